Context: an optimization exercise on an open-source flow, tuned for small area, a short achievable clock period and few clock cycles. The choices shown serve that exercise and are no tape-out recipe.
RTL that was checked went through simulation tests only; none was proved equivalent to the original.
Runs are listed by start time; runs that overlapped did not see each other's results, and the first one shown may already differ from the original design.
Not every run is shown, and edits may drop behaviour that the tests do not exercise.
The RTL of runs 2 and 3 was laid out without a check of its function.
Power and IR drop assume default switching activity.

**flow/run.sh**
```bash
#!/bin/bash
# synth_recipe.tcl (not shown) runs the flow's synth.tcl, then flattens the netlist and writes it again
# the make line also repeats each setting of config.mk as NAME=value (left out here)
make -C /OpenROAD-flow-scripts/flow DESIGN_CONFIG=/design/flow/config.mk WORK_HOME=/design/flow/orfs CLKGATE_MAP_FILE= SYNTH_SCRIPT=/design/flow/synth_recipe.tcl finish
```
**flow/config.mk**
```make
export PLATFORM = sky130hd
export DESIGN_NAME = dlls_core
export DESIGN_NICKNAME = dlls_core
export VERILOG_FILES = /design/flow/design.v
export SDC_FILE = /design/flow/constraint.sdc
export NUM_CORES = 4
export LEC_CHECK = 0
export CAP_MARGIN = 20
export CORE_MARGIN = 2
export CORE_UTILIZATION = 40
export SLEW_MARGIN = 20
```
**flow/design.v**
```verilog
module dlls_core #(
    parameter RXBUF_DEPTH = 32,    
    parameter TXQ_DEPTH   = 16     
) (
    input  wire        clk,
    input  wire        rst,          
    input  wire        cmd_valid,
    output wire        cmd_ready,
    input  wire [31:0] cmd,
    output reg         resp_valid,
    output reg  [31:0] resp
);
    localparam RXW = $clog2(RXBUF_DEPTH);
    localparam TXW = $clog2(TXQ_DEPTH);
    localparam [7:0] OP_NOP        = 8'h00, OP_CFG_WR     = 8'h01,
                     OP_CSR_RD     = 8'h02, OP_CFG_COMMIT = 8'h03,
                     OP_SOFT_RESET = 8'h04, OP_STUFF      = 8'h10,
                     OP_ENG_CLR    = 8'h20, OP_ENG_BYTE   = 8'h21,
                     OP_ENG_COMPUTE= 8'h22, OP_ENG_VERIFY = 8'h23,
                     OP_TX_BYTE    = 8'h30, OP_TX_END     = 8'h31,
                     OP_TX_POP     = 8'h32, OP_RX_FEED    = 8'h40,
                     OP_RX_EXTRACT = 8'h41, OP_RX_PRD     = 8'h42,
                     OP_RX_FLUSH   = 8'h43;
    localparam [3:0] ST_OK = 4'h0, ST_ILLEGAL = 4'h1, ST_ECFG = 4'h2,
                     ST_EFULL = 4'h3, ST_EEMPTY = 4'h4, ST_ERANGE = 4'h5,
                     ST_EBADCFG = 4'h6;
    localparam [1:0] OC_NONE = 2'd0, OC_FRAME = 2'd1, OC_INCOMPLETE = 2'd2,
                     OC_DAMAGED = 2'd3;
    localparam DS_SEEK = 1'b0, DS_ACC = 1'b1;
    function [7:0] crc_step;
        input [7:0] r;
        input       b;
        input [8:0] g;
        input [3:0] d;
        reg   [8:0] t;
        reg   [8:0] mask;
        begin
            t = {r, b};
            if (t[d]) t = t ^ g;
            mask = (9'd1 << d) - 9'd1;
            crc_step = t[7:0] & mask[7:0];
        end
    endfunction
    function [7:0] crc_byte;
        input [7:0] r;
        input [7:0] b;
        input [8:0] g;
        input [3:0] d;
        integer i;
        reg [7:0] x;
        begin
            x = r;
            for (i = 7; i >= 0; i = i - 1)
                x = crc_step(x, b[i], g, d);
            crc_byte = x;
        end
    endfunction
    function [7:0] crc_final;
        input [7:0] r;
        input [8:0] g;
        input [3:0] d;
        integer i;
        reg [7:0] x;
        begin
            x = r;
            for (i = 0; i < 8; i = i + 1)
                if (i < d) x = crc_step(x, 1'b0, g, d);
            crc_final = x;
        end
    endfunction
    reg  [1:0]  ctrl;             
    reg  [7:0]  r_start, r_stop, r_esc, r_evenmk, r_oddmk;
    reg  [8:0]  r_gen;
    reg  [3:0]  r_deg;
    reg  [15:0] r_fmax;
    reg         cfg_valid;
    reg  [3:0]  cfg_err;
    reg  [7:0]  eng_crc;
    reg         eng_par;
    reg         tx_inf;
    reg  [15:0] tx_cnt;
    reg  [7:0]  tx_crc;
    reg         tx_par;
    reg  [7:0]  txq [0:TXQ_DEPTH-1];
    reg  [TXW-1:0] txq_head;
    reg  [TXW:0]   txq_cnt;
    reg  [7:0]  rxbuf [0:RXBUF_DEPTH-1];
    reg  [RXW-1:0] rx_head;
    reg  [RXW:0]   rx_cnt;
    reg         dstate;
    reg  [7:0]  rxpay [0:RXBUF_DEPTH-1];
    reg  [RXW:0]   rxpay_len;
    reg  [1:0]  lastout;
    reg  [15:0] resync_cnt;
    reg  [15:0] damaged_cnt;
    wire scheme_crc = ctrl[0];
    wire codepos    = ctrl[1];
    localparam S_IDLE = 1'b0, S_SCAN = 1'b1;
    reg state;
    assign cmd_ready = (state == S_IDLE);
    wire take = cmd_valid && cmd_ready;
    wire [7:0]  op  = cmd[31:24];
    wire [7:0]  a   = cmd[23:16];
    wire [15:0] d16 = cmd[15:0];
    wire [7:0]  b   = cmd[7:0];
    reg legal;
    always @* begin
        case (op)
            OP_NOP, OP_CFG_COMMIT, OP_SOFT_RESET, OP_ENG_CLR, OP_ENG_COMPUTE,
            OP_TX_END, OP_TX_POP, OP_RX_EXTRACT, OP_RX_FLUSH:
                legal = (cmd[23:0] == 24'd0);
            OP_STUFF, OP_ENG_BYTE, OP_ENG_VERIFY, OP_TX_BYTE, OP_RX_FEED:
                legal = (cmd[23:8] == 16'd0);
            OP_CSR_RD:  legal = (cmd[15:0] == 16'd0);
            OP_CFG_WR:  legal = 1'b1;
            OP_RX_PRD:  legal = (cmd[23:16] == 8'd0);
            default:    legal = 1'b0;
        endcase
    end
    reg needs_cfg;
    always @* begin
        case (op)
            OP_STUFF, OP_ENG_CLR, OP_ENG_BYTE, OP_ENG_COMPUTE, OP_ENG_VERIFY,
            OP_TX_BYTE, OP_TX_END, OP_RX_FEED, OP_RX_EXTRACT:
                needs_cfg = 1'b1;
            default:
                needs_cfg = 1'b0;
        endcase
    end
    function is_reserved;
        input [7:0] x;
        begin
            is_reserved = (x == r_start) || (x == r_stop) || (x == r_esc) ||
                          (!scheme_crc && ((x == r_evenmk) || (x == r_oddmk)));
        end
    endfunction
    wire [7:0] eng_code = scheme_crc ? crc_final(eng_crc, r_gen, r_deg)
                                     : (eng_par ? r_oddmk : r_evenmk);
    reg [7:0]  tx_out [0:5];
    reg [2:0]  tx_out_len;
    reg        nx_inf;
    reg [15:0] nx_cnt;
    reg [7:0]  nx_crc;
    reg        nx_par;
    reg        close_now;
    reg [7:0]  close_code;
    integer    k;
    always @* begin
        for (k = 0; k < 6; k = k + 1) tx_out[k] = 8'h00;
        tx_out_len = 3'd0;
        nx_inf = tx_inf;
        nx_cnt = tx_cnt;
        nx_crc = tx_crc;
        nx_par = tx_par;
        close_now = 1'b0;
        if (op == OP_TX_BYTE) begin
            if (!tx_inf) begin
                tx_out[tx_out_len] = r_start;
                tx_out_len = tx_out_len + 3'd1;
                nx_cnt = 16'd0;
                nx_crc = 8'h00;
                nx_par = 1'b0;
            end
            if (is_reserved(b)) begin
                tx_out[tx_out_len] = r_esc;
                tx_out_len = tx_out_len + 3'd1;
            end
            tx_out[tx_out_len] = b;
            tx_out_len = tx_out_len + 3'd1;
            nx_par = nx_par ^ (^b);
            if (scheme_crc) nx_crc = crc_byte(nx_crc, b, r_gen, r_deg);
            nx_cnt = nx_cnt + 16'd1;
            if (nx_cnt == r_fmax) close_now = 1'b1;
            else                  nx_inf = 1'b1;
        end else if (op == OP_TX_END) begin
            if (tx_inf) close_now = 1'b1;
        end
        close_code = scheme_crc ? crc_final(nx_crc, r_gen, r_deg)
                                : (nx_par ? r_oddmk : r_evenmk);
        if (close_now) begin
            if (codepos) begin
                tx_out[tx_out_len] = r_stop;
                tx_out_len = tx_out_len + 3'd1;
                tx_out[tx_out_len] = close_code;
                tx_out_len = tx_out_len + 3'd1;
            end else begin
                if (scheme_crc && ((close_code == r_start) || (close_code == r_stop) ||
                                   (close_code == r_esc))) begin
                    tx_out[tx_out_len] = r_esc;
                    tx_out_len = tx_out_len + 3'd1;
                end
                tx_out[tx_out_len] = close_code;
                tx_out_len = tx_out_len + 3'd1;
                tx_out[tx_out_len] = r_stop;
                tx_out_len = tx_out_len + 3'd1;
            end
            nx_inf = 1'b0;
            nx_cnt = 16'd0;
            nx_crc = 8'h00;
            nx_par = 1'b0;
        end
    end
    wire [TXW:0] txq_free = TXQ_DEPTH[TXW:0] - txq_cnt;
    wire         tx_fits  = ({{(TXW-2){1'b0}}, tx_out_len} <= txq_free);
    reg [3:0] first_failed;
    always @* begin
        first_failed = 4'd0;
        if ((r_start == r_stop) || (r_start == r_esc) || (r_stop == r_esc))
            first_failed = 4'd1;
        else if (r_fmax == 16'd0)
            first_failed = 4'd2;
        else if (!scheme_crc) begin
            if (r_evenmk == r_oddmk)
                first_failed = 4'd3;
            else if ((r_evenmk == r_start) || (r_evenmk == r_stop) || (r_evenmk == r_esc) ||
                     (r_oddmk  == r_start) || (r_oddmk  == r_stop) || (r_oddmk  == r_esc))
                first_failed = 4'd4;
        end else begin
            if ((r_deg < 4'd1) || (r_deg > 4'd8))
                first_failed = 4'd5;
            else if (!r_gen[r_deg] || ((r_gen >> (r_deg + 4'd1)) != 9'd0))
                first_failed = 4'd6;
            else if (!r_gen[0])
                first_failed = 4'd7;
        end
    end
    reg [15:0] csr_val;
    reg        csr_ok;
    always @* begin
        csr_ok  = 1'b1;
        csr_val = 16'h0000;
        case (a)
            8'h00: csr_val = {14'd0, ctrl};
            8'h01: csr_val = {8'd0, r_start};
            8'h02: csr_val = {8'd0, r_stop};
            8'h03: csr_val = {8'd0, r_esc};
            8'h04: csr_val = {8'd0, r_evenmk};
            8'h05: csr_val = {8'd0, r_oddmk};
            8'h06: csr_val = {7'd0, r_gen};
            8'h07: csr_val = {12'd0, r_deg};
            8'h08: csr_val = r_fmax;
            8'h10: csr_val = {4'd0, cfg_err, 2'd0, lastout, 1'b0, tx_inf, dstate, cfg_valid};
            8'h11: csr_val = {{(15-RXW){1'b0}}, rx_cnt};
            8'h12: csr_val = {{(15-RXW){1'b0}}, rxpay_len};
            8'h13: csr_val = {{(15-TXW){1'b0}}, txq_cnt};
            8'h14: csr_val = tx_cnt;
            8'h15: csr_val = resync_cnt;
            8'h16: csr_val = damaged_cnt;
            8'h17: csr_val = {7'd0, eng_par, eng_crc};
            8'h18: csr_val = {7'd0, tx_par, tx_crc};
            default: csr_ok = 1'b0;
        endcase
    end
    reg [RXW:0]   sc_p;       
    reg [RXW:0]   sc_base;    
    reg           sc_ds;      
    reg           sc_esc;     
    reg           sc_stop;    
    reg [RXW:0]   sc_alen;    
    reg [7:0]     sc_last;    
    reg [7:0]     sc_crc;     
    reg           sc_par;     
    wire [RXW-1:0] sc_idx  = rx_head + sc_p[RXW-1:0];
    wire [7:0]     sc_byte = rxbuf[sc_idx];
    wire           sc_end  = (sc_p == rx_cnt);
    wire [7:0] sc_crc_all = (sc_alen != 0) ? crc_byte(sc_crc, sc_last, r_gen, r_deg) : sc_crc;
    wire       sc_par_all = (sc_alen != 0) ? (sc_par ^ (^sc_last)) : sc_par;
    wire [7:0] vf_code  = codepos ? sc_byte : sc_last;
    wire [7:0] vf_calc  = scheme_crc ? crc_final(sc_crc, r_gen, r_deg)
                                     : (sc_par ? r_oddmk : r_evenmk);
    wire       vf_ok    = (vf_code == vf_calc);
    integer j;
    always @(posedge clk) begin
        resp_valid <= 1'b0;
        if (rst || (take && legal && op == OP_SOFT_RESET)) begin
            ctrl      <= 2'd0;
            r_start   <= 8'h00;
            r_stop    <= 8'h00;
            r_esc     <= 8'h00;
            r_evenmk  <= 8'h00;
            r_oddmk   <= 8'h00;
            r_gen     <= 9'h000;
            r_deg     <= 4'd0;
            r_fmax    <= 16'd0;
            cfg_valid <= 1'b0;
            cfg_err   <= 4'd0;
            eng_crc   <= 8'h00;
            eng_par   <= 1'b0;
            tx_inf    <= 1'b0;
            tx_cnt    <= 16'd0;
            tx_crc    <= 8'h00;
            tx_par    <= 1'b0;
            txq_head  <= {TXW{1'b0}};
            txq_cnt   <= {(TXW+1){1'b0}};
            rx_head   <= {RXW{1'b0}};
            rx_cnt    <= {(RXW+1){1'b0}};
            dstate    <= DS_SEEK;
            rxpay_len <= {(RXW+1){1'b0}};
            lastout   <= OC_NONE;
            resync_cnt  <= 16'd0;
            damaged_cnt <= 16'd0;
            state     <= S_IDLE;
            if (!rst) begin
                resp_valid <= 1'b1;
                resp       <= 32'h0000_0000;
            end
        end else if (state == S_IDLE) begin
            if (take) begin
                resp_valid <= 1'b1;
                resp       <= 32'h0000_0000;
                if (!legal) begin
                    resp <= {ST_ILLEGAL, 28'd0};
                end else if (needs_cfg && !cfg_valid) begin
                    resp <= {ST_ECFG, 28'd0};
                end else begin
                    case (op)
                        OP_CFG_WR: begin
                            if (a > 8'h08) begin
                                resp <= {ST_ERANGE, 28'd0};
                            end else begin
                                cfg_valid <= 1'b0;
                                case (a[3:0])
                                    4'h0: ctrl     <= d16[1:0];
                                    4'h1: r_start  <= d16[7:0];
                                    4'h2: r_stop   <= d16[7:0];
                                    4'h3: r_esc    <= d16[7:0];
                                    4'h4: r_evenmk <= d16[7:0];
                                    4'h5: r_oddmk  <= d16[7:0];
                                    4'h6: r_gen    <= d16[8:0];
                                    4'h7: r_deg    <= d16[3:0];
                                    default: r_fmax <= d16;
                                endcase
                            end
                        end
                        OP_CSR_RD: begin
                            if (csr_ok) resp <= {ST_OK, 12'd0, csr_val};
                            else        resp <= {ST_ERANGE, 28'd0};
                        end
                        OP_CFG_COMMIT: begin
                            eng_crc   <= 8'h00;
                            eng_par   <= 1'b0;
                            tx_inf    <= 1'b0;
                            tx_cnt    <= 16'd0;
                            tx_crc    <= 8'h00;
                            tx_par    <= 1'b0;
                            txq_cnt   <= {(TXW+1){1'b0}};
                            rx_cnt    <= {(RXW+1){1'b0}};
                            dstate    <= DS_SEEK;
                            rxpay_len <= {(RXW+1){1'b0}};
                            lastout   <= OC_NONE;
                            resync_cnt  <= 16'd0;
                            damaged_cnt <= 16'd0;
                            cfg_err   <= first_failed;
                            cfg_valid <= (first_failed == 4'd0);
                            if (first_failed != 4'd0)
                                resp <= {ST_EBADCFG, 4'd0, 4'd0, first_failed, 16'd0};
                        end
                        OP_STUFF: begin
                            if (is_reserved(b)) resp <= {ST_OK, 4'd0, 8'd2, b, r_esc};
                            else                resp <= {ST_OK, 4'd0, 8'd1, 8'd0, b};
                        end
                        OP_ENG_CLR: begin
                            eng_crc <= 8'h00;
                            eng_par <= 1'b0;
                        end
                        OP_ENG_BYTE: begin
                            eng_par <= eng_par ^ (^b);
                            if (scheme_crc) eng_crc <= crc_byte(eng_crc, b, r_gen, r_deg);
                        end
                        OP_ENG_COMPUTE: resp <= {ST_OK, 12'd0, 8'd0, eng_code};
                        OP_ENG_VERIFY:  resp <= {ST_OK, 12'd0, 15'd0, (b == eng_code)};
                        OP_TX_BYTE, OP_TX_END: begin
                            if (!tx_fits) begin
                                resp <= {ST_EFULL, 28'd0};
                            end else begin
                                for (j = 0; j < 6; j = j + 1)
                                    if (j < tx_out_len)
                                        txq[txq_head + txq_cnt[TXW-1:0] + j[TXW-1:0]] <= tx_out[j];
                                txq_cnt <= txq_cnt + {{(TXW-2){1'b0}}, tx_out_len};
                                tx_inf  <= nx_inf;
                                tx_cnt  <= nx_cnt;
                                tx_crc  <= nx_crc;
                                tx_par  <= nx_par;
                                resp    <= {ST_OK, 4'd0, 5'd0, tx_out_len, 16'd0};
                            end
                        end
                        OP_TX_POP: begin
                            if (txq_cnt == 0) begin
                                resp <= {ST_EEMPTY, 28'd0};
                            end else begin
                                resp     <= {ST_OK, 12'd0, 8'd0, txq[txq_head]};
                                txq_head <= txq_head + 1'b1;
                                txq_cnt  <= txq_cnt - 1'b1;
                            end
                        end
                        OP_RX_FEED: begin
                            if (rx_cnt == RXBUF_DEPTH) begin
                                resp <= {ST_EFULL, 28'd0};
                            end else begin
                                rxbuf[rx_head + rx_cnt[RXW-1:0]] <= b;
                                rx_cnt <= rx_cnt + 1'b1;
                            end
                        end
                        OP_RX_EXTRACT: begin
                            resp_valid <= 1'b0;
                            state   <= S_SCAN;
                            sc_p    <= {(RXW+1){1'b0}};
                            sc_base <= {(RXW+1){1'b0}};
                            sc_ds   <= dstate;
                            sc_esc  <= 1'b0;
                            sc_stop <= 1'b0;
                            sc_alen <= {(RXW+1){1'b0}};
                            sc_last <= 8'h00;
                            sc_crc  <= 8'h00;
                            sc_par  <= 1'b0;
                        end
                        OP_RX_PRD: begin
                            if (d16 >= {{(15-RXW){1'b0}}, rxpay_len})
                                resp <= {ST_ERANGE, 28'd0};
                            else
                                resp <= {ST_OK, 12'd0, 8'd0, rxpay[d16[RXW-1:0]]};
                        end
                        OP_RX_FLUSH: begin
                            rx_cnt    <= {(RXW+1){1'b0}};
                            dstate    <= DS_SEEK;
                            rxpay_len <= {(RXW+1){1'b0}};
                            lastout   <= OC_NONE;
                        end
                        default: ;  
                    endcase
                end
            end
        end else begin
            if (sc_ds == DS_SEEK) begin
                if (sc_end) begin
                    rx_head   <= rx_head + sc_p[RXW-1:0];
                    rx_cnt    <= {(RXW+1){1'b0}};
                    dstate    <= DS_SEEK;
                    rxpay_len <= {(RXW+1){1'b0}};
                    lastout   <= OC_INCOMPLETE;
                    resp_valid <= 1'b1;
                    resp      <= {ST_OK, 4'd0, 6'd0, OC_INCOMPLETE, 16'd0};
                    state     <= S_IDLE;
                end else begin
                    if (sc_byte == r_start) begin
                        sc_ds   <= DS_ACC;
                        sc_base <= sc_p + 1'b1;
                    end
                    sc_p <= sc_p + 1'b1;
                end
            end else if (sc_end) begin
                rx_head   <= rx_head + sc_base[RXW-1:0];
                rx_cnt    <= rx_cnt - sc_base;
                dstate    <= DS_ACC;
                rxpay_len <= {(RXW+1){1'b0}};
                lastout   <= OC_INCOMPLETE;
                resp_valid <= 1'b1;
                resp      <= {ST_OK, 4'd0, 6'd0, OC_INCOMPLETE, 16'd0};
                state     <= S_IDLE;
            end else if (sc_stop || (!sc_esc && sc_byte == r_stop && !codepos)) begin
                rx_head <= rx_head + sc_p[RXW-1:0] + 1'b1;
                rx_cnt  <= rx_cnt - sc_p - 1'b1;
                dstate  <= DS_SEEK;
                resp_valid <= 1'b1;
                state   <= S_IDLE;
                if (sc_alen != 0 && vf_ok) begin
                    rxpay_len <= codepos ? sc_alen : (sc_alen - 1'b1);
                    lastout   <= OC_FRAME;
                    resp      <= {ST_OK, 4'd0, 6'd0, OC_FRAME, {(15-RXW){1'b0}},
                                  (codepos ? sc_alen : (sc_alen - 1'b1))};
                end else if (codepos && vf_ok) begin
                    rxpay_len <= {(RXW+1){1'b0}};
                    lastout   <= OC_FRAME;
                    resp      <= {ST_OK, 4'd0, 6'd0, OC_FRAME, 16'd0};
                end else begin
                    rxpay_len   <= {(RXW+1){1'b0}};
                    lastout     <= OC_DAMAGED;
                    damaged_cnt <= damaged_cnt + 1'b1;
                    resp        <= {ST_OK, 4'd0, 6'd0, OC_DAMAGED, 16'd0};
                end
            end else begin
                sc_p <= sc_p + 1'b1;
                if (sc_esc) begin
                    sc_esc <= 1'b0;
                    if (sc_alen != 0) begin
                        sc_crc <= sc_crc_all;
                        sc_par <= sc_par_all;
                    end
                    sc_last <= sc_byte;
                    if (sc_alen < RXBUF_DEPTH) rxpay[sc_alen[RXW-1:0]] <= sc_byte;
                    sc_alen <= sc_alen + 1'b1;
                end else if (sc_byte == r_esc) begin
                    sc_esc <= 1'b1;
                end else if (sc_byte == r_start) begin
                    sc_base    <= sc_p + 1'b1;
                    sc_alen    <= {(RXW+1){1'b0}};
                    sc_crc     <= 8'h00;
                    sc_par     <= 1'b0;
                    resync_cnt <= resync_cnt + 1'b1;
                end else if (sc_byte == r_stop) begin
                    sc_stop <= 1'b1;
                    sc_crc  <= sc_crc_all;
                    sc_par  <= sc_par_all;
                end else begin
                    if (sc_alen != 0) begin
                        sc_crc <= sc_crc_all;
                        sc_par <= sc_par_all;
                    end
                    sc_last <= sc_byte;
                    if (sc_alen < RXBUF_DEPTH) rxpay[sc_alen[RXW-1:0]] <= sc_byte;
                    sc_alen <= sc_alen + 1'b1;
                end
            end
        end
    end
endmodule
```
**flow/constraint.sdc**
```tcl
create_clock -name core_clock -period 25.0 [get_ports {clk}]
set_input_delay 5.0000 -clock core_clock [delete_from_list [all_inputs] [get_ports {clk}]]
set_output_delay 5.0000 -clock core_clock [all_outputs]
set_load 0.01 [all_outputs]
```
==> impl_metrics.tcl, run 1 <==
set metrics [dict create \
    die_h_um 409 \
    routed-via-count 67000 \
    cpMaxStageDelayCell "or4_4" \
    hpwlAfterDp_mm 219 \
    fmax_mhz 40.8 \
    rsz0062_at_grt "yes" \
    synth_top_cell_area_share_pct 32.0 \
    numCtsBuffers 90 \
    finalWirelength_mm 316 \
    die_area_sq_um 167000 \
    crit_top_cell "buf_4" \
    syn-instance-count 7181 \
    ios 69 \
    end_kind "register" \
    dr.pass1.iters 9 \
    cts_sinks 877 \
    crit_fanout 10 \
    root_buffer "clkbuf_16" \
    synth_top_flop_cell "edfxtp_1" \
    power.density_nw_per_um2 38.8 \
    cts_tree "done" \
    use_met2_pct 51.3 \
    dr.first_iter.drc_count 10500 \
    placed_cells 9761 \
    clk_latency_ns 0.73 \
    synthArstFlopShare_pct 0 \
    leakage_nw 26.8 \
    status "no timing/DRC/antenna violations" \
    initial_core_util_pct 40.3 \
    finalSetupViolCount 0 \
    grt_pass1_vias 62200 \
    yosysSeqAreaShare_pct 37.4 \
    vias_per_cell 6.71 \
    synth_top_area_cell "edfxtp_1" \
    cts.path.max_buffers 3 \
    drive_above_1_share_pct 22.0 \
    yosysWarnings 2 \
    ys_seq_elements 877 \
    die_w_um 409 \
    grtUsageMet3_pct 12.3 \
    nNetsFinal 7849 \
    design_area_sq_um 79400 \
    grt_pass1_wl_mm 449 \
    grt_max_degree 77 \
    gp_congestion 1.06 \
    required_ns 25.43 \
    p_total_mw 3.08 \
    syn_area_per_cell_sq_um 9.14 \
    place_area_sq_um 74400 \
    track_usage_pct 36.3 \
    top_usage_layer "met2" \
    grt_overflow 0 \
    finalHoldViolations 0 \
    cp.arrival_ns 24.94 \
    tightest_slew_ns 1.31 \
    period_needed_ns 24.52 \
    crit_path_max_incr_delay_ns 0.57 \
    hold_class "register to register" \
    cts.clk_slew.worst_paths_ns 0.06 \
    drcViolationCount 0 \
    fin_cells 9978 \
    portBuffers 58 \
    synth_cell_type_count 129 \
    cap_violations 0 \
    coreArea_sq_um 163000 \
    met1_usage_pct 49.5 \
    finalCoreUtilization_pct 48.8 \
    reg2regPathDepth 97 \
    start_kind "input port" \
    holdPathStages 2 \
    maxSlewViolCount 0 \
    synth-edff-count 700 \
    slew_headroom_pct 12.3 \
    whs_ns 0.508 \
    syn-cell-area_sq_um 65600 \
    detail_route.wl_per_cell_um 31.7 \
    peakVddDrop_mv 0.0664 \
    fillerInstances 15300 \
    syn2layout_area_growth_pct 21.0 \
    ant_nets 0 \
    num_rows 148 \
    fin_skew_ns 0.0545 \
    netlist_top_cells_area "edfxtp_1, mux4_2, dfxtp_1" \
    antenna_found_initial 24 \
    finalCritPeriodShare_pct 98.1 \
    worstSetupPathType "input port to register" \
    htreeDepth 3 \
]
==> critical path: cells and delay by family <==
family          cells  cell delay, ns
compound gates     33            8.27
mux                 7            1.65
simple gates       29            5.22
buf+inv            19            3.22
fa+ha+maj           4            1.14
xor+xnor            2            0.40
==> power breakdown <==
group	internal, mW	switching, mW
logic	0.0390	0.0748
registers	1.56	0.000581
clock network	0.778	0.628
==> cells in the mapped netlist, types with 49 or more instances <==
cell type	count
a221oi_1	155
o21ai_0	332
and3_1	60
nor4_1	67
o22ai_1	74
nand4_1	70
dfxtp_1	177
nand2_1	881
a211oi_1	95
a21oi_1	436
clkbuf_1	419
o221ai_1	53
xor2_1	240
inv_1	109
a22oi_1	144
o21ai_1	75
a22o_1	49
ha_1	87
mux2i_1	166
a31oi_1	74
nand3_1	169
buf_1	85
mux4_2	205
xnor2_1	330
nor3_1	123
nor2_1	879
edfxtp_1	700
o211ai_1	101
==> area by class of cell <==
class,instances,area (sq um),share of cell area [%]
Multi-Input combinational cell,5635,40200,50.7
Sequential cell,877,24600,31.0
Timing Repair Buffer,999,8290,10.4
Tap cell,2175,2720,3.43
Clock buffer,102,2330,2.93
Clock inverter,66,749,0.944
Inverter,117,444,0.560
Antenna cell,7,17.5,0.0221
==> through the flow <==
step / setup TNS (ns) / worst slack [ns]
finish: 0 / 0.481
floorplan: 0 / 0.00182
global route: -39.02 / -0.264
detailed placement: -251.19 / -1.28
global placement: -204.84 / -1.13
CTS: 0 / 0.0560
==> metal layers <==
layer,vias up,share of wire (%)
met3,1153,14
met4,30,5.8
met1,32500,39
met5,-,0.062
li1,28300,-
met2,5058,41
==> cells in the final DEF, fill, tap and decap left out, types with 41 or more instances in the layout <==
| cell type | synthesis | layout |
|---|---|---|
| o211ai_1 | 101 | 101 |
| o21ai_1 | 75 | 86 |
| nand2_1 | 881 | 858 |
| nor3_1 | 123 | 106 |
| a21oi_1 | 436 | 427 |
| nor2_1 | 879 | 850 |
| ha_1 | 87 | 85 |
| xor2_1 | 240 | 235 |
| a22oi_1 | 144 | 143 |
| a21o_1 | 41 | 41 |
| clkbuf_16 | 0 | 93 |
| o21ai_0 | 332 | 310 |
| clkdlybuf4s50_1 | 0 | 50 |
| nand2b_1 | 47 | 44 |
| mux4_2 | 205 | 205 |
| dfxtp_1 | 177 | 163 |
| o221ai_1 | 53 | 51 |
| xnor2_1 | 330 | 322 |
| edfxtp_1 | 700 | 700 |
| nand3_1 | 169 | 162 |
| o31ai_1 | 47 | 43 |
| nor4_1 | 67 | 55 |
| inv_1 | 109 | 107 |
| and3_1 | 60 | 55 |
| nand4_1 | 70 | 70 |
| a22o_1 | 49 | 49 |
| a31oi_1 | 74 | 68 |
| o22ai_1 | 74 | 66 |
| buf_4 | 21 | 866 |
| mux2i_1 | 166 | 159 |
| a221oi_1 | 155 | 151 |
| a211oi_1 | 95 | 81 |
==> sequential cells by signal, indices dropped and copies added, names as in the netlist, 9 cells and up, named ones only <==
signal       count
rxbuf          256
rxpay          256
txq            128
resp            22
damaged_cnt     16
r_fmax          16
resync_cnt      16
tx_cnt          16
r_gen            9
==> worst paths after layout <==
path / startpoint / to / slack [ns]
setup / recovery: cmd[7] / txq[7][0]$_DFFE_PP_ / 0.48
hold reg to reg: resync_cnt[9]$_SDFFE_PP0P_ / resync_cnt[9]$_SDFFE_PP0P_ / 0.51
hold / removal: resync_cnt[9]$_SDFFE_PP0P_ / resync_cnt[9]$_SDFFE_PP0P_ / 0.51
setup reg to reg: r_deg[0]$_SDFFE_PP0P_ / txq[7][0]$_DFFE_PP_ / 2.40
==> kinds of logic (layout without fill, tap and decap cells) <==
family,count (synthesis),after routing,share of synthesized area [%]
DFF,877,877,37.4
buffers and inverters,679,1284,4.08
muxes,403,403,10.1
AOI/OAI and AO/OA,2039,2040,21.8
other,1,17,0.00571
adders and majority gates,95,95,1.89
xor gates and xnor gates,570,570,7.61
and+or+nand+nor,2517,2517,17.1
==> what timing repair did <==
| item | 4_1_cts | 5_1_grt |
|---|---|---|
| pin swaps | 6 | 117 |
| setup buffers | 4 | 36 |
| cloned | 0 | 2 |
| gates resized for setup | 16 | 313 |
| endpoints found under the hold margin | 0 | 0 |
| setup endpoints to repair | 256 | 292 |
| hold buffers | 0 | 0 |
Testbench counts, summed over its fixed seeds: cycles 71,340.
==> run 2, diff against run 1 <==
==> flow/design.v (replaced) <==
module dlls_core (
    input  wire        clk,
    input  wire        rst,          
    input  wire        cmd_valid,
    output wire        cmd_ready,
    input  wire [31:0] cmd,
    output reg         resp_valid,
    output reg  [31:0] resp
);
    localparam [3:0] ST_OK = 4'h0, ST_ILLEGAL = 4'h1, ST_ECFG = 4'h2,
                     ST_EFULL = 4'h3, ST_EEMPTY = 4'h4, ST_ERANGE = 4'h5,
                     ST_EBADCFG = 4'h6;
    localparam [1:0] OC_NONE = 2'd0, OC_FRAME = 2'd1, OC_INCOMPLETE = 2'd2,
                     OC_DAMAGED = 2'd3;
    localparam F_NOP = 0, F_WR = 1, F_RD = 2, F_COMMIT = 3, F_SRESET = 4,
               F_STUFF = 5, F_ECLR = 6, F_EBYTE = 7, F_ECOMP = 8, F_EVER = 9,
               F_TXB = 10, F_TXE = 11, F_POP = 12, F_FEED = 13, F_EXT = 14,
               F_PRD = 15, F_FLUSH = 16, F_NEEDCFG = 17, F_RDCRC = 18,
               F_BIG = 19, NF = 20;
    function [7:0] stepa_byte;
        input [7:0] r;
        input [7:0] b;
        input [7:0] g;
        integer i;
        reg [7:0] x;
        begin
            x = r;
            for (i = 7; i >= 0; i = i - 1)
                x = {x[6:0], 1'b0} ^ ((x[7] ^ b[i]) ? g : 8'h00);
            stepa_byte = x;
        end
    endfunction
    function [7:0] div_x4;
        input [7:0] r;
        input [3:0] en;
        input [8:0] g9;
        integer i;
        reg [8:0] x;
        begin
            x = {1'b0, r};
            for (i = 0; i < 4; i = i + 1)
                if (en[i]) x = {1'b0, ((x[0] ? (x ^ g9) : x) >> 1)};
            div_x4 = x[7:0];
        end
    endfunction
    reg  [1:0]  ctrl;             
    reg  [7:0]  r_start, r_stop, r_esc, r_evenmk, r_oddmk;
    reg  [8:0]  r_gen;
    reg  [3:0]  r_deg;
    reg  [15:0] r_fmax;
    reg         cfg_valid;
    reg  [3:0]  cfg_err;
    reg  [2:0]  k_sh;             
    reg  [7:0]  k_g;              
    reg  [8:0]  k_g9;             
    reg  [7:0]  k_en;             
    reg  [7:0]  eng_a;            
    reg         eng_par;
    reg         tx_inf;
    reg  [15:0] tx_cnt;
    reg  [7:0]  tx_a;             
    reg         tx_par;
    reg  [7:0]  txq [0:15];
    reg  [3:0]  txq_head;
    reg  [3:0]  txq_tail;
    reg  [4:0]  txq_cnt;
    reg  [7:0]  rxbuf [0:31];
    reg  [4:0]  rx_head;
    reg  [4:0]  rx_tail;
    reg  [5:0]  rx_cnt;
    reg         dstate;
    reg  [7:0]  rxpay [0:31];
    reg  [5:0]  rxpay_len;
    reg  [4:0]  pay_off;
    reg  [1:0]  lastout;
    reg  [15:0] resync_cnt;
    reg  [15:0] damaged_cnt;
    wire scheme_crc = ctrl[0];
    wire codepos    = ctrl[1];
    reg  [5:0]  sc_n;
    reg         sc_ds;
    reg         sc_esc;
    reg         sc_stop;
    reg  [5:0]  sc_bn;            
    reg  [5:0]  sc_alen;
    reg  [7:0]  sc_last;
    reg  [7:0]  sc_a;             
    reg         sc_par;
    reg  [4:0]  sc_wb;            
    reg  [4:0]  sc_wp;            
    reg  [5:0]  sc_rsy;           
    reg         pf_v;
    reg  [7:0]  pf_b;
    reg         pf_s, pf_p, pf_e;
    reg         p_v;
    reg         p_dmg;
    reg  [5:0]  p_n;              
    reg  [5:0]  p_len;            
    reg  [4:0]  p_off;
    reg  [5:0]  p_rsy;
    reg         ph;
    reg  [7:0]  tmp;
    function [NF+3:0] pdec;       
        input [31:0] w;
        reg [7:0] o;
        reg z23_8, z7_0, z15_0, z23_16;
        reg [NF-1:0] f;
        reg s, p, e, r;
        begin
            o = w[31:24];
            z23_16 = (w[23:16] == 8'd0);
            z15_0  = (w[15:0] == 16'd0);
            z7_0   = (w[7:0] == 8'd0);
            z23_8  = z23_16 && (w[15:8] == 8'd0);
            f = {NF{1'b0}};
            f[F_NOP]    = (o == 8'h00) && z23_8 && z7_0;
            f[F_WR]     = (o == 8'h01);
            f[F_RD]     = (o == 8'h02) && z15_0;
            f[F_COMMIT] = (o == 8'h03) && z23_8 && z7_0;
            f[F_SRESET] = (o == 8'h04) && z23_8 && z7_0;
            f[F_STUFF]  = (o == 8'h10) && z23_8;
            f[F_ECLR]   = (o == 8'h20) && z23_8 && z7_0;
            f[F_EBYTE]  = (o == 8'h21) && z23_8;
            f[F_ECOMP]  = (o == 8'h22) && z23_8 && z7_0;
            f[F_EVER]   = (o == 8'h23) && z23_8;
            f[F_TXB]    = (o == 8'h30) && z23_8;
            f[F_TXE]    = (o == 8'h31) && z23_8 && z7_0;
            f[F_POP]    = (o == 8'h32) && z23_8 && z7_0;
            f[F_FEED]   = (o == 8'h40) && z23_8;
            f[F_EXT]    = (o == 8'h41) && z23_8 && z7_0;
            f[F_PRD]    = (o == 8'h42) && z23_16;
            f[F_FLUSH]  = (o == 8'h43) && z23_8 && z7_0;
            f[F_NEEDCFG] = f[F_STUFF] | f[F_ECLR] | f[F_EBYTE] | f[F_ECOMP] |
                           f[F_EVER] | f[F_TXB] | f[F_TXE] | f[F_FEED] | f[F_EXT];
            f[F_RDCRC]  = (w[23:16] == 8'h17) || (w[23:16] == 8'h18);
            f[F_BIG]    = (w[15:6] != 10'd0);
            s = (w[7:0] == r_start);
            p = (w[7:0] == r_stop);
            e = (w[7:0] == r_esc);
            r = s || p || e || (!scheme_crc && ((w[7:0] == r_evenmk) || (w[7:0] == r_oddmk)));
            pdec = {r, e, p, s, f};
        end
    endfunction
    reg         c_v;
    reg  [NF-1:0] c_f;
    reg  [23:0] c_d;
    reg         c_s, c_p, c_e, c_res;
    reg         sk_v;
    reg  [31:0] sk_r;
    assign cmd_ready = !sk_v;
    wire take = cmd_valid && !sk_v;
    wire [NF+3:0] dec_in = pdec(sk_v ? sk_r : cmd);
    wire [7:0]  a   = c_d[23:16];
    wire [15:0] d16 = c_d[15:0];
    wire [7:0]  b   = c_d[7:0];
    wire any_f  = |c_f[F_FLUSH:F_NOP];
    wire cfg_ok = cfg_valid || !c_f[F_NEEDCFG];
    wire x_ill  = c_v && !any_f;
    wire x_ecfg = c_v && c_f[F_NEEDCFG] && !cfg_valid;
    wire x_wr     = c_v && c_f[F_WR];
    wire x_rd     = c_v && c_f[F_RD];
    wire x_commit = c_v && c_f[F_COMMIT];
    wire x_sreset = c_v && c_f[F_SRESET];
    wire x_stuff  = c_v && c_f[F_STUFF] && cfg_valid;
    wire x_eclr   = c_v && c_f[F_ECLR]  && cfg_valid;
    wire x_ebyte  = c_v && c_f[F_EBYTE] && cfg_valid;
    wire x_ecomp  = c_v && c_f[F_ECOMP] && cfg_valid;
    wire x_ever   = c_v && c_f[F_EVER]  && cfg_valid;
    wire x_txb    = c_v && c_f[F_TXB]   && cfg_valid;
    wire x_txe    = c_v && c_f[F_TXE]   && cfg_valid;
    wire x_pop    = c_v && c_f[F_POP];
    wire x_feed   = c_v && c_f[F_FEED]  && cfg_valid;
    wire x_ext    = c_v && c_f[F_EXT]   && cfg_valid;
    wire x_prd    = c_v && c_f[F_PRD];
    wire x_flush  = c_v && c_f[F_FLUSH];
    wire caught    = (sc_n == rx_cnt);
    wire rx_full   = rx_cnt[5];
    wire x_feed_ok = x_feed && !rx_full;
    wire ext_stall = x_ext && !p_v && !caught;
    wire        tx_cl     = ((tx_cnt + 16'd1) == r_fmax);
    wire        tx_stall  = x_txb && scheme_crc && tx_cl && !ph;
    wire        rd_stall  = x_rd && c_f[F_RDCRC] && !ph;
    wire        stall     = ext_stall || tx_stall || rd_stall;
    wire [7:0]  crc_out   = stepa_byte(c_f[F_EBYTE] ? eng_a : tx_a, b, k_g);
    wire        b_par     = ^b;
    wire        close_now = x_txb ? tx_cl : (x_txe && tx_inf);
    wire        close_p   = c_f[F_TXB] ? (tx_par ^ b_par) : tx_par;
    wire [7:0]  close_a   = c_f[F_TXB] ? tmp : tx_a;
    wire [7:0]  close_code = scheme_crc ? (close_a >> k_sh) : (close_p ? r_oddmk : r_evenmk);
    wire        code_esc  = scheme_crc && !codepos &&
                            ((close_code == r_start) || (close_code == r_stop) ||
                             (close_code == r_esc));
    reg [7:0]  tx_out [0:5];
    reg [2:0]  tx_out_len;
    integer    k;
    always @* begin
        for (k = 0; k < 6; k = k + 1) tx_out[k] = 8'h00;
        tx_out_len = 3'd0;
        if (c_f[F_TXB]) begin
            if (!tx_inf) begin
                tx_out[tx_out_len] = r_start;
                tx_out_len = tx_out_len + 3'd1;
            end
            if (c_res) begin
                tx_out[tx_out_len] = r_esc;
                tx_out_len = tx_out_len + 3'd1;
            end
            tx_out[tx_out_len] = b;
            tx_out_len = tx_out_len + 3'd1;
        end
        if (c_f[F_TXB] ? tx_cl : tx_inf) begin
            if (codepos) begin
                tx_out[tx_out_len] = r_stop;
                tx_out_len = tx_out_len + 3'd1;
                tx_out[tx_out_len] = close_code;
                tx_out_len = tx_out_len + 3'd1;
            end else begin
                if (code_esc) begin
                    tx_out[tx_out_len] = r_esc;
                    tx_out_len = tx_out_len + 3'd1;
                end
                tx_out[tx_out_len] = close_code;
                tx_out_len = tx_out_len + 3'd1;
                tx_out[tx_out_len] = r_stop;
                tx_out_len = tx_out_len + 3'd1;
            end
        end
    end
    wire [4:0] txq_free = 5'd16 - txq_cnt;
    wire       tx_fits  = ({2'b00, tx_out_len} <= txq_free);
    wire       tx_go    = (x_txb && !tx_stall || x_txe) && tx_fits;
    reg [3:0] first_failed;
    always @* begin
        first_failed = 4'd0;
        if ((r_start == r_stop) || (r_start == r_esc) || (r_stop == r_esc))
            first_failed = 4'd1;
        else if (r_fmax == 16'd0)
            first_failed = 4'd2;
        else if (!scheme_crc) begin
            if (r_evenmk == r_oddmk)
                first_failed = 4'd3;
            else if ((r_evenmk == r_start) || (r_evenmk == r_stop) || (r_evenmk == r_esc) ||
                     (r_oddmk  == r_start) || (r_oddmk  == r_stop) || (r_oddmk  == r_esc))
                first_failed = 4'd4;
        end else begin
            if ((r_deg < 4'd1) || (r_deg > 4'd8))
                first_failed = 4'd5;
            else if (!r_gen[r_deg] || ((r_gen >> (r_deg + 4'd1)) != 9'd0))
                first_failed = 4'd6;
            else if (!r_gen[0])
                first_failed = 4'd7;
        end
    end
    wire [2:0] new_sh = 3'd0 - r_deg[2:0];            
    wire [7:0] new_g  = r_gen[7:0] << new_sh;         
    wire [8:0] new_g9 = r_gen & ~(9'h1FE << r_deg);
    wire [7:0] new_en = ~(8'hFF << r_deg);
    wire [7:0] rd_a    = a[3] ? tx_a : eng_a;         
    wire [7:0] rd_half = div_x4(rd_a >> k_sh, k_en[3:0], k_g9);
    wire [7:0] rd_rem  = div_x4(tmp, k_en[7:4], k_g9);
    reg [15:0] csr_val;
    reg        csr_ok;
    always @* begin
        csr_ok  = 1'b1;
        csr_val = 16'h0000;
        case (a)
            8'h00: csr_val = {14'd0, ctrl};
            8'h01: csr_val = {8'd0, r_start};
            8'h02: csr_val = {8'd0, r_stop};
            8'h03: csr_val = {8'd0, r_esc};
            8'h04: csr_val = {8'd0, r_evenmk};
            8'h05: csr_val = {8'd0, r_oddmk};
            8'h06: csr_val = {7'd0, r_gen};
            8'h07: csr_val = {12'd0, r_deg};
            8'h08: csr_val = r_fmax;
            8'h10: csr_val = {4'd0, cfg_err, 2'd0, lastout, 1'b0, tx_inf, dstate, cfg_valid};
            8'h11: csr_val = {10'd0, rx_cnt};
            8'h12: csr_val = {10'd0, rxpay_len};
            8'h13: csr_val = {11'd0, txq_cnt};
            8'h14: csr_val = tx_cnt;
            8'h15: csr_val = resync_cnt;
            8'h16: csr_val = damaged_cnt;
            8'h17: csr_val = {7'd0, eng_par, rd_rem};
            8'h18: csr_val = {7'd0, tx_par, rd_rem};
            default: csr_ok = 1'b0;
        endcase
    end
    wire       ext_go  = x_ext && !ext_stall;
    wire [5:0] ext_rm  = p_v ? p_n : (sc_ds ? sc_bn : rx_cnt);
    wire [5:0] ext_rsy = p_v ? p_rsy : (sc_ds ? sc_rsy : 6'd0);
    wire       sc_have = caught ? x_feed_ok : (pf_v && cfg_valid);
    wire [7:0] sc_byte = caught ? b : pf_b;
    wire       is_start = caught ? c_s : pf_s;
    wire       is_stop  = caught ? c_p : pf_p;
    wire       is_esc   = caught ? c_e : pf_e;
    wire sc_close = sc_ds && (sc_stop || (!sc_esc && is_stop && !codepos));
    wire sc_datab = sc_ds && !sc_close && (sc_esc || (!is_esc && !is_start && !is_stop));
    wire sc_rsyb  = sc_ds && !sc_close && !sc_esc && !is_esc && is_start;
    wire sc_stopb = sc_ds && !sc_close && !sc_esc && !is_esc && !is_start && is_stop;
    wire sc_escb  = sc_ds && !sc_close && !sc_esc && is_esc;
    wire sc_sync  = !sc_ds && is_start;
    wire [5:0] prot_v   = (x_ext && !p_v) ? 6'd0 : rxpay_len;
    wire [5:0] prot_p   = p_v ? p_len : 6'd0;
    wire [6:0] prot_all = {1'b0, prot_v} + {1'b0, prot_p} + {1'b0, sc_alen};
    wire       no_room  = (prot_all >= 7'd32);
    wire sc_hold = (sc_close && p_v) || (sc_datab && no_room);
    wire sc_go   = sc_have && !sc_hold;
    wire       alen_nz    = (sc_alen != 6'd0);
    wire [7:0] sc_a_all   = alen_nz ? stepa_byte(sc_a, sc_last, k_g) : sc_a;
    wire       sc_par_all = alen_nz ? (sc_par ^ (^sc_last)) : sc_par;
    wire [7:0] vf_code  = codepos ? sc_byte : sc_last;
    wire [7:0] vf_calc  = scheme_crc ? (sc_a >> k_sh) : (sc_par ? r_oddmk : r_evenmk);
    wire       vf_ok    = (vf_code == vf_calc);
    wire       vf_frame = vf_ok && (codepos || alen_nz);
    wire [4:0] new_wb = p_v ? (p_off + p_len[4:0]) : (pay_off + rxpay_len[4:0]);
    wire       pf_load = !caught && !pf_v;
    wire [7:0] pf_in   = rxbuf[rx_head + sc_n[4:0]];
    wire [7:0] eng_code = scheme_crc ? (eng_a >> k_sh) : (eng_par ? r_oddmk : r_evenmk);
    reg [31:0] resp_n;
    always @* begin
        resp_n = 32'h0000_0000;
        if (x_ill)  resp_n = {ST_ILLEGAL, 28'd0};
        if (x_ecfg) resp_n = {ST_ECFG, 28'd0};
        if (x_wr && a > 8'h08) resp_n = {ST_ERANGE, 28'd0};
        if (x_rd) resp_n = csr_ok ? {ST_OK, 12'd0, csr_val} : {ST_ERANGE, 28'd0};
        if (x_commit && first_failed != 4'd0)
            resp_n = {ST_EBADCFG, 4'd0, 4'd0, first_failed, 16'd0};
        if (x_stuff) resp_n = c_res ? {ST_OK, 4'd0, 8'd2, b, r_esc} : {ST_OK, 4'd0, 8'd1, 8'd0, b};
        if (x_ecomp) resp_n = {ST_OK, 12'd0, 8'd0, eng_code};
        if (x_ever)  resp_n = {ST_OK, 12'd0, 15'd0, (b == eng_code)};
        if (x_txb || x_txe)
            resp_n = tx_fits ? {ST_OK, 4'd0, 5'd0, tx_out_len, 16'd0} : {ST_EFULL, 28'd0};
        if (x_pop)
            resp_n = (txq_cnt == 5'd0) ? {ST_EEMPTY, 28'd0} : {ST_OK, 12'd0, 8'd0, txq[txq_head]};
        if (x_feed && rx_full) resp_n = {ST_EFULL, 28'd0};
        if (x_ext)
            resp_n = {ST_OK, 4'd0, 6'd0, (p_v ? (p_dmg ? OC_DAMAGED : OC_FRAME) : OC_INCOMPLETE),
                      10'd0, (p_v ? p_len : 6'd0)};
        if (x_prd)
            resp_n = (c_f[F_BIG] || d16[5:0] >= rxpay_len) ? {ST_ERANGE, 28'd0}
                     : {ST_OK, 12'd0, 8'd0, rxpay[pay_off + d16[4:0]]};
    end
    integer j;
    always @(posedge clk) begin
        if (rst) begin
            c_v  <= 1'b0;
            sk_v <= 1'b0;
        end else if (!stall) begin
            c_v  <= sk_v || take;
            {c_res, c_e, c_p, c_s, c_f} <= dec_in;
            c_d  <= sk_v ? sk_r[23:0] : cmd[23:0];
            sk_v <= 1'b0;
        end else if (take) begin
            sk_v <= 1'b1;
            sk_r <= cmd;
        end
        resp_valid <= c_v && !stall && !rst;
        resp       <= resp_n;
        if (rst || x_sreset) begin
            ctrl      <= 2'd0;
            r_start   <= 8'h00;
            r_stop    <= 8'h00;
            r_esc     <= 8'h00;
            r_evenmk  <= 8'h00;
            r_oddmk   <= 8'h00;
            r_gen     <= 9'h000;
            r_deg     <= 4'd0;
            r_fmax    <= 16'd0;
            cfg_valid <= 1'b0;
            cfg_err   <= 4'd0;
            k_sh      <= 3'd0;
            k_g       <= 8'h00;
            k_g9      <= 9'h000;
            k_en      <= 8'h00;
            eng_a     <= 8'h00;
            eng_par   <= 1'b0;
            tx_inf    <= 1'b0;
            tx_cnt    <= 16'd0;
            tx_a      <= 8'h00;
            tx_par    <= 1'b0;
            txq_head  <= 4'd0;
            txq_tail  <= 4'd0;
            txq_cnt   <= 5'd0;
            rx_head   <= 5'd0;
            rx_tail   <= 5'd0;
            rx_cnt    <= 6'd0;
            dstate    <= 1'b0;
            rxpay_len <= 6'd0;
            pay_off   <= 5'd0;
            lastout   <= OC_NONE;
            resync_cnt  <= 16'd0;
            damaged_cnt <= 16'd0;
            sc_n      <= 6'd0;
            sc_ds     <= 1'b0;
            sc_rsy    <= 6'd0;
            p_v       <= 1'b0;
            pf_v      <= 1'b0;
            ph        <= 1'b0;
        end else begin
            if (stall && !ext_stall) begin
                ph  <= 1'b1;
                tmp <= c_f[F_RD] ? rd_half : crc_out;
            end else begin
                ph  <= 1'b0;
            end
            if (pf_load) begin
                pf_v <= 1'b1;
                pf_b <= pf_in;
                pf_s <= (pf_in == r_start);
                pf_p <= (pf_in == r_stop);
                pf_e <= (pf_in == r_esc);
            end else if (!caught && sc_go) begin
                pf_v <= 1'b0;
            end
            if (sc_go) begin
                if (sc_sync) begin
                    sc_ds   <= 1'b1;
                    sc_bn   <= sc_n + 6'd1;
                    sc_esc  <= 1'b0;
                    sc_stop <= 1'b0;
                    sc_alen <= 6'd0;
                    sc_a    <= 8'h00;
                    sc_par  <= 1'b0;
                    sc_wb   <= new_wb;
                    sc_wp   <= new_wb;
                end else if (sc_close) begin
                    p_v    <= 1'b1;
                    p_dmg  <= !vf_frame;
                    p_n    <= sc_n + 6'd1;
                    p_len  <= !vf_frame ? 6'd0 : codepos ? sc_alen : (sc_alen - 6'd1);
                    p_off  <= sc_wb;
                    p_rsy  <= sc_rsy;
                    sc_ds  <= 1'b0;
                    sc_rsy <= 6'd0;
                end else if (sc_escb) begin
                    sc_esc <= 1'b1;
                end else if (sc_rsyb) begin
                    sc_bn   <= sc_n + 6'd1;
                    sc_alen <= 6'd0;
                    sc_wp   <= sc_wb;
                    sc_a    <= 8'h00;
                    sc_par  <= 1'b0;
                    sc_rsy  <= sc_rsy + 6'd1;
                end else if (sc_stopb) begin
                    sc_stop <= 1'b1;
                    sc_a    <= sc_a_all;
                    sc_par  <= sc_par_all;
                end else if (sc_datab) begin
                    sc_esc  <= 1'b0;
                    sc_a    <= sc_a_all;
                    sc_par  <= sc_par_all;
                    sc_last <= sc_byte;
                    rxpay[sc_wp] <= sc_byte;
                    sc_alen <= sc_alen + 6'd1;
                    sc_wp   <= sc_wp + 5'd1;
                end
            end
            if (ext_go) begin
                sc_n <= sc_n + {5'd0, sc_go} - ext_rm;
                if (sc_go && (sc_sync || sc_rsyb))
                    sc_bn <= sc_n + 6'd1 - ext_rm;
                else
                    sc_bn <= sc_bn - ext_rm;
                if (!p_v && sc_ds) sc_rsy <= 6'd0;
            end else if (sc_go) begin
                sc_n <= sc_n + 6'd1;
            end
            if (x_wr && a <= 8'h08) begin
                cfg_valid <= 1'b0;
                case (a[3:0])
                    4'h0: ctrl     <= d16[1:0];
                    4'h1: r_start  <= d16[7:0];
                    4'h2: r_stop   <= d16[7:0];
                    4'h3: r_esc    <= d16[7:0];
                    4'h4: r_evenmk <= d16[7:0];
                    4'h5: r_oddmk  <= d16[7:0];
                    4'h6: r_gen    <= d16[8:0];
                    4'h7: r_deg    <= d16[3:0];
                    default: r_fmax <= d16;
                endcase
            end
            if (x_commit) begin
                cfg_err   <= first_failed;
                cfg_valid <= (first_failed == 4'd0);
                k_sh      <= new_sh;
                k_g       <= new_g;
                k_g9      <= new_g9;
                k_en      <= new_en;
            end
            if (x_commit || x_eclr) begin
                eng_a   <= 8'h00;
                eng_par <= 1'b0;
            end
            if (x_ebyte) begin
                eng_par <= eng_par ^ b_par;
                if (scheme_crc) eng_a <= crc_out;
            end
            if (tx_go) begin
                for (j = 0; j < 6; j = j + 1)
                    if (j < tx_out_len)
                        txq[txq_tail + j[3:0]] <= tx_out[j];
                txq_cnt  <= txq_cnt + {2'b00, tx_out_len};
                txq_tail <= txq_tail + {1'b0, tx_out_len};
                if (close_now) begin
                    tx_inf <= 1'b0;
                    tx_cnt <= 16'd0;
                    tx_a   <= 8'h00;
                    tx_par <= 1'b0;
                end else if (x_txb) begin
                    tx_inf <= 1'b1;
                    tx_cnt <= tx_cnt + 16'd1;
                    tx_par <= tx_par ^ b_par;
                    if (scheme_crc) tx_a <= crc_out;
                end
            end
            if (x_pop && txq_cnt != 5'd0) begin
                txq_head <= txq_head + 4'd1;
                txq_cnt  <= txq_cnt - 5'd1;
            end
            if (x_commit) begin
                tx_inf   <= 1'b0;
                tx_cnt   <= 16'd0;
                tx_a     <= 8'h00;
                tx_par   <= 1'b0;
                txq_cnt  <= 5'd0;
                txq_tail <= txq_head;
            end
            if (x_feed_ok) begin
                rxbuf[rx_tail] <= b;
                rx_tail <= rx_tail + 5'd1;
                rx_cnt  <= rx_cnt + 6'd1;
            end
            if (ext_go) begin
                rx_head    <= rx_head + ext_rm[4:0];
                rx_cnt     <= rx_cnt - ext_rm;
                resync_cnt <= resync_cnt + {10'd0, ext_rsy};
                if (p_v) begin
                    p_v     <= 1'b0;
                    dstate  <= 1'b0;
                    pay_off <= p_off;
                    rxpay_len <= p_len;
                    if (!p_dmg) begin
                        lastout <= OC_FRAME;
                    end else begin
                        lastout     <= OC_DAMAGED;
                        damaged_cnt <= damaged_cnt + 16'd1;
                    end
                end else begin
                    dstate    <= sc_ds;
                    rxpay_len <= 6'd0;
                    pay_off   <= sc_wb;
                    lastout   <= OC_INCOMPLETE;
                end
            end
            if (x_commit || x_flush) begin
                rx_cnt    <= 6'd0;
                rx_tail   <= rx_head;
                dstate    <= 1'b0;
                rxpay_len <= 6'd0;
                lastout   <= OC_NONE;
                sc_n      <= 6'd0;
                sc_ds     <= 1'b0;
                sc_rsy    <= 6'd0;
                p_v       <= 1'b0;
                pf_v      <= 1'b0;
            end
            if (x_commit) begin
                resync_cnt  <= 16'd0;
                damaged_cnt <= 16'd0;
            end
        end
    end
endmodule
==> run 2 against run 1 <==
Clock skew grew 0.035 ns. Sequential share of layout area increased by 9.5 points. Final cell count decreased by 13%. Register-to-register slack improved by 12 ns. Utilization fell by 4.3 points. Largest power group unchanged.
==> impl_metrics.tcl, run 2 <==
set metrics [dict create \
    placed_cells 8428 \
    root_buffer "clkbuf_16" \
    leakage_nw 23.8 \
    grt_pass1_wl_mm 376 \
    grt_pass1_vias 52400 \
    grt_overflow 0 \
    syn_area_per_cell_sq_um 10.1 \
    hold_class "register to register" \
    finalSetupViolCount 0 \
    rsz0062_at_grt "no" \
    dr.first_iter.drc_count 7613 \
    portBuffers 58 \
    end_kind "register" \
    grt_max_degree 78 \
    post-cts-setup-buffers 0 \
    synth.most_common_cell "edfxtp_1" \
    synth_top_cell_area_share_pct 36.9 \
    routed-via-count 56100 \
    slew_headroom_pct 12.6 \
    status "no timing/DRC/antenna violations" \
    syn-instance-count 6494 \
    fin_skew_ns 0.0893 \
    synthTopCellsByCount "edfxtp_1, nand2_1, nor2_1" \
    drive_above_1_share_pct 11.7 \
    power.density_nw_per_um2 54.4 \
    ctsHoldBuffers 0 \
    final_cell_mix "edfxtp_1, nand2_1, nor2_1" \
    ant_nets 0 \
    numCtsBuffers 115 \
    num_rows 148 \
    start_kind "register" \
    cpMaxStageDelayCell "o311a_1" \
    cts_resized 0 \
    finalHoldViolations 0 \
    antenna_found_initial 15 \
    syn2layout_area_growth_pct 10.6 \
    cts.path.max_buffers 3 \
    initial_core_util_pct 40.2 \
    ys_seq_elements 1061 \
    final_common_cell "edfxtp_1" \
    peakVddDrop_mv 0.0570 \
    worstSetupPathType "register to register" \
    fmax_mhz 93.9 \
    hpwlAfterDp_mm 181 \
    synth-edff-count 804 \
    vias_per_cell 6.49 \
    die_w_um 408 \
    cp_top_family "compound AO/OA/AOI/OAI gates" \
    syn-cell-area_sq_um 65400 \
    synth_cell_type_count 111 \
    dr.pass1.iters 7 \
    path_buf_inv 2 \
    cts_tree "done" \
    detail_route.wl_per_cell_um 30.4 \
    crit_path_max_incr_delay_ns 0.86 \
    finalCritPeriodShare_pct 42.6 \
    place_area_sq_um 68400 \
    finalCoreUtilization_pct 44.5 \
    drcViolationCount 0 \
    ios 69 \
    track_usage_pct 30.5 \
    netlist_top_cells_area "edfxtp_1, dfxtp_1, mux4_2" \
    htreeDepth 3 \
    synthArstFlopShare_pct 0 \
    finalWirelength_mm 263 \
    die_area_sq_um 167000 \
    yosysWarnings 2 \
    period_needed_ns 10.64 \
    yosysSeqAreaShare_pct 44.8 \
    synth_top_area_cell "edfxtp_1" \
    tightest_slew_ns 1.31 \
    cp.arrival_ns 11.15 \
    fin_cells 8649 \
    fillerInstances 15400 \
    synth_top_flop_cell "edfxtp_1" \
    maxSlewViolCount 0 \
    coreArea_sq_um 163000 \
    crit_fanout 18 \
    gp_congestion 1.09 \
    required_ns 25.50 \
    cts.clk_slew.worst_paths_ns 0.07 \
    nNetsFinal 6536 \
    final.setup.tns_ns 0 \
    cts_sinks 1061 \
    design_area_sq_um 72300 \
    cap_violations 0 \
    die_h_um 408 \
    clk_latency_ns 0.81 \
]
==> run 2: path summary, 6_finish.rpt <==
check,startpoint,end,slack [ns],depth (start not counted)
hold / removal,resync_cnt[5]$_SDFFE_PP0P_,resync_cnt[5]$_SDFFE_PP0P_,0.50,2
setup / recovery,c_d[4]$_DFFE_PP_,txq[13][7]$_DFFE_PP_,14.36,30
hold reg to reg,resync_cnt[5]$_SDFFE_PP0P_,resync_cnt[5]$_SDFFE_PP0P_,0.50,2
setup reg to reg,c_d[4]$_DFFE_PP_,txq[13][7]$_DFFE_PP_,14.36,30
==> run 2: worst register-to-register path, delay by kind of cell, from the launching register on <==
family	cells	cell delay, ns
XOR/XNOR	4	1.17
flip-flops	1	0.33
AND/OR/NAND/NOR	9	3.33
buffers and inverters	2	0.65
AO/OA/AOI/OAI	12	3.90
adder cells (fa/ha/maj)	3	0.99
==> run 2: where the power goes <==
| group | total, mW | internal [mW] | switching [mW] | leakage (nW) |
|---|---|---|---|---|
| Combinational | 0.278 | 0.0817 | 0.196 | 12.6 |
| Sequential | 1.91 | 1.90 | 0.0105 | 9.38 |
| Clock | 1.75 | 0.994 | 0.751 | 1.87 |
==> run 2: kinds of logic after synthesis <==
family,share of synthesized area (%)
muxes,11.3
adders and majority gates,2.73
AOI/OAI and AO/OA,16.1
buffers and inverters,3.85
DFF,44.8
xor gates and xnor gates,6.73
and+or+nand+nor,14.5
other,0.00574
==> run 2: routing by layer <==
layer	global-route usage (%)	wire length (um)	up-vias
met5	0	63	-
met4	17.7	18100	10
met3	8.31	30800	985
met2	44.6	111000	3690
met1	40.6	103000	27500
li1	-	-	24000
==> run 2: area by class of cell <==
cell class | count | area [sq um] | area share (%)
Sequential cell | 1061 | 29300 | 40.5
Antenna cell | 4 | 10.0 | 0.0138
Tap cell | 2175 | 2720 | 3.76
Clock buffer | 144 | 3100 | 4.29
Inverter | 144 | 541 | 0.748
Clock inverter | 73 | 726 | 1.00
Timing Repair Buffer | 243 | 1970 | 2.72
Multi-Input combinational cell | 4805 | 33900 | 46.9
==> run 2: metrics by stage <==
step	hold WS (ns)	worst slack [ns]	power, mW
after global routing	0.508	13.99	4.03
final	0.495	14.36	3.93
after global placement	0.466	15.05	2.21
after detailed placement	0.474	14.83	2.22
after floorplan	0.436	16.08	2.11
after CTS	0.486	14.79	3.95
==> run 3, diff against run 2 <==
--- a/flow/design.v
+++ b/flow/design.v
@@ -177,58 +177,77 @@
     wire rx_full   = rx_cnt[5];
     wire x_feed_ok = x_feed && !rx_full;
     wire ext_stall = x_ext && !p_v && !caught;
-    wire        tx_cl     = ((tx_cnt + 16'd1) == r_fmax);
+    wire        is_txb    = c_f[F_TXB];
     wire        tx_stall  = x_txb && scheme_crc && tx_cl && !ph;
     wire        rd_stall  = x_rd && c_f[F_RDCRC] && !ph;
-    wire        stall     = ext_stall || tx_stall || rd_stall;
+    wire        cm_stall  = x_commit && !ph;
+    wire        stall     = ext_stall || tx_stall || rd_stall || cm_stall;
     wire [7:0]  crc_out   = stepa_byte(c_f[F_EBYTE] ? eng_a : tx_a, b, k_g);
     wire        b_par     = ^b;
-    wire        close_now = x_txb ? tx_cl : (x_txe && tx_inf);
-    wire        close_p   = c_f[F_TXB] ? (tx_par ^ b_par) : tx_par;
-    wire [7:0]  close_a   = c_f[F_TXB] ? tmp : tx_a;
-    wire [7:0]  close_code = scheme_crc ? (close_a >> k_sh) : (close_p ? r_oddmk : r_evenmk);
+    wire        close     = is_txb ? tx_cl : tx_inf;
+    wire        close_p   = is_txb ? (tx_par ^ b_par) : tx_par;
+    wire [7:0]  crc_code  = (is_txb ? tmp : tx_a) >> k_sh;
+    wire [7:0]  close_code = scheme_crc ? crc_code : (close_p ? r_oddmk : r_evenmk);
     wire        code_esc  = scheme_crc && !codepos &&
-                            ((close_code == r_start) || (close_code == r_stop) ||
-                             (close_code == r_esc));
-    reg [7:0]  tx_out [0:5];
-    reg [2:0]  tx_out_len;
-    integer    k;
+                            ((crc_code == r_start) || (crc_code == r_stop) ||
+                             (crc_code == r_esc));
+    wire        pre0      = is_txb && !tx_inf;           
+    wire [1:0]  n_pre     = is_txb ? (2'd1 + {1'b0, pre0} + {1'b0, c_res}) : 2'd0;
+    wire [3:0]  npre_hot  = 4'b0001 << n_pre;
+    wire [2:0]  len_ne    = {1'b0, n_pre} + (close ? 3'd2 : 3'd0);
+    wire        len_x     = close && code_esc;           
+    wire [2:0]  tx_len    = len_ne + {2'b00, len_x};
+    reg  [7:0]  pre_b [0:2];
     always @* begin
-        for (k = 0; k < 6; k = k + 1) tx_out[k] = 8'h00;
-        tx_out_len = 3'd0;
-        if (c_f[F_TXB]) begin
-            if (!tx_inf) begin
-                tx_out[tx_out_len] = r_start;
-                tx_out_len = tx_out_len + 3'd1;
-            end
-            if (c_res) begin
-                tx_out[tx_out_len] = r_esc;
-                tx_out_len = tx_out_len + 3'd1;
-            end
-            tx_out[tx_out_len] = b;
-            tx_out_len = tx_out_len + 3'd1;
+        pre_b[0] = pre0 ? r_start : (c_res ? r_esc : b);
+        pre_b[1] = (pre0 && c_res) ? r_esc : b;
+        pre_b[2] = b;
+    end
+    wire [7:0]  cl_b0 = codepos ? r_stop : (code_esc ? r_esc : close_code);
+    wire [7:0]  cl_b1 = codepos ? close_code : (code_esc ? close_code : r_stop);
+    wire [7:0]  cl_b2 = r_stop;
+    reg  [7:0]  slot_b [0:5];
+    reg  [5:0]  slot_v;
+    integer     k;
+    always @* begin
+        for (k = 0; k < 6; k = k + 1) begin
+            slot_b[k] = 8'h00;
+            slot_v[k] = 1'b0;
         end
-        if (c_f[F_TXB] ? tx_cl : tx_inf) begin
-            if (codepos) begin
-                tx_out[tx_out_len] = r_stop;
-                tx_out_len = tx_out_len + 3'd1;
-                tx_out[tx_out_len] = close_code;
-                tx_out_len = tx_out_len + 3'd1;
-            end else begin
-                if (code_esc) begin
-                    tx_out[tx_out_len] = r_esc;
-                    tx_out_len = tx_out_len + 3'd1;
-                end
-                tx_out[tx_out_len] = close_code;
-                tx_out_len = tx_out_len + 3'd1;
-                tx_out[tx_out_len] = r_stop;
-                tx_out_len = tx_out_len + 3'd1;
-            end
+        if (npre_hot[0]) begin
+            slot_b[0] = cl_b0; slot_b[1] = cl_b1; slot_b[2] = cl_b2;
         end
+        if (npre_hot[1]) begin
+            slot_b[0] = pre_b[0];
+            slot_b[1] = cl_b0; slot_b[2] = cl_b1; slot_b[3] = cl_b2;
+        end
+        if (npre_hot[2]) begin
+            slot_b[0] = pre_b[0]; slot_b[1] = pre_b[1];
+            slot_b[2] = cl_b0; slot_b[3] = cl_b1; slot_b[4] = cl_b2;
+        end
+        if (npre_hot[3]) begin
+            slot_b[0] = pre_b[0]; slot_b[1] = pre_b[1]; slot_b[2] = pre_b[2];
+            slot_b[3] = cl_b0; slot_b[4] = cl_b1; slot_b[5] = cl_b2;
+        end
+        for (k = 0; k < 6; k = k + 1)
+            slot_v[k] = (k < n_pre) || (close && (k < n_pre + 2 + len_x));
     end
-    wire [4:0] txq_free = 5'd16 - txq_cnt;
-    wire       tx_fits  = ({2'b00, tx_out_len} <= txq_free);
-    wire       tx_go    = (x_txb && !tx_stall || x_txe) && tx_fits;
+    wire [5:0]  fge;
+    genvar gi;
+    generate
+        for (gi = 1; gi <= 6; gi = gi + 1) begin : g_fge
+            assign fge[gi-1] = (txq_cnt <= 5'd16 - gi);
+        end
+    endgenerate
+    wire        fits_ne   = (len_ne == 3'd0) || fge[len_ne - 3'd1];
+    wire        fits_x    = fge[len_ne];
+    wire        tx_fits   = len_x ? fits_x : fits_ne;
+    wire        tx_go     = (x_txb && !tx_stall || x_txe) && tx_fits;
+    wire [15:0] tail_hot  = 16'h0001 << txq_tail;
+    wire [3:0]  tail_ne   = txq_tail + {1'b0, len_ne};
+    wire [4:0]  cnt_ne    = txq_cnt + {2'b00, len_ne};
+    wire        tx_cl_nx  = ((tx_cnt + 16'd2) == r_fmax);
+    wire        fmax_one  = (r_fmax == 16'd1);
     reg [3:0] first_failed;
     always @* begin
         first_failed = 4'd0;
@@ -299,11 +318,12 @@
     wire sc_stopb = sc_ds && !sc_close && !sc_esc && !is_esc && !is_start && is_stop;
     wire sc_escb  = sc_ds && !sc_close && !sc_esc && is_esc;
     wire sc_sync  = !sc_ds && is_start;
-    wire [5:0] prot_v   = (x_ext && !p_v) ? 6'd0 : rxpay_len;
+    wire [5:0] prot_v   = x_ext ? 6'd0 : rxpay_len;
     wire [5:0] prot_p   = p_v ? p_len : 6'd0;
     wire [6:0] prot_all = {1'b0, prot_v} + {1'b0, prot_p} + {1'b0, sc_alen};
-    wire       no_room  = (prot_all >= 7'd32);
-    wire sc_hold = (sc_close && p_v) || (sc_datab && no_room);
+    reg        no_room;
+    wire sc_wr   = sc_datab && !sc_alen[5];          
+    wire sc_hold = (sc_close && p_v) || (sc_wr && no_room);
     wire sc_go   = sc_have && !sc_hold;
     wire       alen_nz    = (sc_alen != 6'd0);
     wire [7:0] sc_a_all   = alen_nz ? stepa_byte(sc_a, sc_last, k_g) : sc_a;
@@ -316,32 +336,39 @@
     wire       pf_load = !caught && !pf_v;
     wire [7:0] pf_in   = rxbuf[rx_head + sc_n[4:0]];
     wire [7:0] eng_code = scheme_crc ? (eng_a >> k_sh) : (eng_par ? r_oddmk : r_evenmk);
-    reg [31:0] resp_n;
-    always @* begin
-        resp_n = 32'h0000_0000;
-        if (x_ill)  resp_n = {ST_ILLEGAL, 28'd0};
-        if (x_ecfg) resp_n = {ST_ECFG, 28'd0};
-        if (x_wr && a > 8'h08) resp_n = {ST_ERANGE, 28'd0};
-        if (x_rd) resp_n = csr_ok ? {ST_OK, 12'd0, csr_val} : {ST_ERANGE, 28'd0};
-        if (x_commit && first_failed != 4'd0)
-            resp_n = {ST_EBADCFG, 4'd0, 4'd0, first_failed, 16'd0};
-        if (x_stuff) resp_n = c_res ? {ST_OK, 4'd0, 8'd2, b, r_esc} : {ST_OK, 4'd0, 8'd1, 8'd0, b};
-        if (x_ecomp) resp_n = {ST_OK, 12'd0, 8'd0, eng_code};
-        if (x_ever)  resp_n = {ST_OK, 12'd0, 15'd0, (b == eng_code)};
-        if (x_txb || x_txe)
-            resp_n = tx_fits ? {ST_OK, 4'd0, 5'd0, tx_out_len, 16'd0} : {ST_EFULL, 28'd0};
-        if (x_pop)
-            resp_n = (txq_cnt == 5'd0) ? {ST_EEMPTY, 28'd0} : {ST_OK, 12'd0, 8'd0, txq[txq_head]};
-        if (x_feed && rx_full) resp_n = {ST_EFULL, 28'd0};
-        if (x_ext)
-            resp_n = {ST_OK, 4'd0, 6'd0, (p_v ? (p_dmg ? OC_DAMAGED : OC_FRAME) : OC_INCOMPLETE),
-                      10'd0, (p_v ? p_len : 6'd0)};
-        if (x_prd)
-            resp_n = (c_f[F_BIG] || d16[5:0] >= rxpay_len) ? {ST_ERANGE, 28'd0}
-                     : {ST_OK, 12'd0, 8'd0, rxpay[pay_off + d16[4:0]]};
-    end
-    integer j;
+    wire [31:0] w_tx   = tx_fits ? {ST_OK, 4'd0, 5'd0, tx_len, 16'd0} : {ST_EFULL, 28'd0};
+    wire [31:0] w_pop  = (txq_cnt == 5'd0) ? {ST_EEMPTY, 28'd0} : {ST_OK, 12'd0, 8'd0, txq[txq_head]};
+    wire [31:0] w_prd  = (c_f[F_BIG] || d16[5:0] >= rxpay_len) ? {ST_ERANGE, 28'd0}
+                         : {ST_OK, 12'd0, 8'd0, rxpay[pay_off + d16[4:0]]};
+    wire [31:0] w_ext  = {ST_OK, 4'd0, 6'd0, (p_v ? (p_dmg ? OC_DAMAGED : OC_FRAME) : OC_INCOMPLETE),
+                          10'd0, (p_v ? p_len : 6'd0)};
+    wire [31:0] w_rd   = csr_ok ? {ST_OK, 12'd0, csr_val} : {ST_ERANGE, 28'd0};
+    wire [31:0] w_stuff = c_res ? {ST_OK, 4'd0, 8'd2, b, r_esc} : {ST_OK, 4'd0, 8'd1, 8'd0, b};
+    wire [31:0] resp_n =
+          ({32{x_ill}}                     & {ST_ILLEGAL, 28'd0})
+        | ({32{x_ecfg}}                    & {ST_ECFG, 28'd0})
+        | ({32{x_wr && a > 8'h08}}         & {ST_ERANGE, 28'd0})
+        | ({32{x_rd}}                      & w_rd)
+        | ({32{x_commit && ff_r != 4'd0}}  & {ST_EBADCFG, 4'd0, 4'd0, ff_r, 16'd0})
+        | ({32{x_stuff}}                   & w_stuff)
+        | ({32{x_ecomp}}                   & {ST_OK, 12'd0, 8'd0, eng_code})
+        | ({32{x_ever}}                    & {ST_OK, 12'd0, 15'd0, (b == eng_code)})
+        | ({32{x_txb || x_txe}}            & w_tx)
+        | ({32{x_pop}}                     & w_pop)
+        | ({32{x_feed && rx_full}}         & {ST_EFULL, 28'd0})
+        | ({32{x_ext}}                     & w_ext)
+        | ({32{x_prd}}                     & w_prd);
+    reg        rst_r;             
+    reg        tx_cl;             
+    reg  [3:0] ff_r;              
+    wire       arst = rst_r || x_sreset;
+    wire       x_cgo = x_commit && ph;       
+    wire [5:0] sc_n_rm  = sc_n - ext_rm;
+    wire [5:0] sc_n1_rm = sc_n + 6'd1 - ext_rm;
+    integer i, r;
     always @(posedge clk) begin
+        rst_r <= rst;
+        ff_r  <= first_failed;
         if (rst) begin
             c_v  <= 1'b0;
             sk_v <= 1'b0;
@@ -356,7 +383,8 @@
         end
         resp_valid <= c_v && !stall && !rst;
         resp       <= resp_n;
-        if (rst || x_sreset) begin
+        no_room <= ((prot_all + {6'd0, sc_go && sc_wr}) >= 7'd32);
+        if (arst) begin
             ctrl      <= 2'd0;
             r_start   <= 8'h00;
             r_stop    <= 8'h00;
@@ -378,6 +406,7 @@
             tx_cnt    <= 16'd0;
             tx_a      <= 8'h00;
             tx_par    <= 1'b0;
+            tx_cl     <= 1'b0;
             txq_head  <= 4'd0;
             txq_tail  <= 4'd0;
             txq_cnt   <= 5'd0;
@@ -415,7 +444,6 @@
             if (sc_go) begin
                 if (sc_sync) begin
                     sc_ds   <= 1'b1;
-                    sc_bn   <= sc_n + 6'd1;
                     sc_esc  <= 1'b0;
                     sc_stop <= 1'b0;
                     sc_alen <= 6'd0;
@@ -435,7 +463,6 @@
                 end else if (sc_escb) begin
                     sc_esc <= 1'b1;
                 end else if (sc_rsyb) begin
-                    sc_bn   <= sc_n + 6'd1;
                     sc_alen <= 6'd0;
                     sc_wp   <= sc_wb;
                     sc_a    <= 8'h00;
@@ -450,20 +477,21 @@
                     sc_a    <= sc_a_all;
                     sc_par  <= sc_par_all;
                     sc_last <= sc_byte;
-                    rxpay[sc_wp] <= sc_byte;
+                    if (!sc_alen[5]) rxpay[sc_wp] <= sc_byte;
                     sc_alen <= sc_alen + 6'd1;
                     sc_wp   <= sc_wp + 5'd1;
                 end
             end
             if (ext_go) begin
-                sc_n <= sc_n + {5'd0, sc_go} - ext_rm;
+                sc_n <= sc_go ? sc_n1_rm : sc_n_rm;
                 if (sc_go && (sc_sync || sc_rsyb))
-                    sc_bn <= sc_n + 6'd1 - ext_rm;
+                    sc_bn <= sc_n1_rm;
                 else
                     sc_bn <= sc_bn - ext_rm;
                 if (!p_v && sc_ds) sc_rsy <= 6'd0;
             end else if (sc_go) begin
                 sc_n <= sc_n + 6'd1;
+                if (sc_sync || sc_rsyb) sc_bn <= sc_n + 6'd1;
             end
             if (x_wr && a <= 8'h08) begin
                 cfg_valid <= 1'b0;
@@ -479,15 +507,15 @@
                     default: r_fmax <= d16;
                 endcase
             end
-            if (x_commit) begin
-                cfg_err   <= first_failed;
-                cfg_valid <= (first_failed == 4'd0);
+            if (x_cgo) begin
+                cfg_err   <= ff_r;
+                cfg_valid <= (ff_r == 4'd0);
                 k_sh      <= new_sh;
                 k_g       <= new_g;
                 k_g9      <= new_g9;
                 k_en      <= new_en;
             end
-            if (x_commit || x_eclr) begin
+            if (x_cgo || x_eclr) begin
                 eng_a   <= 8'h00;
                 eng_par <= 1'b0;
             end
@@ -496,20 +524,23 @@
                 if (scheme_crc) eng_a <= crc_out;
             end
             if (tx_go) begin
-                for (j = 0; j < 6; j = j + 1)
-                    if (j < tx_out_len)
-                        txq[txq_tail + j[3:0]] <= tx_out[j];
-                txq_cnt  <= txq_cnt + {2'b00, tx_out_len};
-                txq_tail <= txq_tail + {1'b0, tx_out_len};
-                if (close_now) begin
+                for (i = 0; i < 16; i = i + 1)
+                    for (r = 0; r < 6; r = r + 1)
+                        if (tail_hot[(i - r) & 15] && slot_v[r])
+                            txq[i] <= slot_b[r];
+                txq_cnt  <= cnt_ne + {4'd0, len_x};
+                txq_tail <= tail_ne + {3'd0, len_x};
+                if (close) begin
                     tx_inf <= 1'b0;
                     tx_cnt <= 16'd0;
                     tx_a   <= 8'h00;
                     tx_par <= 1'b0;
-                end else if (x_txb) begin
+                    tx_cl  <= fmax_one;
+                end else if (is_txb) begin
                     tx_inf <= 1'b1;
                     tx_cnt <= tx_cnt + 16'd1;
                     tx_par <= tx_par ^ b_par;
+                    tx_cl  <= tx_cl_nx;
                     if (scheme_crc) tx_a <= crc_out;
                 end
             end
@@ -517,11 +548,12 @@
                 txq_head <= txq_head + 4'd1;
                 txq_cnt  <= txq_cnt - 5'd1;
             end
-            if (x_commit) begin
+            if (x_cgo) begin
                 tx_inf   <= 1'b0;
                 tx_cnt   <= 16'd0;
                 tx_a     <= 8'h00;
                 tx_par   <= 1'b0;
+                tx_cl    <= fmax_one;
                 txq_cnt  <= 5'd0;
                 txq_tail <= txq_head;
             end
@@ -552,7 +584,7 @@
                     lastout   <= OC_INCOMPLETE;
                 end
             end
-            if (x_commit || x_flush) begin
+            if (x_cgo || x_flush) begin
                 rx_cnt    <= 6'd0;
                 rx_tail   <= rx_head;
                 dstate    <= 1'b0;
@@ -564,7 +596,7 @@
                 p_v       <= 1'b0;
                 pf_v      <= 1'b0;
             end
-            if (x_commit) begin
+            if (x_cgo) begin
                 resync_cnt  <= 16'd0;
                 damaged_cnt <= 16'd0;
             end
==> run 3 against run 2 <==
Global-route usage decreased by 2.1 points. Combinational power down 18%. Register-to-register slack better by 2.7 ns. Synthesized cell count shrank 9.1%. Fmax increased by 35%. Utilization up 0.29 points. Non-clock buffer count shrank 23. Worst setup slack gained 2.7 ns. Sequential power hardly changed. Critical path depth shrank 13. Sequential share of layout area increased by 1.9 points. Largest power group unchanged.
==> impl_metrics.tcl, run 3 <==
set metrics [dict create \
    r2r_start "k_sh[0]$_SDFFE_PP0P_" \
    grt_pass1_vias 48700 \
    vias_per_cell 6.41 \
    ff2ff_setup_slack_ns 17.09 \
    required_ns 25.34 \
    syn-cell-area_sq_um 62300 \
    swShare_pct 23.7 \
    slew_headroom_pct 11.7 \
    die_h_um 399 \
    p_total_mw 3.93 \
    die_w_um 399 \
    yosysSeqAreaShare_pct 47.1 \
    pwr-share-clk_pct 45.6 \
    synth_cell_type_count 101 \
    fillerInstances 14200 \
    syn_area_per_cell_sq_um 10.6 \
    numCtsBuffers 117 \
    num_rows 144 \
    cts.path.max_buffers 3 \
    status "no timing/DRC/antenna violations" \
    synthTopCellsByCount "edfxtp_1, nand2_1, nor2_1" \
    cts_sinks 1063 \
    finalCoreUtilization_pct 44.8 \
    final_common_cell "edfxtp_1" \
    final.setup.tns_ns 0 \
    detail_route.wl_per_cell_um 28.9 \
    cts_resized 0 \
    ys_seq_elements 1063 \
    hold_class "register to register" \
    synth-edff-count 804 \
    p_int_mw 3.00 \
    antenna_found_initial 6 \
    grt_overflow 0 \
    cts_tree "done" \
    multi_input_area_sq_um 30900 \
    rr_endpoint "txq[8][0]$_DFFE_PP_" \
    synth_top_cell_area_share_pct 38.8 \
    period_needed_ns 7.91 \
    whs_ns 0.469 \
    synth.most_common_cell "edfxtp_1" \
    die_area_sq_um 159000 \
    endpoint "txq[8][0]$_DFFE_PP_" \
    netlist_top_cells_area "edfxtp_1, dfxtp_1, mux4_2" \
    synthArstFlopShare_pct 0 \
    worstSetupPathType "register to register" \
    syn-instance-count 5903 \
    ctsHoldBuffers 0 \
    crit_fanout 42 \
    grt_pass1_wl_mm 335 \
    final_cell_mix "edfxtp_1, nand2_1, nor2_1" \
    end_kind "register" \
    leakage_nw 22.9 \
    seqPwrFrac_pct 48.7 \
    hpwlAfterDp_mm 155 \
    fin_cells 7969 \
    dr.first_iter.drc_count 7074 \
    cts.clk_slew.worst_paths_ns 0.07 \
    coreArea_sq_um 154000 \
    regArea_sq_um 29300 \
    ant_nets 0 \
    post-place-ws_ns 17.14 \
    fmax_mhz 126 \
    drcViolationCount 0 \
    dr.pass1.iters 13 \
    portBuffers 58 \
    synth_top_area_cell "edfxtp_1" \
    place_area_sq_um 65100 \
    reg2regPathDepth 17 \
    post-cts-setup-buffers 0 \
    p_sw_mw 0.931 \
    finalCritPeriodShare_pct 31.6 \
    fin_skew_ns 0.0745 \
    routed-via-count 51100 \
    root_buffer "clkbuf_16" \
    peakVddDrop_mv 0.0643 \
    combPwrFrac_pct 5.8 \
    cp.arrival_ns 8.25 \
    track_usage_pct 28.4 \
    crit_start "k_sh[0]$_SDFFE_PP0P_" \
    start_kind "register" \
    finalHoldViolations 0 \
    grt_max_degree 65 \
    layout_setup_ws_ns 17.09 \
    maxSlewViolCount 0 \
    finalSetupViolCount 0 \
    finalWirelength_mm 230 \
    placed_cells 7743 \
    tightest_slew_ns 1.32 \
    initial_core_util_pct 40.3 \
    clk_latency_ns 0.79 \
    syn2layout_area_growth_pct 11.0 \
    synth_top_flop_cell "edfxtp_1" \
    htreeDepth 3 \
    rsz0062_at_grt "no" \
    gp_congestion 1.06 \
    power.density_nw_per_um2 56.9 \
    ios 69 \
    nNetsFinal 5978 \
    cap_violations 0 \
    design_area_sq_um 69100 \
    yosysWarnings 4 \
    drive_above_1_share_pct 11.4 \
]
-- run 3: cell types whose count changed in the layout (fill, tap and decap cells not counted), moves of 28 or more --
cell	before	now
nand3_1	146	107
nor3_1	115	83
nor2_1	666	562
o22ai_1	89	54
nand2_1	750	643
o21ai_0	309	177
o221ai_1	46	121
xnor2_1	318	261
a221oi_1	64	108
mux4_2	209	181
a21oi_1	426	390
-- run 3: power by group through the flow --
stage               clock [mW]  combinational [mW]  sequential [mW]
global route              1.88               0.237             1.91
floorplan                    0               0.133             1.95
finish                    1.79               0.227             1.91
CTS                       1.81               0.221             1.91
global placement             0               0.219             1.95
detailed placement           0               0.221             1.95
-- run 3: routing by layer --
metal / part of all wire (%) / vias up / GRT usage (%)
met5: 0.0035 / - / 0
met4: 7.2 / 2 / 16.5
met3: 10 / 916 / 7.35
met2: 44 / 3176 / 43.8
met1: 38 / 24900 / 36.0
li1: - / 22100 / -
-- run 3: how the worst min path moves through the flow --
stage	start	cells past startpoint	endpoint
final	dstate$_SDFFE_PP0P_	2	dstate$_SDFFE_PP0P_
after global routing	cfg_err[0]$_SDFFE_PP0P_	2	cfg_err[0]$_SDFFE_PP0P_
after CTS	cfg_err[0]$_SDFFE_PP0P_	2	cfg_err[0]$_SDFFE_PP0P_
after detailed placement	cfg_err[0]$_SDFFE_PP0P_	2	cfg_err[0]$_SDFFE_PP0P_
after global placement	dstate$_SDFFE_PP0P_	2	dstate$_SDFFE_PP0P_
after floorplan	cfg_err[1]$_SDFFE_PP0P_	2	cfg_err[1]$_SDFFE_PP0P_
-- run 3: area by class of cell --
| cell class | instances | share of cell area (%) |
|---|---|---|
| well taps | 2044 | 3.70 |
| diodes | 4 | 0.0145 |
| clock inverters | 71 | 1.21 |
| clock buffers | 149 | 4.56 |
| multi-input cells | 4267 | 44.6 |
| repair buffers | 220 | 2.61 |
| flip-flops and latches | 1063 | 42.4 |
| inverters | 151 | 0.820 |
-- run 3: cells by family (layout without fill, tap and decap cells) --
logic type / Yosys count / in the layout / share of synthesized area (%)
other cells: 1 / 14 / 0.00602
buf+inv: 582 / 591 / 3.67
simple gates: 1771 / 1771 / 12.7
mux: 434 / 434 / 10.8
fa+ha+maj: 123 / 123 / 2.74
xor+xnor: 474 / 474 / 6.87
flops: 1063 / 1063 / 47.1
compound gates: 1455 / 1455 / 16.1
-- run 3: worst max-delay path, cell delays in order (launching register included) --
cell and delay, ns:
dfxtp_1 0.31, buf_4 0.40, or2_1 0.48, o22ai_1 0.16, o31ai_2 0.51, xnor2_1 0.18, nand4b_1 0.25, or2_1 0.48
a211oi_1 0.94, ha_1 0.33, inv_1 0.08, ha_1 0.20, nand2b_1 0.65, nor2_1 0.88, nand2_1 0.42, nand2_1 0.39
a21oi_1 0.07, a21oi_1 0.72
==> run 4, diff against run 3 <==
--- a/flow/design.v
+++ b/flow/design.v
@@ -15,8 +15,8 @@
     localparam F_NOP = 0, F_WR = 1, F_RD = 2, F_COMMIT = 3, F_SRESET = 4,
                F_STUFF = 5, F_ECLR = 6, F_EBYTE = 7, F_ECOMP = 8, F_EVER = 9,
                F_TXB = 10, F_TXE = 11, F_POP = 12, F_FEED = 13, F_EXT = 14,
-               F_PRD = 15, F_FLUSH = 16, F_NEEDCFG = 17, F_RDCRC = 18,
-               F_BIG = 19, NF = 20;
+               F_PRD = 15, F_FLUSH = 16, F_ZH = 17, F_ZM = 18, F_ZL = 19,
+               F_RDCRC = 20, F_BIG = 21, NF = 22;
     function [7:0] stepa_byte;
         input [7:0] r;
         input [7:0] b;
@@ -103,35 +103,31 @@
     function [NF+3:0] pdec;       
         input [31:0] w;
         reg [7:0] o;
-        reg z23_8, z7_0, z15_0, z23_16;
         reg [NF-1:0] f;
         reg s, p, e, r;
         begin
             o = w[31:24];
-            z23_16 = (w[23:16] == 8'd0);
-            z15_0  = (w[15:0] == 16'd0);
-            z7_0   = (w[7:0] == 8'd0);
-            z23_8  = z23_16 && (w[15:8] == 8'd0);
             f = {NF{1'b0}};
-            f[F_NOP]    = (o == 8'h00) && z23_8 && z7_0;
+            f[F_NOP]    = (o == 8'h00);
             f[F_WR]     = (o == 8'h01);
-            f[F_RD]     = (o == 8'h02) && z15_0;
-            f[F_COMMIT] = (o == 8'h03) && z23_8 && z7_0;
-            f[F_SRESET] = (o == 8'h04) && z23_8 && z7_0;
-            f[F_STUFF]  = (o == 8'h10) && z23_8;
-            f[F_ECLR]   = (o == 8'h20) && z23_8 && z7_0;
-            f[F_EBYTE]  = (o == 8'h21) && z23_8;
-            f[F_ECOMP]  = (o == 8'h22) && z23_8 && z7_0;
-            f[F_EVER]   = (o == 8'h23) && z23_8;
-            f[F_TXB]    = (o == 8'h30) && z23_8;
-            f[F_TXE]    = (o == 8'h31) && z23_8 && z7_0;
-            f[F_POP]    = (o == 8'h32) && z23_8 && z7_0;
-            f[F_FEED]   = (o == 8'h40) && z23_8;
-            f[F_EXT]    = (o == 8'h41) && z23_8 && z7_0;
-            f[F_PRD]    = (o == 8'h42) && z23_16;
-            f[F_FLUSH]  = (o == 8'h43) && z23_8 && z7_0;
-            f[F_NEEDCFG] = f[F_STUFF] | f[F_ECLR] | f[F_EBYTE] | f[F_ECOMP] |
-                           f[F_EVER] | f[F_TXB] | f[F_TXE] | f[F_FEED] | f[F_EXT];
+            f[F_RD]     = (o == 8'h02);
+            f[F_COMMIT] = (o == 8'h03);
+            f[F_SRESET] = (o == 8'h04);
+            f[F_STUFF]  = (o == 8'h10);
+            f[F_ECLR]   = (o == 8'h20);
+            f[F_EBYTE]  = (o == 8'h21);
+            f[F_ECOMP]  = (o == 8'h22);
+            f[F_EVER]   = (o == 8'h23);
+            f[F_TXB]    = (o == 8'h30);
+            f[F_TXE]    = (o == 8'h31);
+            f[F_POP]    = (o == 8'h32);
+            f[F_FEED]   = (o == 8'h40);
+            f[F_EXT]    = (o == 8'h41);
+            f[F_PRD]    = (o == 8'h42);
+            f[F_FLUSH]  = (o == 8'h43);
+            f[F_ZH]     = (w[23:16] == 8'd0);
+            f[F_ZM]     = (w[15:8] == 8'd0);
+            f[F_ZL]     = (w[7:0] == 8'd0);
             f[F_RDCRC]  = (w[23:16] == 8'h17) || (w[23:16] == 8'h18);
             f[F_BIG]    = (w[15:6] != 10'd0);
             s = (w[7:0] == r_start);
@@ -145,34 +141,54 @@
     reg  [NF-1:0] c_f;
     reg  [23:0] c_d;
     reg         c_s, c_p, c_e, c_res;
-    reg         sk_v;
-    reg  [31:0] sk_r;
-    assign cmd_ready = !sk_v;
-    wire take = cmd_valid && !sk_v;
-    wire [NF+3:0] dec_in = pdec(sk_v ? sk_r : cmd);
+    reg         rdy_q;
+    assign cmd_ready = rdy_q;
+    wire take = cmd_valid && rdy_q;
+    wire [NF+3:0] dec_in = pdec(cmd);
     wire [7:0]  a   = c_d[23:16];
     wire [15:0] d16 = c_d[15:0];
     wire [7:0]  b   = c_d[7:0];
-    wire any_f  = |c_f[F_FLUSH:F_NOP];
-    wire cfg_ok = cfg_valid || !c_f[F_NEEDCFG];
+    wire z23_8 = c_f[F_ZH] && c_f[F_ZM];
+    wire z_all = z23_8 && c_f[F_ZL];
+    wire [16:0] lg;
+    assign lg[F_NOP]    = c_f[F_NOP]    && z_all;
+    assign lg[F_WR]     = c_f[F_WR];
+    assign lg[F_RD]     = c_f[F_RD]     && c_f[F_ZM] && c_f[F_ZL];
+    assign lg[F_COMMIT] = c_f[F_COMMIT] && z_all;
+    assign lg[F_SRESET] = c_f[F_SRESET] && z_all;
+    assign lg[F_STUFF]  = c_f[F_STUFF]  && z23_8;
+    assign lg[F_ECLR]   = c_f[F_ECLR]   && z_all;
+    assign lg[F_EBYTE]  = c_f[F_EBYTE]  && z23_8;
+    assign lg[F_ECOMP]  = c_f[F_ECOMP]  && z_all;
+    assign lg[F_EVER]   = c_f[F_EVER]   && z23_8;
+    assign lg[F_TXB]    = c_f[F_TXB]    && z23_8;
+    assign lg[F_TXE]    = c_f[F_TXE]    && z_all;
+    assign lg[F_POP]    = c_f[F_POP]    && z_all;
+    assign lg[F_FEED]   = c_f[F_FEED]   && z23_8;
+    assign lg[F_EXT]    = c_f[F_EXT]    && z_all;
+    assign lg[F_PRD]    = c_f[F_PRD]    && c_f[F_ZH];
+    assign lg[F_FLUSH]  = c_f[F_FLUSH]  && z_all;
+    wire any_f  = |lg;
+    wire needs_cfg = lg[F_STUFF] | lg[F_ECLR] | lg[F_EBYTE] | lg[F_ECOMP] |
+                     lg[F_EVER] | lg[F_TXB] | lg[F_TXE] | lg[F_FEED] | lg[F_EXT];
     wire x_ill  = c_v && !any_f;
-    wire x_ecfg = c_v && c_f[F_NEEDCFG] && !cfg_valid;
-    wire x_wr     = c_v && c_f[F_WR];
-    wire x_rd     = c_v && c_f[F_RD];
-    wire x_commit = c_v && c_f[F_COMMIT];
-    wire x_sreset = c_v && c_f[F_SRESET];
-    wire x_stuff  = c_v && c_f[F_STUFF] && cfg_valid;
-    wire x_eclr   = c_v && c_f[F_ECLR]  && cfg_valid;
-    wire x_ebyte  = c_v && c_f[F_EBYTE] && cfg_valid;
-    wire x_ecomp  = c_v && c_f[F_ECOMP] && cfg_valid;
-    wire x_ever   = c_v && c_f[F_EVER]  && cfg_valid;
-    wire x_txb    = c_v && c_f[F_TXB]   && cfg_valid;
-    wire x_txe    = c_v && c_f[F_TXE]   && cfg_valid;
-    wire x_pop    = c_v && c_f[F_POP];
-    wire x_feed   = c_v && c_f[F_FEED]  && cfg_valid;
-    wire x_ext    = c_v && c_f[F_EXT]   && cfg_valid;
-    wire x_prd    = c_v && c_f[F_PRD];
-    wire x_flush  = c_v && c_f[F_FLUSH];
+    wire x_ecfg = c_v && needs_cfg && !cfg_valid;
+    wire x_wr     = c_v && lg[F_WR];
+    wire x_rd     = c_v && lg[F_RD];
+    wire x_commit = c_v && lg[F_COMMIT];
+    wire x_sreset = c_v && lg[F_SRESET];
+    wire x_stuff  = c_v && lg[F_STUFF] && cfg_valid;
+    wire x_eclr   = c_v && lg[F_ECLR]  && cfg_valid;
+    wire x_ebyte  = c_v && lg[F_EBYTE] && cfg_valid;
+    wire x_ecomp  = c_v && lg[F_ECOMP] && cfg_valid;
+    wire x_ever   = c_v && lg[F_EVER]  && cfg_valid;
+    wire x_txb    = c_v && lg[F_TXB]   && cfg_valid;
+    wire x_txe    = c_v && lg[F_TXE]   && cfg_valid;
+    wire x_pop    = c_v && lg[F_POP];
+    wire x_feed   = c_v && lg[F_FEED]  && cfg_valid;
+    wire x_ext    = c_v && lg[F_EXT]   && cfg_valid;
+    wire x_prd    = c_v && lg[F_PRD];
+    wire x_flush  = c_v && lg[F_FLUSH];
     wire caught    = (sc_n == rx_cnt);
     wire rx_full   = rx_cnt[5];
     wire x_feed_ok = x_feed && !rx_full;
@@ -192,11 +208,13 @@
                             ((crc_code == r_start) || (crc_code == r_stop) ||
                              (crc_code == r_esc));
     wire        pre0      = is_txb && !tx_inf;           
-    wire [1:0]  n_pre     = is_txb ? (2'd1 + {1'b0, pre0} + {1'b0, c_res}) : 2'd0;
-    wire [3:0]  npre_hot  = 4'b0001 << n_pre;
+    wire [3:0]  npre_hot  = {is_txb && pre0 && c_res, is_txb && (pre0 ^ c_res),
+                             is_txb && !pre0 && !c_res, !is_txb};
+    wire [1:0]  n_pre     = {npre_hot[3] | npre_hot[2], npre_hot[3] | npre_hot[1]};
     wire [2:0]  len_ne    = {1'b0, n_pre} + (close ? 3'd2 : 3'd0);
     wire        len_x     = close && code_esc;           
-    wire [2:0]  tx_len    = len_ne + {2'b00, len_x};
+    wire [2:0]  len_ne1   = len_ne + 3'd1;
+    wire [2:0]  tx_len    = len_x ? len_ne1 : len_ne;
     reg  [7:0]  pre_b [0:2];
     always @* begin
         pre_b[0] = pre0 ? r_start : (c_res ? r_esc : b);
@@ -207,12 +225,17 @@
     wire [7:0]  cl_b1 = codepos ? close_code : (code_esc ? close_code : r_stop);
     wire [7:0]  cl_b2 = r_stop;
     reg  [7:0]  slot_b [0:5];
-    reg  [5:0]  slot_v;
+    reg  [5:0]  slot_ne;          
+    reg  [5:0]  slot_x;           
     integer     k;
     always @* begin
         for (k = 0; k < 6; k = k + 1) begin
             slot_b[k] = 8'h00;
-            slot_v[k] = 1'b0;
+            slot_ne[k] = (npre_hot[3] && (k < 3 || close && k < 5)) ||
+                         (npre_hot[2] && (k < 2 || close && k < 4)) ||
+                         (npre_hot[1] && (k < 1 || close && k < 3)) ||
+                         (npre_hot[0] && (close && k < 2));
+            slot_x[k]  = close && (k >= 2) && npre_hot[(k - 2) & 3] && (k <= 5);
         end
         if (npre_hot[0]) begin
             slot_b[0] = cl_b0; slot_b[1] = cl_b1; slot_b[2] = cl_b2;
@@ -229,23 +252,45 @@
             slot_b[0] = pre_b[0]; slot_b[1] = pre_b[1]; slot_b[2] = pre_b[2];
             slot_b[3] = cl_b0; slot_b[4] = cl_b1; slot_b[5] = cl_b2;
         end
-        for (k = 0; k < 6; k = k + 1)
-            slot_v[k] = (k < n_pre) || (close && (k < n_pre + 2 + len_x));
     end
-    wire [5:0]  fge;
+    wire [6:0]  fge;
     genvar gi;
     generate
-        for (gi = 1; gi <= 6; gi = gi + 1) begin : g_fge
-            assign fge[gi-1] = (txq_cnt <= 5'd16 - gi);
+        for (gi = 0; gi <= 6; gi = gi + 1) begin : g_fge
+            assign fge[gi] = (txq_cnt <= 5'd16 - gi);
         end
     endgenerate
-    wire        fits_ne   = (len_ne == 3'd0) || fge[len_ne - 3'd1];
-    wire        fits_x    = fge[len_ne];
+    wire        fits_ne   = close ? (npre_hot[0] & fge[2] | npre_hot[1] & fge[3] |
+                                     npre_hot[2] & fge[4] | npre_hot[3] & fge[5])
+                                  : (npre_hot[0] | npre_hot[1] & fge[1] |
+                                     npre_hot[2] & fge[2] | npre_hot[3] & fge[3]);
+    wire        fits_x    = npre_hot[0] & fge[3] | npre_hot[1] & fge[4] |
+                            npre_hot[2] & fge[5] | npre_hot[3] & fge[6];
     wire        tx_fits   = len_x ? fits_x : fits_ne;
-    wire        tx_go     = (x_txb && !tx_stall || x_txe) && tx_fits;
+    wire        go_base   = x_txb && !tx_stall || x_txe;
+    wire        tx_go     = go_base && tx_fits;
     wire [15:0] tail_hot  = 16'h0001 << txq_tail;
+    reg  [15:0] en_ne, en_x;
+    reg  [7:0]  ent_b [0:15];
+    integer     ei, er;
+    always @* begin
+        for (ei = 0; ei < 16; ei = ei + 1) begin
+            en_ne[ei] = 1'b0;
+            en_x[ei]  = 1'b0;
+            ent_b[ei] = 8'h00;
+            for (er = 0; er < 6; er = er + 1) begin
+                en_ne[ei] = en_ne[ei] | (tail_hot[(ei - er) & 15] & slot_ne[er]);
+                en_x[ei]  = en_x[ei]  | (tail_hot[(ei - er) & 15] & slot_x[er]);
+                ent_b[ei] = ent_b[ei] | ({8{tail_hot[(ei - er) & 15]}} & slot_b[er]);
+            end
+        end
+    end
+    wire [15:0] ent_we = len_x ? ({16{go_base && fits_x}} & (en_ne | en_x))
+                               : ({16{go_base && fits_ne}} & en_ne);
     wire [3:0]  tail_ne   = txq_tail + {1'b0, len_ne};
+    wire [3:0]  tail_x    = txq_tail + {1'b0, len_ne} + 4'd1;
     wire [4:0]  cnt_ne    = txq_cnt + {2'b00, len_ne};
+    wire [4:0]  cnt_x     = txq_cnt + {2'b00, len_ne} + 5'd1;
     wire        tx_cl_nx  = ((tx_cnt + 16'd2) == r_fmax);
     wire        fmax_one  = (r_fmax == 16'd1);
     reg [3:0] first_failed;
@@ -322,6 +367,8 @@
     wire [5:0] prot_p   = p_v ? p_len : 6'd0;
     wire [6:0] prot_all = {1'b0, prot_v} + {1'b0, prot_p} + {1'b0, sc_alen};
     reg        no_room;
+    wire [6:0] prot_room = {1'b0, prot_v} + {1'b0, prot_p} +
+                           ((sc_go && (sc_sync || sc_rsyb)) ? 7'd0 : {1'b0, sc_alen});
     wire sc_wr   = sc_datab && !sc_alen[5];          
     wire sc_hold = (sc_close && p_v) || (sc_wr && no_room);
     wire sc_go   = sc_have && !sc_hold;
@@ -358,6 +405,11 @@
         | ({32{x_feed && rx_full}}         & {ST_EFULL, 28'd0})
         | ({32{x_ext}}                     & w_ext)
         | ({32{x_prd}}                     & w_prd);
+    wire u_one     = (rx_cnt == sc_n + 6'd1);
+    wire ext_ok_nx = (caught ? (!x_feed_ok || sc_go) : (u_one && sc_go && !x_feed_ok)) ||
+                     (p_v && !x_ext) || (sc_go && sc_close);
+    wire tx_cl_pred = tx_cl || (x_txb && tx_cl_nx) ||
+                      (fmax_one && (x_txb || x_txe || x_commit));
     reg        rst_r;             
     reg        tx_cl;             
     reg  [3:0] ff_r;              
@@ -369,21 +421,20 @@
     always @(posedge clk) begin
         rst_r <= rst;
         ff_r  <= first_failed;
+        rdy_q <= rst || (stall ? !(x_ext && !ext_ok_nx)
+                               : !(take && (dec_in[F_COMMIT] || dec_in[F_RD] && dec_in[F_RDCRC] ||
+                                            dec_in[F_TXB] && scheme_crc && tx_cl_pred ||
+                                            dec_in[F_EXT] && !ext_ok_nx)));
         if (rst) begin
             c_v  <= 1'b0;
-            sk_v <= 1'b0;
         end else if (!stall) begin
-            c_v  <= sk_v || take;
+            c_v  <= take;
             {c_res, c_e, c_p, c_s, c_f} <= dec_in;
-            c_d  <= sk_v ? sk_r[23:0] : cmd[23:0];
-            sk_v <= 1'b0;
-        end else if (take) begin
-            sk_v <= 1'b1;
-            sk_r <= cmd;
+            c_d  <= cmd[23:0];
         end
         resp_valid <= c_v && !stall && !rst;
         resp       <= resp_n;
-        no_room <= ((prot_all + {6'd0, sc_go && sc_wr}) >= 7'd32);
+        no_room <= ((prot_room + {6'd0, sc_go && sc_wr}) >= 7'd32);
         if (arst) begin
             ctrl      <= 2'd0;
             r_start   <= 8'h00;
@@ -524,12 +575,8 @@
                 if (scheme_crc) eng_a <= crc_out;
             end
             if (tx_go) begin
-                for (i = 0; i < 16; i = i + 1)
-                    for (r = 0; r < 6; r = r + 1)
-                        if (tail_hot[(i - r) & 15] && slot_v[r])
-                            txq[i] <= slot_b[r];
-                txq_cnt  <= cnt_ne + {4'd0, len_x};
-                txq_tail <= tail_ne + {3'd0, len_x};
+                txq_cnt  <= len_x ? cnt_x : cnt_ne;
+                txq_tail <= len_x ? tail_x : tail_ne;
                 if (close) begin
                     tx_inf <= 1'b0;
                     tx_cnt <= 16'd0;
@@ -557,6 +604,8 @@
                 txq_cnt  <= 5'd0;
                 txq_tail <= txq_head;
             end
+            for (i = 0; i < 16; i = i + 1)
+                if (ent_we[i]) txq[i] <= ent_b[i];
             if (x_feed_ok) begin
                 rxbuf[rx_tail] <= b;
                 rx_tail <= rx_tail + 5'd1;
==> flow/flow/run.sh (new file) <==
#!/bin/bash
# Layout flow: the standard layout (standard.sh, unchanged synthesis and
# steps), except that buffer_ports puts sky130_fd_sc_hd__buf_4 on every input
# and output port instead of the cell it picks by default (a slow delay
# buffer).  All tool output goes to standard.log in this folder; ORFS keeps
# its per-step logs under orfs/logs.
set -euo pipefail
export BUFFER_PORTS_ARGS="-buffer_cell sky130_fd_sc_hd__buf_4"
bash standard.sh > standard.log 2>&1
==> flow/standard.sh (new file) <==
#!/bin/bash
# synth_recipe.tcl (not shown) runs the flow's synth.tcl, then flattens the netlist and writes it again
# the make line also repeats each setting of config.mk as NAME=value (left out here)
make -C /OpenROAD-flow-scripts/flow DESIGN_CONFIG=/design/flow/config.mk WORK_HOME=/design/flow/orfs CLKGATE_MAP_FILE= SYNTH_SCRIPT=/design/flow/synth_recipe.tcl "${@:-finish}"
--- a/flow/config.mk
+++ b/flow/config.mk
@@ -8,4 +8,7 @@
 export CAP_MARGIN = 20
 export CORE_MARGIN = 2
 export CORE_UTILIZATION = 40
+export CTS_BUF_LIST = sky130_fd_sc_hd__clkbuf_16
+export CTS_CLUSTER_DIAMETER = 80
+export CTS_CLUSTER_SIZE = 30
 export SLEW_MARGIN = 20
removed: flow/run.sh
==> run 4 against run 3 <==
Count of clock-buffer cells in the layout fell by 81. Still clean. Routed wire length fell by 4.2%. Worst setup slack improved by 1.6 ns. Global-route usage fell by 1.0 points. Final cell count fell by 2.0%. Largest cell class unchanged. Die area fell by 1.8%. Register-to-register slack improved by 1.7 ns. Critical path type is now input port to register.
==> impl_metrics.tcl, run 4 <==
set metrics [dict create \
    final_cell_mix "edfxtp_1, nor2_1, nand2_1" \
    cts_tree "done" \
    vias_per_cell 6.39 \
    dr.first_iter.drc_count 7164 \
    synth_top_cell_area_share_pct 38.0 \
    synth-edff-count 774 \
    tightest_slew_ns 1.26 \
    worstSetupPathType "input port to register" \
    nNetsFinal 5878 \
    fin_cells 7812 \
    clk_latency_ns 0.72 \
    finalCoreUtilization_pct 43.5 \
    finalSetupViolCount 0 \
    ys_seq_elements 1033 \
    fmax_mhz 158 \
    synth_cell_type_count 110 \
    grt_overflow 0 \
    placed_cells 7685 \
    crit_path_max_incr_delay_ns 0.78 \
    num_rows 143 \
    slew_headroom_pct 15.9 \
    cts_sinks 1033 \
    htreeDepth 3 \
    root_buffer "clkbuf_16" \
    detail_route.wl_per_cell_um 28.2 \
    finalWirelength_mm 221 \
    dr.pass1.iters 12 \
    cp_top_family "simple AND/OR/NAND/NOR gates" \
    antenna_found_initial 9 \
    die_h_um 395 \
    synth_top_flop_cell "edfxtp_1" \
    peakVddDrop_mv 0.0571 \
    r2r_start "rx_cnt[1]$_SDFFE_PP0P_" \
    post-cts-setup-buffers 0 \
    drcViolationCount 0 \
    syn2layout_area_growth_pct 8.10 \
    synthArstFlopShare_pct 0 \
    track_usage_pct 27.4 \
    final.setup.tns_ns 0 \
    rsz0062_at_grt "no" \
    netlist_top_cells_area "edfxtp_1, dfxtp_1, mux4_2" \
    whs_ns 0.471 \
    min-delay-start "ff_r[0]$_SDFF_PP1_" \
    initial_core_util_pct 40.3 \
    crit_fanout 2 \
    leakage_nw 21.9 \
    grt_pass1_vias 46500 \
    die_w_um 395 \
    period_needed_ns 6.31 \
    routed-via-count 49900 \
    numCtsBuffers 67 \
    final_common_cell "edfxtp_1" \
    gp_congestion 0.984 \
    grt_pass1_wl_mm 322 \
    drive_above_1_share_pct 11.6 \
    hpwlAfterDp_mm 147 \
    yosysWarnings 5 \
    start_kind "input port" \
    status "no timing/DRC/antenna violations" \
    syn-instance-count 5943 \
    crit_chain "buf_4, or3_1, nor3b_2, a221oi_1, o32ai_1, nand2b_1" \
    path_buf_inv 1 \
    finalHoldViolations 0 \
    required_ns 25.60 \
    cpMaxStageDelayCell "nor3b_2" \
    crit_start "cmd[21]" \
    ant_nets 0 \
    hold_class "register to register" \
    fin_skew_ns 0.0523 \
    die_area_sq_um 156000 \
    yosysSeqAreaShare_pct 46.5 \
    portBuffers 58 \
    ctsHoldBuffers 0 \
    synthTopCellsByCount "edfxtp_1, nor2_1, nand2_1" \
    cts.clk_slew.worst_paths_ns 0.10 \
    cts_resized 0 \
    cts.path.max_buffers 3 \
    power.density_nw_per_um2 49.6 \
    finalCritPeriodShare_pct 25.2 \
    end_kind "register" \
    syn-cell-area_sq_um 61100 \
    cp.arrival_ns 6.91 \
    ios 69 \
    synth_top_area_cell "edfxtp_1" \
    synth.most_common_cell "edfxtp_1" \
    p_total_mw 3.28 \
    grt_max_degree 65 \
    cap_violations 0 \
    maxSlewViolCount 0 \
    syn_area_per_cell_sq_um 10.3 \
    coreArea_sq_um 152000 \
]
## run 4: changes by cell type in the layout (fill, tap and decap cells not counted), sizes merged, moves of 48 or more
cell           before  now
o22ai              54  164
nor2              570  633
buf               162  224
clkbuf            149   69
a221oi            110   55
clkdlybuf4s50      58    0
o221ai            121   37
nand2             645  597
## run 4: final cells by class
type / instances / area [sq um]
well taps: 2030 / 2540
multi-input cells: 4284 / 30500
diodes: 5 / 12.5
clock inverters: 53 / 767
inverters: 114 / 428
flip-flops and latches: 1033 / 28400
fillers: 14300 / 85800
repair buffers: 225 / 1690
clock buffers: 68 / 1700
## run 4: worst paths after layout
path / cells after the start / to / slack [ns]
setup / recovery: 6 / rdy_q$_DFF_P_ / 18.69
hold / removal: 2 / cfg_err[0]$_SDFFE_PN0P_ / 0.47
setup reg to reg: 23 / no_room$_DFF_P_ / 18.79
hold reg to reg: 2 / cfg_err[0]$_SDFFE_PN0P_ / 0.47
## run 4: where the power goes
| group | leakage, nW | switching [mW] | total (mW) | internal (mW) |
|---|---|---|---|---|
| Combinational | 11.5 | 0.104 | 0.148 | 0.0447 |
| Clock | 1.20 | 0.717 | 1.28 | 0.568 |
| Sequential | 9.22 | 0.00909 | 1.85 | 1.84 |
## run 4: logic make-up after synthesis
kind of cell | count (synthesis) | synth area share [%]
other | 1 | 0.00613
and+or+nand+nor | 1820 | 13.2
buffers and inverters | 635 | 4.09
xor gates and xnor gates | 495 | 7.29
DFF | 1033 | 46.5
muxes | 400 | 10.5
AOI/OAI and AO/OA | 1441 | 15.8
adders and majority gates | 118 | 2.66
## run 4: stage by stage
| step | setup WS (ns) | instance area (sq um) |
|---|---|---|
| after floorplan | 17.45 | 61200 |
| after CTS | 18.72 | 66100 |
| final | 18.69 | 66100 |
| after detailed placement | 18.01 | 63600 |
| after global placement | 18.00 | 63600 |
| after global routing | 18.46 | 66100 |
## run 4: tightest hold or removal path: stages (launching register included)
cell,delay [ns]
dfxtp_1,0.33
nand2_1,0.06
a21oi_1,0.05
## run 4: per-layer routing
layer  GRT usage (%)  vias to the layer above  part of all wire, %
met2            42.2                     3078                   44
met3            5.72                      581                   11
met5               0                        -                0.012
met1            37.5                    24500                   40
met4            11.3                        4                  4.9
li1                -                    21800                    -
Testbench counts for the RTL of run 4, summed over its fixed seeds: cycles 34,779.
==> run 5, diff against run 4 <==
--- a/flow/design.v
+++ b/flow/design.v
@@ -98,6 +98,10 @@
     reg  [5:0]  p_len;            
     reg  [4:0]  p_off;
     reg  [5:0]  p_rsy;
+    reg         dc_v;
+    reg  [7:0]  dc_code;
+    reg         dc_esc;
+    reg  [3:0]  dc_pos;
     reg         ph;
     reg  [7:0]  tmp;
     function [NF+3:0] pdec;       
@@ -189,7 +193,7 @@
     wire x_ext    = c_v && lg[F_EXT]   && cfg_valid;
     wire x_prd    = c_v && lg[F_PRD];
     wire x_flush  = c_v && lg[F_FLUSH];
-    wire caught    = (sc_n == rx_cnt);
+    reg  caught;                  
     wire rx_full   = rx_cnt[5];
     wire x_feed_ok = x_feed && !rx_full;
     wire ext_stall = x_ext && !p_v && !caught;
@@ -197,7 +201,8 @@
     wire        tx_stall  = x_txb && scheme_crc && tx_cl && !ph;
     wire        rd_stall  = x_rd && c_f[F_RDCRC] && !ph;
     wire        cm_stall  = x_commit && !ph;
-    wire        stall     = ext_stall || tx_stall || rd_stall || cm_stall;
+    wire        dc_stall  = dc_v && (x_txb || x_txe);
+    wire        stall     = ext_stall || tx_stall || rd_stall || cm_stall || dc_stall;
     wire [7:0]  crc_out   = stepa_byte(c_f[F_EBYTE] ? eng_a : tx_a, b, k_g);
     wire        b_par     = ^b;
     wire        close     = is_txb ? tx_cl : tx_inf;
@@ -224,35 +229,15 @@
     wire [7:0]  cl_b0 = codepos ? r_stop : (code_esc ? r_esc : close_code);
     wire [7:0]  cl_b1 = codepos ? close_code : (code_esc ? close_code : r_stop);
     wire [7:0]  cl_b2 = r_stop;
-    reg  [7:0]  slot_b [0:5];
-    reg  [5:0]  slot_ne;          
-    reg  [5:0]  slot_x;           
-    integer     k;
-    always @* begin
-        for (k = 0; k < 6; k = k + 1) begin
-            slot_b[k] = 8'h00;
-            slot_ne[k] = (npre_hot[3] && (k < 3 || close && k < 5)) ||
-                         (npre_hot[2] && (k < 2 || close && k < 4)) ||
-                         (npre_hot[1] && (k < 1 || close && k < 3)) ||
-                         (npre_hot[0] && (close && k < 2));
-            slot_x[k]  = close && (k >= 2) && npre_hot[(k - 2) & 3] && (k <= 5);
-        end
-        if (npre_hot[0]) begin
-            slot_b[0] = cl_b0; slot_b[1] = cl_b1; slot_b[2] = cl_b2;
-        end
-        if (npre_hot[1]) begin
-            slot_b[0] = pre_b[0];
-            slot_b[1] = cl_b0; slot_b[2] = cl_b1; slot_b[3] = cl_b2;
-        end
-        if (npre_hot[2]) begin
-            slot_b[0] = pre_b[0]; slot_b[1] = pre_b[1];
-            slot_b[2] = cl_b0; slot_b[3] = cl_b1; slot_b[4] = cl_b2;
-        end
-        if (npre_hot[3]) begin
-            slot_b[0] = pre_b[0]; slot_b[1] = pre_b[1]; slot_b[2] = pre_b[2];
-            slot_b[3] = cl_b0; slot_b[4] = cl_b1; slot_b[5] = cl_b2;
-        end
-    end
+    wire [7:0]  dcl_b0 = codepos ? r_stop : (dc_esc ? r_esc : dc_code);
+    wire [7:0]  dcl_b1 = codepos ? dc_code : (dc_esc ? dc_code : r_stop);
+    wire [7:0]  slot_b0 = dc_v ? dcl_b0 : (is_txb ? pre_b[0] : cl_b0);
+    wire [7:0]  slot_b1 = dc_v ? dcl_b1 : (is_txb ? pre_b[1] : cl_b1);
+    wire [7:0]  slot_b2 = (dc_v || !is_txb) ? r_stop : b;
+    wire [2:0]  slot_ne = dc_v   ? 3'b011 :
+                          is_txb ? {npre_hot[3], npre_hot[3] | npre_hot[2], 1'b1} :
+                                   {1'b0, close, close};
+    wire        slot_x2 = dc_v ? (dc_esc && !codepos) : (!is_txb && len_x);
     wire [6:0]  fge;
     genvar gi;
     generate
@@ -267,26 +252,23 @@
     wire        fits_x    = npre_hot[0] & fge[3] | npre_hot[1] & fge[4] |
                             npre_hot[2] & fge[5] | npre_hot[3] & fge[6];
     wire        tx_fits   = len_x ? fits_x : fits_ne;
-    wire        go_base   = x_txb && !tx_stall || x_txe;
+    wire        go_base   = x_txb && !tx_stall && !dc_v || x_txe && !dc_v;
     wire        tx_go     = go_base && tx_fits;
-    wire [15:0] tail_hot  = 16'h0001 << txq_tail;
+    wire [15:0] base_hot  = 16'h0001 << (dc_v ? dc_pos : txq_tail);
     reg  [15:0] en_ne, en_x;
     reg  [7:0]  ent_b [0:15];
-    integer     ei, er;
+    integer     ei;
     always @* begin
         for (ei = 0; ei < 16; ei = ei + 1) begin
-            en_ne[ei] = 1'b0;
-            en_x[ei]  = 1'b0;
-            ent_b[ei] = 8'h00;
-            for (er = 0; er < 6; er = er + 1) begin
-                en_ne[ei] = en_ne[ei] | (tail_hot[(ei - er) & 15] & slot_ne[er]);
-                en_x[ei]  = en_x[ei]  | (tail_hot[(ei - er) & 15] & slot_x[er]);
-                ent_b[ei] = ent_b[ei] | ({8{tail_hot[(ei - er) & 15]}} & slot_b[er]);
-            end
+            en_ne[ei] = (base_hot[ei] & slot_ne[0]) | (base_hot[(ei - 1) & 15] & slot_ne[1]) |
+                        (base_hot[(ei - 2) & 15] & slot_ne[2]);
+            en_x[ei]  = base_hot[(ei - 2) & 15];
+            ent_b[ei] = ({8{base_hot[ei]}} & slot_b0) | ({8{base_hot[(ei - 1) & 15]}} & slot_b1) |
+                        ({8{base_hot[(ei - 2) & 15]}} & slot_b2);
         end
     end
-    wire [15:0] ent_we = len_x ? ({16{go_base && fits_x}} & (en_ne | en_x))
-                               : ({16{go_base && fits_ne}} & en_ne);
+    wire        we_any = dc_v || go_base && (len_x ? fits_x : fits_ne);
+    wire [15:0] ent_we = {16{we_any}} & (en_ne | ({16{slot_x2}} & en_x));
     wire [3:0]  tail_ne   = txq_tail + {1'b0, len_ne};
     wire [3:0]  tail_x    = txq_tail + {1'b0, len_ne} + 4'd1;
     wire [4:0]  cnt_ne    = txq_cnt + {2'b00, len_ne};
@@ -367,8 +349,10 @@
     wire [5:0] prot_p   = p_v ? p_len : 6'd0;
     wire [6:0] prot_all = {1'b0, prot_v} + {1'b0, prot_p} + {1'b0, sc_alen};
     reg        no_room;
-    wire [6:0] prot_room = {1'b0, prot_v} + {1'b0, prot_p} +
-                           ((sc_go && (sc_sync || sc_rsyb)) ? 7'd0 : {1'b0, sc_alen});
+    wire [6:0] prot_vp = {1'b0, prot_v} + {1'b0, prot_p};
+    wire       nr_a    = (prot_all >= 7'd31);
+    wire       nr_b    = (prot_all >= 7'd32);
+    wire       nr_c    = (prot_vp >= 7'd32);
     wire sc_wr   = sc_datab && !sc_alen[5];          
     wire sc_hold = (sc_close && p_v) || (sc_wr && no_room);
     wire sc_go   = sc_have && !sc_hold;
@@ -424,6 +408,7 @@
         rdy_q <= rst || (stall ? !(x_ext && !ext_ok_nx)
                                : !(take && (dec_in[F_COMMIT] || dec_in[F_RD] && dec_in[F_RDCRC] ||
                                             dec_in[F_TXB] && scheme_crc && tx_cl_pred ||
+                                            (dec_in[F_TXB] || dec_in[F_TXE]) && x_txb && close ||
                                             dec_in[F_EXT] && !ext_ok_nx)));
         if (rst) begin
             c_v  <= 1'b0;
@@ -434,7 +419,7 @@
         end
         resp_valid <= c_v && !stall && !rst;
         resp       <= resp_n;
-        no_room <= ((prot_room + {6'd0, sc_go && sc_wr}) >= 7'd32);
+        no_room <= (sc_go && (sc_sync || sc_rsyb)) ? nr_c : (sc_go && sc_wr) ? nr_a : nr_b;
         if (arst) begin
             ctrl      <= 2'd0;
             r_start   <= 8'h00;
@@ -471,11 +456,13 @@
             resync_cnt  <= 16'd0;
             damaged_cnt <= 16'd0;
             sc_n      <= 6'd0;
+            caught    <= 1'b1;
             sc_ds     <= 1'b0;
             sc_rsy    <= 6'd0;
             p_v       <= 1'b0;
             pf_v      <= 1'b0;
             ph        <= 1'b0;
+            dc_v      <= 1'b0;
         end else begin
             if (stall && !ext_stall) begin
                 ph  <= 1'b1;
@@ -533,6 +520,10 @@
                     sc_wp   <= sc_wp + 5'd1;
                 end
             end
+            if (caught)
+                caught <= !(x_feed_ok && !sc_go);
+            else
+                caught <= u_one && sc_go && !x_feed_ok;
             if (ext_go) begin
                 sc_n <= sc_go ? sc_n1_rm : sc_n_rm;
                 if (sc_go && (sc_sync || sc_rsyb))
@@ -574,6 +565,13 @@
                 eng_par <= eng_par ^ b_par;
                 if (scheme_crc) eng_a <= crc_out;
             end
+            dc_v <= 1'b0;
+            if (tx_go && is_txb && close) begin
+                dc_v    <= 1'b1;
+                dc_code <= close_code;
+                dc_esc  <= code_esc;
+                dc_pos  <= txq_tail + {2'b00, n_pre};
+            end
             if (tx_go) begin
                 txq_cnt  <= len_x ? cnt_x : cnt_ne;
                 txq_tail <= len_x ? tail_x : tail_ne;
@@ -640,6 +638,7 @@
                 rxpay_len <= 6'd0;
                 lastout   <= OC_NONE;
                 sc_n      <= 6'd0;
+            caught    <= 1'b1;
                 sc_ds     <= 1'b0;
                 sc_rsy    <= 6'd0;
                 p_v       <= 1'b0;
==> run 5 against run 4 <==
Sequential share of layout area increased by 3.3 points. Synthesized cell count decreased by 11%. Final cell count decreased by 9.8%. Still clean on timing, DRC and antenna. First-iteration DRC count decreased by 23%. Total power decreased by 3.9%. Register-to-register slack improved by 0.09 ns. Sequential cell count increased by 15.
==> impl_metrics.tcl, run 5 <==
set metrics [dict create \
    design_area_sq_um 62300 \
    maxSlewViolCount 0 \
    fin_skew_ns 0.0442 \
    ios 69 \
    cp.arrival_ns 1.20 \
    coreArea_sq_um 144000 \
    cp.depth 1 \
    crit_path_max_incr_delay_ns 0.36 \
    gp_congestion 1.05 \
    numCtsBuffers 56 \
    slew_headroom_pct 20.8 \
    final.setup.tns_ns 0 \
    drcViolationCount 0 \
    routed-via-count 43100 \
    peakVddDrop_mv 0.0580 \
    post-cts-setup-buffers 0 \
    detail_route.wl_per_cell_um 27.4 \
    synth-adder-area-share_pct 2.82 \
    synth-edff-count 787 \
    die_area_sq_um 148000 \
    yosysWarnings 4 \
    p_total_mw 3.15 \
    root_buffer "clkbuf_16" \
    syn-cell-area_sq_um 57900 \
    ys_seq_elements 1048 \
    status "no timing/DRC/antenna violations" \
    initial_core_util_pct 40.3 \
    synth.area.mux_share_pct 11.3 \
    track_usage_pct 25.6 \
    drive_above_1_share_pct 11.1 \
    cp_top_family "flip-flops" \
    grt_max_degree 88 \
    cts_resized 0 \
    cap_violations 0 \
    synth_comb_area_leader "compound AO/OA/AOI/OAI gates" \
    cpMaxStageDelayCell "dfxtp_1" \
    synthArstFlopShare_pct 0 \
    r2r_start "c_f[10]$_DFFE_PP_" \
    required_ns 20.00 \
    synthTopCellsByCount "edfxtp_1, nand2_1, nor2_1" \
    reg2regPathDepth 13 \
    place_area_sq_um 60200 \
    netlist_top_cells_area "edfxtp_1, dfxtp_1, mux4_2" \
    end_kind "output pin" \
    yosysSeqAreaShare_pct 49.8 \
    grt_pass1_vias 41100 \
    final_common_cell "edfxtp_1" \
    cts_tree "done" \
    cts_sinks 1048 \
    start_kind "register" \
    hpwlAfterDp_mm 135 \
    crit_fanout 3 \
    crit_chain "buf_4" \
    period_needed_ns 6.20 \
    grt_pass1_wl_mm 282 \
    crit_start "rdy_q$_DFF_P_" \
    synth.most_common_cell "edfxtp_1" \
    grt_overflow 0 \
    synth_top_flop_cell "edfxtp_1" \
    syn_area_per_cell_sq_um 11.0 \
    cts.clk_slew.worst_paths_ns 0.10 \
    leakage_nw 20.6 \
    ctsHoldBuffers 0 \
    hold_class "register to register" \
    holdPathStages 2 \
    worstSetupPathType "register to output pin" \
    syn-instance-count 5263 \
    num_rows 139 \
    finalSetupViolCount 0 \
    synth_cell_type_count 93 \
    path_buf_inv 1 \
    synth-compound-area-share_pct 12.5 \
    cts.path.max_buffers 3 \
    power.density_nw_per_um2 50.6 \
    ant_nets 0 \
    rsz0062_at_grt "no" \
    finalHoldViolations 0 \
    dr.first_iter.drc_count 5522 \
    yosys.area_share.xor_xnor_pct 7.72 \
    die_h_um 385 \
    die_w_um 385 \
    portBuffers 58 \
    ff2ff_setup_slack_ns 18.88 \
    clk_latency_ns 0.72 \
    synth_top_cell_area_share_pct 40.8 \
    dr.pass1.iters 19 \
    yosys.area_share.simple_pct 12.3 \
    finalWirelength_mm 193 \
    synth_top_area_cell "edfxtp_1" \
    fmax_mhz 161 \
    antenna_found_initial 10 \
    htreeDepth 2 \
    rr_endpoint "tx_a[3]$_SDFFE_PP0P_" \
    final_cell_mix "edfxtp_1, nand2_1, nor2_1" \
    endpoint "cmd_ready" \
    finalCritPeriodShare_pct 24.8 \
    vias_per_cell 6.12 \
    syn2layout_area_growth_pct 7.55 \
    tightest_slew_ns 1.18 \
    nNetsFinal 5251 \
]
-- run 5: changes by cell type in the layout (fill, tap and decap cells not counted), sizes merged, moves of 45 or more --
cell,change
buf,-48
o21ai,-61
o22ai,-117
a22oi,-45
nor2,-108
o211ai,-47
nand3,-53
nor3,-49
o221ai,+73
a21oi,-96
-- run 5: per-layer routing --
layer | part of all wire [%] | vias to the layer above | GRT usage (%) | wire [um]
li1 | - | 19200 | - | -
met1 | 41 | 21400 | 34.7 | 78600
met2 | 45 | 2130 | 39.4 | 85900
met3 | 9.0 | 434 | 4.96 | 17400
met4 | 5.7 | 10 | 12.5 | 11000
met5 | 0.034 | - | 0.130 | 65
-- run 5: cells by family after synthesis --
group                    Yosys count
AND/OR/NAND/NOR                 1596
adder cells (fa/ha/maj)          121
flip-flops                      1048
multiplexers                     415
XOR/XNOR                         495
other                              1
buffers and inverters            530
AO/OA/AOI/OAI                   1057
-- run 5: worst reg2reg max path, cell delays in order (launching register included) --
cell,delay (ns)
edfxtp_1,0.33
buf_4,0.47
mux4_2,0.63
mux2_2,0.28
mux2_2,0.33
xor2_1,0.16
nor3_1,0.18
nand3_1,0.16
a311oi_4,0.70
mux2_2,0.32
nand3b_1,0.65
nor2_2,0.87
nand3_1,0.63
o21ai_0,0.33
-- run 5: area by class of cell --
type	count	area (sq um)
fill	13500	81400
sequential	1048	28900
multi-input combinational	3694	27200
tap	1903	2380
clock buffer	58	1450
timing repair buffer	176	1320
clock inverter	47	622
inverter	119	447
antenna	5	12.5
-- run 5: report_power, final --
group / leakage [nW] / switching [mW] / internal [mW]
combinational: 10.3 / 0.0898 / 0.0408
sequential: 9.31 / 0.00917 / 1.86
clock: 1.04 / 0.670 / 0.477
-- run 5: worst min path at each step --
stage                       startpoint                      end  slack [ns]
2_1_floorplan  cfg_err[2]$_SDFFE_PN0P_  cfg_err[2]$_SDFFE_PN0P_        0.44
3_3_place_gp      k_sh[1]$_SDFFE_PN0P_     k_sh[1]$_SDFFE_PN0P_        0.44
3_5_place_dp      k_sh[1]$_SDFFE_PN0P_     k_sh[1]$_SDFFE_PN0P_        0.45
4_1_cts           k_sh[1]$_SDFFE_PN0P_     k_sh[1]$_SDFFE_PN0P_        0.46
5_1_grt        cfg_err[1]$_SDFFE_PN0P_  cfg_err[1]$_SDFFE_PN0P_        0.49
6_report          k_sh[1]$_SDFFE_PN0P_     k_sh[1]$_SDFFE_PN0P_        0.46
-- run 5: stage by stage --
stage	setup slack, ns	util [%]	cells	hold WS (ns)
after floorplan	17.43	-	5272	0.436
after global placement	18.31	41.9	6940	0.443
after detailed placement	18.28	41.9	6940	0.450
after CTS	18.76	43.4	7045	0.464
after global routing	18.59	43.4	7045	0.490
final	18.80	43.4	7050	0.462
Testbench counts for the RTL of run 5, summed over its fixed seeds: cycles 34,779.
==> run 6, diff against run 5 <==
--- a/flow/design.v
+++ b/flow/design.v
@@ -627,7 +627,7 @@
                 end else begin
                     dstate    <= sc_ds;
                     rxpay_len <= 6'd0;
-                    pay_off   <= sc_wb;
+                    if (sc_ds) pay_off <= sc_wb;
                     lastout   <= OC_INCOMPLETE;
                 end
             end
--- a/flow/config.mk
+++ b/flow/config.mk
@@ -10,5 +10,5 @@
 export CORE_UTILIZATION = 40
 export CTS_BUF_LIST = sky130_fd_sc_hd__clkbuf_16
 export CTS_CLUSTER_DIAMETER = 80
-export CTS_CLUSTER_SIZE = 30
+export CTS_CLUSTER_SIZE = 24
 export SLEW_MARGIN = 20
==> run 6 against run 5 <==
Total power grew 2.0%. Critical endpoint unchanged. Still clean on timing, DRC and antenna. Largest cell class unchanged. Fmax grew 0.20%. Combinational power grew 3%.
==> impl_metrics.tcl, run 6 <==
set metrics [dict create \
    syn-instance-count 5273 \
    vias_per_cell 6.17 \
    maxSlewViolCount 0 \
    finalCritPeriodShare_pct 24.7 \
    hold_class "register to register" \
    ys_seq_elements 1048 \
    syn-cell-area_sq_um 58100 \
    ant_nets 0 \
    drive_above_1_share_pct 11.3 \
    die_h_um 385 \
    final.setup.tns_ns 0 \
    coreArea_sq_um 144000 \
    grt_pass1_vias 41200 \
    synth-compound-area-share_pct 12.5 \
    required_ns 20.00 \
    fin_skew_ns 0.0449 \
    detail_route.wl_per_cell_um 27.4 \
    num_rows 139 \
    start_kind "register" \
    leakage_nw 21.1 \
    htreeDepth 3 \
    synth.area.mux_share_pct 11.5 \
    path_buf_inv 1 \
    worstSetupPathType "register to output pin" \
    cts_resized 0 \
    cts_sinks 1048 \
    synthTopCellsByCount "edfxtp_1, nand2_1, nor2_1" \
    hpwlAfterDp_mm 134 \
    cp.arrival_ns 1.19 \
    numCtsBuffers 66 \
    finalSetupViolCount 0 \
    cts.path.max_buffers 3 \
    cp_top_family "flip-flops" \
    final_cell_mix "edfxtp_1, nand2_1, nor2_1" \
    crit_fanout 2 \
    dr.pass1.iters 6 \
    rsz0062_at_grt "no" \
    antenna_found_initial 13 \
    ctsHoldBuffers 0 \
    yosys.area_share.xor_xnor_pct 7.78 \
    crit_path_max_incr_delay_ns 0.35 \
    period_needed_ns 6.18 \
    cpMaxStageDelayCell "dfxtp_1" \
    grt_overflow 0 \
    cap_violations 0 \
    drcViolationCount 0 \
    dr.first_iter.drc_count 6091 \
    yosysWarnings 4 \
    root_buffer "clkbuf_16" \
    cts_tree "done" \
    die_w_um 385 \
    routed-via-count 43700 \
    portBuffers 58 \
    synth_comb_area_leader "compound AO/OA/AOI/OAI gates" \
    finalHoldViolations 0 \
    synthArstFlopShare_pct 0 \
    cts.clk_slew.worst_paths_ns 0.10 \
    crit_chain "buf_4" \
    final_common_cell "edfxtp_1" \
    grt_pass1_wl_mm 283 \
    finalCoreUtilization_pct 43.5 \
    synth_top_cell_area_share_pct 40.7 \
    clk_latency_ns 0.72 \
    tightest_slew_ns 1.19 \
    netlist_top_cells_area "edfxtp_1, dfxtp_1, mux4_2" \
    syn2layout_area_growth_pct 7.75 \
    status "no timing/DRC/antenna violations" \
    synth-adder-area-share_pct 2.81 \
    power.density_nw_per_um2 51.4 \
    fmax_mhz 162 \
    synth_cell_type_count 105 \
    syn_area_per_cell_sq_um 11.0 \
    track_usage_pct 25.8 \
    gp_congestion 1.00 \
    yosys.area_share.simple_pct 12.2 \
    die_area_sq_um 148000 \
    grt_max_degree 65 \
    synth_top_flop_cell "edfxtp_1" \
    synth_top_area_cell "edfxtp_1" \
    synth.most_common_cell "edfxtp_1" \
    initial_core_util_pct 40.4 \
    peakVddDrop_mv 0.0431 \
    end_kind "output pin" \
    synth-edff-count 787 \
    slew_headroom_pct 18.1 \
    nNetsFinal 5283 \
    ios 69 \
    yosysSeqAreaShare_pct 49.7 \
    finalWirelength_mm 194 \
    post-cts-setup-buffers 0 \
]
## run 6: cell types whose count changed after synthesis, sizes merged, moves of 15 or more
cell | previous run | this run
nand2 | 586 | 658
o22ai | 47 | 14
a22oi | 54 | 81
mux2i | 183 | 209
nor2b | 54 | 32
a211oi | 76 | 56
mux2 | 46 | 31
o211ai | 22 | 37
or3 | 16 | 31
## run 6: report_power, final
group	internal, mW	switching [mW]
registers	1.86	0.00709
clock network	0.544	0.663
logic	0.0410	0.0944
## run 6: area by class of cell
class,instances,area (sq um)
fillers,13300,81200
flip-flops and latches,1048,28900
multi-input cells,3719,27300
well taps,1903,2380
clock buffers,68,1700
repair buffers,186,1400
clock inverters,49,497
inverters,106,398
diodes,4,10.0
## run 6: routing by layer
layer / part of all wire [%] / track usage, % / vias to the layer above / routed length, um
li1: - / - / 19200 / -
met2: 43 / 37.8 / 2319 / 83600
met3: 10 / 6.33 / 450 / 20100
met1: 42 / 36.5 / 21700 / 81800
met4: 4.6 / 10.8 / 12 / 8890
met5: 0.035 / 0 / - / 69
## run 6: final timing paths
path | cells past startpoint | end | start | slack (ns)
max | 1 | cmd_ready | rdy_q$_DFF_P_ | 18.82
min | 0 | p_off[4]$_DFFE_PP_ | sc_wb[4]$_DFFE_PP_ | 0.49
max reg2reg | 10 | rxpay[1][2]$_DFFE_PP_ | caught$_SDFF_PP1_ | 19.07
min reg2reg | 0 | p_off[4]$_DFFE_PP_ | sc_wb[4]$_DFFE_PP_ | 0.49
## run 6: metrics by stage
step	hold slack [ns]	power, mW	setup WS, ns	std cells	instance area (sq um)
floorplan	0.436	1.99	17.43	5282	58100
global placement	0.452	2.04	18.41	6962	60400
detailed placement	0.471	2.04	18.38	6962	60400
CTS	0.490	3.23	18.76	7079	62600
global route	0.491	3.30	18.73	7079	62600
finish	0.488	3.21	18.82	7083	62600
## run 6: logic make-up (layout without fill, tap and decap cells)
family	after synthesis	in the layout
buf+inv	515	409
flops	1048	1048
xor+xnor	495	495
compound gates	1048	1048
other cells	1	14
simple gates	1619	1619
fa+ha+maj	121	121
mux	426	426
Testbench counts for the RTL of run 6, summed over its fixed seeds: cycles 34,779.
==> run 7, diff against run 6 <==
--- a/flow/design.v
+++ b/flow/design.v
@@ -53,7 +53,6 @@
     reg  [2:0]  k_sh;             
     reg  [7:0]  k_g;              
     reg  [8:0]  k_g9;             
-    reg  [7:0]  k_en;             
     reg  [7:0]  eng_a;            
     reg         eng_par;
     reg         tx_inf;
@@ -203,7 +202,9 @@
     wire        cm_stall  = x_commit && !ph;
     wire        dc_stall  = dc_v && (x_txb || x_txe);
     wire        stall     = ext_stall || tx_stall || rd_stall || cm_stall || dc_stall;
-    wire [7:0]  crc_out   = stepa_byte(c_f[F_EBYTE] ? eng_a : tx_a, b, k_g);
+    wire        e_crc     = c_v && (c_f[F_EBYTE] || c_f[F_TXB]);
+    wire [7:0]  crc_out   = stepa_byte(e_crc ? (c_f[F_EBYTE] ? eng_a : tx_a) : sc_a,
+                                       e_crc ? b : sc_last, k_g);
     wire        b_par     = ^b;
     wire        close     = is_txb ? tx_cl : tx_inf;
     wire        close_p   = is_txb ? (tx_par ^ b_par) : tx_par;
@@ -300,7 +301,7 @@
     wire [2:0] new_sh = 3'd0 - r_deg[2:0];            
     wire [7:0] new_g  = r_gen[7:0] << new_sh;         
     wire [8:0] new_g9 = r_gen & ~(9'h1FE << r_deg);
-    wire [7:0] new_en = ~(8'hFF << r_deg);
+    wire [7:0] k_en   = 8'hFF >> k_sh;                 
     wire [7:0] rd_a    = a[3] ? tx_a : eng_a;         
     wire [7:0] rd_half = div_x4(rd_a >> k_sh, k_en[3:0], k_g9);
     wire [7:0] rd_rem  = div_x4(tmp, k_en[7:4], k_g9);
@@ -354,10 +355,11 @@
     wire       nr_b    = (prot_all >= 7'd32);
     wire       nr_c    = (prot_vp >= 7'd32);
     wire sc_wr   = sc_datab && !sc_alen[5];          
-    wire sc_hold = (sc_close && p_v) || (sc_wr && no_room);
+    wire sc_fold = (sc_datab || sc_stopb) && (sc_alen != 6'd0);    
+    wire sc_hold = (sc_close && p_v) || (sc_wr && no_room) || (sc_fold && e_crc);
     wire sc_go   = sc_have && !sc_hold;
     wire       alen_nz    = (sc_alen != 6'd0);
-    wire [7:0] sc_a_all   = alen_nz ? stepa_byte(sc_a, sc_last, k_g) : sc_a;
+    wire [7:0] sc_a_all   = alen_nz ? crc_out : sc_a;
     wire       sc_par_all = alen_nz ? (sc_par ^ (^sc_last)) : sc_par;
     wire [7:0] vf_code  = codepos ? sc_byte : sc_last;
     wire [7:0] vf_calc  = scheme_crc ? (sc_a >> k_sh) : (sc_par ? r_oddmk : r_evenmk);
@@ -435,7 +437,6 @@
             k_sh      <= 3'd0;
             k_g       <= 8'h00;
             k_g9      <= 9'h000;
-            k_en      <= 8'h00;
             eng_a     <= 8'h00;
             eng_par   <= 1'b0;
             tx_inf    <= 1'b0;
@@ -555,7 +556,6 @@
                 k_sh      <= new_sh;
                 k_g       <= new_g;
                 k_g9      <= new_g9;
-                k_en      <= new_en;
             end
             if (x_cgo || x_eclr) begin
                 eng_a   <= 8'h00;
==> run 7 against run 6 <==
Still clean on timing, DRC and antenna. Sequential power barely moved. Count of clock-buffer cells in the layout up 5. Via count shrank 3.5%. Largest power group unchanged.
==> impl_metrics.tcl, run 7 <==
set metrics [dict create \
    wl_met3_mm 17.4 \
    drt-met1-wl_mm 76.0 \
    nNetsFinal 5101 \
    cp.arrival_ns 1.33 \
    syn-cell-area_sq_um 56500 \
    die_area_sq_um 144000 \
    initial_core_util_pct 40.4 \
    portBuffers 58 \
    ys_seq_elements 1040 \
    synthTopCellsByCount "edfxtp_1, nand2_1, nor2_1" \
    synth_cell_type_count 109 \
    fmax_mhz 158 \
    gp_congestion 0.988 \
    placed_cells 6748 \
    finalCritPeriodShare_pct 25.3 \
    num_rows 137 \
    antenna_found_initial 17 \
    synth_top_flop_cell "edfxtp_1" \
    fin_cells 6884 \
    p_total_mw 3.34 \
    ant_nets 0 \
    final_common_cell "edfxtp_1" \
    die_h_um 380 \
    grt_pass1_vias 39700 \
    synth_top_cell_area_share_pct 41.8 \
    coreArea_sq_um 140000 \
    slew_headroom_pct 14.6 \
    routed-via-count 42100 \
    root_buffer "clkbuf_16" \
    cap_violations 0 \
    final_cell_mix "edfxtp_1, nand2_1, nor2_1" \
    crit_chain "buf_4" \
    vias_per_cell 6.12 \
    leakage_nw 20.8 \
    synthArstFlopShare_pct 0 \
    crit_fanout 1 \
    post-place-ws_ns 18.45 \
    finalHoldViolations 0 \
    htreeDepth 3 \
    grt_max_degree 66 \
    cts.path.max_buffers 3 \
    dr.first_iter.drc_count 5391 \
    period_needed_ns 6.33 \
    drive_above_1_share_pct 12.4 \
    whs_ns 0.465 \
    end_kind "output pin" \
    final.setup.tns_ns 0 \
    crit_path_max_incr_delay_ns 0.43 \
    grt_overflow 0 \
    yosysSeqAreaShare_pct 50.8 \
    tightest_slew_ns 1.28 \
    track_usage_pct 25.0 \
    layout_setup_ws_ns 18.67 \
    syn_area_per_cell_sq_um 11.2 \
    worstSetupPathType "register to output pin" \
    required_ns 20.00 \
    start_kind "register" \
    status "no timing/DRC/antenna violations" \
    ios 69 \
    place_area_sq_um 58900 \
    hold_class "register to register" \
    power.density_nw_per_um2 54.2 \
    post-cts-setup-buffers 0 \
    finalWirelength_mm 185 \
    syn2layout_area_growth_pct 8.87 \
    met2WireLength_mm 83.3 \
    cpMaxStageDelayCell "dfxtp_1" \
    yosysWarnings 4 \
    finalSetupViolCount 0 \
    synth-edff-count 787 \
    cts.clk_slew.worst_paths_ns 0.10 \
    finalCoreUtilization_pct 44.0 \
    clk_latency_ns 0.75 \
    fin_skew_ns 0.0474 \
    hpwlAfterDp_mm 127 \
    detail_route.wl_per_cell_um 26.9 \
    path_buf_inv 1 \
    cts_sinks 1040 \
    syn-instance-count 5048 \
    peakVddDrop_mv 0.0601 \
    rsz0062_at_grt "no" \
    cp_top_family "flip-flops" \
    die_w_um 380 \
    dr.pass1.iters 12 \
    synth_top_area_cell "edfxtp_1" \
    design_area_sq_um 61500 \
    drcViolationCount 0 \
    dr.max_layer_used "met5" \
    ctsHoldBuffers 0 \
    netlist_top_cells_area "edfxtp_1, dfxtp_1, mux4_2" \
    cts_tree "done" \
    numCtsBuffers 72 \
    grt_pass1_wl_mm 271 \
    maxSlewViolCount 0 \
    synth.most_common_cell "edfxtp_1" \
    cts_resized 0 \
]
[run 7: area by class of cell]
type                    instances  area [sq um]
fillers                     13100         78300
diodes                          2          5.00
inverters                     142           533
clock inverters                61           777
flip-flops and latches       1040         28700
repair buffers                187          1410
clock buffers                  73          1830
well taps                    1876          2350
multi-input cells            3503         25900
[run 7: layer usage]
metal	vias up	global-route usage (%)
met5	-	0
met2	2120	38.8
met1	20900	34.1
met3	437	5.20
li1	18600	-
met4	26	10.1
[run 7: cell families (layout without fill, tap and decap cells)]
| group | after synthesis | in the layout | share of synthesized area (%) |
|---|---|---|---|
| flip-flops | 1040 | 1040 | 50.8 |
| XOR/XNOR | 435 | 435 | 6.99 |
| buffers and inverters | 514 | 463 | 3.67 |
| AND/OR/NAND/NOR | 1422 | 1422 | 11.2 |
| other | 1 | 12 | 0.00663 |
| multiplexers | 389 | 389 | 11.1 |
| AO/OA/AOI/OAI | 1127 | 1127 | 13.3 |
| adder cells (fa/ha/maj) | 120 | 120 | 2.87 |
[run 7: report_power, final]
part	internal [mW]	leakage, nW	switching, mW
sequential	1.85	9.11	0.00838
clock	0.631	1.30	0.712
combinational	0.0416	10.4	0.0935
total	2.52	20.8	0.814
[run 7: worst paths after layout]
check                           slack, ns               startpoint  depth (start not counted)                       to
worst max register to register      18.74        c_f[10]$_DFFE_PP_                         15     tx_a[5]$_SDFFE_PP0P_
worst max-delay path                18.67       resp_valid$_DFF_P_                          1               resp_valid
worst min register to register       0.47  cfg_err[2]$_SDFFE_PN0P_                          2  cfg_err[2]$_SDFFE_PN0P_
worst min-delay path                 0.47  cfg_err[2]$_SDFFE_PN0P_                          2  cfg_err[2]$_SDFFE_PN0P_
Testbench counts for the RTL of run 7, summed over its fixed seeds: cycles 34,779.
==> run 8, diff against run 7 <==
--- a/flow/design.v
+++ b/flow/design.v
@@ -256,6 +256,17 @@
     wire        go_base   = x_txb && !tx_stall && !dc_v || x_txe && !dc_v;
     wire        tx_go     = go_base && tx_fits;
     wire [15:0] base_hot  = 16'h0001 << (dc_v ? dc_pos : txq_tail);
+    wire [1:0]  base_lo   = dc_v ? dc_pos[1:0] : txq_tail[1:0];
+    reg  [7:0]  bank_d [0:3];
+    integer     bk;
+    always @* begin
+        for (bk = 0; bk < 4; bk = bk + 1)
+            case ((bk - base_lo) & 2'd3)
+                2'd0:    bank_d[bk] = slot_b0;
+                2'd1:    bank_d[bk] = slot_b1;
+                default: bank_d[bk] = slot_b2;
+            endcase
+    end
     reg  [15:0] en_ne, en_x;
     reg  [7:0]  ent_b [0:15];
     integer     ei;
@@ -264,8 +275,7 @@
             en_ne[ei] = (base_hot[ei] & slot_ne[0]) | (base_hot[(ei - 1) & 15] & slot_ne[1]) |
                         (base_hot[(ei - 2) & 15] & slot_ne[2]);
             en_x[ei]  = base_hot[(ei - 2) & 15];
-            ent_b[ei] = ({8{base_hot[ei]}} & slot_b0) | ({8{base_hot[(ei - 1) & 15]}} & slot_b1) |
-                        ({8{base_hot[(ei - 2) & 15]}} & slot_b2);
+            ent_b[ei] = bank_d[ei & 3];
         end
     end
     wire        we_any = dc_v || go_base && (len_x ? fits_x : fits_ne);
@@ -292,7 +302,7 @@
         end else begin
             if ((r_deg < 4'd1) || (r_deg > 4'd8))
                 first_failed = 4'd5;
-            else if (!r_gen[r_deg] || ((r_gen >> (r_deg + 4'd1)) != 9'd0))
+            else if (((r_gen & (9'h001 << r_deg)) == 9'd0) || ((r_gen & (9'h1FE << r_deg)) != 9'd0))
                 first_failed = 4'd6;
             else if (!r_gen[0])
                 first_failed = 4'd7;
==> run 8 against run 7 <==
Still clean. Synthesized cell count decreased by 2.8%. Clock skew increased by 0.00071 ns. First-iteration DRC count decreased by 7.6%. Sequential cell count unchanged.
==> impl_metrics.tcl, run 8 <==
set metrics [dict create \
    status "no timing/DRC/antenna violations" \
    netlist_top_cells_area "edfxtp_1, dfxtp_1, mux4_2" \
    synthArstFlopShare_pct 0 \
    finalWirelength_mm 178 \
    syn-cell-area_sq_um 55700 \
    dr.first_iter.drc_count 4979 \
    p_total_mw 3.22 \
    portBuffers 58 \
    grt_overflow 0 \
    vias_per_cell 6.07 \
    nNetsFinal 4977 \
    synth_top_area_cell "edfxtp_1" \
    yosysWarnings 5 \
    syn2layout_area_growth_pct 8.40 \
    end_kind "register" \
    start_kind "input port" \
    synth-edff-count 787 \
    antenna_found_initial 7 \
    finalCritPeriodShare_pct 25.9 \
    root_buffer "clkbuf_16" \
    die_h_um 377 \
    ios 69 \
    fillerInstances 12700 \
    syn-instance-count 4909 \
    synthTopCellsByCount "edfxtp_1, nor2_1, nand2_1" \
    peakVddDrop_mv 0.0474 \
    gp_congestion 1.00 \
    cts.path.max_buffers 3 \
    fin_skew_ns 0.0481 \
    num_rows 136 \
    cts.clk_slew.worst_paths_ns 0.09 \
    grt_pass1_wl_mm 261 \
    cts_sinks 1040 \
    die_w_um 377 \
    final.setup.tns_ns 0 \
    hpwlAfterDp_mm 125 \
    initial_core_util_pct 40.4 \
    yosysSeqAreaShare_pct 51.5 \
    power.density_nw_per_um2 53.3 \
    leakage_nw 20.2 \
    tightest_slew_ns 1.18 \
    die_area_sq_um 142000 \
    cp.arrival_ns 7.07 \
    ctsHoldBuffers 0 \
    ys_seq_elements 1040 \
    post-cts-setup-buffers 0 \
    synth_top_flop_cell "edfxtp_1" \
    synth_cell_type_count 99 \
    slew_headroom_pct 20.5 \
    worstSetupPathType "input port to register" \
    whs_ns 0.461 \
    grt_pass1_vias 38300 \
    multi_input_area_sq_um 25400 \
    fin_cells 6665 \
    crit_chain "buf_4, or3_1, nor3b_2, a21oi_1, a311o_1, a21o_1" \
    crit_path_max_incr_delay_ns 0.88 \
    detail_route.wl_per_cell_um 26.7 \
    cap_violations 0 \
    hold_class "register to register" \
    finalHoldViolations 0 \
    placed_cells 6539 \
    maxSlewViolCount 0 \
    regArea_sq_um 28700 \
    final_cell_mix "edfxtp_1, nor2_1, nand2_1" \
    syn_area_per_cell_sq_um 11.4 \
    cpMaxStageDelayCell "nor3b_2" \
    coreArea_sq_um 138000 \
    synth.most_common_cell "edfxtp_1" \
    synth_top_cell_area_share_pct 42.4 \
    numCtsBuffers 66 \
    rsz0062_at_grt "no" \
    crit_fanout 2 \
    dr.pass1.iters 6 \
    grt_max_degree 68 \
    htreeDepth 3 \
    cts_resized 0 \
    clk_latency_ns 0.73 \
    fmax_mhz 155 \
    drive_above_1_share_pct 11.6 \
    required_ns 25.60 \
    routed-via-count 40500 \
    track_usage_pct 24.7 \
    ant_nets 0 \
    cts_tree "done" \
    period_needed_ns 6.47 \
    final_common_cell "edfxtp_1" \
    finalSetupViolCount 0 \
    drcViolationCount 0 \
]
run 8: final timing paths:
kind	startpoint	to	slack, ns	depth (start not counted)
worst max-delay path	cmd[21]	rdy_q$_DFF_P_	18.53	6
worst min-delay path	cfg_err[0]$_SDFFE_PN0P_	cfg_err[0]$_SDFFE_PN0P_	0.46	2
worst max register to register	c_f[10]$_DFFE_PP_	tx_cnt[14]$_SDFFE_PP0P_	18.57	14
worst min register to register	cfg_err[0]$_SDFFE_PN0P_	cfg_err[0]$_SDFFE_PN0P_	0.46	2
run 8: metrics by stage:
| step | utilization (%) | worst slack [ns] | cell area, sq um |
|---|---|---|---|
| finish | 43.8 | 18.53 | 60400 |
| global route | 43.8 | 18.18 | 60400 |
| CTS | 43.8 | 18.67 | 60400 |
| detailed placement | 42.1 | 17.91 | 58100 |
| global placement | 42.1 | 17.91 | 58100 |
| floorplan | - | 17.45 | 55800 |
run 8: cells by family (layout without fill, tap and decap cells):
group / count (synthesis) / after routing / share of synthesized area, %
AOI/OAI and AO/OA: 1030 / 1030 / 12.0
xor gates and xnor gates: 432 / 432 / 6.98
adders and majority gates: 126 / 126 / 3.04
buffers and inverters: 474 / 426 / 3.33
DFF: 1040 / 1040 / 51.5
muxes: 429 / 429 / 11.9
other: 1 / 11 / 0.00673
and+or+nand+nor: 1377 / 1377 / 11.2
run 8: critical path: cells and delay by family:
kind                   cells  cell delay, ns
AO/OA/AOI/OAI              3            0.67
buffers and inverters      1            0.11
AND/OR/NAND/NOR            2            1.28
run 8: report_power, final:
group	internal (mW)	total, mW	switching, mW
logic	0.0428	0.136	0.0936
registers	1.85	1.86	0.00928
clock network	0.553	1.22	0.669
total	2.45	3.22	0.771
run 8: area by class of cell:
class,count,area share [%]
Tap cell,1794,3.72
Timing Repair Buffer,182,2.26
Clock inverter,54,0.969
Multi-Input combinational cell,3404,42.0
Inverter,122,0.758
Antenna cell,1,0.00414
Clock buffer,68,2.82
Sequential cell,1040,47.5
run 8: per-layer routing:
layer  wire length, um  global-route usage [%]  vias up
met5                23                       0        -
met2             79300                    37.7     1903
li1                  -                       -    18100
met1             74700                    34.1    20100
met4              8580                    10.7        4
met3             15500                    4.68      352
Testbench counts for the RTL of run 8, summed over its fixed seeds: cycles 34,779.
==> run 9, diff against run 8 <==
--- a/flow/design.v
+++ b/flow/design.v
@@ -103,6 +103,10 @@
     reg  [3:0]  dc_pos;
     reg         ph;
     reg  [7:0]  tmp;
+    reg         phb;              
+    reg         tmp_esc;          
+    reg         tx_esc;           
+    reg         tx_a_chg;         
     function [NF+3:0] pdec;       
         input [31:0] w;
         reg [7:0] o;
@@ -201,18 +205,18 @@
     wire        rd_stall  = x_rd && c_f[F_RDCRC] && !ph;
     wire        cm_stall  = x_commit && !ph;
     wire        dc_stall  = dc_v && (x_txb || x_txe);
-    wire        stall     = ext_stall || tx_stall || rd_stall || cm_stall || dc_stall;
-    wire        e_crc     = c_v && (c_f[F_EBYTE] || c_f[F_TXB]);
-    wire [7:0]  crc_out   = stepa_byte(e_crc ? (c_f[F_EBYTE] ? eng_a : tx_a) : sc_a,
-                                       e_crc ? b : sc_last, k_g);
+    wire        tx_stall2 = x_txb && scheme_crc && tx_cl && ph && !phb;
+    wire        txe_stall = x_txe && tx_a_chg;
+    wire        stall     = ext_stall || tx_stall || tx_stall2 || txe_stall || rd_stall || cm_stall || dc_stall;
+    wire [7:0]  crc_out   = stepa_byte(c_f[F_EBYTE] ? eng_a : tx_a, b, k_g);
     wire        b_par     = ^b;
     wire        close     = is_txb ? tx_cl : tx_inf;
     wire        close_p   = is_txb ? (tx_par ^ b_par) : tx_par;
     wire [7:0]  crc_code  = (is_txb ? tmp : tx_a) >> k_sh;
     wire [7:0]  close_code = scheme_crc ? crc_code : (close_p ? r_oddmk : r_evenmk);
-    wire        code_esc  = scheme_crc && !codepos &&
-                            ((crc_code == r_start) || (crc_code == r_stop) ||
-                             (crc_code == r_esc));
+    wire        code_esc  = scheme_crc && !codepos && (is_txb ? tmp_esc : tx_esc);
+    wire [7:0]  tx_code   = tx_a >> k_sh;
+    wire [7:0]  tmp_code  = tmp >> k_sh;
     wire        pre0      = is_txb && !tx_inf;           
     wire [3:0]  npre_hot  = {is_txb && pre0 && c_res, is_txb && (pre0 ^ c_res),
                              is_txb && !pre0 && !c_res, !is_txb};
@@ -253,7 +257,7 @@
     wire        fits_x    = npre_hot[0] & fge[3] | npre_hot[1] & fge[4] |
                             npre_hot[2] & fge[5] | npre_hot[3] & fge[6];
     wire        tx_fits   = len_x ? fits_x : fits_ne;
-    wire        go_base   = x_txb && !tx_stall && !dc_v || x_txe && !dc_v;
+    wire        go_base   = (x_txb || x_txe) && !(tx_stall || tx_stall2 || txe_stall || dc_v);
     wire        tx_go     = go_base && tx_fits;
     wire [15:0] base_hot  = 16'h0001 << (dc_v ? dc_pos : txq_tail);
     wire [1:0]  base_lo   = dc_v ? dc_pos[1:0] : txq_tail[1:0];
@@ -365,11 +369,10 @@
     wire       nr_b    = (prot_all >= 7'd32);
     wire       nr_c    = (prot_vp >= 7'd32);
     wire sc_wr   = sc_datab && !sc_alen[5];          
-    wire sc_fold = (sc_datab || sc_stopb) && (sc_alen != 6'd0);    
-    wire sc_hold = (sc_close && p_v) || (sc_wr && no_room) || (sc_fold && e_crc);
+    wire sc_hold = (sc_close && p_v) || (sc_wr && no_room);
     wire sc_go   = sc_have && !sc_hold;
     wire       alen_nz    = (sc_alen != 6'd0);
-    wire [7:0] sc_a_all   = alen_nz ? crc_out : sc_a;
+    wire [7:0] sc_a_all   = alen_nz ? stepa_byte(sc_a, sc_last, k_g) : sc_a;
     wire       sc_par_all = alen_nz ? (sc_par ^ (^sc_last)) : sc_par;
     wire [7:0] vf_code  = codepos ? sc_byte : sc_last;
     wire [7:0] vf_calc  = scheme_crc ? (sc_a >> k_sh) : (sc_par ? r_oddmk : r_evenmk);
@@ -402,10 +405,9 @@
         | ({32{x_ext}}                     & w_ext)
         | ({32{x_prd}}                     & w_prd);
     wire u_one     = (rx_cnt == sc_n + 6'd1);
-    wire ext_ok_nx = (caught ? (!x_feed_ok || sc_go) : (u_one && sc_go && !x_feed_ok)) ||
-                     (p_v && !x_ext) || (sc_go && sc_close);
-    wire tx_cl_pred = tx_cl || (x_txb && tx_cl_nx) ||
-                      (fmax_one && (x_txb || x_txe || x_commit));
+    wire ext_ok_nx = caught && (!x_feed_ok || (!p_v && !(sc_ds && no_room))) || (p_v && !x_ext);
+    wire p_txb     = x_txb || scheme_crc && (tx_cl || fmax_one && (x_txe || x_commit));
+    wire p_txe     = x_txb || x_txe || x_commit;
     reg        rst_r;             
     reg        tx_cl;             
     reg  [3:0] ff_r;              
@@ -417,10 +419,12 @@
     always @(posedge clk) begin
         rst_r <= rst;
         ff_r  <= first_failed;
-        rdy_q <= rst || (stall ? !(x_ext && !ext_ok_nx)
+        tx_esc   <= (tx_code == r_start) || (tx_code == r_stop) || (tx_code == r_esc);
+        tx_a_chg <= rst_r || x_sreset || tx_go || x_cgo;
+        rdy_q <= rst || (stall ? !(x_ext && !ext_ok_nx || tx_stall)
                                : !(take && (dec_in[F_COMMIT] || dec_in[F_RD] && dec_in[F_RDCRC] ||
-                                            dec_in[F_TXB] && scheme_crc && tx_cl_pred ||
-                                            (dec_in[F_TXB] || dec_in[F_TXE]) && x_txb && close ||
+                                            dec_in[F_TXB] && p_txb ||
+                                            dec_in[F_TXE] && p_txe ||
                                             dec_in[F_EXT] && !ext_ok_nx)));
         if (rst) begin
             c_v  <= 1'b0;
@@ -473,11 +477,14 @@
             p_v       <= 1'b0;
             pf_v      <= 1'b0;
             ph        <= 1'b0;
+            phb       <= 1'b0;
             dc_v      <= 1'b0;
         end else begin
+            phb <= tx_stall2;
             if (stall && !ext_stall) begin
                 ph  <= 1'b1;
-                tmp <= c_f[F_RD] ? rd_half : crc_out;
+                if (!ph) tmp <= c_f[F_RD] ? rd_half : crc_out;
+                tmp_esc <= (tmp_code == r_start) || (tmp_code == r_stop) || (tmp_code == r_esc);
             end else begin
                 ph  <= 1'b0;
             end
==> run 9 against run 8 <==
Final cell count increased by 2.9%. Via count grew 0.24%. Routed wire length decreased by 2.8%. Non-clock buffer count grew 1. Total power grew 0.33%. Design area rose by 1.7%. Die area is 1.5% higher.
==> impl_metrics.tcl, run 9 <==
set metrics [dict create \
    fin_skew_ns 0.103 \
    yosysWarnings 5 \
    leakage_nw 20.6 \
    die_area_sq_um 145000 \
    regArea_sq_um 28800 \
    post-place-ws_ns 18.26 \
    syn2layout_area_growth_pct 8.59 \
    finalCritPeriodShare_pct 25.1 \
    hold_class "register to register" \
    wl_met3_mm 15.1 \
    drive_above_1_share_pct 11.4 \
    synthArstFlopShare_pct 0 \
    cp_top_family "flip-flops" \
    root_buffer "clkbuf_16" \
    cts.clk_slew.worst_paths_ns 0.09 \
    whs_ns 0.435 \
    layout_setup_ws_ns 18.72 \
    cap_violations 0 \
    initial_core_util_pct 40.1 \
    place_area_sq_um 59000 \
    slew_headroom_pct 14.7 \
    die_h_um 380 \
    final_common_cell "edfxtp_1" \
    crit_fanout 2 \
    cts.path.max_buffers 3 \
    nNetsFinal 5074 \
    crit_path_max_incr_delay_ns 0.40 \
    htreeDepth 3 \
    yosysSeqAreaShare_pct 50.9 \
    design_area_sq_um 61500 \
    maxSlewViolCount 0 \
    final_cell_mix "edfxtp_1, nand2_1, nor2_1" \
    crit_chain "buf_4" \
    power.density_nw_per_um2 52.6 \
    rsz0062_at_grt "no" \
    period_needed_ns 6.28 \
    die_w_um 380 \
    path_buf_inv 1 \
    required_ns 20.00 \
    cp.arrival_ns 1.28 \
    synth_top_cell_area_share_pct 41.8 \
    portBuffers 58 \
    drcViolationCount 0 \
    ctsHoldBuffers 0 \
    start_kind "register" \
    cts_resized 0 \
    ios 69 \
    dr.first_iter.drc_count 4529 \
    vias_per_cell 5.91 \
    grt_max_degree 65 \
    synth_cell_type_count 102 \
    netlist_top_cells_area "edfxtp_1, dfxtp_1, mux4_2" \
    finalCoreUtilization_pct 43.6 \
    gp_congestion 0.997 \
    coreArea_sq_um 141000 \
    routed-via-count 40600 \
    ys_seq_elements 1044 \
    cts_sinks 1044 \
    cts_tree "done" \
    peakVddDrop_mv 0.0985 \
    antenna_found_initial 11 \
    num_rows 138 \
    synth-edff-count 788 \
    hpwlAfterDp_mm 121 \
    drt-met1-wl_mm 72.0 \
    fillerInstances 13200 \
    syn-cell-area_sq_um 56600 \
    end_kind "output pin" \
    met2WireLength_mm 78.9 \
    synthTopCellsByCount "edfxtp_1, nand2_1, nor2_1" \
    ant_nets 0 \
    detail_route.wl_per_cell_um 25.2 \
    post-cts-setup-buffers 0 \
    numCtsBuffers 68 \
    grt_overflow 0 \
    synth_top_area_cell "edfxtp_1" \
    finalWirelength_mm 173 \
    dr.max_layer_used "met5" \
    grt_pass1_wl_mm 257 \
    synth_top_flop_cell "edfxtp_1" \
    cpMaxStageDelayCell "dfxtp_1" \
    finalHoldViolations 0 \
    multi_input_area_sq_um 26200 \
    track_usage_pct 23.4 \
    clk_latency_ns 0.76 \
    synth.most_common_cell "edfxtp_1" \
    tightest_slew_ns 1.28 \
    final.setup.tns_ns 0 \
    syn_area_per_cell_sq_um 11.3 \
    fmax_mhz 159 \
    syn-instance-count 5017 \
    dr.pass1.iters 8 \
    worstSetupPathType "register to output pin" \
    ff2ff_setup_slack_ns 19.11 \
    status "no timing/DRC/antenna violations" \
    finalSetupViolCount 0 \
    grt_pass1_vias 38700 \
]
## run 9: cell count changes in the layout (fill, tap and decap cells not counted), sizes merged, moves of 9 or more
cell	before	now
a22oi	89	64
xnor2	262	301
nor2	497	488
a21oi	339	298
mux2	36	27
inv	154	140
o22ai	11	20
nand2	424	517
a211oi	57	74
xor2	166	221
nor3	60	47
mux2i	211	227
## run 9: final cells by class
cell class	instances	share of cell area, %
well taps	1890	3.85
multi-input cells	3507	42.6
clock buffers	68	2.77
clock inverters	56	1.05
diodes	3	0.0122
repair buffers	183	2.25
flip-flops and latches	1044	46.9
inverters	108	0.660
## run 9: worst paths after layout
path,startpoint,endpoint,depth (start not counted)
max,rdy_q$_DFF_P_,cmd_ready,1
min,phb$_SDFF_PN0_,phb$_SDFF_PN0_,1
max reg2reg,c_f[7]$_DFFE_PP_,tmp[4]$_DFFE_PP_,15
min reg2reg,phb$_SDFF_PN0_,phb$_SDFF_PN0_,1
## run 9: logic make-up after synthesis
| family | synth area share, % |
|---|---|
| and+or+nand+nor | 11.3 |
| DFF | 50.9 |
| AOI/OAI and AO/OA | 11.5 |
| xor gates and xnor gates | 8.24 |
| buffers and inverters | 3.26 |
| muxes | 11.9 |
| adders and majority gates | 3.02 |
| other | 0.00663 |
## run 9: per-layer routing
metal	up-vias	GRT usage, %
li1	18300	-
met1	20100	31.8
met2	1763	36.9
met3	373	5.03
met4	12	8.59
met5	-	0
## run 9: where the power goes
group / switching, mW / internal [mW]
clock network: 0.680 / 0.558
logic: 0.0853 / 0.0407
registers: 0.00726 / 1.86
## run 9: per-stage QoR
stage / power (mW) / cells
finish: 3.23 / 6859
global route: 3.32 / 6856
CTS: 3.25 / 6854
detailed placement: 2.03 / 6730
global placement: 2.03 / 6730
floorplan: 1.98 / 5026
Testbench counts for the RTL of run 9, summed over its fixed seeds: cycles 34,862.
==> run 10, diff against run 9 <==
--- a/flow/design.v
+++ b/flow/design.v
@@ -149,8 +149,9 @@
     reg  [23:0] c_d;
     reg         c_s, c_p, c_e, c_res;
     reg         rdy_q;
+    reg         nrdy_q;
     assign cmd_ready = rdy_q;
-    wire take = cmd_valid && rdy_q;
+    wire take = cmd_valid && !nrdy_q;
     wire [NF+3:0] dec_in = pdec(cmd);
     wire [7:0]  a   = c_d[23:16];
     wire [15:0] d16 = c_d[15:0];
@@ -408,6 +409,11 @@
     wire ext_ok_nx = caught && (!x_feed_ok || (!p_v && !(sc_ds && no_room))) || (p_v && !x_ext);
     wire p_txb     = x_txb || scheme_crc && (tx_cl || fmax_one && (x_txe || x_commit));
     wire p_txe     = x_txb || x_txe || x_commit;
+    wire rdy_d = rst || (stall ? !(x_ext && !ext_ok_nx || tx_stall)
+                               : !(take && (dec_in[F_COMMIT] || dec_in[F_RD] && dec_in[F_RDCRC] ||
+                                            dec_in[F_TXB] && p_txb ||
+                                            dec_in[F_TXE] && p_txe ||
+                                            dec_in[F_EXT] && !ext_ok_nx)));
     reg        rst_r;             
     reg        tx_cl;             
     reg  [3:0] ff_r;              
@@ -421,11 +427,8 @@
         ff_r  <= first_failed;
         tx_esc   <= (tx_code == r_start) || (tx_code == r_stop) || (tx_code == r_esc);
         tx_a_chg <= rst_r || x_sreset || tx_go || x_cgo;
-        rdy_q <= rst || (stall ? !(x_ext && !ext_ok_nx || tx_stall)
-                               : !(take && (dec_in[F_COMMIT] || dec_in[F_RD] && dec_in[F_RDCRC] ||
-                                            dec_in[F_TXB] && p_txb ||
-                                            dec_in[F_TXE] && p_txe ||
-                                            dec_in[F_EXT] && !ext_ok_nx)));
+        rdy_q  <= rdy_d;
+        nrdy_q <= !rdy_d;
         if (rst) begin
             c_v  <= 1'b0;
         end else if (!stall) begin
==> run 10 against run 9 <==
Sequential power about the same. Register-to-register slack better by 0.29 ns. Via count up 1.4%. Clock power about the same. First-iteration DRC count up 5.5%. Non-clock buffer count down 2. Routed wire length up 6.6%. Final cell count up 0.73%. Fmax down 9.7%. Global-route usage up 1.5 points. Critical path depth up 7. Highest routed layer unchanged.
==> impl_metrics.tcl, run 10 <==
set metrics [dict create \
    maxSlewViolCount 0 \
    cts_tree "done" \
    detail_route.wl_per_cell_um 26.7 \
    synthTopCellsByCount "edfxtp_1, nor2_1, nand2_1" \
    rr_endpoint "tx_a[5]$_SDFFE_PP0P_" \
    leakage_nw 21.3 \
    ff2ff_setup_slack_ns 19.40 \
    finalCritPeriodShare_pct 27.8 \
    drive_above_1_share_pct 11.9 \
    crit_fanout 2 \
    routed-via-count 41100 \
    cts.clk_slew.worst_paths_ns 0.08 \
    synth_top_area_cell "edfxtp_1" \
    p_total_mw 3.24 \
    ios 69 \
    crit_path_max_incr_delay_ns 0.86 \
    synth_cell_type_count 97 \
    cp.arrival_ns 7.57 \
    htreeDepth 3 \
    fmax_mhz 144 \
    ys_seq_elements 1045 \
    die_area_sq_um 146000 \
    min-delay-start "phb$_SDFF_PN0_" \
    die_w_um 382 \
    dr.pass1.iters 6 \
    synth.most_common_cell "edfxtp_1" \
    initial_core_util_pct 40.3 \
    ant_nets 0 \
    coreArea_sq_um 142000 \
    holdPathStages 1 \
    final_cell_mix "edfxtp_1, nor2_1, nand2_1" \
    netlist_top_cells_area "edfxtp_1, dfxtp_1, mux4_2" \
    crit_top_cell "a21oi_1" \
    peakVddDrop_mv 0.0542 \
    worstSetupPathType "input port to register" \
    power.density_nw_per_um2 52.4 \
    met1_usage_pct 34.1 \
    cap_violations 0 \
    cts.path.max_buffers 3 \
    cpMaxStageDelayCell "nor3b_2" \
    use_met2_pct 38.2 \
    vias_per_cell 5.95 \
    required_ns 25.61 \
    rsz0062_at_grt "no" \
    status "no timing/DRC/antenna violations" \
    design_area_sq_um 61900 \
    syn-instance-count 5071 \
    path_buf_inv 1 \
    grt_pass1_vias 38700 \
    gp_congestion 1.00 \
    final_common_cell "edfxtp_1" \
    finalCoreUtilization_pct 43.7 \
    layout_setup_ws_ns 18.04 \
    cp_top_family "simple AND/OR/NAND/NOR gates" \
    tightest_slew_ns 1.23 \
    syn_area_per_cell_sq_um 11.3 \
    root_buffer "clkbuf_16" \
    post-place-ws_ns 17.31 \
    cts_resized 0 \
    portBuffers 58 \
    syn2layout_area_growth_pct 8.49 \
    antenna_found_initial 10 \
    grt_pass1_wl_mm 270 \
    start_kind "input port" \
    yosysWarnings 5 \
    die_h_um 382 \
    crit_start "cmd[21]" \
    finalSetupViolCount 0 \
    grtUsageMet3_pct 3.88 \
    top_usage_layer "met2" \
    syn-cell-area_sq_um 57100 \
    nNetsFinal 5121 \
    hpwlAfterDp_mm 131 \
    fin_cells 6909 \
    fin_skew_ns 0.0595 \
    grt_overflow 0 \
    crit_chain "buf_4, or3_1, nor3b_2, a21oi_1, nand3_1, a21oi_1, or3b_2, a21o_1" \
    drcViolationCount 0 \
    end_kind "register" \
    place_area_sq_um 59500 \
    synth-edff-count 788 \
    grt_max_degree 66 \
    synth_top_flop_cell "edfxtp_1" \
    finalWirelength_mm 184 \
    min_to "phb$_SDFF_PN0_" \
    numCtsBuffers 69 \
    hold_class "register to register" \
    ctsHoldBuffers 0 \
    whs_ns 0.434 \
    reg2regPathDepth 15 \
    clk_latency_ns 0.72 \
    yosysSeqAreaShare_pct 50.5 \
    slew_headroom_pct 18.1 \
    post-cts-setup-buffers 0 \
    cts_sinks 1045 \
    final.setup.tns_ns 0 \
    synth_top_cell_area_share_pct 41.5 \
    r2r_start "c_f[10]$_DFFE_PP_" \
    placed_cells 6777 \
    finalHoldViolations 0 \
    track_usage_pct 24.9 \
    synthArstFlopShare_pct 0 \
    num_rows 138 \
    period_needed_ns 6.96 \
    dr.first_iter.drc_count 4778 \
]
[run 10: cell count changes after synthesis, sizes merged, moves of 11 or more]
cell / delta
nand2: -35
a31oi: -11
o21ai: -13
mux2i: -20
a221oi: +12
a21oi: +16
a22oi: +11
nor2: +24
clkbuf: +16
nand3: +16
xnor2: -13
mux2: +15
[run 10: power by group]
group,internal [mW],leakage (nW),switching [mW]
registers,1.86,9.19,0.00918
logic,0.0421,10.9,0.0891
clock network,0.563,1.20,0.679
[run 10: kinds of logic after synthesis]
group,count (synthesis),share of synthesized area [%]
xor gates and xnor gates,518,8.23
and+or+nand+nor,1453,11.4
buffers and inverters,485,3.28
AOI/OAI and AO/OA,1008,11.8
other,1,0.00657
adders and majority gates,127,3.00
muxes,434,11.8
DFF,1045,50.5
[run 10: how the worst max path moves through the flow]
stage / to / cells past startpoint / slack [ns]
finish: rdy_q$_DFF_P_ / 8 / 18.04
CTS: rdy_q$_DFF_P_ / 9 / 18.08
detailed placement: rdy_q$_DFF_P_ / 9 / 17.31
global placement: rdy_q$_DFF_P_ / 9 / 17.29
floorplan: c_d[0]$_DFFE_PP_ / 1 / 17.27
global route: rdy_q$_DFF_P_ / 9 / 17.94
[run 10: metal layers]
layer  vias to the layer above  wire length (um)
met5                         -                35
met4                         4             10900
met3                       414             13200
met2                      1772             82800
met1                     20400             77500
li1                      18500                 -
[run 10: area by class of cell]
class	instances	area, sq um
Clock buffer	69	1730
Antenna cell	5	12.5
Timing Repair Buffer	181	1360
Inverter	112	420
Clock inverter	57	636
Tap cell	1890	2360
Multi-Input combinational cell	3550	26600
Sequential cell	1045	28800
Fill cell	13300	79700
[run 10: worst register-to-register path, delay by kind of cell (launching register included)]
family                     cells  cell delay, ns
adders and majority gates      1            0.23
buffers and inverters          2            0.79
DFF                            1            0.70
and+or+nand+nor                4            2.47
AOI/OAI and AO/OA              8            1.37
Testbench counts for the RTL of run 10, summed over its fixed seeds: cycles 34,862.
==> run 11, diff against run 10 <==
--- a/flow/design.v
+++ b/flow/design.v
@@ -409,8 +409,9 @@
     wire ext_ok_nx = caught && (!x_feed_ok || (!p_v && !(sc_ds && no_room))) || (p_v && !x_ext);
     wire p_txb     = x_txb || scheme_crc && (tx_cl || fmax_one && (x_txe || x_commit));
     wire p_txe     = x_txb || x_txe || x_commit;
+    wire rdcrc_in = cmd[20] && ((cmd[19:16] == 4'h7) || (cmd[19:16] == 4'h8));
     wire rdy_d = rst || (stall ? !(x_ext && !ext_ok_nx || tx_stall)
-                               : !(take && (dec_in[F_COMMIT] || dec_in[F_RD] && dec_in[F_RDCRC] ||
+                               : !(take && (dec_in[F_COMMIT] || dec_in[F_RD] && rdcrc_in ||
                                             dec_in[F_TXB] && p_txb ||
                                             dec_in[F_TXE] && p_txe ||
                                             dec_in[F_EXT] && !ext_ok_nx)));
==> run 11 against run 10 <==
Still clean on timing, DRC and antenna. Clock power barely moved. Synthesized area rose by 0.29%. Utilization barely moved. Synthesized cell count rose by 1.4%. Highest routed layer unchanged. Hold slack improved by 0.0037 ns. First-iteration DRC count rose by 14%. Sequential share of layout area fell by 0.086 points. Design area rose by 0.18%. Count of clock-buffer cells in the layout rose by 3.
==> impl_metrics.tcl, run 11 <==
set metrics [dict create \
    status "no timing/DRC/antenna violations" \
    dr.pass1.iters 6 \
    vias_per_cell 6.07 \
    power.density_nw_per_um2 52.6 \
    die_h_um 382 \
    ant_nets 0 \
    reg2regPathDepth 16 \
    rsz0062_at_grt "no" \
    synth_top_area_cell "edfxtp_1" \
    cp.depth 1 \
    syn-instance-count 5142 \
    track_usage_pct 25.2 \
    slew_headroom_pct 23.3 \
    synth.most_common_cell "edfxtp_1" \
    finalSetupViolCount 0 \
    detail_route.wl_per_cell_um 27.0 \
    grt_max_degree 71 \
    synthTopCellsByCount "edfxtp_1, nor2_1, nand2_1" \
    cts_tree "done" \
    final_cell_mix "edfxtp_1, nor2_1, nand2_1" \
    hpwlAfterDp_mm 132 \
    maxSlewViolCount 0 \
    numCtsBuffers 69 \
    synth_top_flop_cell "edfxtp_1" \
    synth-edff-count 788 \
    netlist_top_cells_area "edfxtp_1, dfxtp_1, mux4_2" \
    grt_pass1_vias 39700 \
    p_sw_mw 0.793 \
    leakage_nw 21.1 \
    nNetsFinal 5184 \
    yosysWarnings 5 \
    cts_resized 0 \
    antenna_found_initial 12 \
    end_kind "output pin" \
    initial_core_util_pct 40.4 \
    start_kind "register" \
    syn2layout_area_growth_pct 8.37 \
    grt_pass1_wl_mm 274 \
    ff2ff_setup_slack_ns 19.33 \
    die_w_um 382 \
    regArea_sq_um 28800 \
    drcViolationCount 0 \
    synth_cell_type_count 94 \
    clk_latency_ns 0.73 \
    yosysSeqAreaShare_pct 50.3 \
    synthArstFlopShare_pct 0 \
    path_buf_inv 1 \
    peakVddDrop_mv 0.0514 \
    combPwrFrac_pct 4.1 \
    rr_endpoint "txq[14][4]$_DFFE_PP_" \
    hold_class "register to register" \
    root_buffer "clkbuf_16" \
    synth_top_cell_area_share_pct 41.3 \
    syn_area_per_cell_sq_um 11.1 \
    fmax_mhz 162 \
    endpoint "resp[9]" \
    cp.arrival_ns 1.18 \
    r2r_start "c_d[0]$_DFFE_PP_" \
    drive_above_1_share_pct 11.2 \
    ctsHoldBuffers 0 \
    seqPwrFrac_pct 57.4 \
    cts.path.max_buffers 3 \
    fin_skew_ns 0.0597 \
    fillerInstances 13100 \
    design_area_sq_um 62000 \
    final_common_cell "edfxtp_1" \
    cts_sinks 1045 \
    ys_seq_elements 1045 \
    syn-cell-area_sq_um 57200 \
    htreeDepth 3 \
    post-cts-setup-buffers 0 \
    cpMaxStageDelayCell "dfxtp_1" \
    coreArea_sq_um 142000 \
    p_int_mw 2.47 \
    multi_input_area_sq_um 26700 \
    ios 69 \
    swShare_pct 24.3 \
    crit_fanout 1 \
    place_area_sq_um 59600 \
    tightest_slew_ns 1.12 \
    period_needed_ns 6.18 \
    finalCritPeriodShare_pct 24.7 \
    worstSetupPathType "register to output pin" \
    grt_overflow 0 \
    routed-via-count 42300 \
    crit_path_max_incr_delay_ns 0.32 \
    cap_violations 0 \
    cts.clk_slew.worst_paths_ns 0.10 \
    crit_chain "buf_4" \
    die_area_sq_um 146000 \
    dr.first_iter.drc_count 5425 \
    finalWirelength_mm 188 \
    portBuffers 58 \
    final.setup.tns_ns 0 \
    required_ns 20.00 \
    num_rows 138 \
    cp_top_family "flip-flops" \
    pwr-share-clk_pct 38.6 \
    finalHoldViolations 0 \
    gp_congestion 0.989 \
    crit_start "resp[9]$_DFF_P_" \
]
run 11: changes by cell type in the layout (fill, tap and decap cells not counted), sizes merged, moves of 9 or more:
cell    previous run  this run
a21oi            314       343
a22oi             75        48
mux2              42        31
nand2            482       495
o211ai            19        29
o21a              10        22
o22a               5        18
o22ai             15        26
or3               27        17
or4               12         3
xnor2            288       311
xor2             223       201
run 11: cells by family after synthesis:
kind of cell / count (synthesis) / share of synthesized area (%)
AOI/OAI and AO/OA: 1061 / 12.2
muxes: 424 / 11.5
DFF: 1045 / 50.3
other: 1 / 0.00655
adders and majority gates: 127 / 2.99
buffers and inverters: 495 / 3.36
and+or+nand+nor: 1473 / 11.5
xor gates and xnor gates: 516 / 8.03
run 11: power by group through the flow:
stage	registers, mW	logic (mW)	clock network [mW]
6_report	1.87	0.132	1.26
5_1_grt	1.87	0.139	1.34
4_1_cts	1.87	0.131	1.28
3_5_place_dp	1.91	0.130	0
3_3_place_gp	1.91	0.129	0
2_1_floorplan	1.91	0.0753	0
run 11: routing by layer:
metal	GRT usage [%]	wire length, um	vias to the layer above
li1	-	-	18800
met1	34.6	77900	21100
met3	5.06	17600	420
met4	10.9	8610	8
met2	38.7	83900	2037
met5	0	50	-
run 11: worst min-delay path by stage:
| stage | from | endpoint | cells past startpoint |
|---|---|---|---|
| floorplan | phb$_SDFF_PN0_ | phb$_SDFF_PN0_ | 1 |
| global placement | phb$_SDFF_PN0_ | phb$_SDFF_PN0_ | 1 |
| detailed placement | phb$_SDFF_PN0_ | phb$_SDFF_PN0_ | 1 |
| CTS | phb$_SDFF_PN0_ | phb$_SDFF_PN0_ | 1 |
| global route | phb$_SDFF_PN0_ | phb$_SDFF_PN0_ | 1 |
| finish | phb$_SDFF_PN0_ | phb$_SDFF_PN0_ | 1 |
run 11: cell type report:
cell class | count | share of cell area [%]
antenna | 4 | 0.0161
timing repair buffer | 184 | 2.23
sequential | 1045 | 46.5
tap | 1890 | 3.81
multi-input combinational | 3611 | 43.0
clock inverter | 53 | 0.922
clock buffer | 72 | 2.91
inverter | 111 | 0.672
run 11: stage by stage:
stage	setup WS, ns	hold WS [ns]	util [%]	total power [mW]	cells
after floorplan	17.27	0.400	-	1.98	5151
after global placement	18.41	0.409	42.1	2.04	6839
after detailed placement	18.42	0.422	42.1	2.04	6840
after CTS	18.78	0.433	43.7	3.28	6965
after global routing	18.80	0.460	43.7	3.35	6966
final	18.82	0.438	43.8	3.26	6970
Testbench counts for the RTL of run 11, summed over its fixed seeds: cycles 34,862.

==> re-timing with driven ports <==
Ports are ideal in the flow. The routed layouts listed here were re-timed in OpenROAD.
Step 1, drivers: a clkbuf_16 drives clk and a buf_2 each remaining input, both assumed.
Step 2, shift: input delay + t, output delay - t, t = (earliest + latest rising clock arrival at the registers) / 2. This alone moves slack from input paths to output paths.
a / b / c = no drivers / after step 1 / after step 2; a / b = the first two.
run | shift t [ns] | setup slack, ns | worst setup path at the end | clock arrival spread, ns
run 1 | 0.789 | 0.481 / 0.509 / -0.280 | input to register | 0.054 / 0.054
run 2 | 0.840 | 14.355 / 14.355 / 14.355 | register to register | 0.091 / 0.091
run 3 | 0.825 | 17.088 / 17.088 / 17.088 | register to register | 0.080 / 0.080
run 4 | 0.771 | 18.689 / 18.687 / 17.973 | input to register | 0.058 / 0.058
run 5 | 0.776 | 18.803 / 18.729 / 18.220 | input to register | 0.045 / 0.044
run 6 | 0.778 | 18.815 / 18.735 / 18.430 | input to register | 0.046 / 0.046
run 7 | 0.812 | 18.666 / 18.580 / 18.485 | input to register | 0.048 / 0.048
run 8 | 0.783 | 18.533 / 18.568 / 17.801 | input to register | 0.049 / 0.050
run 9 | 0.784 | 18.717 / 18.642 / 18.314 | input to register | 0.104 / 0.103
run 10 | 0.770 | 18.043 / 18.096 / 17.327 | input to register | 0.061 / 0.061
run 11 | 0.776 | 18.817 / 18.742 / 18.433 | input to register | 0.065 / 0.064
Met with ideal ports but missed after step 2: setup timing in run 1. The setup slack of run 1, which loses most, moves by +0.028 ns with the drivers and by -0.761 ns with both steps.
